What follows belongs to an exercise in optimizing a design on an open flow for small area; a production flow would make more cautious choices.
Function was checked by simulation only, so behaviour that the tests miss may differ from the original.
Order is by start time. A run may have started before the one above it ended, and the first run may already hold edits.
The series may have gaps, and a smaller design here may also do less where the tests do not look.

==> design/flow/design.v <==
module modbus_slave (
    input  wire        clk,
    input  wire        rst,
    input  wire        start,
    input  wire [15:0] cfg_nb_reg,
    input  wire [7:0]  cfg_slave_addr,
    output wire        busy,
    output reg         done,
    output reg  [15:0] status,
    input  wire        tick,
    input  wire        rx_valid,
    input  wire [7:0]  rx_data,
    output wire        rx_ready,
    output wire        tx_valid,
    output reg  [7:0]  tx_data,
    input  wire        tx_ready,
    input  wire        tx_idle,
    output reg         de,
    output reg  [15:0] rt_addr,
    output wire        rt_re,
    output wire        rt_we,
    output wire [15:0] rt_wdata,
    input  wire [15:0] rt_rdata,
    output wire        rt_busy
);
    localparam [15:0] ST_UNDEFINED    = 16'hFFFF;   
    localparam [15:0] ST_ILL_FUNC     = 16'hFFFE;   
    localparam [15:0] ST_ILL_ADDR     = 16'hFFFD;   
    localparam [15:0] ST_ILL_VALUE    = 16'hFFFC;   
    localparam [15:0] ST_NOT_FOR_US   = 16'hFFFB;   
    localparam [15:0] ST_RX_TIMEOUT   = 16'hFFFA;   
    localparam [1:0] PH_FUNC = 2'd0;
    localparam [1:0] PH_META = 2'd1;
    localparam [1:0] PH_DATA = 2'd2;
    localparam [3:0] S_IDLE   = 4'd0;
    localparam [3:0] S_RX     = 4'd1;
    localparam [3:0] S_FLUSH  = 4'd2;
    localparam [3:0] S_CHECK  = 4'd3;    
    localparam [3:0] S_WRITE  = 4'd4;    
    localparam [3:0] S_TXDE   = 4'd5;    
    localparam [3:0] S_TXHDR  = 4'd6;    
    localparam [3:0] S_RDREQ  = 4'd7;    
    localparam [3:0] S_RDCAP  = 4'd8;    
    localparam [3:0] S_TXHI   = 4'd9;    
    localparam [3:0] S_TXLO   = 4'd10;   
    localparam [3:0] S_TXCRCL = 4'd11;
    localparam [3:0] S_TXCRCH = 4'd12;
    localparam [3:0] S_TXWAIT = 4'd13;   
    localparam [1:0] RSP_READ  = 2'd0;
    localparam [1:0] RSP_WRITE = 2'd1;
    localparam [1:0] RSP_EXC   = 2'd2;
    function [15:0] crc_byte;
        input [15:0] c;
        input [7:0]  b;
        integer k;
        reg [15:0] t;
        begin
            t = c ^ {8'h00, b};
            for (k = 0; k < 8; k = k + 1)
                t = t[0] ? ((t >> 1) ^ 16'hA001) : (t >> 1);
            crc_byte = t;
        end
    endfunction
    reg [3:0]  state;
    reg [1:0]  phase;
    reg [8:0]  idx;           
    reg [8:0]  remaining;     
    reg [3:0]  idle_cnt;
    reg [4:0]  flush_cnt;
    reg        flush_seen;
    reg        is_ucast;
    reg [1:0]  pend_exc;
    reg [15:0] pend_status;
    reg [15:0] nb_reg;
    reg [15:0] crc;
    reg [7:0]  buf_q [0:255];   
    reg [1:0]  rsp_kind;
    reg [1:0]  exc_code;
    reg [2:0]  hcnt;          
    reg [15:0] loop_cnt;      
    reg [7:0]  wptr;          
    reg [15:0] rd_data;
    wire [7:0]  b0 = buf_q[0];
    wire [7:0]  b1 = buf_q[1];
    wire [15:0] req_addr  = {buf_q[2], buf_q[3]};
    wire [15:0] req_count = {buf_q[4], buf_q[5]};
    wire [16:0] req_end   = {1'b0, req_addr} + {1'b0, req_count};
    assign busy     = (state != S_IDLE);
    assign rx_ready = (state == S_RX) || (state == S_FLUSH);
    assign tx_valid = (state == S_TXHDR) || (state == S_TXHI) || (state == S_TXLO) ||
                      (state == S_TXCRCL) || (state == S_TXCRCH);
    assign rt_we    = (state == S_WRITE) && (loop_cnt != 16'd0);
    assign rt_re    = (state == S_RDREQ);
    assign rt_wdata = {buf_q[wptr], buf_q[wptr + 8'd1]};
    assign rt_busy  = rt_we || (state == S_RDREQ) || (state == S_RDCAP) ||
                      (((state == S_TXHI) || (state == S_TXLO)) && (loop_cnt != 16'd0));
    wire rx_byte = rx_ready && rx_valid;
    wire rx_tick = rx_ready && tick;
    wire tx_fire = tx_valid && tx_ready;
    reg [7:0] hdr_byte;
    always @(*) begin
        case (hcnt)
            3'd0: hdr_byte = b0;
            3'd1: hdr_byte = (rsp_kind == RSP_EXC) ? (b1 | 8'h80) : b1;
            3'd2: hdr_byte = (rsp_kind == RSP_EXC)  ? {6'd0, exc_code} :
                             (rsp_kind == RSP_READ) ? {req_count[6:0], 1'b0} : buf_q[2];
            default: hdr_byte = buf_q[{5'd0, hcnt}];
        endcase
    end
    wire [2:0] hdr_last = (rsp_kind == RSP_WRITE) ? 3'd5 : 3'd2;
    always @(*) begin
        case (state)
            S_TXHDR:  tx_data = hdr_byte;
            S_TXHI:   tx_data = rd_data[15:8];
            S_TXLO:   tx_data = rd_data[7:0];
            S_TXCRCL: tx_data = crc[7:0];
            default:  tx_data = crc[15:8];
        endcase
    end
    wire [15:0] crc_rx    = crc_byte(crc, rx_data);
    wire [15:0] crc_tx    = crc_byte(crc, tx_data);
    wire [4:0]  fcnt_next = flush_cnt + 5'd1;
    always @(posedge clk) begin
        if (rx_byte)
            buf_q[idx[7:0]] <= rx_data;
    end
    always @(posedge clk) begin
        if (rst) begin
            state       <= S_IDLE;
            phase       <= PH_FUNC;
            idx         <= 9'd0;
            remaining   <= 9'd0;
            idle_cnt    <= 4'd0;
            flush_cnt   <= 5'd0;
            flush_seen  <= 1'b0;
            is_ucast    <= 1'b0;
            pend_exc    <= 2'd0;
            pend_status <= 16'd0;
            nb_reg      <= 16'd0;
            status      <= 16'd0;
            done        <= 1'b0;
            de          <= 1'b0;
            crc         <= 16'hFFFF;
            rsp_kind    <= RSP_READ;
            exc_code    <= 2'd0;
            hcnt        <= 3'd0;
            loop_cnt    <= 16'd0;
            wptr        <= 8'd0;
            rt_addr     <= 16'd0;
            rd_data     <= 16'd0;
        end else begin
            done <= 1'b0;
            case (state)
            S_IDLE: begin
                if (start) begin
                    nb_reg      <= cfg_nb_reg;
                    state       <= S_RX;
                    phase       <= PH_FUNC;
                    idx         <= 9'd0;
                    remaining   <= 9'd2;
                    idle_cnt    <= 4'd0;
                    flush_cnt   <= 5'd0;
                    flush_seen  <= 1'b0;
                    is_ucast    <= 1'b0;
                    pend_exc    <= 2'd0;
                    pend_status <= 16'd0;
                    crc         <= 16'hFFFF;
                end
            end
            S_RX: begin
                if (rx_byte) begin
                    crc       <= crc_rx;
                    idx       <= idx + 9'd1;
                    remaining <= remaining - 9'd1;
                    idle_cnt  <= rx_tick ? 4'd1 : 4'd0;
                    if (remaining == 9'd1) begin
                        case (phase)
                        PH_FUNC: begin
                            if (!((b0 == 8'd0) ||
                                  ((b0 == cfg_slave_addr) && (cfg_slave_addr <= 8'd247)))) begin
                                pend_exc    <= 2'd0;
                                pend_status <= ST_NOT_FOR_US;
                                state       <= S_FLUSH;
                            end else if (rx_data == 8'h03) begin
                                is_ucast  <= (b0 != 8'd0);
                                phase     <= PH_META;
                                remaining <= 9'd4;
                            end else if (rx_data == 8'h10) begin
                                is_ucast  <= (b0 != 8'd0);
                                phase     <= PH_META;
                                remaining <= 9'd5;
                            end else begin
                                is_ucast    <= (b0 != 8'd0);
                                pend_exc    <= (b0 != 8'd0) ? 2'd1 : 2'd0;
                                pend_status <= (b0 != 8'd0) ? ST_ILL_FUNC : ST_UNDEFINED;
                                state       <= S_FLUSH;
                            end
                        end
                        PH_META: begin
                            if (b1 == 8'h10 && rx_data >= 8'd248) begin
                                pend_exc    <= is_ucast ? 2'd3 : 2'd0;
                                pend_status <= is_ucast ? ST_ILL_VALUE : ST_UNDEFINED;
                                state       <= S_FLUSH;
                            end else begin
                                remaining <= (b1 == 8'h10) ? (9'd2 + {1'b0, rx_data}) : 9'd2;
                                phase     <= PH_DATA;
                            end
                        end
                        default: begin
                            if (crc_rx == 16'h0000) begin
                                state <= S_CHECK;
                            end else begin
                                pend_exc    <= 2'd0;
                                pend_status <= ST_UNDEFINED;
                                state       <= S_FLUSH;
                            end
                        end
                        endcase
                        flush_cnt  <= rx_tick ? 5'd1 : 5'd0;
                        flush_seen <= rx_tick ? 1'b0 : 1'b1;
                    end
                end else if (rx_tick) begin
                    if (idle_cnt == 4'd9) begin
                        status <= ST_RX_TIMEOUT;
                        done   <= 1'b1;
                        state  <= S_IDLE;
                    end else begin
                        idle_cnt <= idle_cnt + 4'd1;
                    end
                end
            end
            S_FLUSH: begin
                if (rx_tick) begin
                    flush_cnt <= fcnt_next;
                    if ((!flush_seen && !rx_byte) || fcnt_next == 5'd30) begin
                        if (pend_exc != 2'd0) begin
                            rsp_kind <= RSP_EXC;
                            exc_code <= pend_exc;
                            state    <= S_TXDE;
                            de       <= 1'b1;
                        end else begin
                            status <= pend_status;
                            done   <= 1'b1;
                            state  <= S_IDLE;
                        end
                    end else begin
                        flush_seen <= 1'b0;
                    end
                end else if (rx_byte) begin
                    flush_seen <= 1'b1;
                end
            end
            S_CHECK: begin
                rt_addr  <= req_addr;
                loop_cnt <= req_count;
                wptr     <= 8'd7;
                if (req_end > {1'b0, nb_reg}) begin
                    if (is_ucast) begin
                        rsp_kind <= RSP_EXC;
                        exc_code <= 2'd2;
                        state    <= S_TXDE;
                        de       <= 1'b1;
                    end else begin
                        status <= ST_ILL_ADDR;
                        done   <= 1'b1;
                        state  <= S_IDLE;
                    end
                end else if (b1 == 8'h10) begin
                    state <= S_WRITE;
                end else if (is_ucast) begin
                    rsp_kind <= RSP_READ;
                    state    <= S_TXDE;
                    de       <= 1'b1;
                end else begin
                    status <= {7'd0, idx};
                    done   <= 1'b1;
                    state  <= S_IDLE;
                end
            end
            S_WRITE: begin
                if (loop_cnt != 16'd0) begin
                    loop_cnt <= loop_cnt - 16'd1;
                    rt_addr  <= rt_addr + 16'd1;
                    wptr     <= wptr + 8'd2;
                end else if (is_ucast) begin
                    rsp_kind <= RSP_WRITE;
                    state    <= S_TXDE;
                    de       <= 1'b1;
                end else begin
                    status <= {7'd0, idx};
                    done   <= 1'b1;
                    state  <= S_IDLE;
                end
            end
            S_TXDE: begin
                crc   <= 16'hFFFF;
                hcnt  <= 3'd0;
                state <= S_TXHDR;
            end
            S_TXHDR: begin
                if (tx_fire) begin
                    crc  <= crc_tx;
                    hcnt <= hcnt + 3'd1;
                    if (hcnt == hdr_last) begin
                        if (rsp_kind == RSP_READ && loop_cnt != 16'd0)
                            state <= S_RDREQ;
                        else
                            state <= S_TXCRCL;
                    end
                end
            end
            S_RDREQ: begin
                state <= S_RDCAP;
            end
            S_RDCAP: begin
                rd_data  <= rt_rdata;
                rt_addr  <= rt_addr + 16'd1;
                loop_cnt <= loop_cnt - 16'd1;
                state    <= S_TXHI;
            end
            S_TXHI: begin
                if (tx_fire) begin
                    crc   <= crc_tx;
                    state <= S_TXLO;
                end
            end
            S_TXLO: begin
                if (tx_fire) begin
                    crc   <= crc_tx;
                    state <= (loop_cnt != 16'd0) ? S_RDREQ : S_TXCRCL;
                end
            end
            S_TXCRCL: begin
                if (tx_fire)
                    state <= S_TXCRCH;
            end
            S_TXCRCH: begin
                if (tx_fire)
                    state <= S_TXWAIT;
            end
            S_TXWAIT: begin
                if (tx_idle) begin
                    de     <= 1'b0;
                    status <= (rsp_kind == RSP_EXC) ?
                              ((exc_code == 2'd1) ? ST_ILL_FUNC :
                               (exc_code == 2'd2) ? ST_ILL_ADDR : ST_ILL_VALUE) :
                              {7'd0, idx};
                    done   <= 1'b1;
                    state  <= S_IDLE;
                end
            end
            default: state <= S_IDLE;
            endcase
        end
    end
endmodule
==> design/flow/run.sh <==
#!/bin/bash
# synth_recipe.tcl (not shown) runs the flow's synth.tcl, then flattens the netlist and writes it again
# the make line also repeats each setting of config.mk as NAME=value (left out here)
make -C /OpenROAD-flow-scripts/flow DESIGN_CONFIG=/design/flow/config.mk WORK_HOME=/design/flow/orfs CLKGATE_MAP_FILE= SYNTH_SCRIPT=/design/flow/synth_recipe.tcl finish
==> design/flow/config.mk <==
export PLATFORM = sky130hd
export DESIGN_NAME = modbus_slave
export DESIGN_NICKNAME = modbus_slave
export VERILOG_FILES = /design/flow/design.v
export SDC_FILE = /design/flow/constraint.sdc
export NUM_CORES = 4
export LEC_CHECK = 0
export CAP_MARGIN = 20
export CORE_MARGIN = 2
export CORE_UTILIZATION = 40
export SLEW_MARGIN = 20
==> design/flow/constraint.sdc <==
create_clock -name core_clock -period 10.0 [get_ports {clk}]
set_input_delay 2.0000 -clock core_clock [delete_from_list [all_inputs] [get_ports {clk}]]
set_output_delay 2.0000 -clock core_clock [all_outputs]
set_load 0.01 [all_outputs]
==> run notes, run 1 <==
Type of the tightest min-delay check: reg2reg. The setup check on the worst reg-to-reg path leaves a slack of 4120 ps. The chip height was 519 um; the clock skew was 62.0 ps.

STA puts the critical path data arrival time at 6190 ps. After detailed routing, the total wire length is 330000 um. The count of antenna-violating nets left after detailed routing is 0, and the count of nets after finishing is 5729. The via count of the first global-routing pass was 59.1k; the maximum net fanout on the critical path was 127. The flip-flop count of the largest register after layout is 2048.

For this run, the leading register cell type out of synthesis is edfxtp_1. In this run the horizontal extent of the chip is 519 um. The clock tree synthesis step divided the H-tree into 4 levels. The post-route fraction of the period consumed by the critical path was 81.9%; the proportion of register bits with asynchronous set or reset after synthesis was 0%. Summing the areas of all fa, ha and maj instances in the mapped netlist gives 0.641% of the synthesized area. The combined area of all synthesized cells was 0.106 mm^2.

TritonCTS built the clock tree. Critical path capture point type: a primary output. The worst pin sits at a relative slew slack of 20.1%. The average size of a mapped cell works out to 19.1 um^2. The overall track demand over capacity in global routing is 24.2%. After synthesis, the largest family of logic cells by area is multiplexers.

Synthesis produced a netlist whose cell count is 5559. Entering global routing, the biggest net connects 129 pins. The TritonCTS buffer count came out at 235. From synthesis to final layout, the design area changed by 12.3%. The run gives 4.86% as the fraction of met3 tracks used by global routing. After layout, the minimum clock period comes to 8190 ps. The total nets after synthesis was 5667. The post-synthesis register bit count was 2213. Setup total negative slack on the finished layout was measured at 0 ps. The run gives 467000 um as the wire length of the first global-routing pass. Root buffer cell: clkbuf_16. Hold-fix buffer count after cts: 0. The tools report the share of the yosys chip area belonging to registers as 61.0%. The tools report the final-layout fill cell count as 22.1k.

The worst setup path is launched from a flip-flop. The fraction of final layout cells with drive strength greater than 1 was 33.4%; the core region area was 0.265 mm^2. The logs give 189 for the number of standard-cell rows in the floorplan and 900 ps for the worst-skew pair later-pin latency.

No sink is reached through more buffers than the 4 on the longest clock path. In this run the tool buffered the top-level ports with 118 buffer cells. The tools report the count of different cell masters after synthesis as 86. Compound-gate portion of the synthesized area: 2.65%. For this run, design rule violations remaining after detail routing come to 0. Setup repair after global routing left no endpoint under its margin. Routed length per placed instance: 35.4 um.

For this design, the sink count on the clock tree is 2213. For the DRC marker count from the first detailed-route iteration, the log shows 8519. The number of slew-limit violations in the final report is 0, and the number of warnings reported in the yosys synthesis log is 1. The flow ran to the end and the layout has no timing, DRC or antenna violations. At the pin with the least slew margin, the transition time is 1200 ps. For this run, the detailed router's first-pass iteration total came to 6. The top-level I/O count was 119.

Total congestion overflow: 0. Of the post-synthesis cell area, the part taken by muxes is 29.5%. The die covers 0.270 mm^2. For the number of antenna violations at the first check in global routing, the log shows 22. The synthesized-area fraction occupied by xor and xnor cells is 0.776%.

Registers take 0.0648 mm^2. The tool flagged a number of max-cap violations equal to 0. The critical path is of the reg2out type. The fraction of met2 tracks used by global routing is 37.4%. The run gives 60.8k as the total number of vias. The number of enable-type register cells in the synthesized netlist works out to 2048. The layer flagged by global routing as most heavily used is met2.

The buffers inserted during post-CTS setup optimization was 0; the number of endpoints failing setup at the final stage was 0. Detailed placement finished with a half-perimeter wire length of 215000 um. The required arrival time at the worst endpoint is 8000 ps, and the post-cts gate resize count is 0. The effective utilization at floorplan came out at 40.1%. Summing all multi-input logic gate instances after layout gives 0.0396 mm^2.

Via density per instance: 6.51. Clock-pin transition on the worst setup and hold timing paths: 60 ps. The global placement routability congestion is 0.891. Timing would allow up to 122 MHz. The run gives 0 as the final number of hold-violating endpoints.

Global routing used 34.4% of the available met1 tracks. After Yosys synthesis, and, or, nand and nor cells account for 3.57% of the synthesized area.
## synthesized netlist by cell type (5+ instances only)
master    instances  share of area (%)
a211oi_1         25               0.18
a21oi_1         145               0.68
a22o_1            6              0.050
a22oi_1          26               0.18
a31oi_1          18               0.11
a32oi_1           6              0.050
and2_1            5              0.029
and3_1           18               0.11
buf_1            55               0.19
buf_2           109               0.51
clkbuf_1        264               0.93
dfxtp_1         165                3.1
edfxtp_1       2048                 58
ha_1             52               0.61
inv_1            56               0.20
mux2_2            5              0.053
mux2i_1          23               0.22
mux4_2         1375                 29
nand2_1         212               0.75
nand2b_1         15              0.088
nand3_1          45               0.21
nand3b_1          8              0.057
nand4_1          23               0.14
nor2_1          412                1.5
nor2b_1          31               0.18
nor3_1           34               0.16
nor3b_1           6              0.042
nor4_1           11              0.065
o211ai_1         15               0.11
o21a_1            8              0.057
o21ai_0         125               0.59
o21ai_1           7              0.033
o221ai_1          6              0.050
o22ai_1          15              0.088
o31ai_1           8              0.057
or2_2             7              0.041
or3_1             7              0.041
xnor2_1          56               0.46
xor2_1           31               0.26
## routing by layer
metal  wire [um]  part of all wire [%]  up-vias
met5          67                 0.020        -
met4       12900                   3.9        8
met3       32400                   9.8      500
met2      155000                    47     3546
met1      130000                    39    32900
li1            -                     -    23800
## critical path, cell delays in order, from the launching register on
cell	delay [ps]
dfxtp_4	770
buf_12	710
buf_4	750
mux4_2	460
mux4_2	580
mux4_2	640
mux4_2	630
clkdlybuf4s50_1	540
## logic make-up after synthesis
logic type | count (synthesis)
buffers and inverters | 486
AO/OA/AOI/OAI | 456
adder cells (fa/ha/maj) | 54
multiplexers | 1404
XOR/XNOR | 90
flip-flops | 2213
AND/OR/NAND/NOR | 856
## final timing paths
| kind | start | to | cells after the start |
|---|---|---|---|
| worst max-delay path | wptr[0] | rt_wdata[1] | 7 |
| worst min-delay path | status[1] | status[1] | 2 |
| worst max register to register | buf_q[5][1] | status[8] | 22 |
| worst min register to register | status[1] | status[1] | 2 |
## placed cells by master, fill, tap and decap left out, drive strengths merged, types with 31 or more instances in the layout
cell type,instances
xnor2,57
nor3,35
dfxtp,165
nor2,412
clkdlybuf4s50,109
clkinv,81
nor2b,31
inv,62
a21oi,146
buf,143
nand3,45
clkbuf,286
o21ai,133
edfxtp,2048
ha,52
nand2,212
xor2,31
mux4,1375
## metrics by stage
step / utilization (%) / worst slack (ps) / std cells / hold slack [ps] / instance area [um^2]
2_1_floorplan: - / 4490 / 5559 / 433 / 106000
3_5_place_dp: 42.2 / 2720 / 8917 / 442 / 112000
5_1_grt: 45.1 / 1690 / 9331 / 482 / 119000
4_1_cts: 45.1 / 1740 / 9329 / 456 / 119000
3_3_place_gp: 42.2 / 2720 / 8915 / 436 / 112000
6_report: 45.1 / 1810 / 9336 / 453 / 119000
## layout make-up
| cell class | instances | area share, % |
|---|---|---|
| Tap cell | 3533 | 3.71 |
| Antenna cell | 7 | 0.0147 |
| Inverter | 56 | 0.176 |
| Multi-Input combinational cell | 2860 | 33.2 |
| Sequential cell | 2213 | 54.4 |
| Clock buffer | 283 | 5.22 |
| Clock inverter | 129 | 1.19 |
| Timing Repair Buffer | 255 | 2.15 |
Power of run 1 is not shown: the default activity estimate is doubtful for this run.
==> inputs of run 2 (changes only) <==
==> design/flow/design.v (replaced) <==
module modbus_slave (
    input  wire        clk,
    input  wire        rst,
    input  wire        start,
    input  wire [15:0] cfg_nb_reg,
    input  wire [7:0]  cfg_slave_addr,
    output wire        busy,
    output reg         done,
    output wire [15:0] status,
    input  wire        tick,
    input  wire        rx_valid,
    input  wire [7:0]  rx_data,
    output wire        rx_ready,
    output wire        tx_valid,
    output reg  [7:0]  tx_data,
    input  wire        tx_ready,
    input  wire        tx_idle,
    output reg         de,
    output reg  [15:0] rt_addr,
    output wire        rt_re,
    output wire        rt_we,
    output wire [15:0] rt_wdata,
    input  wire [15:0] rt_rdata,
    output wire        rt_busy
);
    localparam [2:0] C_UNDEFINED  = 3'd7;   
    localparam [2:0] C_ILL_FUNC   = 3'd6;   
    localparam [2:0] C_ILL_ADDR   = 3'd5;   
    localparam [2:0] C_ILL_VALUE  = 3'd4;   
    localparam [2:0] C_NOT_FOR_US = 3'd3;   
    localparam [2:0] C_RX_TIMEOUT = 3'd2;   
    localparam [1:0] PH_FUNC = 2'd0;
    localparam [1:0] PH_META = 2'd1;
    localparam [1:0] PH_DATA = 2'd2;
    localparam [3:0] S_IDLE   = 4'd0;
    localparam [3:0] S_RX     = 4'd1;
    localparam [3:0] S_FLUSH  = 4'd2;
    localparam [3:0] S_CHECK  = 4'd3;    
    localparam [3:0] S_WRITE  = 4'd4;    
    localparam [3:0] S_TXDE   = 4'd5;    
    localparam [3:0] S_TXHDR  = 4'd6;    
    localparam [3:0] S_RDREQ  = 4'd7;    
    localparam [3:0] S_RDCAP  = 4'd8;    
    localparam [3:0] S_TXHI   = 4'd9;    
    localparam [3:0] S_TXLO   = 4'd10;   
    localparam [3:0] S_TXCRCL = 4'd11;
    localparam [3:0] S_TXCRCH = 4'd12;
    localparam [3:0] S_TXWAIT = 4'd13;   
    function [15:0] crc_byte;
        input [15:0] c;
        input [7:0]  b;
        integer k;
        reg [15:0] t;
        begin
            t = c ^ {8'h00, b};
            for (k = 0; k < 8; k = k + 1)
                t = t[0] ? ((t >> 1) ^ 16'hA001) : (t >> 1);
            crc_byte = t;
        end
    endfunction
    reg [3:0]  state;
    reg [1:0]  phase;
    reg [8:0]  idx;           
    reg [4:0]  tcnt;          
    reg        flush_seen;
    reg        is_ucast;
    reg        is_wr;         
    reg [2:0]  pcode;         
    reg [15:0] crc;
    reg [15:0] loop_cnt;      
    reg [7:0]  wj;            
    reg [15:0] rd_data;
    reg        st_neg;
    reg [8:0]  st_val;
    assign status = st_neg ? {13'h1FFF, st_val[2:0]} : {7'd0, st_val};
    reg [3:0]   rc;                   
    reg [7:0]   hold [0:15];
    reg [127:0] lane [0:15];
    wire [7:0]  head [0:15];
    wire [7:0] on   = idx[7:0] + 8'd1;    
    wire       eq_r  = (rc == on[7:4]);
    wire       eq_r1 = (rc == on[7:4] - 4'd1);
    wire       st_en = (state == S_RX) && rx_valid;
    genvar q;
    generate
        for (q = 0; q < 16; q = q + 1) begin : g_lane
            wire xfer = (q < on[3:0]) ? eq_r : eq_r1;
            assign head[q] = xfer ? hold[q] : lane[q][127:120];
            always @(posedge clk) begin
                lane[q] <= {lane[q][119:0], head[q]};
                if (st_en && on[3:0] == q)
                    hold[q] <= rx_data;
            end
        end
    endgenerate
    wire [7:0]  b0 = hold[1];             
    wire [7:0]  f_b1 = head[2];
    wire [15:0] f_addr  = {head[3], head[4]};
    wire [15:0] f_count = {head[5], head[6]};
    wire        row0 = (rc == 4'd0);
    wire [16:0] req_end = {1'b0, f_addr} + {1'b0, f_count};
    wire        w_late = wj[7] & (|wj[6:0]);    
    wire        w_ok   = w_late || (rc == wj[6:3]);
    assign rt_wdata = {head[{wj[2:0], 1'b0}], head[{wj[2:0], 1'b1}]};
    assign busy     = (state != S_IDLE);
    assign rx_ready = (state == S_RX) || (state == S_FLUSH);
    wire   txs      = (state == S_TXHDR) || (state == S_TXHI) || (state == S_TXLO) ||
                      (state == S_TXCRCL) || (state == S_TXCRCH);
    assign tx_valid = txs && ((state != S_TXHDR) || row0);
    assign rt_we    = (state == S_WRITE) && (loop_cnt != 16'd0) && w_ok;
    assign rt_re    = (state == S_RDREQ);
    assign rt_busy  = ((state == S_WRITE) && (loop_cnt != 16'd0)) ||
                      (state == S_RDREQ) || (state == S_RDCAP) ||
                      (((state == S_TXHI) || (state == S_TXLO)) && (loop_cnt != 16'd0));
    wire rx_byte = rx_ready && rx_valid;
    wire rx_tick = rx_ready && tick;
    wire tx_fire = tx_valid && tx_ready;
    wire rsp_exc = (pcode != 3'd0);
    reg [7:0] hdr_byte;
    always @(*) begin
        case (tcnt[2:0])
            3'd0: hdr_byte = cfg_slave_addr;
            3'd1: hdr_byte = rsp_exc ? (f_b1 | 8'h80) : f_b1;
            3'd2: hdr_byte = rsp_exc ? {6'd0, ~pcode[1:0]} :
                             is_wr   ? head[3] : {head[6][6:0], 1'b0};
            3'd3: hdr_byte = head[4];
            3'd4: hdr_byte = head[5];
            default: hdr_byte = head[6];
        endcase
    end
    wire hdr_last = (!rsp_exc && is_wr) ? (tcnt[2:0] == 3'd5) : (tcnt[2:0] == 3'd2);
    always @(*) begin
        case (state)
            S_TXHDR:  tx_data = hdr_byte;
            S_TXHI:   tx_data = rd_data[15:8];
            S_TXLO:   tx_data = rd_data[7:0];
            S_TXCRCL: tx_data = crc[7:0];
            default:  tx_data = crc[15:8];
        endcase
    end
    wire [15:0] crc_nx    = crc_byte(crc, rx_ready ? rx_data : tx_data);
    wire [4:0]  tcnt_next = tcnt + 5'd1;
    always @(posedge clk) begin
        if (rst)
            rc <= 4'd0;
        else
            rc <= rc + 4'd1;
    end
    always @(posedge clk) begin
        if (rst) begin
            state      <= S_IDLE;
            phase      <= PH_FUNC;
            idx        <= 9'd0;
            tcnt       <= 5'd0;
            flush_seen <= 1'b0;
            is_ucast   <= 1'b0;
            is_wr      <= 1'b0;
            pcode      <= 3'd0;
            st_neg     <= 1'b0;
            st_val     <= 9'd0;
            done       <= 1'b0;
            de         <= 1'b0;
            crc        <= 16'hFFFF;
            loop_cnt   <= 16'd0;
            wj         <= 8'd0;
            rt_addr    <= 16'd0;
            rd_data    <= 16'd0;
        end else begin
            done <= 1'b0;
            case (state)
            S_IDLE: begin
                if (start) begin
                    rt_addr    <= cfg_nb_reg;    
                    state      <= S_RX;
                    phase      <= PH_FUNC;
                    idx        <= 9'd0;
                    loop_cnt   <= 16'd2;
                    tcnt       <= 5'd0;
                    pcode      <= 3'd0;
                    crc        <= 16'hFFFF;
                end
            end
            S_RX: begin
                if (rx_byte) begin
                    crc      <= crc_nx;
                    idx      <= idx + 9'd1;
                    loop_cnt <= loop_cnt - 16'd1;
                    tcnt     <= rx_tick ? 5'd1 : 5'd0;
                    if (loop_cnt[8:0] == 9'd1) begin
                        case (phase)
                        PH_FUNC: begin
                            is_ucast <= (b0 != 8'd0);
                            is_wr    <= (rx_data == 8'h10);
                            if (!((b0 == 8'd0) ||
                                  ((b0 == cfg_slave_addr) && (cfg_slave_addr <= 8'd247)))) begin
                                pcode <= C_NOT_FOR_US;
                                state <= S_FLUSH;
                            end else if (rx_data == 8'h03) begin
                                phase    <= PH_META;
                                loop_cnt <= 16'd4;
                            end else if (rx_data == 8'h10) begin
                                phase    <= PH_META;
                                loop_cnt <= 16'd5;
                            end else begin
                                pcode <= (b0 != 8'd0) ? C_ILL_FUNC : C_UNDEFINED;
                                state <= S_FLUSH;
                            end
                        end
                        PH_META: begin
                            if (is_wr && rx_data >= 8'd248) begin
                                pcode <= is_ucast ? C_ILL_VALUE : C_UNDEFINED;
                                state <= S_FLUSH;
                            end else begin
                                loop_cnt <= is_wr ? (16'd2 + {8'd0, rx_data}) : 16'd2;
                                phase    <= PH_DATA;
                            end
                        end
                        default: begin
                            if (crc_nx == 16'h0000) begin
                                state <= S_CHECK;
                            end else begin
                                pcode <= C_UNDEFINED;
                                state <= S_FLUSH;
                            end
                        end
                        endcase
                        tcnt       <= rx_tick ? 5'd1 : 5'd0;
                        flush_seen <= rx_tick ? 1'b0 : 1'b1;
                    end
                end else if (rx_tick) begin
                    if (tcnt[3:0] == 4'd9) begin
                        st_neg <= 1'b1;
                        st_val <= {6'd0, C_RX_TIMEOUT};
                        done   <= 1'b1;
                        state  <= S_IDLE;
                    end else begin
                        tcnt <= tcnt_next;
                    end
                end
            end
            S_FLUSH: begin
                if (rx_tick) begin
                    tcnt <= tcnt_next;
                    if ((!flush_seen && !rx_byte) || tcnt_next == 5'd30) begin
                        if (pcode[2] && !pcode[0]) begin
                            state <= S_TXDE;
                            de    <= 1'b1;
                        end else begin
                            st_neg <= 1'b1;
                            st_val <= {6'd0, pcode};
                            done   <= 1'b1;
                            state  <= S_IDLE;
                        end
                    end else begin
                        flush_seen <= 1'b0;
                    end
                end else if (rx_byte) begin
                    flush_seen <= 1'b1;
                end
            end
            S_CHECK: begin
                if (row0) begin
                    rt_addr  <= f_addr;
                    loop_cnt <= f_count;
                    wj       <= 8'd4;
                    if (req_end > {1'b0, rt_addr}) begin
                        if (is_ucast) begin
                            pcode <= C_ILL_ADDR;
                            state <= S_TXDE;
                            de    <= 1'b1;
                        end else begin
                            st_neg <= 1'b1;
                            st_val <= {6'd0, C_ILL_ADDR};
                            done   <= 1'b1;
                            state  <= S_IDLE;
                        end
                    end else if (is_wr) begin
                        state <= S_WRITE;
                    end else if (is_ucast) begin
                        state <= S_TXDE;
                        de    <= 1'b1;
                    end else begin
                        st_neg <= 1'b0;
                        st_val <= idx;
                        done   <= 1'b1;
                        state  <= S_IDLE;
                    end
                end
            end
            S_WRITE: begin
                if (loop_cnt != 16'd0) begin
                    if (w_ok) begin
                        loop_cnt <= loop_cnt - 16'd1;
                        rt_addr  <= rt_addr + 16'd1;
                        if (wj != 8'hFF)
                            wj <= wj + 8'd1;
                    end
                end else if (is_ucast) begin
                    state <= S_TXDE;
                    de    <= 1'b1;
                end else begin
                    st_neg <= 1'b0;
                    st_val <= idx;
                    done   <= 1'b1;
                    state  <= S_IDLE;
                end
            end
            S_TXDE: begin
                crc   <= 16'hFFFF;
                tcnt  <= 5'd0;
                state <= S_TXHDR;
            end
            S_TXHDR: begin
                if (tx_fire) begin
                    crc  <= crc_nx;
                    tcnt <= tcnt_next;
                    if (hdr_last) begin
                        if (!rsp_exc && !is_wr && loop_cnt != 16'd0)
                            state <= S_RDREQ;
                        else
                            state <= S_TXCRCL;
                    end
                end
            end
            S_RDREQ: begin
                state <= S_RDCAP;
            end
            S_RDCAP: begin
                rd_data  <= rt_rdata;
                rt_addr  <= rt_addr + 16'd1;
                loop_cnt <= loop_cnt - 16'd1;
                state    <= S_TXHI;
            end
            S_TXHI: begin
                if (tx_fire) begin
                    crc   <= crc_nx;
                    state <= S_TXLO;
                end
            end
            S_TXLO: begin
                if (tx_fire) begin
                    crc   <= crc_nx;
                    state <= (loop_cnt != 16'd0) ? S_RDREQ : S_TXCRCL;
                end
            end
            S_TXCRCL: begin
                if (tx_fire)
                    state <= S_TXCRCH;
            end
            S_TXCRCH: begin
                if (tx_fire)
                    state <= S_TXWAIT;
            end
            S_TXWAIT: begin
                if (tx_idle) begin
                    de     <= 1'b0;
                    st_neg <= rsp_exc;
                    st_val <= rsp_exc ? {6'd0, pcode} : idx;
                    done   <= 1'b1;
                    state  <= S_IDLE;
                end
            end
            default: state <= S_IDLE;
            endcase
        end
    end
endmodule
==> run 2 against run 1 <==
Die area decreased by 45%. Setup slack got worse by 570 ps. Largest cell class unchanged. Utilization increased by 2.5 points. Global-route usage decreased by 6.3 points. Via count decreased by 51%. Area after synthesis decreased by 45%. Final area decreased by 43%. Final cell count decreased by 32%.
==> run notes, run 2 <==
The critical path capture point type was a flip-flop. Among all flip-flop cells after synthesis, the most frequent one is dfxtp_1. The number of warnings reported in the yosys synthesis log is 3 (+2), and the filler-free cell count of the finished design is 6325 (-32%).

The overall track demand over capacity in global routing is 17.9% (-6.3 points). Slowest cell on the critical path: dfxtp_1. The clock-pin transition on the worst setup and hold timing paths is 70 ps (about the same), and the combined area of all synthesized cells is 0.0579 mm^2 (-45%). Number of enable-type register cells in the synthesized netlist: 128 (-94%).

The horizontal extent of the die works out to 384 um (-26%). The total nets after synthesis is 4082 (-28%), and the via count of the first global-routing pass is 28.4k (-52%). The TritonCTS buffer count came out at 201 (-14%).

Count of different cell masters after synthesis: 100 (+16%). Number of slew-limit violations in the final report: 0 (unchanged). Ranked by total cell area, the synthesized netlist is headed by dfxtp_1 (75%), edfxtp_1 (6.6%), mux2_2 (2.3%).

The via density per instance works out to 4.69 (-28%). The library cells used most frequently in the layout, excluding fill and tap cells, are dfxtp_1 (2162), clkbuf_16 (207), nor2_1 (202). Proportion of register bits with asynchronous set or reset after synthesis: 0% (unchanged).

The length of the first detailed-routing pass in iterations is 17 (+11), and the minimum clock period after layout is 8760 ps (+567 ps). The logs give 830 ps (-70 ps) for the worst-skew pair later-pin latency and 114 MHz (-6.5%) for the achievable frequency. For the cell area after layout, the log shows 0.0683 mm^2 (-43%). The tools report the sum of negative setup slack as 0 ps (unchanged). The cell taking the most area after synthesis was dfxtp_1. The run gives 52 (-60%) as the largest net degree at the start of global routing. The number of sinks handled by clock tree synthesis was 2290 (+3.5%); the number of endpoints failing setup at the final stage was 0 (unchanged).

The maximum net fanout on the critical path was 20 (-84%). The run gives 0.144 mm^2 (-46%) as the core region area. The run gives 191000 um (-59%) as the wire length of the first global-routing pass.

The run gives 3 (-1) as the buffer depth of the longest clock path. The post-DP HPWL was 91600 um (-57%). The fraction of final layout cells with drive strength greater than 1 is 13.1% (-20 points). The required arrival time at the worst endpoint came out at 10740 ps (+2740 ps).

The tools report the total congestion overflow as 0 (unchanged). The path class of the tightest hold or removal check is reg2reg. The peak per-stage delay on the critical path is 870 ps (+100 ps). The flip-flop count of the largest register after layout works out to 2048 (unchanged). Yosys instantiated no cell more often than dfxtp_1. Post-route fraction of the period consumed by the critical path: 87.6% (+5.7 points).

The run gives 0 (unchanged) as the final number of hold-violating endpoints. The run gives 0.0615 mm^2 (-45%) as the standard cell area after detailed placement. For the share of the yosys chip area belonging to registers, the log shows 81.4% (+20 points). The critical path is of the reg2reg type. The slew at the pin closest to its max-slew limit was 1080 ps (-116 ps); the routed length per placed instance was 21.0 um (-41%). The tools report the worst slew slack as a fraction of its limit as 27.8% (+7.7 points). The fraction of synthesized cell area taken by the top area cell type works out to 74.8% (+17 points). The critical path startpoint category is a flip-flop. The data arrival time of the critical path came out at 9500 ps (+3310 ps). The logs give 4352 (-24%) for the count of nets after finishing and 139 (-26%) for the number of standard-cell rows in the floorplan. The effective utilization at floorplan was 40.3% (+0.18 points). The largest registers in the layout are lane (2048), hold (128).

The average size of a mapped cell works out to 14.6 um^2 (-24%). The most repeated library cell on the critical path was o21ai_0. The library cell used most frequently in the layout, excluding fill and tap cells, is dfxtp_1. Setup repair after global routing left no endpoint under its margin.

For the clock skew, the log shows 50.0 ps (-12.1 ps). The tools report the global placement routability congestion as 1.01 (+13%). The count of buffers from port buffering was 118 (unchanged). The post-synthesis register bit count is 2290 (+3.5%), and the count of mapped cells out of synthesis is 3972 (-29%).

For the detailed-route wire length, the log shows 133000 um (-60%). The residual DRC count is 0 (unchanged). Sorting the synthesized cells by how often they occur yields dfxtp_1 (2162), nor2_1 (206), nand2_1 (188). The final-layout fill cell count was 12.5k (-43%); the chip height was 384 um (-26%). The logs give 4 (unchanged) for the total number of H-tree levels and 5942 (-33%) for the cell count after placement. The tools report the root buffer cell as clkbuf_16.

The max-capacitance violation count was 0 (unchanged). The count of antenna-violating nets left after detailed routing was 0 (unchanged). The flow ran to the end and the layout has no timing, DRC or antenna violations.

The post-cts gate resize count came out at 0 (unchanged). The top-level I/O count is 119 (unchanged). The total number of vias is 29.7k (-51%).

The hold-fix buffer count after cts came out at 0 (unchanged). For the number of antenna violations at the first check in global routing, the log shows 6 (-73%). The DRC marker count from the first detailed-route iteration came out at 2474 (-71%). The layout overhead on the synthesized area came out at 18.1%. TritonCTS built the clock tree. The die footprint was 0.148 mm^2 (-45%). The run gives 0 (unchanged) as the buffers inserted during post-CTS setup optimization.
==> run 2: through the flow <==
step / setup WS (ps) / hold slack [ps] / util (%)
detailed placement: 1380 / 312 / 42.8
global placement: 1450 / 310 / 42.8
finish: 1240 / 293 / 47.6
CTS: 1340 / 300 / 47.5
global route: 480 / 291 / 47.6
floorplan: 2950 / 310 / -
==> run 2: kinds of logic (layout without fill, tap and decap cells) <==
| family | count (synthesis) | in the layout | synth area share (%) |
|---|---|---|---|
| DFF | 2290 | 2290 | 81.4 |
| and+or+nand+nor | 670 | 670 | 5.57 |
| AOI/OAI and AO/OA | 524 | 524 | 6.15 |
| buffers and inverters | 200 | 639 | 1.44 |
| muxes | 151 | 151 | 2.88 |
| xor gates and xnor gates | 81 | 81 | 1.33 |
| adders and majority gates | 56 | 56 | 1.22 |
| other | 0 | 11 | 0 |
==> run 2: cell type report <==
type / instances / area (um^2) / share of cell area, %
clock inverter: 80 / 875 / 1.28
tap: 1903 / 2380 / 3.48
inverter: 82 / 308 / 0.450
sequential: 2290 / 47100 / 69.0
multi-input combinational: 1482 / 9990 / 14.6
clock buffer: 292 / 5960 / 8.72
antenna: 11 / 27.5 / 0.0403
timing repair buffer: 185 / 1680 / 2.46
==> run 2: final timing paths <==
kind / endpoint / start / depth (start not counted) / slack, ps
worst max-delay path: st_val[4] / idx[3] / 36 / 1240
worst min-delay path: lane[14][64] / lane[14][56] / 0 / 290
worst max register to register: st_val[4] / idx[3] / 36 / 1240
worst min register to register: lane[14][64] / lane[14][56] / 0 / 290
==> run 2: worst max-delay path, delay by kind of cell (launching register included) <==
| kind | cells | cell delay [ps] |
|---|---|---|
| compound gates | 21 | 4470 |
| xor+xnor | 1 | 150 |
| fa+ha+maj | 3 | 720 |
| buf+inv | 3 | 440 |
| flops | 1 | 870 |
| mux | 1 | 390 |
| simple gates | 7 | 1610 |
==> run 2: routing by layer <==
layer	part of all wire (%)	GRT usage (%)	routed length, um
met4	3.8	7.47	5110
met3	6.2	3.87	8200
met2	43	26.7	57500
met1	47	25.1	61900
met5	0.019	0	25
Power of run 2 is not shown: the default activity estimate is doubtful for this run.
==> inputs of run 3 (changes only) <==
--- a/design/flow/design.v
+++ b/design/flow/design.v
@@ -68,8 +68,6 @@
     reg [2:0]  pcode;         
     reg [15:0] crc;
     reg [15:0] loop_cnt;      
-    reg [7:0]  wj;            
-    reg [15:0] rd_data;
     reg        st_neg;
     reg [8:0]  st_val;
     assign status = st_neg ? {13'h1FFF, st_val[2:0]} : {7'd0, st_val};
@@ -88,7 +86,11 @@
             assign head[q] = xfer ? hold[q] : lane[q][127:120];
             always @(posedge clk) begin
                 lane[q] <= {lane[q][119:0], head[q]};
-                if (st_en && on[3:0] == q)
+                if (q == 9 && state == S_RDCAP)
+                    hold[q] <= rt_rdata[15:8];
+                else if (q == 10 && state == S_RDCAP)
+                    hold[q] <= rt_rdata[7:0];
+                else if (st_en && on[3:0] == q)
                     hold[q] <= rx_data;
             end
         end
@@ -99,7 +101,8 @@
     wire [15:0] f_count = {head[5], head[6]};
     wire        row0 = (rc == 4'd0);
     wire [16:0] req_end = {1'b0, f_addr} + {1'b0, f_count};
-    wire        w_late = wj[7] & (|wj[6:0]);    
+    wire [8:0]  wj     = crc[8:0];
+    wire        w_late = wj[8] | (wj[7] & (|wj[6:0]));    
     wire        w_ok   = w_late || (rc == wj[6:3]);
     assign rt_wdata = {head[{wj[2:0], 1'b0}], head[{wj[2:0], 1'b1}]};
     assign busy     = (state != S_IDLE);
@@ -132,8 +135,8 @@
     always @(*) begin
         case (state)
             S_TXHDR:  tx_data = hdr_byte;
-            S_TXHI:   tx_data = rd_data[15:8];
-            S_TXLO:   tx_data = rd_data[7:0];
+            S_TXHI:   tx_data = hold[9];
+            S_TXLO:   tx_data = hold[10];
             S_TXCRCL: tx_data = crc[7:0];
             default:  tx_data = crc[15:8];
         endcase
@@ -149,22 +152,10 @@
     always @(posedge clk) begin
         if (rst) begin
             state      <= S_IDLE;
-            phase      <= PH_FUNC;
-            idx        <= 9'd0;
-            tcnt       <= 5'd0;
-            flush_seen <= 1'b0;
-            is_ucast   <= 1'b0;
-            is_wr      <= 1'b0;
-            pcode      <= 3'd0;
             st_neg     <= 1'b0;
             st_val     <= 9'd0;
             done       <= 1'b0;
             de         <= 1'b0;
-            crc        <= 16'hFFFF;
-            loop_cnt   <= 16'd0;
-            wj         <= 8'd0;
-            rt_addr    <= 16'd0;
-            rd_data    <= 16'd0;
         end else begin
             done <= 1'b0;
             case (state)
@@ -262,7 +253,7 @@
                 if (row0) begin
                     rt_addr  <= f_addr;
                     loop_cnt <= f_count;
-                    wj       <= 8'd4;
+                    crc[8:0] <= 9'd4;
                     if (req_end > {1'b0, rt_addr}) begin
                         if (is_ucast) begin
                             pcode <= C_ILL_ADDR;
@@ -292,8 +283,7 @@
                     if (w_ok) begin
                         loop_cnt <= loop_cnt - 16'd1;
                         rt_addr  <= rt_addr + 16'd1;
-                        if (wj != 8'hFF)
-                            wj <= wj + 8'd1;
+                        crc[8:0] <= wj + 9'd1;
                     end
                 end else if (is_ucast) begin
                     state <= S_TXDE;
@@ -326,7 +316,6 @@
                 state <= S_RDCAP;
             end
             S_RDCAP: begin
-                rd_data  <= rt_rdata;
                 rt_addr  <= rt_addr + 16'd1;
                 loop_cnt <= loop_cnt - 16'd1;
                 state    <= S_TXHI;
--- a/design/flow/config.mk
+++ b/design/flow/config.mk
@@ -8,4 +8,6 @@
 export CAP_MARGIN = 20
 export CORE_MARGIN = 2
 export CORE_UTILIZATION = 40
+export CTS_CLUSTER_DIAMETER = 60
+export CTS_CLUSTER_SIZE = 30
 export SLEW_MARGIN = 20
==> run 3 against run 2 <==
Clock-buffer cell count down 159. Flip-flop and latch count down 24. Critical endpoint is now st_val[1]. Wire length down 3.5%. Utilization down 1.9 points. Critical path type unchanged. Synthesized cell count down 5.9%. Sequential share of layout area up 4.3 points.
==> run notes, run 3 <==
The flow ran to the end and the layout has no timing, DRC or antenna violations. The sum of negative setup slack was 0 ps (unchanged); the number of standard-cell rows in the floorplan was 138 (-0.72%). The total nets after synthesis was 3849 (-5.7%); the buffers inserted during post-CTS setup optimization was 0 (unchanged). The horizontal extent of the die was 381 um (-0.77%); the post-synthesis register bit count was 2266 (-1.0%).

In the final layout, the registers with the most flip-flops are lane (2048), hold (128). Overall track demand over capacity in global routing: 17.3% (-0.57 points). The post-route fraction of the period consumed by the critical path is 92.0% (+4.5 points).

The count of different cell masters after synthesis was 92 (-8.0%); the peak per-stage delay on the critical path was 580 ps (-290 ps). For the total number of H-tree levels, the log shows 3 (-1). The via count of the first global-routing pass is 25.7k (-9.4%). The proportion of register bits with asynchronous set or reset after synthesis is 0% (unchanged), and the die footprint is 0.146 mm^2 (-1.5%).

The average size of a mapped cell came out at 15.2 um^2 (+4.6%). The logs give 0.0570 mm^2 (-1.6%) for the combined area of all synthesized cells and 0 (unchanged) for the total congestion overflow. The routed length per placed instance came out at 21.7 um (+3.4%). The run gives 797 ps (-445 ps) as the setup slack after layout. The clock-pin transition on the worst setup and hold timing paths is 100 ps (+30 ps), and the buffer depth of the longest clock path is 3 (unchanged). The logs give 0 (unchanged) for the max-capacitance violation count and 41 (-21%) for the largest net degree at the start of global routing. The flip-flop count of the largest register after layout came out at 2048 (unchanged). Wire length of the first global-routing pass: 181000 um (-5.6%).

Detailed-route wire length: 128000 um (-3.5%). The DRC marker count from the first detailed-route iteration is 2686 (+8.6%). Relative to the synthesized area, the layout overhead comes to 13.4%. Number of slew-limit violations in the final report: 0 (unchanged). The diode insertion count for antenna repair was 0 (-11).

The kind of critical path was reg2reg. In the post-synthesis netlist, the biggest area contributors are dfxtp_1 (73%), edfxtp_1 (10%), mux2_2 (2.2%). On the critical path, the stage with the largest delay is an instance of edfxtp_1. The minimum clock period after layout is 9200 ps (+445 ps). Commonest non-fill, non-tap cell in the layout: dfxtp_1.

The standard cell area after detailed placement is 0.0606 mm^2 (-1.4%), and the number of enable-type register cells in the synthesized netlist is 198 (+55%). The area of the multi-input gates was 0.00899 mm^2 (-9.9%). The worst slew slack as a fraction of its limit is 22.6% (-5.1 points), and the number of warnings reported in the yosys synthesis log is 3 (unchanged). Number of endpoints failing setup at the final stage: 0 (unchanged). The cell area after layout is 0.0646 mm^2 (-5.4%). The chip height is 381 um (-0.77%), and the slew at the pin closest to its max-slew limit is 1160 ps (+72.6 ps). The count of buffers from port buffering was 118 (unchanged). For this run, the leading register cell type out of synthesis is dfxtp_1.

In the layout the commonest cells are dfxtp_1 (2068), nand2_1 (202), edfxtp_1 (198). The via density per instance came out at 4.66 (-0.70%). The logs give 119 (unchanged) for the top-level I/O count and 0 (unchanged) for the hold-fix buffer count after cts. The run gives 0 (unchanged) as the count of antenna-violating nets left after detailed routing. The tree is rooted in a clkbuf_16. The run gives 110 (-45%) as the TritonCTS buffer count. The achievable frequency was 109 MHz (-4.8%); the length of the first detailed-routing pass in iterations was 6 (-11). The post-DP HPWL was 90400 um (-1.2%); the final-layout fill cell count was 12.4k (-0.86%).

The count of mapped cells out of synthesis is 3739 (-5.9%), and the worst-skew pair later-pin latency is 780 ps (-50 ps). The logs give 0 (unchanged) for the final number of hold-violating endpoints and 40.3% (about the same) for the effective utilization at floorplan. The run gives 15 (+9) as the number of antenna violations at the first check in global routing. Type of the tightest min-delay check: reg2reg. The run gives 307 ps (+13.7 ps) as the worst hold margin. TritonCTS built the clock tree. STA classifies the critical path endpoint as a flip-flop.

The data arrival time of the critical path was 9900 ps (+400 ps). For the fraction of met3 tracks used by global routing, the log shows 3.19% (-0.68 points). Setup repair after global routing left no endpoint under its margin. Fraction of final layout cells with drive strength greater than 1: 9.77% (-3.3 points). The area of all sequential standard cells was 0.0473 mm^2 (+0.47%). The most frequent cell after synthesis was dfxtp_1. The run gives 0.959 (-4.7%) as the global placement routability congestion. The run gives 2266 (-1.0%) as the number of sinks handled by clock tree synthesis. Critical path startpoint category: a flip-flop.

Most crowded layer after global routing: met2. The core region area was 0.141 mm^2 (-1.6%); the total number of vias was 27.5k (-7.3%). The residual DRC count was 0 (unchanged). Counting stages on the worst path, the most repeated cell is a21oi_1. The fraction of synthesized cell area taken by the top area cell type is 72.6% (-2.1 points), and the share of the yosys chip area belonging to registers is 83.1% (+1.7 points).

For the required arrival time at the worst endpoint, the log shows 10700 ps (-40 ps). Sorting the synthesized cells by how often they occur yields dfxtp_1 (2068), nand2_1 (202), edfxtp_1 (198). The synthesized design spends more area on one cell type than any other, namely dfxtp_1. The setup slack at placement was 838 ps (-540 ps). The fraction of met2 tracks used by global routing was 25.4% (-1.3 points); the met1 capacity usage during global routing was 25.2% (+0.14 points).

Clock skew: 40.4 ps (-9.58 ps). The maximum net fanout on the critical path was 16 (-20%); the count of nets after finishing was 4041 (-7.1%).
==> run 3: per-stage QoR <==
stage          util (%)  instances
3_3_place_gp       42.9       5709
3_5_place_dp       42.9       5709
6_report           45.7       5903
2_1_floorplan         -       3739
4_1_cts            45.7       5903
5_1_grt            45.7       5903
==> run 3: critical path, delay by kind of cell, from the launching register on <==
kind,cells,cell delay [ps]
DFF,1,580
buffers and inverters,1,170
adders and majority gates,3,1070
muxes,2,890
AOI/OAI and AO/OA,20,4720
xor gates and xnor gates,1,100
and+or+nand+nor,6,1610
==> run 3: final timing paths <==
path	slack, ps	cells past startpoint	to	from
max	800	33	st_val[1]	idx[0]
max reg2reg	800	33	st_val[1]	idx[0]
min reg2reg	310	0	lane[8][71]	lane[8][63]
min	310	0	lane[8][71]	lane[8][63]
==> run 3: cell families after synthesis <==
| kind of cell | share of synthesized area [%] |
|---|---|
| DFF | 83.1 |
| and+or+nand+nor | 4.59 |
| AOI/OAI and AO/OA | 5.25 |
| buffers and inverters | 1.24 |
| muxes | 3.19 |
| xor gates and xnor gates | 1.41 |
| adders and majority gates | 1.24 |
==> run 3: repair_timing <==
action	CTS	global route
hold endpoints to repair	0	0
gates resized for setup	0	2
endpoints found under the setup margin	0	7
==> run 3: layer usage <==
layer  share of wire [%]  wire length (um)  vias to the layer above
met5                   0                 0                        -
met4                 4.2              5380                        0
met3                 6.7              8560                      232
met2                  42             53400                      973
met1                  47             60700                    13300
li1                    -                 -                    12900
==> run 3: area by class of cell <==
cell class | instances | area share (%)
sequential | 2266 | 73.2
multi-input combinational | 1300 | 13.9
clock buffer | 133 | 4.55
tap | 1890 | 3.66
timing repair buffer | 181 | 2.56
clock inverter | 61 | 1.66
inverter | 72 | 0.418
Power of run 3 is not shown: the default activity estimate is doubtful for this run.
==> inputs of run 4 (changes only) <==
--- a/design/flow/config.mk
+++ b/design/flow/config.mk
@@ -7,7 +7,7 @@
 export LEC_CHECK = 0
 export CAP_MARGIN = 20
 export CORE_MARGIN = 2
-export CORE_UTILIZATION = 40
+export CORE_UTILIZATION = 65
 export CTS_CLUSTER_DIAMETER = 60
 export CTS_CLUSTER_SIZE = 30
 export SLEW_MARGIN = 20
==> run 4 against run 3 <==
Final cell count fell by 13%. Area after synthesis is the same. Die area decreased by 38%. Clock-buffer cell count is 6 lower. Setup slack worse by 190 ps. Synthesized cell count stayed put. Sequential share of layout area rose by 1.3 points. Wire length rose by 23%. Register-to-register slack got worse by 190 ps. Via count grew 8.7%. Flip-flop and latch count is the same. Final area shrank 1.7%. Critical path type unchanged.
==> run notes, run 4 <==
The number of slew-limit violations in the final report came out at 0 (unchanged). The worst reg2reg path startpoint is idx[0]. Combined area of all synthesized cells: 0.0570 mm^2 (unchanged).

The logs give 3 (unchanged) for the number of warnings reported in the yosys synthesis log and 10060 ps (+160 ps) for the data arrival time of the critical path. Total nets after synthesis: 3849 (unchanged). The path class of the tightest hold or removal check is reg2reg. The logs give 119 (unchanged) for the top-level I/O count and 106 (-3.6%) for the TritonCTS buffer count. The run gives 0 (unchanged) as the buffers inserted during post-CTS setup optimization. TritonCTS built the clock tree. The post-route fraction of the period consumed by the critical path was 93.9% (+1.9 points).

The minimum clock period after layout is 9390 ps (+188 ps), and the count of mapped cells out of synthesis is 3739 (unchanged). The chip height was 300 um (-21%). The post-DP HPWL is 105000 um (+16%), and the buffer depth of the longest clock path is 3 (unchanged).

The maximum net fanout on the critical path was 16 (unchanged); the hold-fix buffer count after cts was 0 (unchanged). The number of sinks handled by clock tree synthesis is 2266 (unchanged). The length of the first detailed-routing pass in iterations is 7 (+1). The most repeated library cell on the critical path is a21oi_1. The number of antenna violations at the first check in global routing was 13 (-2); the routed length per placed instance was 30.6 um (+41%).

The logs give 0 (unchanged) for the final number of hold-violating endpoints and 1.04 (+8.8%) for the global placement routability congestion. The total number of H-tree levels was 3 (unchanged); the worst slew slack as a fraction of its limit was 22.3% (-0.31 points). Summed over all instances, the cell type with the most area after synthesis is dfxtp_1. The logs give 0 (unchanged) for the max-capacitance violation count and 3471 (+29%) for the DRC marker count from the first detailed-route iteration.

The detailed-route wire length was 158000 um (+23%). In the final layout, the registers with the most flip-flops are lane (2048), hold (128). The effective utilization at floorplan was 65.6% (+25 points).

The path depth of the worst reg2reg path was 34 (+3.0%); the wire length of the first global-routing pass was 222000 um (+23%). The library cell used most frequently in the layout, excluding fill and tap cells, is dfxtp_1. Setup repair after global routing left no endpoint under its margin. The fraction of synthesized cell area taken by the top area cell type is 72.6% (unchanged), and the proportion of register bits with asynchronous set or reset after synthesis is 0% (unchanged). For the worst hold margin, the log shows 278 ps (-28.6 ps). The count of different cell masters after synthesis is 92 (unchanged), and the fraction of final layout cells with drive strength greater than 1 is 9.57% (-0.20 points). The die footprint is 0.0901 mm^2 (-38%). The post-synthesis register bit count was 2266 (unchanged); the number of endpoints failing setup at the final stage was 0 (unchanged). The post-cts gate resize count came out at 0 (unchanged).

The run gives 106 MHz (-2.0%) as the achievable frequency. The core region area came out at 0.0869 mm^2 (-39%). The worst register-to-register path ends at st_val[5]. The slowest cell on the critical path was edfxtp_1.

Count of buffers from port buffering: 118 (unchanged). The peak per-stage delay on the critical path works out to 580 ps (about the same). Kind of critical path: reg2reg. By count the netlist is led by dfxtp_1 (2068), nand2_1 (202), edfxtp_1 (198). The layout overhead on the synthesized area came out at 11.5%. Yosys attributes the largest share of cell area to dfxtp_1 (73%), edfxtp_1 (10%), mux2_2 (2.2%). Origin of the worst setup path: idx[0]. Flip-flop count of the largest register after layout: 2048 (unchanged). For the count of nets after finishing, the log shows 4036 (-0.12%).

STA classifies the critical path startpoint as a flip-flop. Root buffer cell: clkbuf_16. Worst-skew pair later-pin latency: 750 ps (-30 ps). Among all cell types in the netlist, the one instantiated most often is dfxtp_1.

The most used flip-flop cell after synthesis is dfxtp_1. The run gives 108 (-22%) as the number of standard-cell rows in the floorplan. The top cell types in the final layout, fill and taps aside, are dfxtp_1 (2068), nand2_1 (202), edfxtp_1 (198).

The via count of the first global-routing pass was 30.3k (+18%). Capture point of the worst path: st_val[5]. The clock skew was 85.2 ps (+44.9 ps). STA classifies the critical path endpoint as a flip-flop.

The required arrival time at the worst endpoint was 10670 ps (-30 ps). The slew at the pin closest to its max-slew limit came out at 1170 ps (+8.93 ps). Average size of a mapped cell: 15.2 um^2 (unchanged). The run finished with no timing, DRC or antenna violations. The clock-pin transition on the worst setup and hold timing paths works out to 100 ps (about the same). The horizontal extent of the die was 300 um (-21%).

The tools report the share of the yosys chip area belonging to registers as 83.1% (unchanged). The tools report the total number of vias as 29.9k (+8.7%). The overall track demand over capacity in global routing is 35.2% (+18 points). The number of enable-type register cells in the synthesized netlist is 198 (unchanged), and the via density per instance is 5.79 (+24%).

For the sum of negative setup slack, the log shows 0 ps (unchanged). The count of antenna-violating nets left after detailed routing was 0 (unchanged); the largest net degree at the start of global routing was 40 (-2.4%). For the minimum setup slack among reg-to-reg paths, the log shows 610 ps (-190 ps). The logs give 0 (unchanged) for the total congestion overflow and 0 (unchanged) for the residual DRC count.
-- run 4: kinds of logic after synthesis --
kind of cell,count (synthesis),share of synthesized area (%)
flops,2266,83.1
simple gates,568,4.59
compound gates,421,5.25
buf+inv,173,1.24
mux,167,3.19
xor+xnor,88,1.41
fa+ha+maj,56,1.24
-- run 4: how the worst min path moves through the flow --
stage	start	to	cells past startpoint
2_1_floorplan	lane[0][92]	lane[0][100]	0
4_1_cts	lane[10][39]	lane[10][47]	0
3_5_place_dp	lane[13][9]	lane[13][17]	0
6_report	lane[10][39]	lane[10][47]	0
5_1_grt	lane[10][23]	lane[10][31]	0
3_3_place_gp	lane[9][14]	lane[9][22]	0
-- run 4: critical path: cells and delay by family (launching register included) --
kind,cells,cell delay [ps]
AOI/OAI and AO/OA,20,4580
adders and majority gates,3,1080
buffers and inverters,2,480
and+or+nand+nor,6,1700
DFF,1,580
muxes,2,810
xor gates and xnor gates,1,90
-- run 4: routing by layer --
layer  track usage (%)  part of all wire [%]  vias to the layer above
li1                  -                     -                    12900
met1              44.6                    38                    14700
met2              57.0                    47                     1735
met3              7.45                   8.5                      502
met4              18.9                   6.6                        4
met5                 0                 0.017                        -
-- run 4: stage by stage --
step	worst slack [ps]	std cells	instance area, um^2	util (%)
final	609	5162	63500	73.1
after CTS	828	5159	63500	73.1
after global routing	55.1	5159	63500	73.1
after floorplan	2660	3739	57000	-
after global placement	1250	4973	59700	68.7
after detailed placement	853	4973	59700	68.7
-- run 4: final cells by class --
cell class | count | area (um^2)
Antenna cell | 3 | 7.51
Clock buffer | 127 | 2850
Clock inverter | 59 | 966
Fill cell | 4812 | 23400
Inverter | 72 | 270
Multi-Input combinational cell | 1300 | 8990
Sequential cell | 2266 | 47300
Tap cell | 1155 | 1450
Timing Repair Buffer | 180 | 1650
Power of run 4 is not shown: the default activity estimate is doubtful for this run.
==> inputs of run 5 (changes only) <==
--- a/design/flow/design.v
+++ b/design/flow/design.v
@@ -29,9 +29,6 @@
     localparam [2:0] C_ILL_VALUE  = 3'd4;   
     localparam [2:0] C_NOT_FOR_US = 3'd3;   
     localparam [2:0] C_RX_TIMEOUT = 3'd2;   
-    localparam [1:0] PH_FUNC = 2'd0;
-    localparam [1:0] PH_META = 2'd1;
-    localparam [1:0] PH_DATA = 2'd2;
     localparam [3:0] S_IDLE   = 4'd0;
     localparam [3:0] S_RX     = 4'd1;
     localparam [3:0] S_FLUSH  = 4'd2;
@@ -59,38 +56,51 @@
         end
     endfunction
     reg [3:0]  state;
-    reg [1:0]  phase;
     reg [8:0]  idx;           
     reg [4:0]  tcnt;          
     reg        flush_seen;
     reg        is_ucast;
     reg        is_wr;         
+    reg        bfail;         
     reg [2:0]  pcode;         
     reg [15:0] crc;
     reg [15:0] loop_cnt;      
     reg        st_neg;
     reg [8:0]  st_val;
     assign status = st_neg ? {13'h1FFF, st_val[2:0]} : {7'd0, st_val};
-    reg [3:0]   rc;                   
-    reg [7:0]   hold [0:15];
-    reg [127:0] lane [0:15];
-    wire [7:0]  head [0:15];
-    wire [7:0] on   = idx[7:0] + 8'd1;    
-    wire       eq_r  = (rc == on[7:4]);
-    wire       eq_r1 = (rc == on[7:4] - 4'd1);
+    reg [4:0]   rc;                   
+    reg [7:0]   hold [0:7];
+    reg [255:0] lane [0:7];
+    wire [7:0]  head [0:7];
+    wire [4:0] row_a = idx[7:3];
+    wire [4:0] row_b = idx[7:3] - 5'd1;
+    wire [1:0] pm_a  = rc[4:3] - row_a[4:3];
+    wire [1:0] pm_b  = rc[4:3] - row_b[4:3];
+    wire       lo_a  = (rc[2:0] == row_a[2:0]);
+    wire       lo_b  = (rc[2:0] == row_b[2:0]);
+    wire [3:0] en_a  = lo_a ? (4'd1 << pm_a) : 4'd0;
+    wire [3:0] en_b  = lo_b ? (4'd1 << pm_b) : 4'd0;
     wire       st_en = (state == S_RX) && rx_valid;
-    genvar q;
+    genvar q, m;
     generate
-        for (q = 0; q < 16; q = q + 1) begin : g_lane
-            wire xfer = (q < on[3:0]) ? eq_r : eq_r1;
-            assign head[q] = xfer ? hold[q] : lane[q][127:120];
+        for (q = 0; q < 8; q = q + 1) begin : g_lane
+            wire [3:0]   en = (q <= idx[2:0]) ? en_a : en_b;
+            wire [255:0] nx;
+            assign head[q]  = en[0] ? hold[q] : lane[q][255:248];
+            assign nx[7:0]  = head[q];
+            for (m = 1; m < 32; m = m + 1) begin : g_st
+                if (m % 8 == 0)
+                    assign nx[8*m +: 8] = en[m / 8] ? hold[q] : lane[q][8*m-8 +: 8];
+                else
+                    assign nx[8*m +: 8] = lane[q][8*m-8 +: 8];
+            end
             always @(posedge clk) begin
-                lane[q] <= {lane[q][119:0], head[q]};
-                if (q == 9 && state == S_RDCAP)
+                lane[q] <= nx;
+                if (q == 1 && state == S_RDCAP)
                     hold[q] <= rt_rdata[15:8];
-                else if (q == 10 && state == S_RDCAP)
+                else if (q == 7 && state == S_RDCAP)
                     hold[q] <= rt_rdata[7:0];
-                else if (st_en && on[3:0] == q)
+                else if (st_en && idx[2:0] == ((q + 7) % 8))
                     hold[q] <= rx_data;
             end
         end
@@ -99,12 +109,11 @@
     wire [7:0]  f_b1 = head[2];
     wire [15:0] f_addr  = {head[3], head[4]};
     wire [15:0] f_count = {head[5], head[6]};
-    wire        row0 = (rc == 4'd0);
-    wire [16:0] req_end = {1'b0, f_addr} + {1'b0, f_count};
+    wire        row0 = (rc == 5'd0);
     wire [8:0]  wj     = crc[8:0];
     wire        w_late = wj[8] | (wj[7] & (|wj[6:0]));    
-    wire        w_ok   = w_late || (rc == wj[6:3]);
-    assign rt_wdata = {head[{wj[2:0], 1'b0}], head[{wj[2:0], 1'b1}]};
+    wire        w_ok   = w_late || (rc == wj[6:2]);
+    assign rt_wdata = {head[{wj[1:0], 1'b0}], head[{wj[1:0], 1'b1}]};
     assign busy     = (state != S_IDLE);
     assign rx_ready = (state == S_RX) || (state == S_FLUSH);
     wire   txs      = (state == S_TXHDR) || (state == S_TXHI) || (state == S_TXLO) ||
@@ -135,88 +144,84 @@
     always @(*) begin
         case (state)
             S_TXHDR:  tx_data = hdr_byte;
-            S_TXHI:   tx_data = hold[9];
-            S_TXLO:   tx_data = hold[10];
+            S_TXHI:   tx_data = hold[1];
+            S_TXLO:   tx_data = hold[7];
             S_TXCRCL: tx_data = crc[7:0];
             default:  tx_data = crc[15:8];
         endcase
     end
     wire [15:0] crc_nx    = crc_byte(crc, rx_ready ? rx_data : tx_data);
     wire [4:0]  tcnt_next = tcnt + 5'd1;
+    wire [7:0]  sub_hi = idx[1] ? hold[3] : hold[5];
+    wire [16:0] sub    = {1'b0, rt_addr} - {1'b0, sub_hi, rx_data};
     always @(posedge clk) begin
         if (rst)
-            rc <= 4'd0;
+            rc <= 5'd0;
         else
-            rc <= rc + 4'd1;
+            rc <= rc + 5'd1;
     end
     always @(posedge clk) begin
         if (rst) begin
-            state      <= S_IDLE;
-            st_neg     <= 1'b0;
-            st_val     <= 9'd0;
-            done       <= 1'b0;
-            de         <= 1'b0;
+            state  <= S_IDLE;
+            st_neg <= 1'b0;
+            st_val <= 9'd0;
+            done   <= 1'b0;
+            de     <= 1'b0;
         end else begin
             done <= 1'b0;
             case (state)
             S_IDLE: begin
                 if (start) begin
-                    rt_addr    <= cfg_nb_reg;    
-                    state      <= S_RX;
-                    phase      <= PH_FUNC;
-                    idx        <= 9'd0;
-                    loop_cnt   <= 16'd2;
-                    tcnt       <= 5'd0;
-                    pcode      <= 3'd0;
-                    crc        <= 16'hFFFF;
+                    rt_addr  <= cfg_nb_reg;    
+                    state    <= S_RX;
+                    idx      <= 9'd0;
+                    loop_cnt <= 16'd0;
+                    tcnt     <= 5'd0;
+                    pcode    <= 3'd0;
+                    crc      <= 16'hFFFF;
                 end
             end
             S_RX: begin
                 if (rx_byte) begin
-                    crc      <= crc_nx;
-                    idx      <= idx + 9'd1;
-                    loop_cnt <= loop_cnt - 16'd1;
-                    tcnt     <= rx_tick ? 5'd1 : 5'd0;
-                    if (loop_cnt[8:0] == 9'd1) begin
-                        case (phase)
-                        PH_FUNC: begin
-                            is_ucast <= (b0 != 8'd0);
-                            is_wr    <= (rx_data == 8'h10);
-                            if (!((b0 == 8'd0) ||
-                                  ((b0 == cfg_slave_addr) && (cfg_slave_addr <= 8'd247)))) begin
-                                pcode <= C_NOT_FOR_US;
-                                state <= S_FLUSH;
-                            end else if (rx_data == 8'h03) begin
-                                phase    <= PH_META;
-                                loop_cnt <= 16'd4;
-                            end else if (rx_data == 8'h10) begin
-                                phase    <= PH_META;
-                                loop_cnt <= 16'd5;
-                            end else begin
-                                pcode <= (b0 != 8'd0) ? C_ILL_FUNC : C_UNDEFINED;
-                                state <= S_FLUSH;
-                            end
+                    crc        <= crc_nx;
+                    idx        <= idx + 9'd1;
+                    loop_cnt   <= loop_cnt - 16'd1;
+                    tcnt       <= rx_tick ? 5'd1 : 5'd0;
+                    flush_seen <= !rx_tick;
+                    if (idx == 9'd1) begin
+                        is_ucast <= (b0 != 8'd0);
+                        is_wr    <= (rx_data == 8'h10);
+                        if (!((b0 == 8'd0) ||
+                              ((b0 == cfg_slave_addr) && (cfg_slave_addr <= 8'd247)))) begin
+                            pcode <= C_NOT_FOR_US;
+                            state <= S_FLUSH;
+                        end else if (rx_data != 8'h03 && rx_data != 8'h10) begin
+                            pcode <= (b0 != 8'd0) ? C_ILL_FUNC : C_UNDEFINED;
+                            state <= S_FLUSH;
                         end
-                        PH_META: begin
-                            if (is_wr && rx_data >= 8'd248) begin
-                                pcode <= is_ucast ? C_ILL_VALUE : C_UNDEFINED;
-                                state <= S_FLUSH;
-                            end else begin
-                                loop_cnt <= is_wr ? (16'd2 + {8'd0, rx_data}) : 16'd2;
-                                phase    <= PH_DATA;
-                            end
+                    end
+                    if (idx == 9'd3) begin
+                        rt_addr <= sub[15:0];
+                        bfail   <= sub[16];
+                    end
+                    if (idx == 9'd5) begin
+                        rt_addr <= sub[15:0];
+                        bfail   <= bfail | sub[16];
+                    end
+                    if (is_wr && idx == 9'd6) begin
+                        if (rx_data >= 8'd248) begin
+                            pcode <= is_ucast ? C_ILL_VALUE : C_UNDEFINED;
+                            state <= S_FLUSH;
                         end
-                        default: begin
-                            if (crc_nx == 16'h0000) begin
-                                state <= S_CHECK;
-                            end else begin
-                                pcode <= C_UNDEFINED;
-                                state <= S_FLUSH;
-                            end
+                        loop_cnt <= 16'd2 + {8'd0, rx_data};
+                    end
+                    if (is_wr ? (loop_cnt[8:0] == 9'd1) : (idx == 9'd7)) begin
+                        if (crc_nx == 16'h0000) begin
+                            state <= S_CHECK;
+                        end else begin
+                            pcode <= C_UNDEFINED;
+                            state <= S_FLUSH;
                         end
-                        endcase
-                        tcnt       <= rx_tick ? 5'd1 : 5'd0;
-                        flush_seen <= rx_tick ? 1'b0 : 1'b1;
                     end
                 end else if (rx_tick) begin
                     if (tcnt[3:0] == 4'd9) begin
@@ -254,7 +259,7 @@
                     rt_addr  <= f_addr;
                     loop_cnt <= f_count;
                     crc[8:0] <= 9'd4;
-                    if (req_end > {1'b0, rt_addr}) begin
+                    if (bfail) begin
                         if (is_ucast) begin
                             pcode <= C_ILL_ADDR;
                             state <= S_TXDE;
==> design/flow/flow/run.sh (new file) <==
#!/bin/bash
# Standard layout, with two changes: clock tree synthesis without dummy
# loads and with clkbuf_8 leaf clusters, and unit-size port buffers.
export CTS_ARGS="-sink_clustering_enable -repair_clock_nets -dont_use_dummy_load -sink_clustering_size 18 -sink_clustering_max_diameter 40 -buf_list sky130_fd_sc_hd__clkbuf_8"
export BUFFER_PORTS_ARGS="-buffer_cell sky130_fd_sc_hd__buf_1"
bash standard.sh > standard.log 2>&1
rc=$?
tail -20 standard.log
exit $rc
==> design/flow/standard.sh (new file) <==
#!/bin/bash
# synth_recipe.tcl (not shown) runs the flow's synth.tcl, then flattens the netlist and writes it again
# the make line also repeats each setting of config.mk as NAME=value (left out here)
make -C /OpenROAD-flow-scripts/flow DESIGN_CONFIG=/design/flow/config.mk WORK_HOME=/design/flow/orfs CLKGATE_MAP_FILE= SYNTH_SCRIPT=/design/flow/synth_recipe.tcl "${@:-finish}"
--- a/design/flow/config.mk
+++ b/design/flow/config.mk
@@ -7,7 +7,5 @@
 export LEC_CHECK = 0
 export CAP_MARGIN = 20
 export CORE_MARGIN = 2
-export CORE_UTILIZATION = 65
-export CTS_CLUSTER_DIAMETER = 60
-export CTS_CLUSTER_SIZE = 30
+export CORE_UTILIZATION = 55
 export SLEW_MARGIN = 20
removed: design/flow/run.sh
==> run 5 against run 4 <==
Clock skew rose by 3.5 ps. Final cell count is 2.6% higher. Synthesized cell count shrank 1.7%. Clock-buffer cell count up 50. Global-route usage decreased by 9.6 points. Register-to-register slack improved by 2400 ps. Largest cell class unchanged. Fmax is 25% higher. Critical path type is now reg2out.
==> run notes, run 5 <==
The largest net degree at the start of global routing came out at 48 (+20%). The run gives 190000 um (-14%) as the wire length of the first global-routing pass. The global placement routability congestion came out at 0.980 (-6.1%). The core region area was 0.100 mm^2 (+16%). The via count of the first global-routing pass is 28.1k (-7.3%), and the combined area of all synthesized cells is 0.0559 mm^2 (-1.8%). The detailed-route wire length is 132000 um (-17%), and the number of sinks handled by clock tree synthesis is 2202 (-2.8%). The tools report the TritonCTS buffer count as 177 (+67%).

The count of mapped cells out of synthesis is 3676 (-1.7%). The flip-flop count of the largest register after layout came out at 2048 (unchanged). The cell taking the most area after synthesis was dfxtp_1. Among all cell types in the netlist, the one instantiated most often is dfxtp_1. The proportion of register bits with asynchronous set or reset after synthesis was 0% (unchanged); the cell area after layout was 0.0607 mm^2 (-4.5%). The number of standard-cell rows in the floorplan was 116 (+7.4%).

TritonCTS built the clock tree. The horizontal extent of the die is 323 um (+7.6%). The worst-skew pair later-pin latency is 890 ps (+140 ps), and the buffers inserted during post-CTS setup optimization is 0 (unchanged).

The run gives 3 (unchanged) as the buffer depth of the longest clock path. The compound-gate portion of the synthesized area was 4.36% (-0.89 points). The die footprint came out at 0.104 mm^2 (+16%).

The minimum clock period after layout is 7520 ps (-1870 ps). The run gives 8000 ps (-2670 ps) as the required arrival time at the worst endpoint. The logs give 88.7 ps (+3.47 ps) for the clock skew and 5110 (+2.8%) for the cell count after placement.

For the hold-fix buffer count after cts, the log shows 0 (unchanged). The cell family contributing the most delay on the critical path is simple AND/OR/NAND/NOR gates. The number of enable-type register cells in the synthesized netlist was 133 (-33%); the share of the yosys chip area belonging to registers was 81.2% (-1.9 points).

Via density per instance: 5.18 (-11%). The tools report the worst hold margin as 252 ps (-25.7 ps). Setup repair after global routing left no endpoint under its margin. Ranked by total cell area, the synthesized netlist is headed by dfxtp_1 (74%), edfxtp_1 (7.1%), mux2_2 (4.7%). The library cell used most frequently in the layout, excluding fill and tap cells, is dfxtp_1.

The maximum net fanout on the critical path works out to 22 (+6). The run gives 94000 um (-10%) as the post-DP HPWL. In the layout the commonest cells are dfxtp_1 (2069), mux2_2 (235), clkbuf_8 (177). The run gives 7 (unchanged) as the length of the first detailed-routing pass in iterations. The run gives 25.6% (-9.6 points) as the overall track demand over capacity in global routing. The worst setup path is of the reg2out kind.

Critical path startpoint category: a flip-flop. The largest registers in the layout are lane (2048), hold (64). The critical path goes through nor2_1 > inv_1 > nor3_1 > nor3_1 > a21oi_2 > mux2i_1 > mux2i_1 > buf_1. The share of cell area taken by muxes after synthesis is 5.97% (+2.8 points). The commonest cells after synthesis are dfxtp_1 (2069), mux2_2 (235), nand2_1 (156). The count of nets after finishing was 4031 (-0.12%). The run gives 27.4k (-8.2%) as the total number of vias.

The chip height works out to 323 um (+7.6%). The run gives 0.0100 mm^2 (+12%) as the area of the multi-input gates. For this design, the slowest cell found on the critical path is a21oi_2.

Achievable frequency: 133 MHz (+25%). The type of the tightest min-delay check is reg2reg. The post-synthesis register bit count is 2202 (-2.8%). The max-capacitance violation count is 0 (unchanged), and the layout overhead on the synthesized area is 8.48%.

Area share of fa/ha/maj cells after synthesis: 0.975% (-0.26 points). The logs give 3 (unchanged) for the number of warnings reported in the yosys synthesis log and 0 (unchanged) for the number of endpoints failing setup at the final stage. For the standard cell area after detailed placement, the log shows 0.0582 mm^2 (-2.5%). The number of slew-limit violations in the final report was 0 (unchanged). The tools report the residual DRC count as 0 (unchanged). The slew at the pin closest to its max-slew limit is 1190 ps (+23.1 ps). The total congestion overflow is 0 (unchanged).

The run gives 15 (+2) as the number of antenna violations at the first check in global routing. The post-route fraction of the period consumed by the critical path was 75.2% (-19 points); the final number of hold-violating endpoints was 0 (unchanged). The clock-pin transition on the worst setup and hold timing paths was 90 ps (about the same); the top-level I/O count was 119 (unchanged).

The critical path capture point type was a primary output. The most used flip-flop cell after synthesis is dfxtp_1. For the DRC marker count from the first detailed-route iteration, the log shows 2047 (-41%). The post-cts gate resize count is 0 (unchanged), and the fraction of synthesized cell area taken by the top area cell type is 74.0% (+1.4 points). The post-synthesis simple-gate area fraction came out at 4.57% (-0.026 points).

After synthesis, the largest family of logic cells by area is multiplexers. Total number of H-tree levels: 4 (+1). The count of buffer and inverter cells on the critical path is 2 (unchanged), and the effective utilization at floorplan is 55.7% (-9.9 points).

The average size of a mapped cell is 15.2 um^2 (-0.16%). The final-layout fill cell count is 7639 (+59%). The data arrival time of the critical path is 5520 ps (-4540 ps), and the count of buffers from port buffering is 118 (unchanged). The area of all sequential standard cells was 0.0454 mm^2 (-4.1%). Fraction of final layout cells with drive strength greater than 1: 13.5% (+3.9 points).

The worst slew slack as a fraction of its limit came out at 19.2% (-3.1 points). The sum of negative setup slack is 0 ps (unchanged), and the peak per-stage delay on the critical path is 860 ps (+280 ps). The cell sitting at the root of the clock tree is a clkbuf_8. Filler-free cell count of the finished design: 5296 (+2.6%). Routed length per placed instance: 24.9 um (-19%). The run finished with no timing, DRC or antenna violations. The count of different cell masters after synthesis is 95 (+3.3%). The synthesized-area fraction occupied by xor and xnor cells was 1.78% (+0.37 points). The total nets after synthesis was 3774 (-1.9%); the count of antenna-violating nets left after detailed routing was 0 (unchanged).
-- run 5: cells by family after synthesis --
family	Yosys count
adder cells (fa/ha/maj)	43
flip-flops	2202
AND/OR/NAND/NOR	516
XOR/XNOR	105
buffers and inverters	155
AO/OA/AOI/OAI	353
multiplexers	302
-- run 5: per-layer routing --
| metal | wire (um) | global-route usage (%) | vias to the layer above | part of all wire, % |
|---|---|---|---|---|
| met5 | 109 | 0 | - | 0.083 |
| met1 | 59700 | 35.2 | 13600 | 45 |
| li1 | - | - | 12800 | - |
| met3 | 9180 | 6.39 | 245 | 7.0 |
| met4 | 4150 | 9.10 | 16 | 3.1 |
| met2 | 58700 | 39.4 | 830 | 45 |
-- run 5: cell type report --
| type | count | area share, % |
|---|---|---|
| flip-flops and latches | 2202 | 74.8 |
| multi-input cells | 1319 | 16.5 |
| clock buffers | 177 | 4.01 |
| well taps | 1357 | 2.80 |
| repair buffers | 172 | 1.42 |
| inverters | 61 | 0.377 |
| diodes | 8 | 0.0330 |
-- run 5: worst paths after layout --
path              start            to  slack, ps  cells after the start
max reg2reg      idx[0]      pcode[0]       3020                     20
max              idx[2]  rt_wdata[15]       2480                      8
min          lane[2][7]   lane[2][15]        250                      0
min reg2reg  lane[2][7]   lane[2][15]        250                      0
-- run 5: through the flow --
step	util, %	worst slack, ps
floorplan	-	4530
global placement	57.9	3350
detailed placement	58.0	3050
CTS	60.4	2300
global route	60.4	2140
finish	60.4	2480
Power of run 5 is not shown: the default activity estimate is doubtful for this run.
==> inputs of run 6 (changes only) <==
--- a/design/flow/design.v
+++ b/design/flow/design.v
@@ -15,7 +15,7 @@
     output reg  [7:0]  tx_data,
     input  wire        tx_ready,
     input  wire        tx_idle,
-    output reg         de,
+    output wire        de,
     output reg  [15:0] rt_addr,
     output wire        rt_re,
     output wire        rt_we,
@@ -30,19 +30,18 @@
     localparam [2:0] C_NOT_FOR_US = 3'd3;   
     localparam [2:0] C_RX_TIMEOUT = 3'd2;   
     localparam [3:0] S_IDLE   = 4'd0;
-    localparam [3:0] S_RX     = 4'd1;
-    localparam [3:0] S_FLUSH  = 4'd2;
-    localparam [3:0] S_CHECK  = 4'd3;    
-    localparam [3:0] S_WRITE  = 4'd4;    
-    localparam [3:0] S_TXDE   = 4'd5;    
-    localparam [3:0] S_TXHDR  = 4'd6;    
-    localparam [3:0] S_RDREQ  = 4'd7;    
-    localparam [3:0] S_RDCAP  = 4'd8;    
-    localparam [3:0] S_TXHI   = 4'd9;    
-    localparam [3:0] S_TXLO   = 4'd10;   
-    localparam [3:0] S_TXCRCL = 4'd11;
-    localparam [3:0] S_TXCRCH = 4'd12;
-    localparam [3:0] S_TXWAIT = 4'd13;   
+    localparam [3:0] S_RX     = 4'd2;
+    localparam [3:0] S_FLUSH  = 4'd3;
+    localparam [3:0] S_CHECK  = 4'd4;    
+    localparam [3:0] S_WRITE  = 4'd5;    
+    localparam [3:0] S_TXDE   = 4'd8;    
+    localparam [3:0] S_TXHDR  = 4'd9;    
+    localparam [3:0] S_RDREQ  = 4'd10;   
+    localparam [3:0] S_RDCAP  = 4'd11;   
+    localparam [3:0] S_TXHI   = 4'd12;   
+    localparam [3:0] S_TXLO   = 4'd13;   
+    localparam [3:0] S_TXCRC  = 4'd14;   
+    localparam [3:0] S_TXWAIT = 4'd15;   
     function [15:0] crc_byte;
         input [15:0] c;
         input [7:0]  b;
@@ -61,7 +60,6 @@
     reg        flush_seen;
     reg        is_ucast;
     reg        is_wr;         
-    reg        bfail;         
     reg [2:0]  pcode;         
     reg [15:0] crc;
     reg [15:0] loop_cnt;      
@@ -115,15 +113,14 @@
     wire        w_ok   = w_late || (rc == wj[6:2]);
     assign rt_wdata = {head[{wj[1:0], 1'b0}], head[{wj[1:0], 1'b1}]};
     assign busy     = (state != S_IDLE);
-    assign rx_ready = (state == S_RX) || (state == S_FLUSH);
+    assign rx_ready = (state[3:1] == 3'b001);
+    assign de       = state[3];
     wire   txs      = (state == S_TXHDR) || (state == S_TXHI) || (state == S_TXLO) ||
-                      (state == S_TXCRCL) || (state == S_TXCRCH);
+                      (state == S_TXCRC);
     assign tx_valid = txs && ((state != S_TXHDR) || row0);
     assign rt_we    = (state == S_WRITE) && (loop_cnt != 16'd0) && w_ok;
     assign rt_re    = (state == S_RDREQ);
-    assign rt_busy  = ((state == S_WRITE) && (loop_cnt != 16'd0)) ||
-                      (state == S_RDREQ) || (state == S_RDCAP) ||
-                      (((state == S_TXHI) || (state == S_TXLO)) && (loop_cnt != 16'd0));
+    assign rt_busy  = busy && !rx_ready;
     wire rx_byte = rx_ready && rx_valid;
     wire rx_tick = rx_ready && tick;
     wire tx_fire = tx_valid && tx_ready;
@@ -146,8 +143,7 @@
             S_TXHDR:  tx_data = hdr_byte;
             S_TXHI:   tx_data = hold[1];
             S_TXLO:   tx_data = hold[7];
-            S_TXCRCL: tx_data = crc[7:0];
-            default:  tx_data = crc[15:8];
+            default:  tx_data = tcnt[0] ? crc[15:8] : crc[7:0];
         endcase
     end
     wire [15:0] crc_nx    = crc_byte(crc, rx_ready ? rx_data : tx_data);
@@ -166,7 +162,6 @@
             st_neg <= 1'b0;
             st_val <= 9'd0;
             done   <= 1'b0;
-            de     <= 1'b0;
         end else begin
             done <= 1'b0;
             case (state)
@@ -202,11 +197,13 @@
                     end
                     if (idx == 9'd3) begin
                         rt_addr <= sub[15:0];
-                        bfail   <= sub[16];
+                        if (sub[16])
+                            pcode <= C_ILL_ADDR;
                     end
                     if (idx == 9'd5) begin
                         rt_addr <= sub[15:0];
-                        bfail   <= bfail | sub[16];
+                        if (sub[16])
+                            pcode <= C_ILL_ADDR;
                     end
                     if (is_wr && idx == 9'd6) begin
                         if (rx_data >= 8'd248) begin
@@ -240,7 +237,6 @@
                     if ((!flush_seen && !rx_byte) || tcnt_next == 5'd30) begin
                         if (pcode[2] && !pcode[0]) begin
                             state <= S_TXDE;
-                            de    <= 1'b1;
                         end else begin
                             st_neg <= 1'b1;
                             st_val <= {6'd0, pcode};
@@ -259,11 +255,9 @@
                     rt_addr  <= f_addr;
                     loop_cnt <= f_count;
                     crc[8:0] <= 9'd4;
-                    if (bfail) begin
+                    if (rsp_exc) begin
                         if (is_ucast) begin
-                            pcode <= C_ILL_ADDR;
                             state <= S_TXDE;
-                            de    <= 1'b1;
                         end else begin
                             st_neg <= 1'b1;
                             st_val <= {6'd0, C_ILL_ADDR};
@@ -274,7 +268,6 @@
                         state <= S_WRITE;
                     end else if (is_ucast) begin
                         state <= S_TXDE;
-                        de    <= 1'b1;
                     end else begin
                         st_neg <= 1'b0;
                         st_val <= idx;
@@ -292,7 +285,6 @@
                     end
                 end else if (is_ucast) begin
                     state <= S_TXDE;
-                    de    <= 1'b1;
                 end else begin
                     st_neg <= 1'b0;
                     st_val <= idx;
@@ -310,10 +302,11 @@
                     crc  <= crc_nx;
                     tcnt <= tcnt_next;
                     if (hdr_last) begin
+                        tcnt <= 5'd0;
                         if (!rsp_exc && !is_wr && loop_cnt != 16'd0)
                             state <= S_RDREQ;
                         else
-                            state <= S_TXCRCL;
+                            state <= S_TXCRC;
                     end
                 end
             end
@@ -334,20 +327,18 @@
             S_TXLO: begin
                 if (tx_fire) begin
                     crc   <= crc_nx;
-                    state <= (loop_cnt != 16'd0) ? S_RDREQ : S_TXCRCL;
+                    state <= (loop_cnt != 16'd0) ? S_RDREQ : S_TXCRC;
                 end
             end
-            S_TXCRCL: begin
-                if (tx_fire)
-                    state <= S_TXCRCH;
-            end
-            S_TXCRCH: begin
-                if (tx_fire)
-                    state <= S_TXWAIT;
+            S_TXCRC: begin
+                if (tx_fire) begin
+                    tcnt <= 5'd1;
+                    if (tcnt[0])
+                        state <= S_TXWAIT;
+                end
             end
             S_TXWAIT: begin
                 if (tx_idle) begin
-                    de     <= 1'b0;
                     st_neg <= rsp_exc;
                     st_val <= rsp_exc ? {6'd0, pcode} : idx;
                     done   <= 1'b1;
--- a/design/flow/config.mk
+++ b/design/flow/config.mk
@@ -5,6 +5,7 @@
 export SDC_FILE = /design/flow/constraint.sdc
 export NUM_CORES = 4
 export LEC_CHECK = 0
+export ABC_AREA = 1
 export CAP_MARGIN = 20
 export CORE_MARGIN = 2
 export CORE_UTILIZATION = 55
==> run 6 against run 5 <==
Setup slack improved by 180 ps. Critical path type unchanged. Non-clock buffer count decreased by 7. Highest routed layer is now met4. Critical path depth increased by 3.
==> run notes, run 6 <==
Traced cell by cell, the critical path runs through nor2_1 > inv_1 > nor2_1 > inv_1 > nor2_1 > o21ai_1 > buf_4 > o21ai_0 > nor2_1 > a41oi_1 > buf_1. STA classifies the critical path startpoint as a flip-flop. For the detailed-route wire length, the log shows 125000 um (-5.3%).

Type of the tightest min-delay check: reg2reg. For the number of sinks handled by clock tree synthesis, the log shows 2200 (-0.091%). For the length of the first detailed-routing pass in iterations, the log shows 6 (-1).

The effective utilization at floorplan is 55.5% (-0.23 points). The clock-pin transition on the worst setup and hold timing paths came out at 100 ps (about the same). Peak per-stage delay on the critical path: 810 ps (-50 ps). The fraction of synthesized cell area taken by the top area cell type was 74.5% (+0.49 points). The flow ran to the end and the layout has no timing, DRC or antenna violations. The tools report the number of antenna violations at the first check in global routing as 10 (-5).

The run gives 0.938 (-4.3%) as the global placement routability congestion. The most repeated library cell on the critical path is nor2_1. The tools report the required arrival time at the worst endpoint as 8000 ps (about the same).

In the final layout, the registers with the most flip-flops are lane (2048), hold (64). TritonCTS built the clock tree. Count of different cell masters after synthesis: 59 (-38%). For the final number of hold-violating endpoints, the log shows 0 (unchanged). The count of mapped cells out of synthesis is 4303 (+17%).

In the post-synthesis netlist, the biggest area contributors are dfxtp_1 (75%), edfxtp_1 (7.1%), nand2_1 (4.5%). The number of enable-type register cells in the synthesized netlist came out at 132 (-0.75%). Of all cell types, the one taking the most synthesized area is dfxtp_1. The largest net degree at the start of global routing was 33 (-31%); the total nets after synthesis was 4400 (+17%). The DRC marker count from the first detailed-route iteration came out at 2867 (+40%). The most used flip-flop cell after synthesis was dfxtp_1. The top-level I/O count was 119 (unchanged); the combined area of all synthesized cells was 0.0555 mm^2 (-0.70%).

For the core region area, the log shows 0.100 mm^2 (-0.29%). The TritonCTS buffer count came out at 184 (+4.0%). The data arrival time of the critical path was 5330 ps (-190 ps); the count of buffers from port buffering was 118 (unchanged). The tools report the share of the yosys chip area belonging to registers as 81.7% (+0.48 points).

The flip-flop count of the largest register after layout is 2048 (unchanged), and the buffers inserted during post-CTS setup optimization is 0 (unchanged). The average size of a mapped cell is 12.9 um^2 (-15%), and the wire length of the first global-routing pass is 181000 um (-4.8%). The layout overhead on the synthesized area was 8.47% (about the same); the overall track demand over capacity in global routing was 24.2% (-1.3 points).

The run gives 136 MHz (+2.5%) as the achievable frequency. The proportion of register bits with asynchronous set or reset after synthesis was 0% (unchanged); the routed length per placed instance was 21.2 um (-15%). The run gives 0 (unchanged) as the total congestion overflow. The final-layout fill cell count is 8142 (+6.6%), and the fraction of final layout cells with drive strength greater than 1 is 6.64% (-6.8 points). The cell sitting at the root of the clock tree is a clkbuf_8. The post-route fraction of the period consumed by the critical path is 73.3% (-1.8 points). The total number of vias is 29.4k (+7.2%). Among all stages on the critical path, the largest delay is contributed by o21ai_0.

The tools report the number of slew-limit violations in the final report as 0 (unchanged). The number of endpoints failing setup at the final stage is 0 (unchanged), and the total number of H-tree levels is 4 (unchanged). The top cell types in the final layout, fill and taps aside, are dfxtp_1 (2068), nand2_1 (669), o21ai_0 (297). For the worst-skew pair later-pin latency, the log shows 880 ps (about the same). In the synthesized netlist, the cells that appear most often are dfxtp_1 (2068), nand2_1 (669), o21ai_0 (297). Setup repair after global routing left no endpoint under its margin.

The horizontal extent of the die is 322 um (-0.35%). The chip height came out at 322 um (-0.35%). For the hold-fix buffer count after cts, the log shows 0 (unchanged).

The tools report the number of warnings reported in the yosys synthesis log as 3 (unchanged). The post-DP HPWL was 89300 um (-5.0%). The worst setup path is of the reg2out kind.

Number of standard-cell rows in the floorplan: 116 (unchanged). For the clock skew, the log shows 85.0 ps (-3.72 ps). Commonest non-fill, non-tap cell in the layout: dfxtp_1. The run gives 0 ps (unchanged) as the sum of negative setup slack.

The post-synthesis register bit count was 2200 (-0.091%); the via count of the first global-routing pass was 27.8k (-0.79%). Count of antenna-violating nets left after detailed routing: 0 (unchanged). The worst slew slack as a fraction of its limit is 27.4% (+8.2 points). The minimum clock period after layout was 7330 ps (-184 ps); the area of the multi-input gates was 0.00878 mm^2 (-12%). The via density per instance was 5.01 (-3.4%). For the post-cts gate resize count, the log shows 0 (unchanged).

The area of all sequential standard cells came out at 0.0454 mm^2 (-0.11%). The slew at the pin closest to its max-slew limit is 1080 ps (-104 ps), and the buffer depth of the longest clock path is 3 (unchanged). The max-capacitance violation count was 0 (unchanged).

Maximum net fanout on the critical path: 24 (+9.1%). Yosys instantiated no cell more often than dfxtp_1. The residual DRC count is 0 (unchanged).

The critical path capture point type is a primary output. The run gives 0.104 mm^2 (-0.69%) as the die footprint. Count of nets after finishing: 4675 (+16%).
[run 6: cell types whose count changed after synthesis, sizes merged, moves of 30 or more]
cell   delta
mux2    -239
xnor2    -63
mux2i    -63
o21ai   +247
inv     +243
nand2   +533
nand3   +117
a21oi    -30
nor2     +38
[run 6: final cells by class]
class                      instances  area share [%]
multi-input combinational       1721            14.6
antenna                            4          0.0166
clock buffer                     184            4.20
sequential                      2200            75.3
tap                             1298            2.70
timing repair buffer             165            1.32
inverter                         306            1.91
[run 6: metrics by stage]
stage	cell area [um^2]	hold slack [ps]	util, %	setup slack, ps	cells
4_1_cts	60200	239	60.1	2620	5874
3_3_place_gp	57700	309	57.6	3650	5690
2_1_floorplan	55500	310	-	5210	4303
6_report	60300	263	60.2	2670	5878
3_5_place_dp	57700	312	57.6	3570	5690
5_1_grt	60200	244	60.2	2210	5876
[run 6: worst paths after layout]
check        depth (start not counted)          from      endpoint  slack, ps
min reg2reg                          0  lane[5][212]  lane[5][220]        260
max reg2reg                         33        idx[1]      pcode[0]       4350
max                                 11        idx[1]  rt_wdata[15]       2670
min                                  0  lane[5][212]  lane[5][220]        260
[run 6: cells by family (layout without fill, tap and decap cells)]
family	after synthesis	count (layout)	share of synthesized area (%)
AO/OA/AOI/OAI	523	523	5.49
XOR/XNOR	29	29	0.457
adder cells (fa/ha/maj)	42	42	0.960
buffers and inverters	382	655	2.66
flip-flops	2200	2200	81.7
other	0	4	0
AND/OR/NAND/NOR	1127	1127	8.76
[run 6: layer usage]
| metal | up-vias | track usage [%] | part of all wire, % |
|---|---|---|---|
| met3 | 235 | 5.56 | 7.2 |
| met5 | - | 0 | 0 |
| met2 | 925 | 37.0 | 44 |
| met4 | 0 | 8.28 | 3.2 |
| met1 | 14000 | 34.1 | 46 |
| li1 | 14300 | - | - |
[run 6: worst max-delay path: cells and delay by family (launching register included)]
kind | cells | cell delay, ps
buf+inv | 4 | 790
compound gates | 3 | 1470
simple gates | 4 | 1460
flops | 1 | 770
Power of run 6 is not shown: the default activity estimate is doubtful for this run.
==> inputs of run 7 (changes only) <==
==> design/flow/flow/run.sh (replaced) <==
#!/bin/bash
# Standard layout, with two changes: clock tree synthesis without dummy
# loads and with clkbuf_8 leaf clusters, and unit-size port buffers.
export CTS_ARGS="-sink_clustering_enable -repair_clock_nets -dont_use_dummy_load -sink_clustering_size 20 -sink_clustering_max_diameter 60 -buf_list sky130_fd_sc_hd__clkbuf_8"
export BUFFER_PORTS_ARGS="-buffer_cell sky130_fd_sc_hd__buf_1"
bash standard.sh > standard.log 2>&1
rc=$?
tail -20 standard.log
exit $rc
==> run 7 against run 6 <==
Still clean on timing, DRC and antenna. Final cell count fell by 0.78%. Clock-buffer cell count fell by 43. Synthesized cell count did not move. Fmax fell by 0.32%. Non-clock buffer count did not move. Via count fell by 0.74%. Register-to-register slack barely moved. Largest cell class unchanged.
==> run notes, run 7 <==
The run finished with no timing, DRC or antenna violations. The run gives 0 (unchanged) as the total congestion overflow. The buffers inserted during post-CTS setup optimization came out at 0 (unchanged). The minimum clock period after layout works out to 7360 ps (+23.7 ps). The logs give 81.7% (unchanged) for the share of the yosys chip area belonging to registers and 0 (unchanged) for the number of endpoints failing setup at the final stage.

The fraction of synthesized cell area taken by the top area cell type is 74.5% (unchanged), and the combined area of all synthesized cells is 0.0555 mm^2 (unchanged). Most frequent cell after synthesis: dfxtp_1. The horizontal extent of the die is 322 um (unchanged). The run gives 141 (-23%) as the TritonCTS buffer count. Overall track demand over capacity in global routing: 24.1% (-0.13 points). The sum of negative setup slack was 0 ps (unchanged); the wire length of the first global-routing pass was 180000 um (-0.64%).

The via density per instance is 5.01 (about the same). The commonest cells after synthesis are dfxtp_1 (2068), nand2_1 (669), o21ai_0 (297). The effective utilization at floorplan was 55.5% (unchanged); the die footprint was 0.104 mm^2 (unchanged).

Post-cts gate resize count: 0 (unchanged). The run gives 2907 (+1.4%) as the DRC marker count from the first detailed-route iteration. The tools report the number of sinks handled by clock tree synthesis as 2200 (unchanged).

The number of warnings reported in the yosys synthesis log is 3 (unchanged), and the total number of vias is 29.2k (-0.74%). The count of nets after finishing was 4632 (-0.92%). The total number of H-tree levels is 4 (unchanged). The hold-fix buffer count after cts was 0 (unchanged). The run gives 33 (unchanged) as the largest net degree at the start of global routing. The largest total area in the synthesized netlist belongs to dfxtp_1. The critical path startpoint category is a flip-flop. Setup repair after global routing left no endpoint under its margin. The average size of a mapped cell is 12.9 um^2 (unchanged), and the count of antenna-violating nets left after detailed routing is 0 (unchanged). The tree is rooted in a clkbuf_8. The via count of the first global-routing pass is 27.5k (-1.3%). The run gives 0 (unchanged) as the residual DRC count. The clock skew was 104 ps (+19.2 ps).

The library cells used most frequently in the layout, excluding fill and tap cells, are dfxtp_1 (2068), nand2_1 (669), o21ai_0 (297). The post-synthesis register bit count is 2200 (unchanged), and the required arrival time at the worst endpoint is 8000 ps (about the same). The proportion of register bits with asynchronous set or reset after synthesis came out at 0% (unchanged).

The post-route fraction of the period consumed by the critical path is 73.6% (+0.24 points). The run gives 0 (unchanged) as the final number of hold-violating endpoints. The chip height is 322 um (unchanged), and the core region area is 0.100 mm^2 (unchanged). For this run, the leading register cell type out of synthesis is dfxtp_1. For the number of slew-limit violations in the final report, the log shows 0 (unchanged).

Count of mapped cells out of synthesis: 4303 (unchanged). The number of standard-cell rows in the floorplan was 116 (unchanged); the length of the first detailed-routing pass in iterations was 9 (+3). The layout overhead on the synthesized area came out at 7.40%. The count of different cell masters after synthesis came out at 59 (unchanged).

The commonest non-fill, non-tap cell in the layout is dfxtp_1. Number of enable-type register cells in the synthesized netlist: 132 (unchanged). The flip-flop count of the largest register after layout was 2048 (unchanged); the clock-pin transition on the worst setup and hold timing paths was 110 ps (about the same). The worst slew slack as a fraction of its limit was 27.4% (about the same). The slew at the pin closest to its max-slew limit works out to 1080 ps (+0.241 ps). The path class of the tightest hold or removal check is reg2reg.

Number of antenna violations at the first check in global routing: 10 (unchanged). The logs give 3 (unchanged) for the buffer depth of the longest clock path and 0 (unchanged) for the max-capacitance violation count. The top-level I/O count came out at 119 (unchanged). The routed length per placed instance was 21.3 um (+0.31%). The tools report the total nets after synthesis as 4400 (unchanged).

Ranked by total cell area, the synthesized netlist is headed by dfxtp_1 (75%), edfxtp_1 (7.1%), nand2_1 (4.5%). The post-DP HPWL was 89300 um (unchanged). TritonCTS built the clock tree.

The data arrival time of the critical path came out at 5360 ps (+30 ps). The largest registers in the layout are lane (2048), hold (64). The worst-skew pair later-pin latency is 860 ps (-20 ps), and the fraction of final layout cells with drive strength greater than 1 is 5.76% (-0.89 points). The count of buffers from port buffering works out to 118 (unchanged). The maximum net fanout on the critical path works out to 24 (unchanged). The logs give 124000 um (-0.47%) for the detailed-route wire length and 0.938 (unchanged) for the global placement routability congestion.

STA classifies the critical path endpoint as a primary output. Achievable frequency: 136 MHz (-0.32%). The kind of critical path is reg2out.
-- run 7: cell counts after synthesis --
No cell type changed its count.
-- run 7: critical path, stage by stage, from the launching register on --
cell and delay [ps]:
edfxtp_1 770, nor2_1 640, inv_1 210, nor2_1 390
inv_1 130, nor2_1 340, o21ai_1 210, buf_4 250
o21ai_0 770, nor2_1 100, a41oi_1 540, buf_1 210
-- run 7: final timing paths --
path	startpoint	endpoint	slack [ps]	cells after the start
setup / recovery	idx[1]	rt_wdata[15]	2640	11
setup reg to reg	idx[1]	pcode[0]	4360	33
hold reg to reg	lane[6][3]	lane[6][11]	230	0
hold / removal	lane[6][3]	lane[6][11]	230	0
-- run 7: kinds of logic after synthesis --
| family | after synthesis | synth area share, % |
|---|---|---|
| DFF | 2200 | 81.7 |
| and+or+nand+nor | 1127 | 8.76 |
| AOI/OAI and AO/OA | 523 | 5.49 |
| buffers and inverters | 382 | 2.66 |
| adders and majority gates | 42 | 0.960 |
| xor gates and xnor gates | 29 | 0.457 |
-- run 7: final cells by class --
cell class | count | area [um^2]
fill | 8219 | 40500
multi-input combinational | 1721 | 8780
sequential | 2200 | 45400
tap | 1298 | 1620
inverter | 306 | 1150
antenna | 1 | 2.50
timing repair buffer | 165 | 796
clock buffer | 141 | 1940
-- run 7: per-stage QoR --
stage               cell area, um^2  setup slack [ps]  cells  hold slack, ps  utilization, %
floorplan                     55500              5210   4303             310               -
global placement              57700              3650   5690             309            57.6
detailed placement            57700              3570   5690             312            57.6
CTS                           59600              2660   5831             223            59.5
global route                  59700              2270   5832             207            59.6
finish                        59700              2640   5832             230            59.6
-- run 7: layer usage --
layer,up-vias,global-route usage [%],share of wire (%)
li1,14200,-,-
met1,13900,34.2,46
met2,899,36.7,44
met3,211,5.09,7.2
met4,2,8.58,3.1
met5,-,0,0.011
Power of run 7 is not shown: the default activity estimate is doubtful for this run.
==> inputs of run 8 (changes only) <==
--- a/design/flow/design.v
+++ b/design/flow/design.v
@@ -60,6 +60,8 @@
     reg        flush_seen;
     reg        is_ucast;
     reg        is_wr;         
+    reg        hv;            
+    reg [7:0]  hdr_byte;
     reg [2:0]  pcode;         
     reg [15:0] crc;
     reg [15:0] loop_cnt;      
@@ -70,14 +72,10 @@
     reg [7:0]   hold [0:7];
     reg [255:0] lane [0:7];
     wire [7:0]  head [0:7];
-    wire [4:0] row_a = idx[7:3];
-    wire [4:0] row_b = idx[7:3] - 5'd1;
-    wire [1:0] pm_a  = rc[4:3] - row_a[4:3];
-    wire [1:0] pm_b  = rc[4:3] - row_b[4:3];
-    wire       lo_a  = (rc[2:0] == row_a[2:0]);
-    wire       lo_b  = (rc[2:0] == row_b[2:0]);
-    wire [3:0] en_a  = lo_a ? (4'd1 << pm_a) : 4'd0;
-    wire [3:0] en_b  = lo_b ? (4'd1 << pm_b) : 4'd0;
+    wire [4:0] rd    = rc - idx[7:3];         
+    wire [1:0] pm_b  = rd[4:3] + 2'd1;        
+    wire [3:0] en_a  = (rd[2:0] == 3'd0) ? (4'd1 << rd[4:3]) : 4'd0;
+    wire [3:0] en_b  = (rd[2:0] == 3'd7) ? (4'd1 << pm_b) : 4'd0;
     wire       st_en = (state == S_RX) && rx_valid;
     genvar q, m;
     generate
@@ -96,6 +94,8 @@
                 lane[q] <= nx;
                 if (q == 1 && state == S_RDCAP)
                     hold[q] <= rt_rdata[15:8];
+                else if (q == 1 && state == S_TXHDR && !hv && row0)
+                    hold[q] <= hdr_byte;
                 else if (q == 7 && state == S_RDCAP)
                     hold[q] <= rt_rdata[7:0];
                 else if (st_en && idx[2:0] == ((q + 7) % 8))
@@ -117,7 +117,7 @@
     assign de       = state[3];
     wire   txs      = (state == S_TXHDR) || (state == S_TXHI) || (state == S_TXLO) ||
                       (state == S_TXCRC);
-    assign tx_valid = txs && ((state != S_TXHDR) || row0);
+    assign tx_valid = txs && ((state != S_TXHDR) || hv);
     assign rt_we    = (state == S_WRITE) && (loop_cnt != 16'd0) && w_ok;
     assign rt_re    = (state == S_RDREQ);
     assign rt_busy  = busy && !rx_ready;
@@ -125,7 +125,6 @@
     wire rx_tick = rx_ready && tick;
     wire tx_fire = tx_valid && tx_ready;
     wire rsp_exc = (pcode != 3'd0);
-    reg [7:0] hdr_byte;
     always @(*) begin
         case (tcnt[2:0])
             3'd0: hdr_byte = cfg_slave_addr;
@@ -140,7 +139,7 @@
     wire hdr_last = (!rsp_exc && is_wr) ? (tcnt[2:0] == 3'd5) : (tcnt[2:0] == 3'd2);
     always @(*) begin
         case (state)
-            S_TXHDR:  tx_data = hdr_byte;
+            S_TXHDR:  tx_data = hold[1];
             S_TXHI:   tx_data = hold[1];
             S_TXLO:   tx_data = hold[7];
             default:  tx_data = tcnt[0] ? crc[15:8] : crc[7:0];
@@ -148,8 +147,11 @@
     end
     wire [15:0] crc_nx    = crc_byte(crc, rx_ready ? rx_data : tx_data);
     wire [4:0]  tcnt_next = tcnt + 5'd1;
-    wire [7:0]  sub_hi = idx[1] ? hold[3] : hold[5];
-    wire [16:0] sub    = {1'b0, rt_addr} - {1'b0, sub_hi, rx_data};
+    reg         pend;
+    wire        sub_lo = idx[0];
+    wire [7:0]  sub_a  = sub_lo ? rt_addr[7:0] : rt_addr[15:8];
+    wire [8:0]  sub    = {1'b0, sub_a} - {1'b0, rx_data} - {8'd0, idx[2] & !sub_lo & pend};
+    wire        bfail  = rsp_exc || (pend && rt_addr[15:8] == 8'd0);
     always @(posedge clk) begin
         if (rst)
             rc <= 5'd0;
@@ -170,7 +172,7 @@
                     rt_addr  <= cfg_nb_reg;    
                     state    <= S_RX;
                     idx      <= 9'd0;
-                    loop_cnt <= 16'd0;
+                    loop_cnt <= 16'd16;
                     tcnt     <= 5'd0;
                     pcode    <= 3'd0;
                     crc      <= 16'hFFFF;
@@ -195,24 +197,24 @@
                             state <= S_FLUSH;
                         end
                     end
-                    if (idx == 9'd3) begin
-                        rt_addr <= sub[15:0];
-                        if (sub[16])
-                            pcode <= C_ILL_ADDR;
-                    end
-                    if (idx == 9'd5) begin
-                        rt_addr <= sub[15:0];
-                        if (sub[16])
-                            pcode <= C_ILL_ADDR;
+                    if (idx[8:3] == 6'd0 && (idx[2] ^ idx[1])) begin
+                        if (sub_lo) begin
+                            rt_addr[7:0] <= sub[7:0];
+                            pend         <= sub[8];
+                        end else begin
+                            rt_addr[15:8] <= sub[7:0];
+                            if (sub[8])
+                                pcode <= C_ILL_ADDR;
+                        end
                     end
                     if (is_wr && idx == 9'd6) begin
                         if (rx_data >= 8'd248) begin
                             pcode <= is_ucast ? C_ILL_VALUE : C_UNDEFINED;
                             state <= S_FLUSH;
                         end
-                        loop_cnt <= 16'd2 + {8'd0, rx_data};
+                        loop_cnt <= {8'd0, rx_data};
                     end
-                    if (is_wr ? (loop_cnt[8:0] == 9'd1) : (idx == 9'd7)) begin
+                    if (is_wr ? (loop_cnt[8:0] == 9'h1FF) : (idx == 9'd7)) begin
                         if (crc_nx == 16'h0000) begin
                             state <= S_CHECK;
                         end else begin
@@ -255,7 +257,8 @@
                     rt_addr  <= f_addr;
                     loop_cnt <= f_count;
                     crc[8:0] <= 9'd4;
-                    if (rsp_exc) begin
+                    if (bfail) begin
+                        pcode <= C_ILL_ADDR;
                         if (is_ucast) begin
                             state <= S_TXDE;
                         end else begin
@@ -295,10 +298,15 @@
             S_TXDE: begin
                 crc   <= 16'hFFFF;
                 tcnt  <= 5'd0;
+                hv    <= 1'b0;
                 state <= S_TXHDR;
             end
             S_TXHDR: begin
-                if (tx_fire) begin
+                if (!hv) begin
+                    if (row0)
+                        hv <= 1'b1;
+                end else if (tx_fire) begin
+                    hv   <= 1'b0;
                     crc  <= crc_nx;
                     tcnt <= tcnt_next;
                     if (hdr_last) begin
==> design/flow/flow/run.sh (replaced) <==
#!/bin/bash
# Standard layout, with two changes: clock tree synthesis without dummy
# loads, with clkbuf_8 leaf clusters and clkbuf_4 tree buffers, and
# unit-size port buffers.
export CTS_ARGS="-sink_clustering_enable -repair_clock_nets -dont_use_dummy_load -sink_clustering_size 20 -sink_clustering_max_diameter 60 -buf_list sky130_fd_sc_hd__clkbuf_8 -tree_buf sky130_fd_sc_hd__clkbuf_4"
export BUFFER_PORTS_ARGS="-buffer_cell sky130_fd_sc_hd__buf_1"
bash standard.sh > standard.log 2>&1
rc=$?
tail -20 standard.log
exit $rc
--- a/design/flow/config.mk
+++ b/design/flow/config.mk
@@ -5,7 +5,6 @@
 export SDC_FILE = /design/flow/constraint.sdc
 export NUM_CORES = 4
 export LEC_CHECK = 0
-export ABC_AREA = 1
 export CAP_MARGIN = 20
 export CORE_MARGIN = 2
 export CORE_UTILIZATION = 55
==> run 8 against run 7 <==
Still clean. Setup slack got worse by 410 ps. Global-route usage rose by 1.3 points. First-iteration DRC count down 17%. Clock-buffer cell count is the same. Final cell count shrank 13%. Non-clock buffer count down 3. Flip-flop and latch count grew 2. Critical endpoint is now rt_wdata[12].
==> run notes, run 8 <==
Number of slew-limit violations in the final report: 0 (unchanged). The kind of critical path was reg2out. The DRC marker count from the first detailed-route iteration was 2420 (-17%). The effective utilization at floorplan was 55.4% (-0.078 points). The total number of vias was 26.5k (-9.2%); the chip height was 321 um (-0.21%). The number of enable-type register cells in the synthesized netlist was 134 (+1.5%). The critical path capture point type was a primary output. The count of antenna-violating nets left after detailed routing was 0 (unchanged).

By area the synthesized netlist is led by dfxtp_1 (75%), edfxtp_1 (7.3%), mux2_2 (5.0%). The logs give 119 (unchanged) for the top-level I/O count and 3860 (-17%) for the count of nets after finishing. The tools report the clock skew as 114 ps (+9.57 ps).

The sum of negative setup slack was 0 ps (unchanged). The number of warnings reported in the yosys synthesis log is 3 (unchanged). The die footprint was 0.103 mm^2 (-0.42%). Most used flip-flop cell after synthesis: dfxtp_1. The post-route fraction of the period consumed by the critical path came out at 77.7% (+4.1 points). The cell taking the most area after synthesis is dfxtp_1.

The logs give 3 (unchanged) for the buffer depth of the longest clock path and 0 (unchanged) for the buffers inserted during post-CTS setup optimization. The minimum clock period after layout came out at 7770 ps (+410 ps). The flip-flop count of the largest register after layout was 2048 (unchanged). The tools report the origin of the worst setup path as idx[3].

The residual DRC count came out at 0 (unchanged). The total congestion overflow is 0 (unchanged). The worst slew slack as a fraction of its limit was 20.7% (-6.7 points); the horizontal extent of the die was 321 um (-0.21%).

The TritonCTS buffer count is 141 (unchanged). The maximum net fanout on the critical path is 11 (-54%). The length of the first detailed-routing pass in iterations was 7 (-2); the average size of a mapped cell was 15.6 um^2 (+21%).

The count of buffers from port buffering was 118 (unchanged). Relative to the synthesized area, the layout overhead comes to 6.98%. For the total nets after synthesis, the log shows 3642 (-17%). The critical path startpoint category is a flip-flop. For the max-capacitance violation count, the log shows 0 (unchanged). Clock-pin transition on the worst setup and hold timing paths: 110 ps (about the same).

TritonCTS built the clock tree. The logs give 92300 um (+3.4%) for the post-DP HPWL and 0.0999 mm^2 (-0.29%) for the core region area. The number of standard-cell rows in the floorplan is 116 (unchanged). Worst-skew pair later-pin latency: 910 ps (+50 ps). The required arrival time at the worst endpoint is 8000 ps (about the same).

The startpoint of the most critical hold path was lane[6][13]. The post-synthesis register bit count is 2202 (+0.091%). The data arrival time of the critical path was 5770 ps (+410 ps); the slew at the pin closest to its max-slew limit was 1180 ps (+99.8 ps). By count the netlist is led by dfxtp_1 (2068), mux2_2 (245), edfxtp_1 (134). The run gives 0.0553 mm^2 (-0.43%) as the combined area of all synthesized cells.

The most common cell in the synthesized netlist is dfxtp_1. The proportion of register bits with asynchronous set or reset after synthesis was 0% (unchanged). The number of endpoints failing setup at the final stage was 0 (unchanged). The number of antenna violations at the first check in global routing came out at 12 (+2).

The run gives 187000 um (+3.6%) as the wire length of the first global-routing pass. The detailed-route wire length is 129000 um (+4.0%), and the post-cts gate resize count is 0 (unchanged). The largest registers in the layout are lane (2048), hold (64). For the count of mapped cells out of synthesis, the log shows 3543 (-18%). The final-layout fill cell count was 7699 (-6.3%); the fraction of synthesized cell area taken by the top area cell type was 74.9% (+0.32 points). The fraction of final layout cells with drive strength greater than 1 works out to 13.0% (+7.3 points).

The worst register-to-register path begins at idx[3]. The run finished with no timing, DRC or antenna violations. The via density per instance is 5.24 (+4.5%).

The tools report the overall track demand over capacity in global routing as 25.4% (+1.3 points). The library cells used most frequently in the layout, excluding fill and tap cells, are dfxtp_1 (2068), mux2_2 (245), edfxtp_1 (134). The routed length per placed instance came out at 25.5 um (+20%). Root buffer cell: clkbuf_8. The largest net degree at the start of global routing is 39 (+18%), and the total number of H-tree levels is 4 (unchanged).

Global placement routability congestion: 0.926 (-1.3%). The hold-fix buffer count after cts came out at 0 (unchanged). The count of different cell masters after synthesis was 91 (+54%); the achievable frequency was 129 MHz (-5.3%).

The share of the yosys chip area belonging to registers came out at 82.1% (+0.46 points). The type of the tightest min-delay check is reg2reg. For the via count of the first global-routing pass, the log shows 26.9k (-1.9%). Setup repair after global routing left no endpoint under its margin. The tools report the final number of hold-violating endpoints as 0 (unchanged).

The library cell used most frequently in the layout, excluding fill and tap cells, is dfxtp_1. The tools report the number of sinks handled by clock tree synthesis as 2202 (+0.091%).
==> run 8: critical path, cell delays in order, from the launching register on <==
cell and delay, ps:
edfxtp_1 510, ha_1 230, inv_1 60, fa_1 400, xor2_1 240, and3b_2 270
or4b_4 510, a21oi_2 740, mux2i_1 510, mux2_2 490, a222oi_1 470, mux2i_1 290
buf_1 220
==> run 8: cells by family (layout without fill, tap and decap cells) <==
| family | Yosys count | after routing | synth area share [%] |
|---|---|---|---|
| AOI/OAI and AO/OA | 318 | 318 | 3.93 |
| xor gates and xnor gates | 87 | 87 | 1.42 |
| adders and majority gates | 44 | 44 | 1.04 |
| buffers and inverters | 142 | 358 | 1.25 |
| DFF | 2202 | 2202 | 82.1 |
| muxes | 322 | 322 | 6.45 |
| other | 0 | 10 | 0 |
| and+or+nand+nor | 428 | 428 | 3.78 |
==> run 8: layout make-up <==
class | instances | area [um^2] | share of cell area, %
multi-input cells | 1199 | 9280 | 15.7
inverters | 55 | 206 | 0.349
flip-flops and latches | 2202 | 45400 | 76.8
well taps | 1298 | 1620 | 2.74
diodes | 10 | 25.0 | 0.0423
repair buffers | 162 | 773 | 1.31
clock buffers | 141 | 1840 | 3.11
==> run 8: per-stage QoR <==
stage,util [%],area [um^2],worst slack (ps),hold WS [ps],instances
floorplan,-,55300,4710,310,3543
global placement,57.4,57300,3190,309,4916
detailed placement,57.4,57300,3180,312,4916
CTS,59.2,59100,2250,236,5057
global route,59.2,59200,2030,239,5065
finish,59.3,59200,2230,239,5067
==> run 8: path summary, 6_finish.rpt <==
path	cells after the start	slack [ps]	end
max	12	2230	rt_wdata[12]
min	0	240	lane[6][21]
max reg2reg	11	4750	hold[1][4]
min reg2reg	0	240	lane[6][21]
==> run 8: layer usage <==
layer / up-vias / track usage, % / part of all wire (%)
met5: - / 0 / 0
met4: 0 / 7.82 / 2.9
met3: 199 / 4.38 / 6.1
met2: 911 / 39.3 / 44
met1: 13200 / 36.5 / 47
li1: 12300 / - / -
Power of run 8 is not shown: the default activity estimate is doubtful for this run.
==> inputs of run 9 (changes only) <==
==> design/flow/flow/run.sh (replaced) <==
#!/bin/bash
# Standard layout, with two changes: clock tree synthesis without dummy
# loads, with clkbuf_8 leaf clusters and clkbuf_4 tree buffers, and
# unit-size port buffers.
export CTS_ARGS="-sink_clustering_enable -repair_clock_nets -dont_use_dummy_load -sink_clustering_size 18 -sink_clustering_max_diameter 40 -buf_list sky130_fd_sc_hd__clkbuf_8 -tree_buf sky130_fd_sc_hd__clkbuf_4"
export BUFFER_PORTS_ARGS="-buffer_cell sky130_fd_sc_hd__buf_1"
bash standard.sh > standard.log 2>&1
rc=$?
tail -20 standard.log
exit $rc
==> run 9 against run 8 <==
Final cell count grew 0.75%. Critical path depth did not move. Critical endpoint unchanged. Still clean on timing, DRC and antenna. Via count increased by 0.62%. Critical path type unchanged.
==> run notes, run 9 <==
The flow ran to the end and the layout has no timing, DRC or antenna violations. The compound-gate portion of the synthesized area was 3.93% (unchanged). The kind of critical path was reg2out. The clock skew is 165 ps (+51.4 ps). The hold-fix buffer count after cts is 0 (unchanged).

The area share of fa/ha/maj cells after synthesis was 1.04% (unchanged); the minimum clock period after layout was 7790 ps (+23.9 ps). The post-synthesis simple-gate area fraction works out to 3.78% (unchanged). The post-cts gate resize count is 0 (unchanged). The tools report the met1 capacity usage during global routing as 36.2% (-0.30 points). The fraction of final layout cells with drive strength greater than 1 was 13.9% (+0.87 points); the number of antenna violations at the first check in global routing was 14 (+2).

The top cell types in the final layout, fill and taps aside, are dfxtp_1 (2068), mux2_2 (245), clkbuf_8 (163). The tree is rooted in a clkbuf_8. In the post-synthesis netlist, the cell with the most instances is dfxtp_1.

The run gives 129000 um (about the same) as the detailed-route wire length. The total congestion overflow came out at 0 (unchanged). The run gives 116 (unchanged) as the number of standard-cell rows in the floorplan. The most used flip-flop cell after synthesis was dfxtp_1.

The count of nets after finishing came out at 3898 (+0.98%). The run gives 20.7% (-0.082 points) as the worst slew slack as a fraction of its limit. The effective utilization at floorplan is 55.4% (unchanged). The chip height was 321 um (unchanged). The number of enable-type register cells in the synthesized netlist came out at 134 (unchanged). The logs give 4 (unchanged) for the total number of H-tree levels and 3543 (unchanged) for the count of mapped cells out of synthesis. The flip-flop count of the largest register after layout works out to 2048 (unchanged). The run gives 38.9% (-0.43 points) as the fraction of met2 tracks used by global routing. The critical path capture point type was a primary output. Post-synthesis register bit count: 2202 (unchanged). By area, the combinational part of the netlist is dominated by multiplexers. The via count of the first global-routing pass is 27.3k (+1.4%).

The post-DP HPWL is 92300 um (unchanged). Synthesized-area fraction occupied by xor and xnor cells: 1.42% (unchanged). The run gives 39 (unchanged) as the largest net degree at the start of global routing. The commonest cells after synthesis are dfxtp_1 (2068), mux2_2 (245), edfxtp_1 (134). For the number of warnings reported in the yosys synthesis log, the log shows 3 (unchanged). For the buffer depth of the longest clock path, the log shows 3 (unchanged). The residual DRC count is 0 (unchanged), and the achievable frequency is 128 MHz (-0.31%). The proportion of register bits with asynchronous set or reset after synthesis came out at 0% (unchanged). Total nets after synthesis: 3642 (unchanged).

The wire length of the first global-routing pass is 187000 um (+0.45%), and the layout overhead on the synthesized area is 7.93%. The fraction of met3 tracks used by global routing was 5.04% (+0.65 points); the maximum net fanout on the critical path was 11 (unchanged). The required arrival time at the worst endpoint is 8000 ps (about the same). Leaving out fill and tap cells, the most frequent cell in the layout is dfxtp_1. STA classifies the critical path startpoint as a flip-flop. The length of the first detailed-routing pass in iterations is 6 (-1), and the number of endpoints failing setup at the final stage is 0 (unchanged).

The sum of negative setup slack is 0 ps (unchanged). The count of buffers from port buffering is 118 (unchanged). Yosys attributes the largest share of cell area to dfxtp_1 (75%), edfxtp_1 (7.3%), mux2_2 (5.0%).

Max-capacitance violation count: 0 (unchanged). The tools report the data arrival time of the critical path as 5790 ps (+20 ps). Routed length per placed instance: 25.3 um (-0.74%). Number of sinks handled by clock tree synthesis: 2202 (unchanged).

In this run the worst hold path is classified as reg2reg. TritonCTS built the clock tree. The top-level I/O count was 119 (unchanged); the core region area was 0.0999 mm^2 (unchanged). The via density per instance is 5.23 (-0.13%). Final number of hold-violating endpoints: 0 (unchanged). The count of different cell masters after synthesis was 91 (unchanged); the global placement routability congestion was 0.926 (unchanged). The share of cell area taken by muxes after synthesis works out to 6.45% (unchanged). The post-route fraction of the period consumed by the critical path was 77.9% (+0.24 points).

The horizontal extent of the die is 321 um (unchanged). The buffers inserted during post-CTS setup optimization came out at 0 (unchanged). The slew at the pin closest to its max-slew limit is 1190 ps (+1.23 ps). The number of slew-limit violations in the final report came out at 0 (unchanged). For the DRC marker count from the first detailed-route iteration, the log shows 2280 (-5.8%). The run gives 0.0553 mm^2 (unchanged) as the combined area of all synthesized cells.

The run gives 26.7k (+0.62%) as the total number of vias. The average size of a mapped cell was 15.6 um^2 (unchanged); the TritonCTS buffer count was 179 (+27%). The largest registers in the layout are lane (2048), hold (64). The tools report the worst-skew pair later-pin latency as 990 ps (+80 ps). The fraction of synthesized cell area taken by the top area cell type is 74.9% (unchanged). The overall track demand over capacity in global routing is 25.4% (+0.082 points). dfxtp_1 takes more of the synthesized area than any other cell. The tools report the share of the yosys chip area belonging to registers as 82.1% (unchanged). Setup repair after global routing left no endpoint under its margin. The clock-pin transition on the worst setup and hold timing paths was 60 ps (-50 ps); the count of antenna-violating nets left after detailed routing was 0 (unchanged). The global routing stage identified its most utilized layer as met2. The tools report the die footprint as 0.103 mm^2 (unchanged).
## run 9: cell counts after synthesis
Identical to the previous run, type by type.
## run 9: layout make-up
type	instances	area, um^2
Tap cell	1298	1620
Sequential cell	2202	45400
Clock buffer	179	2360
Antenna cell	10	25.0
Timing Repair Buffer	162	773
Multi-Input combinational cell	1199	9280
Inverter	55	206
Fill cell	7651	40200
## run 9: cell families (layout without fill, tap and decap cells)
| logic type | Yosys count | after routing |
|---|---|---|
| AOI/OAI and AO/OA | 318 | 318 |
| muxes | 322 | 322 |
| DFF | 2202 | 2202 |
| other | 0 | 10 |
| and+or+nand+nor | 428 | 428 |
| adders and majority gates | 44 | 44 |
| buffers and inverters | 142 | 396 |
| xor gates and xnor gates | 87 | 87 |
## run 9: per-layer routing
| metal | up-vias | wire [um] | part of all wire [%] |
|---|---|---|---|
| li1 | 12300 | - | - |
| met1 | 13200 | 59600 | 46 |
| met2 | 968 | 56900 | 44 |
| met3 | 231 | 8550 | 6.6 |
| met4 | 2 | 4200 | 3.3 |
| met5 | - | 11 | 0.0085 |
## run 9: path summary, 6_finish.rpt
| kind | startpoint | end | slack [ps] | cells after the start |
|---|---|---|---|---|
| max | idx[3] | rt_wdata[12] | 2210 | 12 |
| min | lane[1][8] | lane[1][16] | 210 | 0 |
| max reg2reg | idx[3] | hold[1][7] | 4760 | 11 |
| min reg2reg | lane[1][8] | lane[1][16] | 210 | 0 |
## run 9: stage by stage
stage | worst slack (ps) | hold WS, ps | util, % | cell area, um^2 | instances
after global routing | 2000 | 181 | 59.8 | 59700 | 5103
final | 2210 | 207 | 59.8 | 59700 | 5105
after detailed placement | 3180 | 312 | 57.4 | 57300 | 4916
after global placement | 3190 | 309 | 57.4 | 57300 | 4916
after floorplan | 4710 | 310 | - | 55300 | 3543
after CTS | 2230 | 158 | 59.7 | 59700 | 5095
## run 9: worst max-delay path, cell delays in order (launching register included)
cell,delay (ps)
edfxtp_1,490
ha_1,230
inv_1,60
fa_1,390
xor2_1,240
and3b_2,270
or4b_4,510
a21oi_2,760
mux2i_1,510
mux2_2,490
a222oi_1,480
mux2i_1,290
buf_1,220
Power of run 9 is not shown: the default activity estimate is doubtful for this run.
==> inputs of run 10 (changes only) <==
--- a/design/flow/design.v
+++ b/design/flow/design.v
@@ -72,6 +72,7 @@
     reg [7:0]   hold [0:7];
     reg [255:0] lane [0:7];
     wire [7:0]  head [0:7];
+    wire        row0 = (rc == 5'd0);
     wire [4:0] rd    = rc - idx[7:3];         
     wire [1:0] pm_b  = rd[4:3] + 2'd1;        
     wire [3:0] en_a  = (rd[2:0] == 3'd0) ? (4'd1 << rd[4:3]) : 4'd0;
@@ -107,7 +108,6 @@
     wire [7:0]  f_b1 = head[2];
     wire [15:0] f_addr  = {head[3], head[4]};
     wire [15:0] f_count = {head[5], head[6]};
-    wire        row0 = (rc == 5'd0);
     wire [8:0]  wj     = crc[8:0];
     wire        w_late = wj[8] | (wj[7] & (|wj[6:0]));    
     wire        w_ok   = w_late || (rc == wj[6:2]);
@@ -120,7 +120,8 @@
     assign tx_valid = txs && ((state != S_TXHDR) || hv);
     assign rt_we    = (state == S_WRITE) && (loop_cnt != 16'd0) && w_ok;
     assign rt_re    = (state == S_RDREQ);
-    assign rt_busy  = busy && !rx_ready;
+    assign rt_busy  = (state == S_WRITE) || (state == S_RDREQ) || (state == S_RDCAP) ||
+                      (state == S_TXHI) || (state == S_TXLO);
     wire rx_byte = rx_ready && rx_valid;
     wire rx_tick = rx_ready && tick;
     wire tx_fire = tx_valid && tx_ready;
==> design/flow/flow/run.sh (replaced) <==
#!/bin/bash
# Standard layout, with two changes: clock tree synthesis without dummy
# loads, with clkbuf_8 leaf clusters and clkbuf_4 tree buffers, and
# unit-size port buffers.
export CTS_ARGS="-sink_clustering_enable -repair_clock_nets -dont_use_dummy_load -sink_clustering_size 20 -sink_clustering_max_diameter 60 -buf_list sky130_fd_sc_hd__clkbuf_8 -tree_buf sky130_fd_sc_hd__clkbuf_4"
export BUFFER_PORTS_ARGS="-buffer_cell sky130_fd_sc_hd__buf_1"
bash standard.sh > standard.log 2>&1
rc=$?
tail -20 standard.log
exit $rc
==> run 10 against run 9 <==
Still clean. Fmax fell by 2.2%. Synthesized cell count grew 1.5%. First-iteration DRC count rose by 3.2%. Utilization decreased by 0.35 points.
==> run notes, run 10 <==
The run finished with no timing, DRC or antenna violations. The setup slack after layout was 2030 ps (-177 ps); the global placement routability congestion was 0.934 (+0.90%). The commonest cells after synthesis are dfxtp_1 (2068), mux2_2 (261), nand2_1 (157). Final number of hold-violating endpoints: 0 (unchanged). The average size of a mapped cell is 15.4 um^2 (-1.2%).

The total nets after synthesis came out at 3697 (+1.5%). For the TritonCTS buffer count, the log shows 138 (-23%). The flip-flop count of the largest register after layout was 2048 (unchanged). Setup repair after global routing left no endpoint under its margin.

Combined area of all synthesized cells: 0.0555 mm^2 (+0.29%). The type of the tightest min-delay check is reg2reg. TritonCTS built the clock tree.

The count of antenna-violating nets left after detailed routing was 0 (unchanged). The total congestion overflow is 0 (unchanged). The horizontal extent of the die is 322 um (+0.14%), and the number of endpoints failing setup at the final stage is 0 (unchanged). The number of cells on the worst hold path came out at 0 (unchanged). The tools report the number of sinks handled by clock tree synthesis as 2202 (unchanged). The post-DP HPWL came out at 94500 um (+2.3%). The library cell used most frequently in the layout, excluding fill and tap cells, is dfxtp_1. The tools report the data arrival time of the critical path as 5970 ps (+180 ps). The total number of H-tree levels is 4 (unchanged). The length of the first detailed-routing pass in iterations is 6 (unchanged).

Critical path startpoint category: a flip-flop. The number of standard-cell rows in the floorplan was 116 (unchanged). The achievable frequency is 125 MHz (-2.2%). The synthesized design spends more area on one cell type than any other, namely dfxtp_1.

The tools report the post-cts gate resize count as 0 (unchanged). The run gives 0 (unchanged) as the number of slew-limit violations in the final report. The detailed-route wire length was 131000 um (+1.0%); the total number of vias was 26.7k (+0.12%). Share of the yosys chip area belonging to registers: 81.9% (-0.23 points). The run gives 3 (unchanged) as the buffer depth of the longest clock path.

The via density per instance came out at 5.22 (-0.15%). In the final layout, the registers with the most flip-flops are lane (2048), hold (64). The run gives 25.4% (about the same) as the overall track demand over capacity in global routing. Among all flip-flop cells after synthesis, the most frequent one is dfxtp_1. The proportion of register bits with asynchronous set or reset after synthesis works out to 0% (unchanged). Most frequent cell after synthesis: dfxtp_1.

The number of warnings reported in the yosys synthesis log is 3 (unchanged), and the buffers inserted during post-CTS setup optimization is 0 (unchanged). The post-route fraction of the period consumed by the critical path works out to 79.7% (+1.8 points). The kind of critical path is reg2out. The slew at the pin closest to its max-slew limit came out at 1250 ps (+64.7 ps). The run gives 17 (+3) as the number of antenna violations at the first check in global routing.

The via count of the first global-routing pass is 26.7k (-2.2%), and the maximum net fanout on the critical path is 15 (+4). The effective utilization at floorplan was 55.5% (+0.077 points); the fraction of synthesized cell area taken by the top area cell type was 74.6% (-0.21 points). The residual DRC count is 0 (unchanged).

The peak per-stage delay on the critical path was 1090 ps (+330 ps); the count of buffer and inverter cells on the critical path was 2 (unchanged). The logs give 2354 (+3.2%) for the DRC marker count from the first detailed-route iteration and 3090 ps (-82.6 ps) for the setup slack at placement. The clock-pin transition on the worst setup and hold timing paths was 110 ps (+50 ps); the core region area was 0.100 mm^2 (+0.15%).

The slowest cell on the critical path was and4_1. The top-level I/O count was 119 (unchanged); the post-synthesis register bit count was 2202 (unchanged). The number of enable-type register cells in the synthesized netlist is 134 (unchanged).

CTS placed an instance of clkbuf_8 at the clock tree root. After synthesis, the cell types taking the most area are dfxtp_1 (75%), edfxtp_1 (7.3%), mux2_2 (5.3%). The max-capacitance violation count is 0 (unchanged).

The worst setup path is captured at a primary output. Sum of negative setup slack: 0 ps (unchanged). The clock skew was 172 ps (+7.18 ps).

The worst slew slack as a fraction of its limit is 15.5% (-5.2 points), and the routed length per placed instance is 25.5 um (+0.77%). The tools report the wire length of the first global-routing pass as 186000 um (-0.92%). In the layout the commonest cells are dfxtp_1 (2068), mux2_2 (261), nand2_1 (157). Count of different cell masters after synthesis: 85 (-6.6%). For the hold-fix buffer count after cts, the log shows 0 (unchanged). The minimum clock period after layout came out at 7970 ps (+177 ps). The logs give 0.103 mm^2 (+0.28%) for the die footprint and 3597 (+1.5%) for the count of mapped cells out of synthesis. The largest net degree at the start of global routing came out at 51 (+31%).

The number of cells on the critical path was 12 (unchanged). The fraction of final layout cells with drive strength greater than 1 is 13.1% (-0.79 points), and the count of buffers from port buffering is 118 (unchanged). On the critical path the largest part of the delay comes from compound AO/OA/AOI/OAI gates. The worst-skew pair later-pin latency was 920 ps (-70 ps); the layout overhead on the synthesized area was 7.15%. The required arrival time at the worst endpoint is 8000 ps (about the same), and the path depth of the worst reg2reg path is 13 (+2). The chip height came out at 322 um (+0.14%). Count of nets after finishing: 3913 (+0.38%).

Walking the worst path, the cells encountered are ha_1 > inv_1 > fa_1 > a21o_1 > a21oi_1 > xnor2_2 > and4_1 > mux2i_2 > mux2_2 > a222oi_1 > a31oi_1 > buf_1.
## run 10: cell types whose count changed after synthesis, sizes merged, moves of 7 or more
cell,change
mux2,+11
inv,-9
nand2,+28
clkbuf,+13
o211ai,-8
nor2,+20
a31oi,+7
nor2b,+8
## run 10: path summary, 6_finish.rpt
| path | from | endpoint | slack (ps) |
|---|---|---|---|
| worst max-delay path | idx[3] | rt_wdata[5] | 2030 |
| worst min-delay path | lane[3][32] | lane[3][40] | 200 |
| worst max register to register | state[2] | pcode[1] | 4690 |
| worst min register to register | lane[3][32] | lane[3][40] | 200 |
## run 10: layer usage
layer  GRT usage (%)  routed length (um)  vias to the layer above
met5               0                  13                        -
met4            9.79                5000                        2
met3            5.25                8460                      243
met2            38.0               56300                      832
met1            36.5               60800                    13200
li1                -                   -                    12400
## run 10: final cells by class
cell class              instances  area, um^2
inverters                      49         189
flip-flops and latches       2202       45400
fillers                      7723       40600
diodes                         10        25.0
multi-input cells            1250        9520
well taps                    1298        1620
clock buffers                 138        1800
repair buffers                172         848
## run 10: cells by family after synthesis
logic type / count (synthesis) / share of synthesized area (%)
buffers and inverters: 145 / 1.10
multiplexers: 330 / 6.62
flip-flops: 2202 / 81.9
adder cells (fa/ha/maj): 45 / 1.06
AND/OR/NAND/NOR: 492 / 4.24
XOR/XNOR: 82 / 1.31
AO/OA/AOI/OAI: 301 / 3.79
## run 10: per-stage QoR
step | instances | hold WS (ps) | util, % | cell area [um^2]
after global placement | 4971 | 310 | 57.6 | 57600
after global routing | 5117 | 199 | 59.4 | 59400
after floorplan | 3597 | 310 | - | 55500
final | 5119 | 198 | 59.4 | 59400
after detailed placement | 4971 | 312 | 57.6 | 57600
after CTS | 5109 | 191 | 59.4 | 59400
## run 10: worst reg2reg max path, delay by kind of cell, from the launching register on
kind            cells  cell delay, ps
simple gates        3            1780
compound gates      3            1170
xor+xnor            4             810
buf+inv             2             710
flops               1             330
fa+ha+maj           1             290
Power of run 10 is not shown: the default activity estimate is doubtful for this run.
==> inputs of run 11 (changes only) <==
--- a/design/flow/config.mk
+++ b/design/flow/config.mk
@@ -5,6 +5,7 @@
 export SDC_FILE = /design/flow/constraint.sdc
 export NUM_CORES = 4
 export LEC_CHECK = 0
+export ABC_AREA = 1
 export CAP_MARGIN = 20
 export CORE_MARGIN = 2
 export CORE_UTILIZATION = 55
==> run 11 against run 10 <==
Die area down 0.71%. Utilization down 0.47 points. Fmax increased by 15%. Area after synthesis is 0.72% lower. Final cell count grew 12%. Synthesized cell count increased by 17%. Highest routed layer unchanged. Final area shrank 1.1%. Flip-flop and latch count unchanged. Wire length is 9.7% lower. Worst hold slack improved by 44 ps. Sequential share of layout area increased by 0.84 points. Clock-buffer cell count fell by 2.
==> run notes, run 11 <==
The number of endpoints failing setup at the final stage is 0 (unchanged), and the post-DP HPWL is 84600 um (-10%). The slew at the pin closest to its max-slew limit was 1060 ps (-193 ps). The chip height was 320 um (-0.36%).

The largest net degree at the start of global routing was 27 (-47%); the total number of H-tree levels was 4 (unchanged). The run gives 0 (unchanged) as the number of slew-limit violations in the final report. The most common cell in the synthesized netlist is dfxtp_1. The detailed-route wire length was 118000 um (-9.7%). The largest individual stage delay along the critical path comes from the cell edfxtp_1.

The number of enable-type register cells in the synthesized netlist is 134 (unchanged). The tools report the length of the first detailed-routing pass in iterations as 5 (-1). The signal on the critical path passes through clkinv_1 > ha_1 > a21oi_1 > inv_1 > nand2_1 > nand2_1 > o21ai_0 > nor2_1 > a41oi_1 > buf_1.

The top-level I/O count was 119 (unchanged); the count of nets after finishing was 4509 (+15%). The final number of hold-violating endpoints was 0 (unchanged). The achievable frequency is 145 MHz (+15%), and the fraction of final layout cells with drive strength greater than 1 is 5.17% (-7.9 points). The buffer depth of the longest clock path came out at 3 (unchanged). Detailed-routed wire length on met3: 7760 um (-8.3%). The tools report the final-layout fill cell count as 8095 (+4.8%).

The biggest area contributor in the post-synthesis netlist is dfxtp_1. Type of the tightest min-delay check: reg2reg. The max-capacitance violation count is 0 (unchanged), and the worst-skew pair later-pin latency is 910 ps (about the same). The count of different cell masters after synthesis came out at 57 (-33%). The flow ran to the end and the layout has no timing, DRC or antenna violations. The buffers inserted during post-CTS setup optimization was 0 (unchanged). Following the worst setup path forward leads to its endpoint at rt_wdata[8]. The top cell types in the final layout, fill and taps aside, are dfxtp_1 (2068), nand2_1 (714), o21ai_0 (274). TritonCTS built the clock tree. In the final layout, the registers with the most flip-flops are lane (2048), hold (64). The share of the yosys chip area belonging to registers is 82.5% (+0.59 points), and the fraction of synthesized cell area taken by the top area cell type is 75.2% (+0.54 points). The tools report the die footprint as 0.103 mm^2 (-0.71%). The number of warnings reported in the yosys synthesis log was 3 (unchanged).

Wire length of the first global-routing pass: 172000 um (-7.4%). In this run the critical register-to-register path is captured at pcode[2]. The wire length on met1 is 56900 um (-6.5%), and the horizontal extent of the die is 320 um (-0.36%). Setup repair after global routing left no endpoint under its margin. Data arrival time of the critical path: 4920 ps (-1050 ps). The setup slack at placement is 4110 ps (+1020 ps).

The worst setup path is of the reg2out kind. Hold-fix buffer count after cts: 0 (unchanged). Flip-flop count of the largest register after layout: 2048 (unchanged). The proportion of register bits with asynchronous set or reset after synthesis came out at 0% (unchanged). In this run the critical register-to-register path is launched from state[0].

The via count of the first global-routing pass is 26.7k (+0.019%). STA classifies the critical path endpoint as a primary output. Leaving out fill and tap cells, the most frequent cell in the layout is dfxtp_1.

The run gives 116 (unchanged) as the number of standard-cell rows in the floorplan. By count the netlist is led by dfxtp_1 (2068), nand2_1 (714), o21ai_0 (275). The via density per instance came out at 4.98 (-4.6%). The logs give 0 (unchanged) for the residual DRC count and 136 (-1.4%) for the TritonCTS buffer count. The count of mapped cells out of synthesis came out at 4201 (+17%).

DRC marker count from the first detailed-route iteration: 2487 (+5.6%). For the setup slack after layout, the log shows 3080 ps (+1050 ps). The post-cts gate resize count was 0 (unchanged); the maximum net fanout on the critical path was 22 (+7). By instance count, the cell type seen most on the critical path is nand2_1. By area the synthesized netlist is led by dfxtp_1 (75%), edfxtp_1 (7.3%), nand2_1 (4.9%). The area growth from synthesis to layout is 6.76%. The required arrival time at the worst endpoint is 8000 ps (about the same), and the total congestion overflow is 0 (unchanged). The minimum clock period after layout was 6920 ps (-1050 ps); the post-synthesis register bit count was 2202 (unchanged). The path depth of the worst reg2reg path came out at 21 (+8). The tools report the effective utilization at floorplan as 55.2% (-0.24 points). The total number of vias is 28.5k (+6.5%). The average size of a mapped cell was 13.1 um^2 (-15%). For the number of sinks handled by clock tree synthesis, the log shows 2202 (unchanged). The count of buffers from port buffering is 118 (unchanged). STA classifies the critical path startpoint as a flip-flop. For the global placement routability congestion, the log shows 0.943 (+0.96%). The startpoint identified for the worst hold timing path is lane[3][45]. The overall track demand over capacity in global routing is 23.1% (-2.3 points), and the total nets after synthesis is 4301 (+16%). Sum of negative setup slack: 0 ps (unchanged). The tree is rooted in a clkbuf_8.

The minimum setup slack among reg-to-reg paths is 5540 ps (+850 ps), and the core region area is 0.0997 mm^2 (-0.29%). The highest layer touched by signal routing is met5. The worst slew slack as a fraction of its limit is 29.0% (+14 points). The number of antenna violations at the first check in global routing is 13 (-4), and the peak per-stage delay on the critical path is 910 ps (-180 ps). The count of antenna-violating nets left after detailed routing was 0 (unchanged). Clock-pin transition on the worst setup and hold timing paths: 120 ps (about the same). The most used flip-flop cell after synthesis is dfxtp_1. The post-route fraction of the period consumed by the critical path is 69.2% (-11 points). Tracing the worst setup path back leads to its startpoint at idx[0]. The combined area of all synthesized cells came out at 0.0551 mm^2 (-0.72%). The routed length per placed instance is 20.6 um (-19%), and the routed wire length on met2 is 49500 um (-12%).

Clock skew: 138 ps (-34.3 ps).
run 11: per-stage QoR:
step | util (%) | area [um^2] | hold WS, ps | std cells
2_1_floorplan | - | 55100 | 310 | 4201
3_3_place_gp | 57.1 | 57000 | 309 | 5569
3_5_place_dp | 57.1 | 57000 | 312 | 5569
4_1_cts | 58.9 | 58700 | 217 | 5705
5_1_grt | 59.0 | 58800 | 220 | 5714
6_report | 59.0 | 58800 | 242 | 5715
run 11: how the worst min path moves through the flow:
stage | to | slack [ps] | cells after the start
6_report | lane[3][53] | 240 | 0
5_1_grt | lane[3][8] | 220 | 0
4_1_cts | lane[3][8] | 220 | 0
3_5_place_dp | lane[2][120] | 310 | 0
3_3_place_gp | lane[2][155] | 310 | 0
2_1_floorplan | lane[0][100] | 310 | 0
run 11: area by class of cell:
cell class	count	area [um^2]	share of cell area [%]
flip-flops and latches	2202	45400	77.3
multi-input cells	1639	8230	14.0
diodes	10	25.0	0.0426
well taps	1298	1620	2.76
repair buffers	144	638	1.09
clock buffers	136	1770	3.01
inverters	286	1070	1.83
run 11: critical path: cells and delay by family, from the launching register on:
family                   cells  cell delay [ps]
AND/OR/NAND/NOR              3              530
flip-flops                   1              910
AO/OA/AOI/OAI                3             1280
adder cells (fa/ha/maj)      1              380
buffers and inverters        3              980
run 11: kinds of logic (layout without fill, tap and decap cells):
kind of cell    Yosys count  count (layout)  synth area share (%)
mux                       1               1                0.0182
other cells               0              10                     0
simple gates           1071            1071                  8.11
buf+inv                 360             566                  2.63
flops                  2202            2202                  82.5
fa+ha+maj                45              45                  1.06
xor+xnor                 35              35                 0.584
compound gates          487             487                  5.10
run 11: metal layers:
layer	up-vias	global-route usage, %
met3	206	4.43
met4	6	8.22
li1	13800	-
met5	-	0
met1	13600	34.3
met2	878	33.8
Power of run 11 is not shown: the default activity estimate is doubtful for this run.
==> inputs of run 12 (changes only) <==
--- a/design/flow/design.v
+++ b/design/flow/design.v
@@ -84,10 +84,12 @@
             wire [3:0]   en = (q <= idx[2:0]) ? en_a : en_b;
             wire [255:0] nx;
             assign head[q]  = en[0] ? hold[q] : lane[q][255:248];
-            assign nx[7:0]  = head[q];
+            assign nx[7:0]  = ~head[q];
             for (m = 1; m < 32; m = m + 1) begin : g_st
-                if (m % 8 == 0)
-                    assign nx[8*m +: 8] = en[m / 8] ? hold[q] : lane[q][8*m-8 +: 8];
+                if (m == 8 || m == 24)
+                    assign nx[8*m +: 8] = en[m / 8] ? hold[q] : ~lane[q][8*m-8 +: 8];
+                else if (m == 16)
+                    assign nx[8*m +: 8] = ~(en[m / 8] ? hold[q] : lane[q][8*m-8 +: 8]);
                 else
                     assign nx[8*m +: 8] = lane[q][8*m-8 +: 8];
             end
--- a/design/flow/config.mk
+++ b/design/flow/config.mk
@@ -5,7 +5,6 @@
 export SDC_FILE = /design/flow/constraint.sdc
 export NUM_CORES = 4
 export LEC_CHECK = 0
-export ABC_AREA = 1
 export CAP_MARGIN = 20
 export CORE_MARGIN = 2
 export CORE_UTILIZATION = 55
==> run 12 against run 11 <==
Global-route usage rose by 1.5 points. Area after synthesis is 0.70% lower. Clock skew decreased by 2.6 ps. Synthesized cell count shrank 13%. Highest routed layer unchanged.
==> run notes, run 12 <==
The flow ran to the end and the layout has no timing, DRC or antenna violations. In the layout the commonest cells are dfxtp_1 (2068), nand2_1 (190), nor2_1 (187). The detailed router used layers up to and including met5.

The path depth of the worst reg2reg path is 12 (-43%). The run gives 0 (unchanged) as the total congestion overflow. The DRC marker count from the first detailed-route iteration came out at 2165 (-13%).

The run gives 3674 (-13%) as the count of mapped cells out of synthesis. Flip-flop count of the largest register after layout: 2048 (unchanged). The run gives 0 (unchanged) as the final number of hold-violating endpoints. The clock-pin transition on the worst setup and hold timing paths was 120 ps (about the same); the count of nets after finishing was 3986 (-12%).

The path class of the tightest hold or removal check is reg2reg. For the sum of negative setup slack, the log shows 0 ps (unchanged). By area the synthesized netlist is led by dfxtp_1 (76%), edfxtp_1 (7.4%), mux2i_1 (3.3%). For the worst-skew pair later-pin latency, the log shows 920 ps (about the same).

The chip height works out to 319 um (-0.34%). The library cell used most frequently in the layout, excluding fill and tap cells, is dfxtp_1. Most used flip-flop cell after synthesis: dfxtp_1. The die footprint was 0.102 mm^2 (-0.69%). The via count of the first global-routing pass was 27.1k (+1.2%); the number of enable-type register cells in the synthesized netlist was 134 (unchanged). The count of buffers from port buffering was 118 (unchanged); the length of the first detailed-routing pass in iterations was 6 (+1). The number of endpoints failing setup at the final stage came out at 0 (unchanged). The achievable frequency is 127 MHz (-12%), and the routed length per placed instance is 24.1 um (+17%). The required arrival time at the worst endpoint is 8000 ps (about the same). The total number of vias was 27.0k (-5.1%); the largest net degree at the start of global routing was 37 (+37%).

Overall track demand over capacity in global routing: 24.6% (+1.5 points). Critical path startpoint category: a flip-flop. The post-DP HPWL was 88400 um (+4.5%). For the worst slew slack as a fraction of its limit, the log shows 18.2% (-11 points). The minimum clock period after layout was 7870 ps (+953 ps). The slew at the pin closest to its max-slew limit works out to 1230 ps (+170 ps). Critical path capture point type: a primary output.

The largest registers in the layout are lane (2048), hold (64). The wire length of the first global-routing pass was 182000 um (+5.8%). Average size of a mapped cell: 14.9 um^2 (+14%). The horizontal extent of the die came out at 319 um (-0.34%). Setup repair after global routing left no endpoint under its margin. The run gives 0.0984 mm^2 (-1.3%) as the core region area. The number of slew-limit violations in the final report is 0 (unchanged), and the detailed-routed wire length on met3 is 8260 um (+6.5%). In the synthesized netlist, the cells that appear most often are dfxtp_1 (2068), nand2_1 (190), nor2_1 (187).

The run gives 78 (+37%) as the count of different cell masters after synthesis. The buffer depth of the longest clock path came out at 3 (unchanged). The wire length on met1 came out at 58100 um (+2.1%). The layout overhead on the synthesized area was 7.18%; the number of antenna violations at the first check in global routing was 16 (+3). The most frequent cell after synthesis is dfxtp_1. The total number of H-tree levels was 4 (unchanged). Number of cells on the worst hold path: 0 (unchanged). The count of antenna-violating nets left after detailed routing is 0 (unchanged), and the effective utilization at floorplan is 55.6% (+0.34 points).

The via density per instance came out at 5.22 (+4.7%). For the combined area of all synthesized cells, the log shows 0.0547 mm^2 (-0.70%). Cell taking the most area after synthesis: dfxtp_1.

The residual DRC count was 0 (unchanged); the detailed-route wire length was 125000 um (+5.7%). The buffers inserted during post-CTS setup optimization is 0 (unchanged). Post-synthesis register bit count: 2202 (unchanged). The proportion of register bits with asynchronous set or reset after synthesis is 0% (unchanged), and the routed wire length on met2 is 54300 um (+9.5%).

The maximum net fanout on the critical path works out to 14 (-36%). The critical path is of the reg2out type. The logs give 140 (+2.9%) for the TritonCTS buffer count and 115 (-0.86%) for the number of standard-cell rows in the floorplan. Root buffer cell: clkbuf_8.

The tools report the clock skew as 135 ps (-2.60 ps). The run gives 3 (unchanged) as the number of warnings reported in the yosys synthesis log. The tools report the global placement routability congestion as 0.943 (about the same). The max-capacitance violation count came out at 0 (unchanged). The logs give 83.1% (+0.58 points) for the share of the yosys chip area belonging to registers and 3774 (-12%) for the total nets after synthesis. The top-level I/O count was 119 (unchanged). Fraction of final layout cells with drive strength greater than 1: 6.18% (+1.0 points).

The number of sinks handled by clock tree synthesis came out at 2202 (unchanged). Post-route fraction of the period consumed by the critical path: 78.7% (+9.5 points). The fraction of synthesized cell area taken by the top area cell type is 75.7% (+0.53 points), and the hold-fix buffer count after cts is 0 (unchanged). TritonCTS built the clock tree. The post-cts gate resize count was 0 (unchanged). The data arrival time of the critical path is 5870 ps (+950 ps).
[run 12: cell count changes after synthesis, sizes merged, moves of 14 or more]
| cell | previous run | this run |
|---|---|---|
| nand2b | 0 | 14 |
| a21oi | 64 | 121 |
| inv | 283 | 48 |
| clkbuf | 48 | 79 |
| nand4 | 24 | 9 |
| nand2 | 726 | 191 |
| nor2 | 140 | 187 |
| o21ai | 323 | 117 |
| xnor2 | 10 | 52 |
| o22ai | 12 | 41 |
| mux2i | 1 | 190 |
| and3 | 0 | 14 |
| nand3 | 99 | 42 |
[run 12: routing by layer]
layer,vias up,GRT usage (%)
met5,-,0
met4,14,8.61
met3,243,5.42
met2,810,37.0
met1,13400,35.2
li1,12500,-
[run 12: logic make-up after synthesis]
kind of cell             count (synthesis)  share of synthesized area, %
flip-flops                            2202                          83.1
adder cells (fa/ha/maj)                 45                          1.07
AND/OR/NAND/NOR                        566                          4.71
AO/OA/AOI/OAI                          427                          4.95
XOR/XNOR                                86                          1.39
buffers and inverters                  153                          1.16
multiplexers                           195                          3.64
[run 12: stage by stage]
step / instances / util (%) / hold WS, ps / instance area (um^2) / worst slack (ps)
after global placement: 5029 / 57.6 / 310 / 56700 / 3350
after detailed placement: 5030 / 57.7 / 312 / 56800 / 3200
after CTS: 5170 / 59.5 / 239 / 58600 / 2200
after floorplan: 3674 / - / 310 / 54700 / 4670
final: 5179 / 59.6 / 238 / 58600 / 2130
after global routing: 5177 / 59.5 / 225 / 58600 / 2050
[run 12: cell type report]
class                   count  area, um^2
diodes                      8        20.0
clock buffers             140        1830
flip-flops and latches   2202       45400
repair buffers            173         853
well taps                1287        1610
inverters                  50         188
fillers                  7713       39800
multi-input cells        1319        8690
[run 12: path summary, 6_finish.rpt]
path                   start           end  slack [ps]
setup / recovery      idx[3]  rt_wdata[15]        2130
setup reg to reg      idx[3]    hold[1][1]        4850
hold / removal    lane[6][7]   lane[6][15]         240
hold reg to reg   lane[6][7]   lane[6][15]         240
[run 12: critical path, stage by stage (launching register included)]
cell and delay (ps):
edfxtp_1 510, ha_1 220, inv_1 60, fa_1 400, a21o_1 190, a21oi_2 180, xnor2_2 210, and4b_1 1010
mux2i_2 500, mux2i_1 660, o22ai_1 170, nor3_1 510, a21oi_1 180, buf_1 190
Power of run 12 is not shown: the default activity estimate is doubtful for this run.
==> inputs of run 13 (changes only) <==
--- a/design/flow/config.mk
+++ b/design/flow/config.mk
@@ -7,5 +7,5 @@
 export LEC_CHECK = 0
 export CAP_MARGIN = 20
 export CORE_MARGIN = 2
-export CORE_UTILIZATION = 55
+export CORE_UTILIZATION = 50
 export SLEW_MARGIN = 20
==> run 13 against run 12 <==
Still clean on timing, DRC and antenna. Wire length down 2.9%. Worst hold slack better by 20 ps. Area after synthesis unchanged. Setup slack better by 470 ps. Die area up 9.9%. Sequential share of layout area down 0.23 points. First-iteration DRC count up 4.9%. Critical path depth up 1. Final area up 0.29%. Flip-flop and latch count unchanged. Highest routed layer unchanged.
==> run notes, run 13 <==
The horizontal extent of the die was 335 um (+4.8%). The tools report the number of warnings reported in the yosys synthesis log as 3 (unchanged). The effective utilization at floorplan came out at 50.3% (-5.3 points). The overall track demand over capacity in global routing is 21.6% (-3.0 points), and the routed length per placed instance is 22.8 um (-5.3%).

The logs give 121000 um (-2.9%) for the detailed-route wire length and 3610 ps (+403 ps) for the setup slack at placement. The tightest min-delay check is of the reg2reg type. Path depth of the worst reg2reg path: 18 (+6). STA classifies the critical path startpoint as a flip-flop. The tools report the largest net degree at the start of global routing as 37 (unchanged). The post-cts gate resize count came out at 0 (unchanged). The proportion of register bits with asynchronous set or reset after synthesis was 0% (unchanged).

The number of enable-type register cells in the synthesized netlist was 134 (unchanged). The tools report the worst-skew pair later-pin latency as 930 ps (about the same). For the clock skew, the log shows 110 ps (-25.6 ps). The run gives 0 (unchanged) as the total congestion overflow. Startpoint of the most critical hold path: lane[3][82]. The endpoint of the most critical register-to-register path is pcode[2]. The via count of the first global-routing pass is 25.4k (-6.0%), and the final cell utilization of the core is 54.1% (-5.5 points).

The top-level I/O count is 119 (unchanged). Leaving out fill and tap cells, the most frequent cell in the layout is dfxtp_1. For the achievable frequency, the log shows 135 MHz (+6.3%). The flip-flop count of the largest register after layout was 2048 (unchanged); the max-capacitance violation count was 0 (unchanged). The DRC marker count from the first detailed-route iteration was 2271 (+4.9%); the sum of negative setup slack was 0 ps (unchanged). The share of the yosys chip area belonging to registers came out at 83.1% (unchanged). The TritonCTS buffer count was 139 (-0.71%); the average size of a mapped cell was 14.9 um^2 (unchanged).

Worst slew slack as a fraction of its limit: 32.3% (+14 points). TritonCTS built the clock tree. For the data arrival time of the critical path, the log shows 5400 ps (-470 ps). Critical path capture point type: a primary output. The number of endpoints failing setup at the final stage is 0 (unchanged).

The largest registers in the layout are lane (2048), hold (64). The global placement routability congestion is 0.923 (-2.1%). The flow ran to the end and the layout has no timing, DRC or antenna violations. The combined area of all synthesized cells was 0.0547 mm^2 (unchanged). The end point of the most critical hold path is lane[3][90].

The number of slew-limit violations in the final report came out at 0 (unchanged). The count of nets after finishing came out at 3991 (+0.13%). Post-synthesis register bit count: 2202 (unchanged). The count of mapped cells out of synthesis came out at 3674 (unchanged). The most used flip-flop cell after synthesis is dfxtp_1. The tools report the wire length of the first global-routing pass as 174000 um (-4.5%).

The setup path with the least slack is of type reg2out. The run gives 3 (unchanged) as the buffer depth of the longest clock path. The number of cells on the worst hold path is 0 (unchanged). The die footprint was 0.112 mm^2 (+9.9%); the number of sinks handled by clock tree synthesis was 2202 (unchanged). The tools report the total number of vias as 26.8k (-0.76%). The clock-pin transition on the worst setup and hold timing paths was 110 ps (about the same). Among all cell types in the netlist, the one instantiated most often is dfxtp_1. The final number of hold-violating endpoints is 0 (unchanged), and the number of standard-cell rows in the floorplan is 121 (+5.2%). The core region area is 0.109 mm^2 (+10%). The total number of H-tree levels came out at 4 (unchanged). The total nets after synthesis was 3774 (unchanged). Compared with the post-synthesis result, the final layout area differs by 7.50%. After synthesis, the cell types taking the most area are dfxtp_1 (76%), edfxtp_1 (7.4%), mux2i_1 (3.3%).

The count of buffers from port buffering came out at 118 (unchanged). Leaving out fill and tap cells, the most frequent cells in the layout are dfxtp_1 (2068), nand2_1 (190), nor2_1 (187). The minimum clock period after layout came out at 7400 ps (-470 ps). Summed over all instances, the cell type with the most area after synthesis is dfxtp_1. The fraction of synthesized cell area taken by the top area cell type was 75.7% (unchanged); the buffers inserted during post-CTS setup optimization was 0 (unchanged). Counting instances in the post-synthesis netlist gives the leading cell types as dfxtp_1 (2068), nand2_1 (190), nor2_1 (187). The run gives 13 (-3) as the number of antenna violations at the first check in global routing.

The logs give 5030 ps (+180 ps) for the minimum setup slack among reg-to-reg paths and 0 (unchanged) for the residual DRC count. The required arrival time at the worst endpoint is 8000 ps (about the same). The slew at the pin closest to its max-slew limit is 1010 ps (-215 ps), and the post-DP HPWL is 86100 um (-2.6%). The tools report the setup slack after layout as 2600 ps (+470 ps). The fraction of final layout cells with drive strength greater than 1 is 6.22% (+0.043 points). Setup repair after global routing left no endpoint under its margin. The hold-fix buffer count after cts came out at 0 (unchanged). The chip height was 335 um (+4.8%). Root buffer cell: clkbuf_8. The count of antenna-violating nets left after detailed routing was 0 (unchanged); the post-route fraction of the period consumed by the critical path was 74.0% (-4.7 points). In this run the critical register-to-register path is launched from state[1].

The maximum net fanout on the critical path came out at 14 (unchanged). Via density per instance: 5.05 (-3.2%). The length of the first detailed-routing pass in iterations is 7 (+1), and the count of different cell masters after synthesis is 78 (unchanged).
==> run 13: area by class of cell <==
type	count	area, um^2
fillers	8945	49900
flip-flops and latches	2202	45400
multi-input cells	1319	8670
clock buffers	139	1810
well taps	1414	1770
repair buffers	179	901
inverters	50	188
diodes	9	22.5
==> run 13: worst max-delay path, cell delays in order (launching register included) <==
cell and delay [ps]:
edfxtp_1 500, ha_1 220, inv_1 60, fa_1 400, xor2_1 190, nor3b_1 450
inv_1 150, a211oi_4 220, buf_4 330, mux2_2 410, mux2i_1 680, o22ai_1 180
nor3_1 380, a21oi_1 180, buf_1 180
==> run 13: how the worst max path moves through the flow <==
stage	startpoint	endpoint	slack, ps
3_5_place_dp	idx[3]	rt_wdata[4]	3610
5_1_grt	idx[3]	rt_wdata[4]	2300
3_3_place_gp	idx[3]	rt_wdata[4]	3650
2_1_floorplan	idx[3]	rt_wdata[6]	4670
4_1_cts	idx[3]	rt_wdata[4]	2620
6_report	idx[3]	rt_wdata[4]	2600
==> run 13: per-layer routing <==
| layer | wire (um) | part of all wire, % | GRT usage [%] | vias to the layer above |
|---|---|---|---|---|
| li1 | - | - | - | 12600 |
| met3 | 8930 | 7.4 | 4.85 | 266 |
| met2 | 50300 | 41 | 31.2 | 889 |
| met1 | 57300 | 47 | 31.7 | 13100 |
| met4 | 4650 | 3.8 | 8.43 | 10 |
| met5 | 62 | 0.051 | 0 | - |
==> run 13: cells by family (layout without fill, tap and decap cells) <==
logic type,after synthesis,after routing,share of synthesized area [%]
compound gates,427,427,4.95
xor+xnor,86,86,1.39
fa+ha+maj,45,45,1.07
buf+inv,153,368,1.16
flops,2202,2202,83.1
mux,195,195,3.64
other cells,0,9,0
simple gates,566,566,4.71
==> run 13: metrics by stage <==
| stage | cells | instance area, um^2 | hold WS (ps) |
|---|---|---|---|
| global route | 5311 | 58800 | 236 |
| detailed placement | 5164 | 56900 | 312 |
| floorplan | 3674 | 54700 | 310 |
| global placement | 5163 | 56900 | 309 |
| CTS | 5303 | 58800 | 245 |
| finish | 5312 | 58800 | 258 |
Power of run 13 is not shown: the default activity estimate is doubtful for this run.
==> inputs of run 14 (changes only) <==
==> design/flow/flow/run.sh (replaced) <==
#!/bin/bash
# Standard layout, with two changes: clock tree synthesis without dummy
# loads, with clkbuf_8 leaf clusters and clkbuf_2 tree buffers, and
# unit-size port buffers.
export CTS_ARGS="-sink_clustering_enable -repair_clock_nets -dont_use_dummy_load -sink_clustering_size 20 -sink_clustering_max_diameter 60 -buf_list sky130_fd_sc_hd__clkbuf_8 -tree_buf sky130_fd_sc_hd__clkbuf_2"
export BUFFER_PORTS_ARGS="-buffer_cell sky130_fd_sc_hd__buf_1"
bash standard.sh > standard.log 2>&1
rc=$?
tail -20 standard.log
exit $rc
--- a/design/flow/config.mk
+++ b/design/flow/config.mk
@@ -7,5 +7,5 @@
 export LEC_CHECK = 0
 export CAP_MARGIN = 20
 export CORE_MARGIN = 2
-export CORE_UTILIZATION = 50
+export CORE_UTILIZATION = 55
 export SLEW_MARGIN = 20
==> run 14 against run 13 <==
Still clean. Critical path depth shrank 1. Fmax shrank 6.5%. First-iteration DRC count shrank 5.8%. Sequential share of layout area grew 0.27 points. Non-clock buffer count shrank 6. Via count grew 0.52%. Worst hold slack lost 55 ps. Final area shrank 0.34%. Flip-flop and latch count is the same.
==> run notes, run 14 <==
The max-capacitance violation count was 0 (unchanged). The logs give 7726 (-14%) for the final-layout fill cell count and 5.44% (+0.59 points) for the fraction of met3 tracks used by global routing. The tools report the wire length of the first global-routing pass as 182000 um (+4.6%). On the critical path, the stage with the largest delay is an instance of and4b_1. Setup repair after global routing left no endpoint under its margin.

The via density per instance was 5.20 (+3.0%); the routed length per placed instance was 24.0 um (+5.3%). The setup slack at placement was 3200 ps (-403 ps); the layout overhead on the synthesized area was 7.13%. The fraction of synthesized cell area taken by the top area cell type was 75.7% (unchanged). TritonCTS built the clock tree. The proportion of register bits with asynchronous set or reset after synthesis was 0% (unchanged); the TritonCTS buffer count was 140 (+0.72%). The total nets after synthesis is 3774 (unchanged). The root buffer cell chosen for the clock tree is clkbuf_8. The top cell types in the final layout, fill and taps aside, are dfxtp_1 (2068), nand2_1 (190), nor2_1 (187). For the length of the first detailed-routing pass in iterations, the log shows 6 (-1). The kind of critical path is reg2out. The tightest min-delay check is of the reg2reg type.

The hold-fix buffer count after cts is 0 (unchanged), and the detailed-route wire length is 125000 um (+2.8%). The peak per-stage delay on the critical path is 970 ps (+290 ps). For the required arrival time at the worst endpoint, the log shows 8000 ps (about the same).

For the number of standard-cell rows in the floorplan, the log shows 115 (-5.0%). The post-route fraction of the period consumed by the critical path was 79.1% (+5.2 points). The number of enable-type register cells in the synthesized netlist was 134 (unchanged).

For the buffer depth of the longest clock path, the log shows 3 (unchanged). The number of slew-limit violations in the final report came out at 0 (unchanged). For the total number of H-tree levels, the log shows 4 (unchanged).

The flip-flop count of the largest register after layout was 2048 (unchanged); the fraction of met2 tracks used by global routing was 37.1% (+5.8 points). The worst slew slack as a fraction of its limit is 18.5% (-14 points). The residual DRC count was 0 (unchanged). The run gives 0.0984 mm^2 (-9.5%) as the core region area. Most used flip-flop cell after synthesis: dfxtp_1.

Buffers inserted during post-CTS setup optimization: 0 (unchanged). The effective utilization at floorplan was 55.6% (+5.3 points). The share of the yosys chip area belonging to registers was 83.1% (unchanged); the horizontal extent of the die was 319 um (-4.6%). For the number of antenna violations at the first check in global routing, the log shows 16 (+3).

The maximum net fanout on the critical path came out at 14 (unchanged). In the synthesized netlist, the cells that appear most often are dfxtp_1 (2068), nand2_1 (190), nor2_1 (187). The run gives 27.0k (+6.3%) as the via count of the first global-routing pass. Yosys attributes the largest share of cell area to dfxtp_1 (76%), edfxtp_1 (7.4%), mux2i_1 (3.3%). The logs give 126 MHz (-6.5%) for the achievable frequency and 0 (unchanged) for the number of endpoints failing setup at the final stage. The top-level I/O count is 119 (unchanged).

The flow ran to the end and the layout has no timing, DRC or antenna violations. The clock-pin transition on the worst setup and hold timing paths is 120 ps (about the same), and the largest net degree at the start of global routing is 37 (unchanged). The run gives 0 (unchanged) as the final number of hold-violating endpoints. Count of antenna-violating nets left after detailed routing: 0 (unchanged). The clock skew came out at 195 ps (+85.0 ps). By instance count, the leading cell after synthesis is dfxtp_1. In the final layout, the registers with the most flip-flops are lane (2048), hold (64). The number of sinks handled by clock tree synthesis came out at 2202 (unchanged). The logs give 88400 um (+2.7%) for the post-DP HPWL and 3986 (-0.13%) for the count of nets after finishing. The run gives 35.2% (+3.5 points) as the met1 capacity usage during global routing.

For the count of different cell masters after synthesis, the log shows 78 (unchanged). Critical path capture point type: a primary output. The tools report the total number of vias as 27.0k (+0.52%). The fraction of final layout cells with drive strength greater than 1 works out to 6.18% (-0.043 points). The DRC marker count from the first detailed-route iteration came out at 2139 (-5.8%).

The slew at the pin closest to its max-slew limit works out to 1220 ps (+210 ps). The data arrival time of the critical path was 5910 ps (+510 ps); the count of buffers from port buffering was 118 (unchanged). STA classifies the critical path startpoint as a flip-flop.

The tools report the number of warnings reported in the yosys synthesis log as 3 (unchanged). The run gives 0.943 (+2.2%) as the global placement routability congestion. After global routing, the most crowded layer is met2.

The worst-skew pair later-pin latency is 1040 ps (+110 ps). The combined area of all synthesized cells was 0.0547 mm^2 (unchanged); the post-synthesis register bit count was 2202 (unchanged). Setup slack after layout: 2090 ps (-516 ps).

The biggest area contributor in the post-synthesis netlist is dfxtp_1. Post-cts gate resize count: 0 (unchanged). The total congestion overflow was 0 (unchanged); the minimum clock period after layout was 7910 ps (+516 ps). For the die footprint, the log shows 0.102 mm^2 (-9.0%). The library cell used most frequently in the layout, excluding fill and tap cells, is dfxtp_1.

For the count of mapped cells out of synthesis, the log shows 3674 (unchanged). Traced cell by cell, the critical path runs through ha_1 > inv_1 > fa_1 > a21o_1 > a21oi_2 > xnor2_2 > and4b_1 > mux2i_2 > mux2i_1 > o22ai_1 > nor3_1 > a21oi_1 > buf_1. The overall track demand over capacity in global routing was 24.6% (+3.0 points); the average size of a mapped cell was 14.9 um^2 (unchanged). The chip height was 319 um (-4.6%).

For the sum of negative setup slack, the log shows 0 ps (unchanged).
==> run 14: cell counts after synthesis <==
No cell type changed its count.
==> run 14: critical path, delay by kind of cell (launching register included) <==
family	cells	cell delay (ps)
buffers and inverters	2	250
AO/OA/AOI/OAI	4	720
flip-flops	1	520
multiplexers	2	1150
adder cells (fa/ha/maj)	2	630
AND/OR/NAND/NOR	2	1460
XOR/XNOR	1	210
==> run 14: cells by family (layout without fill, tap and decap cells) <==
family / after synthesis / count (layout) / share of synthesized area (%)
buffers and inverters: 153 / 363 / 1.16
flip-flops: 2202 / 2202 / 83.1
XOR/XNOR: 86 / 86 / 1.39
AND/OR/NAND/NOR: 566 / 566 / 4.71
multiplexers: 195 / 195 / 3.64
adder cells (fa/ha/maj): 45 / 45 / 1.07
AO/OA/AOI/OAI: 427 / 427 / 4.95
other: 0 / 12 / 0
==> run 14: metrics by stage <==
stage | hold slack, ps | utilization, % | cell area (um^2) | instances
after floorplan | 310 | - | 54700 | 3674
after global placement | 310 | 57.6 | 56700 | 5029
after detailed placement | 312 | 57.7 | 56800 | 5030
after CTS | 197 | 59.5 | 58500 | 5170
after global routing | 177 | 59.5 | 58600 | 5179
final | 203 | 59.5 | 58600 | 5183
==> run 14: worst paths after layout <==
path / from / end / slack [ps] / cells after the start
min reg2reg: lane[6][7] / lane[6][15] / 200 / 0
min: lane[6][7] / lane[6][15] / 200 / 0
max reg2reg: idx[3] / hold[1][1] / 4880 / 12
max: idx[3] / rt_wdata[15] / 2090 / 13
==> run 14: routing by layer <==
metal	vias up	share of wire, %
li1	12600	-
met1	13300	46
met2	829	44
met3	236	6.8
met4	14	3.2
met5	-	0.075
==> run 14: layout make-up <==
class / instances / area (um^2) / share of cell area, %
flip-flops and latches: 2202 / 45400 / 77.5
multi-input cells: 1319 / 8690 / 14.8
clock buffers: 140 / 1790 / 3.05
well taps: 1287 / 1610 / 2.75
repair buffers: 173 / 853 / 1.46
inverters: 50 / 188 / 0.320
diodes: 12 / 30.0 / 0.0513
Power of run 14 is not shown: the default activity estimate is doubtful for this run.

[static timing again, ports no longer ideal]
How much do the figures lean on ideal ports? The routed layouts below were timed once more, with nothing changed but the port constraints. Step 1 assumes that a clkbuf_16 drives the clock port and a buf_2 every other input. Step 2 also shifts input and output timing later by t, the mid clock arrival at the registers, as if the neighbouring blocks saw the same clock. a / b / c = no drivers / after step 1 / after step 2; a / b = the first two.
run	t, ns	setup slack, ns	latest minus earliest clock arrival (ns)
run 1	0.980	1.808 / 1.713 / 2.692	0.081 / 0.081
run 2	0.879	1.242 / 1.242 / 1.242	0.051 / 0.051
run 3	0.824	0.797 / 0.797 / 0.797	0.056 / 0.056
run 4	0.789	0.609 / 0.609 / 0.609	0.095 / 0.095
run 5	0.908	2.482 / 2.413 / 3.018	0.095 / 0.095
run 6	0.903	2.666 / 2.595 / 3.498	0.091 / 0.092
run 7	0.879	2.642 / 2.572 / 3.451	0.109 / 0.110
run 8	0.922	2.232 / 2.165 / 3.087	0.127 / 0.127
run 9	0.969	2.208 / 2.142 / 3.111	0.168 / 0.167
run 10	0.907	2.031 / 1.960 / 2.867	0.178 / 0.178
run 11	0.908	3.085 / 3.015 / 3.923	0.138 / 0.139
run 12	0.912	2.132 / 2.066 / 2.979	0.151 / 0.151
run 13	0.943	2.602 / 2.533 / 3.476	0.111 / 0.112
run 14	1.004	2.086 / 2.020 / 3.024	0.211 / 0.210
After both steps setup and hold are still met in every run listed.
